This is an optimization exercise on Yosys and OpenROAD, whose aim is small area, not a production implementation.
Where RTL was checked, it was by simulation tests only, not by an equivalence proof against the original.
The runs stand in the order in which they began. Some may have run side by side, so a run need not build on the results above it, and the first need not be the original design.
Not every run is shown, and edits may drop behaviour that the tests do not exercise.
Only the layout flow was run in runs 6 to 9; the RTL was not checked for function there.
The clock port is modelled as an ideal driver; clocking choices that lean on that would not hold on a real chip.
Power and IR drop assume default switching activity.

--- flow/design.v ---
module ws_frame_demux (
    input  wire        clk,
    input  wire        rst,
    input  wire        in_valid,
    input  wire [7:0]  in_data,
    input  wire        in_last,
    output reg         wr_valid,
    output reg  [2:0]  wr_chan,
    output reg  [9:0]  wr_addr,
    output reg  [23:0] wr_data,
    output reg         fr_valid,
    output reg  [13:0] fr_len,
    output reg  [12:0] fr_npairs,
    output reg         fr_term,
    output reg  [13:0] fr_offset,
    output reg  [11:0] fr_total,
    output reg  [3:0]  fr_nchan
);
    localparam MAX_CHANNELS = 8;
    localparam MESSAGE_SIZE = 9000;
    function [10:0] cap;
        input [2:0] c;
        case (c)
            3'd0: cap = 11'd1024;
            3'd1: cap = 11'd600;
            3'd2: cap = 11'd300;
            3'd3: cap = 11'd150;
            3'd4: cap = 11'd60;
            3'd5: cap = 11'd16;
            3'd6: cap = 11'd1;
            default: cap = 11'd0;
        endcase
    endfunction
    reg [13:0] bcnt;         
    reg        in_payload;   
    reg [7:0]  lo_byte;      
    reg [12:0] npairs;       
    reg [15:0] len   [0:MAX_CHANNELS-1];
    reg [18:0] start [0:MAX_CHANNELS-1];   
    reg [18:0] acc;          
    reg [1:0]  pphase;       
    reg [7:0]  r_byte, g_byte;
    reg [11:0] q;            
    wire       take    = in_valid && (bcnt < MESSAGE_SIZE);
    wire [13:0] n_now  = take ? bcnt + 14'd1 : bcnt;
    wire [3:0] nchan   = (npairs > MAX_CHANNELS) ? MAX_CHANNELS : npairs[3:0];
    wire        hdr_pair = take && !in_payload && bcnt[0];
    wire        is_term  = hdr_pair && (lo_byte == 8'hFF || in_data == 8'hFF);
    wire        is_len   = hdr_pair && !is_term;
    wire [12:0] npairs_n = npairs + {12'd0, is_len};
    wire        term_n   = in_payload || is_term;
    wire [3:0]  nchan_n  = (npairs_n > MAX_CHANNELS) ? MAX_CHANNELS : npairs_n[3:0];
    reg        hit;
    reg [2:0]  hit_chan;
    reg [18:0] hit_slot;
    integer k;
    always @(*) begin
        hit = 1'b0;
        hit_chan = 3'd0;
        hit_slot = 19'd0;
        for (k = 0; k < MAX_CHANNELS; k = k + 1) begin
            if (k < nchan && {7'd0, q} >= start[k] &&
                {7'd0, q} - start[k] < {3'd0, len[k]}) begin
                hit = 1'b1;
                hit_chan = k[2:0];
                hit_slot = {7'd0, q} - start[k];
            end
        end
    end
    wire pix_done = take && in_payload && (pphase == 2'd2);
    wire in_cap   = hit_slot < {8'd0, cap(hit_chan)};
    integer j;
    always @(posedge clk) begin
        if (rst) begin
            bcnt       <= 14'd0;
            in_payload <= 1'b0;
            lo_byte    <= 8'd0;
            npairs     <= 13'd0;
            acc        <= 19'd0;
            pphase     <= 2'd0;
            r_byte     <= 8'd0;
            g_byte     <= 8'd0;
            q          <= 12'd0;
            wr_valid   <= 1'b0;
            wr_chan    <= 3'd0;
            wr_addr    <= 10'd0;
            wr_data    <= 24'd0;
            fr_valid   <= 1'b0;
            fr_len     <= 14'd0;
            fr_npairs  <= 13'd0;
            fr_term    <= 1'b0;
            fr_offset  <= 14'd0;
            fr_total   <= 12'd0;
            fr_nchan   <= 4'd0;
            for (j = 0; j < MAX_CHANNELS; j = j + 1) begin
                len[j]   <= 16'd0;
                start[j] <= 19'd0;
            end
        end else begin
            wr_valid <= 1'b0;
            fr_valid <= 1'b0;
            if (take) begin
                bcnt <= bcnt + 14'd1;
                if (!in_payload) begin
                    if (!bcnt[0]) begin
                        lo_byte <= in_data;
                    end else if (lo_byte == 8'hFF || in_data == 8'hFF) begin
                        in_payload <= 1'b1;
                    end else begin
                        if (npairs < MAX_CHANNELS) begin
                            len[npairs[2:0]]   <= {in_data, lo_byte};
                            start[npairs[2:0]] <= acc;
                            acc <= acc + {3'd0, in_data, lo_byte};
                        end
                        npairs <= npairs + 13'd1;
                    end
                end else begin
                    case (pphase)
                        2'd0: begin r_byte <= in_data; pphase <= 2'd1; end
                        2'd1: begin g_byte <= in_data; pphase <= 2'd2; end
                        default: begin
                            pphase <= 2'd0;
                            q <= q + 12'd1;
                        end
                    endcase
                end
            end
            if (pix_done && hit && in_cap) begin
                wr_valid <= 1'b1;
                wr_chan  <= hit_chan;
                wr_addr  <= hit_slot[9:0];
                wr_data  <= {r_byte, g_byte, in_data};
            end
            if (in_valid && in_last) begin
                if (n_now >= 14'd4) begin
                    fr_valid  <= 1'b1;
                    fr_len    <= n_now;
                    fr_npairs <= npairs_n;
                    fr_term   <= term_n;
                    fr_offset <= {npairs_n, 1'b0} + {12'd0, term_n, 1'b0};
                    fr_total  <= pix_done ? q + 12'd1 : q;
                    fr_nchan  <= nchan_n;
                end
                bcnt       <= 14'd0;
                in_payload <= 1'b0;
                npairs     <= 13'd0;
                acc        <= 19'd0;
                pphase     <= 2'd0;
                q          <= 12'd0;
            end
        end
    end
endmodule
--- flow/run.sh ---
#!/bin/bash
# synth_recipe.tcl (not shown) runs the flow's synth.tcl, then flattens the netlist and writes it again
# the make line also repeats each setting of config.mk as NAME=value (left out here)
make -C /OpenROAD-flow-scripts/flow DESIGN_CONFIG=/design/flow/config.mk WORK_HOME=/design/flow/orfs CLKGATE_MAP_FILE= SYNTH_SCRIPT=/design/flow/synth_recipe.tcl finish
--- flow/config.mk ---
export PLATFORM = sky130hd
export DESIGN_NAME = ws_frame_demux
export DESIGN_NICKNAME = ws_frame_demux
export VERILOG_FILES = /design/flow/design.v
export SDC_FILE = /design/flow/constraint.sdc
export NUM_CORES = 4
export LEC_CHECK = 0
export CAP_MARGIN = 20
export CORE_MARGIN = 2
export CORE_UTILIZATION = 40
export SLEW_MARGIN = 20
--- flow/constraint.sdc ---
create_clock -name core_clock -period 10.0 [get_ports {clk}]
set_input_delay 2.0000 -clock core_clock [delete_from_list [all_inputs] [get_ports {clk}]]
set_output_delay 2.0000 -clock core_clock [all_outputs]
set_load 0.01 [all_outputs]
==> results of run 1 <==
==> synthesized netlist by cell type (62+ instances only) <==
library cell,instances
ha_1,251
inv_1,262
and2_1,275
xnor2_1,107
nand2_1,163
clkbuf_1,85
a211oi_1,62
o21ai_0,114
edfxtp_1,280
nor2_1,245
nor3_1,68
xor2_1,76
a21oi_1,191
dfxtp_1,181
nand3_1,88
==> area by class of cell <==
type / instances / area (sq um)
fillers: 6934 / 38630
multi-input cells: 2211 / 15380
flip-flops and latches: 461 / 12030
clock buffers: 70 / 1567
repair buffers: 161 / 1474
well taps: 950 / 1189
inverters: 265 / 994.7
clock inverters: 32 / 332.8
diodes: 6 / 15.01
==> critical path, delay by kind of cell (launching register included) <==
family | cells | cell delay [ps]
xor+xnor | 1 | 180
simple gates | 7 | 1700
mux | 1 | 200
buf+inv | 3 | 790
flops | 1 | 360
compound gates | 16 | 4150
fa+ha+maj | 4 | 1380
==> power breakdown <==
part	leakage [nW]	internal [mW]	switching [mW]
clock	0.940	1.22	0.870
sequential	4.35	2.06	0.0353
combinational	7.70	0.117	0.217
==> sequential cells by signal (all words and copies together), names as in the netlist <==
register and cells:
wr_valid 1, pphase 2, wr_chan 3, q 12, lo_byte 8, wr_data 24, bcnt 14, fr_len 14
fr_term 1, in_payload 1, r_byte 8, start 152, fr_nchan 4, acc 19, fr_offset 13, len 128
wr_addr 10, npairs 13, fr_valid 1, g_byte 8, fr_npairs 13, fr_total 12
==> stage by stage <==
stage	cell area (sq um)	hold WS, ps	utilization
after floorplan	28940	443.1	-
after global placement	31070	452.8	0.4339
after detailed placement	31070	457.7	0.4339
after CTS	32970	468.7	0.4604
after global routing	32970	486.3	0.4605
final	32980	465.1	0.4606
==> path summary, 6_finish.rpt <==
check / from / end / slack [ps]
max: q[0]$_SDFFE_PP0P_ / wr_addr[7]$_SDFFE_PP0P_ / 1150
max reg2reg: q[0]$_SDFFE_PP0P_ / wr_addr[7]$_SDFFE_PP0P_ / 1150
min: r_byte[0]$_SDFFE_PP0P_ / wr_data[16]$_SDFFE_PP0P_ / 470
min reg2reg: r_byte[0]$_SDFFE_PP0P_ / wr_data[16]$_SDFFE_PP0P_ / 470
==> kinds of logic after synthesis <==
kind of cell | count (synthesis)
and+or+nand+nor | 1087
buffers and inverters | 387
xor gates and xnor gates | 183
DFF | 461
AOI/OAI and AO/OA | 620
other | 1
adders and majority gates | 260
muxes | 60
==> per-layer routing <==
layer	global-route usage	routed length (microns)	share of wire	vias up
met4	0.07003	2325	0.025	0
met5	0	0	0	-
met3	0.02979	6893	0.073	122
li1	-	-	-	11030
met1	0.3615	42200	0.45	11150
met2	0.3946	42740	0.45	857
==> tab_implementation.tex, run 1 <==
\begin{tabular}{lr}
\hline
Metric & Value \\
\hline
\multicolumn{2}{l}{\textbf{Final layout}} \\
Relative area change from synthesis to final layout & 13.95\% \\
Post-route insts no fill & 4156 \\
Final net count & 3427 \\
Highest-count cells in the layout ignoring fill and taps & 280 x edfxtp\_1, 275 x and2\_1, 262 x inv\_1 \\
Layout cell share with drive strength beyond 1 & 0.06594 \\
Commonest non-fill, non-tap cell in the layout & edfxtp\_1 \\
\multicolumn{2}{l}{\textbf{Synth}} \\
Cell count after synthesis & 3059 \\
Multiplexer area fraction after synthesis & 0.02092 \\
Number of flops mapped to enable cells by yosys & 280 \\
Most instantiated flip-flop cell in the synthesis netlist & edfxtp\_1 \\
Average footprint of a synthesized cell & 9.462 sq um \\
Net count after synthesis & 3331 \\
Portion of synthesized cell area occupied by the leading cell type & 0.2905 \\
Count of synthesis-stage warnings from yosys & 1 \\
Dominant cells by area after synthesis & edfxtp\_1 29\%, dfxtp\_1 13\%, ha\_1 11\%, and2\_1 5.9\%, inv\_1 3.4\% \\
Main combinational cell family by area after synthesis & simple AND/OR/NAND/NOR gates \\
Synth async-reset ratio & 0 \\
Xor and xnor fraction of the mapped netlist area & 0.05538 \\
Area fraction in compound gates after synthesis & 0.1433 \\
Number of distinct standard cells referenced by the synthesized netlist & 94 \\
Area of the mapped netlist & 0.02894 sq mm \\
Basic-gate share of the synthesized area counting and, or, nand and nor cells & 0.1968 \\
Post-synth top area cell & edfxtp\_1 \\
Arithmetic-cell share of the synthesized area counting full adders, half adders and majority gates & 0.1147 \\
Number of synthesized register bits & 461 \\
Portion of the post-synthesis area used by sequential elements & 0.4157 \\
\multicolumn{2}{l}{\textbf{Min path}} \\
Worst Hold Class & reg2reg \\
Number of cells on the worst hold path & 2 \\
\multicolumn{2}{l}{\textbf{Outcome}} \\
Result of the run & timing/DRC/antenna clean \\
\multicolumn{2}{l}{\textbf{Placed design}} \\
Post-detail-place hpwl & 64.72 mm \\
Place WS & 1387 ps \\
Port Buffers & 107 \\
Post-placement cell count & 4048 \\
GPL Wtd Cong & 0.9295 \\
\multicolumn{2}{l}{\textbf{Drt}} \\
Average detailed-routed wire length per instance & 22.66 microns \\
Final WL & 94.16 mm \\
DRT Pass-1 Iters & 6 \\
Via/cell ratio & 5.573 \\
Routed via count & 23160 \\
Post-route DRC & 0 \\
Iteration-0 DRC count of the detailed router & 2617 \\
Detail Route Antenna Nets & 0 \\
\multicolumn{2}{l}{\textbf{Clock network}} \\
Number of hold-repair buffers added at the cts stage & 0 \\
Maximum number of buffers from clock root to sink & 3 \\
Clock insertion delay at the later pin of the skew report & 650 ps \\
Maximum level of the CTS H-tree & 2 \\
CTS tree & built \\
Buffer type at the clock tree root & clkbuf\_16 \\
Number of post-CTS setup repair buffers & 0 \\
TritonCTS Buffers & 55 \\
Number of clock sinks & 461 \\
Count of cells resized by post-cts repair & 0 \\
Clock-pin slew of the registers on the worst-case setup and hold paths & 60 ps \\
\multicolumn{2}{l}{\textbf{STA}} \\
Period Utilization, post-route & 0.8849 \\
Maximum clock rate & 113.0 MHz \\
Worst slew slack as a fraction of its limit & 0.2391 \\
Setup TNS & 0 ps \\
Minimum period implied by the final worst setup slack & 8849 ps \\
Number of endpoints with negative hold slack in the final report & 0 \\
Final setup violating endpoints & 0 \\
RSZ-0062 raised after global routing & no \\
Worst clock skew & 57.39 ps \\
Slew of the pin with the lowest slew margin & 1140 ps \\
Final max-slew violation count & 0 \\
Setup ws final & 1151 ps \\
\multicolumn{2}{l}{\textbf{Floorplanning}} \\
Placeable core area & 0.07161 sq mm \\
Effective utilization at floorplan & 0.4042 \\
Count of standard-cell rows & 98 \\
Die W & 273 microns \\
Floorplan die area & 0.07453 sq mm \\
Height of the chip & 273 microns \\
IO Pins & 109 \\
\multicolumn{2}{l}{\textbf{Power}} \\
Standby leakage power & 12.99 nW \\
PD cells & 136.9 mW/mm\^{}2 \\
Overall power consumption & 4.515 mW \\
VDD IR max & 0.1187 mV \\
\multicolumn{2}{l}{\textbf{Worst setup path}} \\
Critical path fanouts, max & 35 \\
Data arrival time of the critical path & 9420 ps \\
Slowest cell on the critical path & a2111oi\_0 \\
Crit path required time & 10580 ps \\
Endpoint type of the worst setup path & register \\
Critical Setup Path Class & reg2reg \\
Cells on worst reg2reg path & 32 \\
Largest stage delay on the critical path & 790 ps \\
Element type at the critical path start & register \\
\multicolumn{2}{l}{\textbf{Global routing}} \\
Number of global-route vias before repair & 21420 \\
Global router's overall resource usage & 0.2504 \\
Global-route wire length before repair & 139.4 mm \\
Number of antenna violations at the first check in global routing & 17 \\
GRT Residual Overflow & 0 \\
Maximum number of pins on one net before global-route repair & 89 \\
\multicolumn{2}{l}{\textbf{Flow run}} \\
MaxCap Viol Count & 0 \\
\hline
\end{tabular}
==> run 2: changes to the inputs <==
==> flow/design.v (replaced) <==
module ws_frame_demux (
    input  wire        clk,
    input  wire        rst,
    input  wire        in_valid,
    input  wire [7:0]  in_data,
    input  wire        in_last,
    output wire        wr_valid,
    output wire [2:0]  wr_chan,
    output wire [9:0]  wr_addr,
    output wire [23:0] wr_data,
    output wire        fr_valid,
    output wire [13:0] fr_len,
    output wire [12:0] fr_npairs,
    output wire        fr_term,
    output wire [13:0] fr_offset,
    output wire [11:0] fr_total,
    output wire [3:0]  fr_nchan
);
    localparam MESSAGE_SIZE = 9000;
    reg [13:0] bcnt;      
    reg        new_dg;    
    reg        term;      
    reg [12:0] hold;      
    reg [7:0]  r_q, g_q, b_q;   
    reg [1:0]  ph;        
    reg [11:0] q;         
    reg [11:0] len0, len1, len2, len3, len4, len5;
    reg        nz6;
    reg [2:0]  ch;        
    reg [11:0] slot;      
    reg        wv, fv;
    wire take = in_valid && (new_dg || bcnt != MESSAGE_SIZE);
    wire pair = take && !new_dg && !term && bcnt[0];
    wire isff = (r_q == 8'hFF) || (in_data == 8'hFF);
    wire lpair = pair && !isff;
    wire tpair = pair && isff;
    wire [11:0] lval = (|in_data[7:4]) ? 12'hFFF : {in_data[3:0], r_q};
    wire lidx_ok = bcnt[13:4] == 10'd0;
    wire pix = take && !new_dg && term && ph == 2'd2;
    wire clr = rst || (take && new_dg);
    wire [11:0] s1 = slot + 12'd1;
    reg  [11:0] lsel;
    always @(*) begin
        case (ch)
            3'd0: lsel = len0;
            3'd1: lsel = len1;
            3'd2: lsel = len2;
            3'd3: lsel = len3;
            3'd4: lsel = len4;
            default: lsel = len5;
        endcase
    end
    wire       many = |hold[12:3];
    wire [6:0] vld;
    assign vld[0] = many || hold[2:0] > 3'd0;
    assign vld[1] = many || hold[2:0] > 3'd1;
    assign vld[2] = many || hold[2:0] > 3'd2;
    assign vld[3] = many || hold[2:0] > 3'd3;
    assign vld[4] = many || hold[2:0] > 3'd4;
    assign vld[5] = many || hold[2:0] > 3'd5;
    assign vld[6] = many || hold[2:0] > 3'd6;
    wire [6:0] nz = {nz6, |len5, |len4, |len3, |len2, |len1, 1'b0};
    wire cur = (ch != 3'd0 || vld[0]) && ch <= 3'd5 && s1 != lsel;
    reg  [6:0] nxt;
    integer k;
    always @(*) begin
        for (k = 0; k < 7; k = k + 1)
            nxt[k] = (k > ch) && vld[k] && nz[k];
    end
    reg [2:0] nch;
    always @(*) begin
        nch = 3'd6;
        for (k = 5; k >= 1; k = k - 1)
            if (nxt[k]) nch = k[2:0];
    end
    reg capok;
    always @(*) begin
        case (ch)
            3'd0: capok = s1 < 12'd1024;
            3'd1: capok = s1 < 12'd600;
            3'd2: capok = s1 < 12'd300;
            3'd3: capok = s1 < 12'd150;
            3'd4: capok = s1 < 12'd60;
            default: capok = s1 < 12'd16;
        endcase
    end
    wire any = cur || (|nxt);
    always @(posedge clk) begin
        wv <= 1'b0;
        fv <= 1'b0;
        if (rst) begin
            new_dg <= 1'b1;
            bcnt   <= 14'd0;
        end else begin
            if (take) begin
                bcnt   <= (new_dg ? 14'd0 : bcnt) + 14'd1;
                new_dg <= 1'b0;
            end
            if (in_valid && in_last) begin
                new_dg <= 1'b1;
                fv <= !new_dg && (|bcnt[13:2] || &bcnt[1:0]);
            end
            if (pix)
                wv <= cur ? capok : |nxt;
        end
        if (clr) begin
            term <= 1'b0;
            ph   <= 2'd0;
            q    <= 12'd0;
            ch   <= 3'd0;
            slot <= 12'hFFF;
        end else begin
            if (tpair) begin
                term <= 1'b1;
                hold <= bcnt[13:1];
            end
            if (take && term) begin
                ph <= (ph == 2'd2) ? 2'd0 : ph + 2'd1;
                if (ph == 2'd2) q <= q + 12'd1;
            end
            if (pix && any) begin
                ch   <= cur ? ch : nch;
                slot <= cur ? s1 : 12'd0;
            end
        end
        if (rst || (take && (!term || new_dg || ph == 2'd0))) r_q <= rst ? 8'd0 : in_data;
        if (rst || (take && !new_dg && term && ph == 2'd1)) g_q <= rst ? 8'd0 : in_data;
        if (rst || pix) b_q <= rst ? 8'd0 : in_data;
        if (lpair && lidx_ok) begin
            case (bcnt[3:1])
                3'd0: len0 <= lval;
                3'd1: len1 <= lval;
                3'd2: len2 <= lval;
                3'd3: len3 <= lval;
                3'd4: len4 <= lval;
                3'd5: len5 <= lval;
                3'd6: nz6  <= |lval;
                default: ;
            endcase
        end
    end
    wire [12:0] np = term ? hold : bcnt[13:1];
    assign wr_valid  = wv;
    assign wr_chan   = ch;
    assign wr_addr   = slot[9:0];
    assign wr_data   = {r_q, g_q, b_q};
    assign fr_valid  = fv;
    assign fr_len    = bcnt;
    assign fr_npairs = np;
    assign fr_term   = term;
    assign fr_offset = {np + {12'd0, term}, 1'b0};
    assign fr_total  = q;
    assign fr_nchan  = (|np[12:3]) ? 4'd8 : {1'b0, np[2:0]};
endmodule
==> run 2 against run 1 <==
Against the previous run: worst setup slack better by 3300 ps; sequential share of layout area is 7.9 points higher; synthesized area is 73% lower; global-route usage is 5.5 points lower; sequential power is 66% lower; fmax is 58% higher; critical endpoint is now fr_nchan[1]; largest cell class is now sequential cells; largest power group unchanged.
==> tab_implementation.tex, run 2 <==
\begin{tabular}{lr}
\hline
Metric & Value \\
\hline
\multicolumn{2}{l}{\textbf{Outcome}} \\
Result of the run & timing/DRC/antenna clean \\
\multicolumn{2}{l}{\textbf{Drt}} \\
Via/cell ratio & 5.418 (-2.8\%) \\
Routed via count & 5781 (-75\%) \\
Final WL & 19.66 mm (-79\%) \\
Post-route DRC & 0 (unchanged) \\
DRT Pass-1 Iters & 5 (-1) \\
Average detailed-routed wire length per instance & 18.43 microns (-19\%) \\
Iteration-0 DRC count of the detailed router & 387 (-85\%) \\
Detail Route Antenna Nets & 0 (unchanged) \\
\multicolumn{2}{l}{\textbf{Global routing}} \\
Number of antenna violations at the first check in global routing & 0 (-17) \\
GRT Residual Overflow & 0 (unchanged) \\
Global-route wire length before repair & 30.83 mm (-78\%) \\
Maximum number of pins on one net before global-route repair & 39 (-56\%) \\
Number of global-route vias before repair & 5717 (-73\%) \\
Global router's overall resource usage & 0.1951 (-0.05525) \\
\multicolumn{2}{l}{\textbf{Synth}} \\
Most common library cells after synthesis & 110 x edfxtp\_1, 74 x nor2\_1, 47 x dfxtp\_1 \\
Count of synthesis-stage warnings from yosys & 1 (unchanged) \\
Average footprint of a synthesized cell & 11.06 sq um (+17\%) \\
Cell count after synthesis & 703 (-77\%) \\
Area of the mapped netlist & 0.007777 sq mm (-73\%) \\
Most instantiated flip-flop cell in the synthesis netlist & edfxtp\_1 \\
Xor and xnor fraction of the mapped netlist area & 0.06097 (+0.005596) \\
Cell with the most instances after synthesis & edfxtp\_1 \\
Portion of synthesized cell area occupied by the leading cell type & 0.4247 (+0.1342) \\
Number of distinct standard cells referenced by the synthesized netlist & 74 (-21\%) \\
Number of synthesized register bits & 157 (-66\%) \\
Number of flops mapped to enable cells by yosys & 110 (-61\%) \\
Main combinational cell family by area after synthesis & simple AND/OR/NAND/NOR gates \\
Arithmetic-cell share of the synthesized area counting full adders, half adders and majority gates & 0.006435 (-0.1083) \\
Area fraction in compound gates after synthesis & 0.09556 (-0.04774) \\
Portion of the post-synthesis area used by sequential elements & 0.5457 (+0.1300) \\
Dominant cells by area after synthesis & edfxtp\_1 42\%, dfxtp\_1 12\%, mux2i\_1 3.7\%, nor2\_1 3.6\%, xnor2\_1 3.4\% \\
Post-synth top area cell & edfxtp\_1 \\
Basic-gate share of the synthesized area counting and, or, nand and nor cells & 0.1871 (-0.009721) \\
Synth async-reset ratio & 0 (unchanged) \\
Net count after synthesis & 719 (-78\%) \\
Multiplexer area fraction after synthesis & 0.06049 (+0.03957) \\
\multicolumn{2}{l}{\textbf{STA}} \\
Number of endpoints with negative hold slack in the final report & 0 (unchanged) \\
RSZ-0062 raised after global routing & no \\
Setup TNS & 0 ps (unchanged) \\
Worst clock skew & 10.46 ps (-46.94 ps) \\
Final setup violating endpoints & 0 (unchanged) \\
Period Utilization, post-route & 0.5585 (-0.3264) \\
Slew of the pin with the lowest slew margin & 1068 ps (-71.44 ps) \\
Worst slew slack as a fraction of its limit & 0.2851 (+0.04603) \\
Minimum period implied by the final worst setup slack & 5585 ps (-3264 ps) \\
Final max-slew violation count & 0 (unchanged) \\
Setup ws final & 4415 ps (+3264 ps) \\
Maximum clock rate & 179.1 MHz (+58\%) \\
\multicolumn{2}{l}{\textbf{Floorplanning}} \\
IO Pins & 109 (unchanged) \\
Count of standard-cell rows & 51 (-48\%) \\
Die W & 143.4 microns (-47\%) \\
Placeable core area & 0.01927 sq mm (-73\%) \\
Height of the chip & 143.4 microns (-47\%) \\
Floorplan die area & 0.02058 sq mm (-72\%) \\
Effective utilization at floorplan & 0.4036 (-0.0006130) \\
\multicolumn{2}{l}{\textbf{Final layout}} \\
Register with the highest flop count & bcnt \\
Max FFs per register & 14 (-91\%) \\
Layout cell share with drive strength beyond 1 & 0.08354 (+0.01760) \\
Highest-count cells in the layout ignoring fill and taps & 110 x edfxtp\_1, 107 x clkdlybuf4s50\_1, 73 x nor2\_1 \\
Area occupied by multi-input gates & 0.003212 sq mm (-79\%) \\
Inserted Diodes & 0 (-6) \\
Regs by FF count & bcnt (14), hold (13) \\
Filler cells & 1756 (-75\%) \\
Reg area & 0.004244 sq mm (-65\%) \\
Commonest non-fill, non-tap cell in the layout & edfxtp\_1 \\
Relative area change from synthesis to final layout & 22.83\% \\
Final net count & 805 (-77\%) \\
\multicolumn{2}{l}{\textbf{Placed design}} \\
Port Buffers & 107 (unchanged) \\
Place WS & 4863 ps (+3476 ps) \\
GPL Wtd Cong & 0.8643 (-7.0\%) \\
Post-detail-place hpwl & 14.29 mm (-78\%) \\
\multicolumn{2}{l}{\textbf{Clock network}} \\
Number of post-CTS setup repair buffers & 0 (unchanged) \\
Maximum number of buffers from clock root to sink & 2 (-1) \\
TritonCTS Buffers & 17 (-69\%) \\
Clock-pin slew of the registers on the worst-case setup and hold paths & 60 ps (about the same) \\
Number of hold-repair buffers added at the cts stage & 0 (unchanged) \\
CTS tree & built \\
Number of clock sinks & 157 (-66\%) \\
Count of cells resized by post-cts repair & 0 (unchanged) \\
Buffer type at the clock tree root & clkbuf\_16 \\
Clock insertion delay at the later pin of the skew report & 430 ps (-220 ps) \\
Maximum level of the CTS H-tree & 4 (+2) \\
\multicolumn{2}{l}{\textbf{Worst setup path}} \\
Critical Setup Path Class & reg2out \\
Endpoint of the most critical register-to-register path & slot[5]\$\_SDFFE\_PP1P\_ \\
Data arrival time of the critical path & 3590 ps (-5830 ps) \\
Crit path required time & 8000 ps (-2580 ps) \\
Element type at the critical path start & register \\
Cells on worst reg2reg path & 9 (-72\%) \\
Endpoint type of the worst setup path & output port \\
Slack of the worst reg-to-reg path & 6280 ps (+5130 ps) \\
Critical R2R Launch & ch[1]\$\_SDFFE\_PP0P\_ \\
Critical path fanouts, max & 22 (-37\%) \\
\multicolumn{2}{l}{\textbf{Power}} \\
Standby leakage power & 3.438 nW (-74\%) \\
VDD IR max & 0.1452 mV (+22\%) \\
PD cells & 146.2 mW/mm\^{}2 (+6.8\%) \\
\multicolumn{2}{l}{\textbf{Min path}} \\
Number of cells on the worst hold path & 2 (unchanged) \\
Worst Hold Class & reg2reg \\
Endpoint of the worst hold path & slot[8]\$\_SDFFE\_PP1P\_ \\
Beginning of the worst hold path & slot[8]\$\_SDFFE\_PP1P\_ \\
\multicolumn{2}{l}{\textbf{Flow run}} \\
MaxCap Viol Count & 0 (unchanged) \\
\hline
\end{tabular}
-- run 2: cell count changes after synthesis, moves of 58 or more --
cell | previous run | this run
a211oi_1 | 62 | 4
a21oi_1 | 191 | 28
and2_1 | 275 | 5
clkbuf_1 | 85 | 17
dfxtp_1 | 181 | 47
edfxtp_1 | 280 | 110
ha_1 | 251 | 4
inv_1 | 262 | 18
nand2_1 | 163 | 45
nand3_1 | 88 | 22
nor2_1 | 245 | 74
o21ai_0 | 114 | 14
xnor2_1 | 107 | 30
-- run 2: cell type report --
| type | count | share of cell area |
|---|---|---|
| inverter | 18 | 0.007073 |
| tap | 265 | 0.03471 |
| timing repair buffer | 114 | 0.1176 |
| sequential | 157 | 0.4443 |
| clock inverter | 14 | 0.01519 |
| clock buffer | 18 | 0.04492 |
| multi-input combinational | 481 | 0.3362 |
-- run 2: report_power, final --
part	internal (mW)	total, mW	switching, mW
Sequential	0.701	0.708	0.00701
Combinational	0.0256	0.0534	0.0277
Clock	0.353	0.635	0.282
-- run 2: cells by family (layout without fill, tap and decap cells) --
logic type               after synthesis  in the layout
AND/OR/NAND/NOR                      274            274
flip-flops                           157            157
AO/OA/AOI/OAI                        108            108
buffers and inverters                 65            164
XOR/XNOR                              52             52
multiplexers                          42             42
adder cells (fa/ha/maj)                4              4
other                                  1              1
-- run 2: worst max-delay path, cell delays in order, from the launching register on --
cell and delay [ps]:
dfxtp_1 910, mux2_2 470, or4_1 520, or4_1 560, nor2b_1 150, clkdlybuf4s50_1 540
-- run 2: per-layer routing --
layer	share of wire	up-vias	global-route usage
met5	0	-	0
met4	0.017	0	0.05934
met3	0.051	28	0.04932
met2	0.48	167	0.3150
met1	0.45	2827	0.2597
li1	-	2759	-
-- run 2: metrics by stage --
step	total power [mW]	instance area, sq um	util	hold WS, ps	cells
CTS	1.407	9550	0.4956	536.0	1067
floorplan	0.7448	7777	-	490.6	703
global route	1.435	9553	0.4957	552.0	1067
detailed placement	0.7762	8976	0.4658	513.5	1035
global placement	0.7754	8976	0.4658	494.6	1035
finish	1.397	9553	0.4957	524.1	1067
-- run 2: worst max path at each step --
stage,startpoint,end,cells after the start
global route,term$_SDFFE_PP0P_,fr_nchan[1],5
floorplan,term$_SDFFE_PP0P_,fr_nchan[0],5
detailed placement,term$_SDFFE_PP0P_,fr_nchan[1],5
global placement,term$_SDFFE_PP0P_,fr_nchan[0],5
finish,term$_SDFFE_PP0P_,fr_nchan[1],5
CTS,term$_SDFFE_PP0P_,fr_nchan[1],5
==> run 3: changes to the inputs <==
--- a/flow/design.v
+++ b/flow/design.v
@@ -18,7 +18,7 @@
 );
     localparam MESSAGE_SIZE = 9000;
     reg [13:0] bcnt;      
-    reg        new_dg;    
+    reg        ended;     
     reg        term;      
     reg [12:0] hold;      
     reg [7:0]  r_q, g_q, b_q;   
@@ -28,16 +28,16 @@
     reg        nz6;
     reg [2:0]  ch;        
     reg [11:0] slot;      
-    reg        wv, fv;
-    wire take = in_valid && (new_dg || bcnt != MESSAGE_SIZE);
-    wire pair = take && !new_dg && !term && bcnt[0];
+    reg        wv;
+    wire take = in_valid && (ended || bcnt != MESSAGE_SIZE);
+    wire pair = take && !ended && !term && bcnt[0];
     wire isff = (r_q == 8'hFF) || (in_data == 8'hFF);
     wire lpair = pair && !isff;
     wire tpair = pair && isff;
     wire [11:0] lval = (|in_data[7:4]) ? 12'hFFF : {in_data[3:0], r_q};
     wire lidx_ok = bcnt[13:4] == 10'd0;
-    wire pix = take && !new_dg && term && ph == 2'd2;
-    wire clr = rst || (take && new_dg);
+    wire pix = take && !ended && term && ph == 2'd2;
+    wire clr = rst || ended;
     wire [11:0] s1 = slot + 12'd1;
     reg  [11:0] lsel;
     always @(*) begin
@@ -86,23 +86,14 @@
     end
     wire any = cur || (|nxt);
     always @(posedge clk) begin
-        wv <= 1'b0;
-        fv <= 1'b0;
-        if (rst) begin
-            new_dg <= 1'b1;
-            bcnt   <= 14'd0;
-        end else begin
-            if (take) begin
-                bcnt   <= (new_dg ? 14'd0 : bcnt) + 14'd1;
-                new_dg <= 1'b0;
-            end
-            if (in_valid && in_last) begin
-                new_dg <= 1'b1;
-                fv <= !new_dg && (|bcnt[13:2] || &bcnt[1:0]);
-            end
-            if (pix)
-                wv <= cur ? capok : |nxt;
-        end
+        wv    <= !rst && pix && (cur ? capok : |nxt);
+        ended <= !rst && in_valid && in_last;
+        if (rst)
+            bcnt <= 14'd0;
+        else if (take)
+            bcnt <= (ended ? 14'd0 : bcnt) + 14'd1;
+        else if (ended)
+            bcnt <= 14'd0;
         if (clr) begin
             term <= 1'b0;
             ph   <= 2'd0;
@@ -123,8 +114,8 @@
                 slot <= cur ? s1 : 12'd0;
             end
         end
-        if (rst || (take && (!term || new_dg || ph == 2'd0))) r_q <= rst ? 8'd0 : in_data;
-        if (rst || (take && !new_dg && term && ph == 2'd1)) g_q <= rst ? 8'd0 : in_data;
+        if (rst || (take && (!term || ended || ph == 2'd0))) r_q <= rst ? 8'd0 : in_data;
+        if (rst || (take && !ended && term && ph == 2'd1)) g_q <= rst ? 8'd0 : in_data;
         if (rst || pix) b_q <= rst ? 8'd0 : in_data;
         if (lpair && lidx_ok) begin
             case (bcnt[3:1])
@@ -144,7 +135,7 @@
     assign wr_chan   = ch;
     assign wr_addr   = slot[9:0];
     assign wr_data   = {r_q, g_q, b_q};
-    assign fr_valid  = fv;
+    assign fr_valid  = ended && |bcnt[13:2];
     assign fr_len    = bcnt;
     assign fr_npairs = np;
     assign fr_term   = term;
==> flow/flow/run.sh (new file) <==
#!/bin/bash
# Layout flow: the standard ORFS flow with three changes
#  * synthesis is ORFS's own synthesis script, only with an area-oriented
#    ABC mapping script (flow/abc_area.script) in place of the speed one;
#  * port buffers are the smallest buffer cell (buf_1);
#  * clock tree buffers come from the list in flow/cts.env.
# Every tool's output goes to a log file in this folder and ORFS's own logs.
set -euo pipefail
F=$(cd "$(dirname "${BASH_SOURCE[0]}")" && pwd)
W=$PWD
S=$W/mysynth
mkdir -p "$S"
# ORFS synthesis with the ABC script swapped; everything else unchanged
sed -e "s|set abc_script \$::env(SCRIPTS_DIR)/abc_speed.script|set abc_script $F/abc_area.script|" \
    "$FLOW_HOME/scripts/synth_preamble.tcl" > "$S/synth_preamble.tcl"
sed -e "s|source \$::env(SCRIPTS_DIR)/synth_preamble.tcl|source $S/synth_preamble.tcl|" \
    "$FLOW_HOME/scripts/synth.tcl" > "$S/synth.tcl"
sed -e "s|source \$::env(SCRIPTS_DIR)/synth.tcl|source $S/synth.tcl|" \
    synth_recipe.tcl > "$S/synth_recipe.tcl"
grep -q "$F/abc_area.script" "$S/synth_preamble.tcl"
grep -q "$S/synth_preamble.tcl" "$S/synth.tcl"
grep -q "$S/synth.tcl" "$S/synth_recipe.tcl"
source "$F/cts.env"
bash standard.sh SYNTH_SCRIPT="$S/synth_recipe.tcl" \
    BUFFER_PORTS_ARGS="-buffer_cell sky130_fd_sc_hd__buf_1" \
    CTS_BUF_LIST="$CTS_BUFS" ${CTS_EXTRA:-} finish > standard.log 2>&1
==> flow/flow/abc_area.script (new file) <==
strash
dch -f
amap
strash
dch -f
amap
==> flow/flow/cts.env (new file) <==
CTS_BUFS="sky130_fd_sc_hd__clkbuf_8"
==> flow/standard.sh (new file) <==
#!/bin/bash
# synth_recipe.tcl (not shown) runs the flow's synth.tcl, then flattens the netlist and writes it again
# the make line also repeats each setting of config.mk as NAME=value (left out here)
make -C /OpenROAD-flow-scripts/flow DESIGN_CONFIG=/design/flow/config.mk WORK_HOME=/design/flow/orfs CLKGATE_MAP_FILE= SYNTH_SCRIPT=/design/flow/synth_recipe.tcl "${@:-finish}"
removed: flow/run.sh
==> run 3 against run 2 <==
Against the previous run: clock skew rose by 11 ps; critical endpoint is now fr_offset[13]; via count decreased by 4.5%; highest routed layer unchanged; still clean on timing, DRC and antenna; synthesized area fell by 11%.
==> tab_implementation.tex, run 3 <==
\begin{tabular}{lr}
\hline
Metric & Value \\
\hline
\multicolumn{2}{l}{\textbf{Worst setup path}} \\
Critical path fanouts, max & 20 (-9.1\%) \\
Crit path required time & 8000 ps (about the same) \\
Largest stage delay on the critical path & 680 ps (-230 ps) \\
Data arrival time of the critical path & 3740 ps (+150 ps) \\
Critical Setup Path Class & reg2out \\
Slowest cell on the critical path & dfxtp\_1 \\
Element type at the critical path start & register \\
Critical Path Most Common Cell & nor2\_1 \\
Endpoint type of the worst setup path & output port \\
Cell chain of the critical path & clkinv\_1 > o22ai\_1 > ha\_1 > nand3\_1 > nor2\_1 > nand2\_1 > nor2\_1 > nand2\_1 > nor3\_1 > nand2\_1 > nor2\_1 > nor2\_1 > a21oi\_1 > buf\_1 \\
\multicolumn{2}{l}{\textbf{Synth}} \\
Most common library cells after synthesis & 110 x edfxtp\_1, 94 x nor2\_1, 73 x clkinv\_1 \\
Number of flops mapped to enable cells by yosys & 110 (unchanged) \\
Number of synthesized register bits & 156 (-0.64\%) \\
Area of the mapped netlist & 0.006890 sq mm (-11\%) \\
Net count after synthesis & 667 (-7.2\%) \\
Average footprint of a synthesized cell & 10.58 sq um (-4.3\%) \\
Cell with the most instances after synthesis & edfxtp\_1 \\
Most instantiated flip-flop cell in the synthesis netlist & edfxtp\_1 \\
Dominant cells by area after synthesis & edfxtp\_1 48\%, dfxtp\_1 13\%, nor2\_1 5.1\%, clkinv\_1 4.0\%, nand2\_1 2.7\% \\
Portion of the post-synthesis area used by sequential elements & 0.6130 (+0.06735) \\
Portion of synthesized cell area occupied by the leading cell type & 0.4794 (+0.05468) \\
Number of distinct standard cells referenced by the synthesized netlist & 38 (-49\%) \\
Synth async-reset ratio & 0 (unchanged) \\
Cell count after synthesis & 651 (-7.4\%) \\
Post-synth top area cell & edfxtp\_1 \\
Count of synthesis-stage warnings from yosys & 1 (unchanged) \\
\multicolumn{2}{l}{\textbf{Global routing}} \\
Maximum number of pins on one net before global-route repair & 24 (-38\%) \\
GRT Residual Overflow & 0 (unchanged) \\
Global-route wire length before repair & 28.25 mm (-8.4\%) \\
Met1 track utilization from global routing & 0.2809 (+0.02119) \\
Busiest layer in global routing & met2 \\
Number of antenna violations at the first check in global routing & 0 (unchanged) \\
Global routing usage on met2 & 0.3060 (-0.009059) \\
Global router's overall resource usage & 0.1998 (+0.004689) \\
Global routing usage on met3 & 0.05275 (+0.003433) \\
Number of global-route vias before repair & 5298 (-7.3\%) \\
\multicolumn{2}{l}{\textbf{Final layout}} \\
Regs by FF count & bcnt (14), hold (13) \\
Final net count & 791 (-1.7\%) \\
Relative area change from synthesis to final layout & 16.07\% \\
Commonest non-fill, non-tap cell in the layout & edfxtp\_1 \\
Max FFs per register & 14 (unchanged) \\
Layout cell share with drive strength beyond 1 & 0.05584 (-0.02770) \\
Highest-count cells in the layout ignoring fill and taps & 110 x edfxtp\_1, 107 x buf\_1, 93 x nor2\_1 \\
Inserted Diodes & 0 (unchanged) \\
Register with the highest flop count & bcnt \\
\multicolumn{2}{l}{\textbf{Placed design}} \\
GPL Wtd Cong & 0.8994 (+4.1\%) \\
Port Buffers & 107 (unchanged) \\
Post-detail-place hpwl & 13.19 mm (-7.7\%) \\
\multicolumn{2}{l}{\textbf{Power}} \\
Clk network pwr share & 0.408 (-0.047) \\
Sw Ratio & 0.2340 (+0.006992) \\
VDD IR max & 0.1183 mV (-19\%) \\
NetSw & 294.7 uW (-7.1\%) \\
Combinational cell fraction of total power & 0.033 (-0.005) \\
Overall power consumption & 1.259 mW (-9.8\%) \\
Standby leakage power & 2.684 nW (-22\%) \\
PD cells & 157.5 mW/mm\^{}2 (+7.7\%) \\
Sequential share of power & 0.559 (+0.052) \\
Internal power & 964.8 uW (-11\%) \\
\multicolumn{2}{l}{\textbf{Drt}} \\
Post-route DRC & 0 (unchanged) \\
Detail Route Antenna Nets & 0 (unchanged) \\
Final WL & 17.58 mm (-11\%) \\
DRT Pass-1 Iters & 5 (unchanged) \\
Via/cell ratio & 5.478 (+1.1\%) \\
Average detailed-routed wire length per instance & 17.44 microns (-5.4\%) \\
Routed via count & 5522 (-4.5\%) \\
Iteration-0 DRC count of the detailed router & 475 (+23\%) \\
\multicolumn{2}{l}{\textbf{STA}} \\
RSZ-0062 raised after global routing & no \\
Number of endpoints with negative hold slack in the final report & 0 (unchanged) \\
Minimum period implied by the final worst setup slack & 5737 ps (+151.8 ps) \\
Final max-slew violation count & 0 (unchanged) \\
Worst slew slack as a fraction of its limit & 0.3029 (+0.01783) \\
Slew of the pin with the lowest slew margin & 1042 ps (-26.65 ps) \\
Worst clock skew & 21.27 ps (+10.81 ps) \\
Maximum clock rate & 174.3 MHz (-2.6\%) \\
Period Utilization, post-route & 0.5737 (+0.01518) \\
Setup TNS & 0 ps (unchanged) \\
Final setup violating endpoints & 0 (unchanged) \\
\multicolumn{2}{l}{\textbf{Outcome}} \\
Result of the run & timing/DRC/antenna clean \\
\multicolumn{2}{l}{\textbf{Floorplanning}} \\
IO Pins & 109 (unchanged) \\
Floorplan die area & 0.01829 sq mm (-11\%) \\
Die W & 135.2 microns (-5.7\%) \\
Effective utilization at floorplan & 0.4126 (+0.008987) \\
Height of the chip & 135.2 microns (-5.7\%) \\
Count of standard-cell rows & 47 (-7.8\%) \\
Placeable core area & 0.01670 sq mm (-13\%) \\
\multicolumn{2}{l}{\textbf{Clock network}} \\
TritonCTS Buffers & 17 (unchanged) \\
Maximum level of the CTS H-tree & 4 (unchanged) \\
Clock-pin slew of the registers on the worst-case setup and hold paths & 90 ps (+30 ps) \\
Maximum number of buffers from clock root to sink & 2 (unchanged) \\
Buffer type at the clock tree root & clkbuf\_8 \\
CTS tree & built \\
Count of cells resized by post-cts repair & 0 (unchanged) \\
Number of clock sinks & 156 (-0.64\%) \\
Clock insertion delay at the later pin of the skew report & 470 ps (+40 ps) \\
Number of hold-repair buffers added at the cts stage & 0 (unchanged) \\
Number of post-CTS setup repair buffers & 0 (unchanged) \\
\multicolumn{2}{l}{\textbf{Flow run}} \\
MaxCap Viol Count & 0 (unchanged) \\
\multicolumn{2}{l}{\textbf{Min path}} \\
Worst Hold Class & reg2reg \\
\hline
\end{tabular}
run 3: routing by layer:
metal / wire length [microns] / up-vias
li1: - / 2699
met1: 8142 / 2610
met2: 7925 / 198
met3: 1308 / 15
met4: 201 / 0
met5: 0 / -
run 3: kinds of logic after synthesis:
family / Yosys count / share of synthesized area
flip-flops: 156 / 0.6130
AND/OR/NAND/NOR: 252 / 0.1709
adder cells (fa/ha/maj): 4 / 0.007264
other: 1 / 0.0005442
AO/OA/AOI/OAI: 154 / 0.1565
buffers and inverters: 84 / 0.05175
run 3: power groups by stage:
stage          combinational [mW]  sequential [mW]  clock [mW]
2_1_floorplan              0.0184            0.721           0
3_3_place_gp               0.0401            0.719           0
3_5_place_dp               0.0410            0.719           0
4_1_cts                    0.0413            0.704       0.523
5_1_grt                    0.0460            0.705       0.546
6_report                   0.0410            0.704       0.514
run 3: per-stage QoR:
stage	cell area, sq um	hold WS [ps]	utilization	instances	worst slack, ps
floorplan	6890	477.7	-	651	5050
global placement	7550	472.9	0.4521	975	4965
detailed placement	7557	477.2	0.4525	975	4814
CTS	7988	497.3	0.4783	1007	4282
global route	7998	518.4	0.4789	1008	3717
finish	7998	492.6	0.4789	1008	4263
run 3: final timing paths:
path,start,end,slack [ps],depth (start not counted)
setup / recovery,term$_SDFFE_PP0P_,fr_offset[13],4260,14
hold / removal,q[4]$_SDFFE_PP0P_,q[4]$_SDFFE_PP0P_,490,2
setup reg to reg,slot[2]$_SDFFE_PP1P_,slot[2]$_SDFFE_PP1P_,5640,20
hold reg to reg,q[4]$_SDFFE_PP0P_,q[4]$_SDFFE_PP0P_,490,2
run 3: final cells by class:
cell class	count	area, sq um
fillers	1606	8703
flip-flops and latches	156	4224
well taps	220	275.3
clock inverters	15	196.4
multi-input cells	411	2325
repair buffers	116	469.2
clock buffers	17	234.0
inverters	73	274.0
run 3: worst max-delay path: cells and delay by family, from the launching register on:
family          cells  cell delay (ps)
fa+ha+maj           1              240
buf+inv             2              670
flops               1              680
compound gates      2              500
simple gates        9             1170
==> run 4: changes to the inputs <==
--- a/flow/flow/run.sh
+++ b/flow/flow/run.sh
@@ -3,7 +3,7 @@
 #  * synthesis is ORFS's own synthesis script, only with an area-oriented
 #    ABC mapping script (flow/abc_area.script) in place of the speed one;
 #  * port buffers are the smallest buffer cell (buf_1);
-#  * clock tree buffers come from the list in flow/cts.env.
+#  * clock tree synthesis options come from flow/cts.env.
 # Every tool's output goes to a log file in this folder and ORFS's own logs.
 set -euo pipefail
 F=$(cd "$(dirname "${BASH_SOURCE[0]}")" && pwd)
@@ -23,4 +23,4 @@
 source "$F/cts.env"
 bash standard.sh SYNTH_SCRIPT="$S/synth_recipe.tcl" \
     BUFFER_PORTS_ARGS="-buffer_cell sky130_fd_sc_hd__buf_1" \
-    CTS_BUF_LIST="$CTS_BUFS" ${CTS_EXTRA:-} finish > standard.log 2>&1
+    CTS_ARGS="$CTS_ARGS" finish > standard.log 2>&1
==> flow/flow/cts.env (replaced) <==
CTS_ARGS="-sink_clustering_enable -repair_clock_nets -buf_list sky130_fd_sc_hd__clkbuf_8 -sink_clustering_size 30 -sink_clustering_max_diameter 150 -dont_use_dummy_load"
==> run 4 against run 3 <==
Against the previous run: still clean on timing, DRC and antenna; clock-buffer cell count unchanged; clock power fell by 33%; worst setup slack gained 36 ps; core utilization down 1.2 points; critical endpoint unchanged; largest power group unchanged.
==> tab_implementation.tex, run 4 <==
\begin{tabular}{lr}
\hline
Metric & Value \\
\hline
\multicolumn{2}{l}{\textbf{Placed design}} \\
Post-placement cell count & 975 (unchanged) \\
GPL Wtd Cong & 0.8994 (unchanged) \\
Cell Area, Placed & 0.007557 sq mm (unchanged) \\
Post-detail-place hpwl & 13.19 mm (unchanged) \\
Place WS & 4814 ps (unchanged) \\
Port Buffers & 107 (unchanged) \\
\multicolumn{2}{l}{\textbf{Synth}} \\
Net count after synthesis & 667 (unchanged) \\
Most common library cells after synthesis & 110 x edfxtp\_1, 94 x nor2\_1, 73 x clkinv\_1 \\
Most instantiated flip-flop cell in the synthesis netlist & edfxtp\_1 \\
Portion of the post-synthesis area used by sequential elements & 0.6130 (unchanged) \\
Number of synthesized register bits & 156 (unchanged) \\
Area of the mapped netlist & 0.006890 sq mm (unchanged) \\
Cell with the most instances after synthesis & edfxtp\_1 \\
Post-synth top area cell & edfxtp\_1 \\
Portion of synthesized cell area occupied by the leading cell type & 0.4794 (unchanged) \\
Cell count after synthesis & 651 (unchanged) \\
Dominant cells by area after synthesis & edfxtp\_1 48\%, dfxtp\_1 13\%, nor2\_1 5.1\%, clkinv\_1 4.0\%, nand2\_1 2.7\% \\
Number of flops mapped to enable cells by yosys & 110 (unchanged) \\
Number of distinct standard cells referenced by the synthesized netlist & 38 (unchanged) \\
Count of synthesis-stage warnings from yosys & 1 (unchanged) \\
Average footprint of a synthesized cell & 10.58 sq um (unchanged) \\
Synth async-reset ratio & 0 (unchanged) \\
\multicolumn{2}{l}{\textbf{Floorplanning}} \\
Floorplan die area & 0.01829 sq mm (unchanged) \\
Placeable core area & 0.01670 sq mm (unchanged) \\
Effective utilization at floorplan & 0.4126 (unchanged) \\
Height of the chip & 135.2 microns (unchanged) \\
Count of standard-cell rows & 47 (unchanged) \\
Die W & 135.2 microns (unchanged) \\
IO Pins & 109 (unchanged) \\
\multicolumn{2}{l}{\textbf{Clock network}} \\
CTS tree & built \\
Clock-pin slew of the registers on the worst-case setup and hold paths & 80 ps (about the same) \\
Number of hold-repair buffers added at the cts stage & 0 (unchanged) \\
TritonCTS Buffers & 17 (unchanged) \\
Clock insertion delay at the later pin of the skew report & 470 ps (about the same) \\
Maximum level of the CTS H-tree & 4 (unchanged) \\
Number of post-CTS setup repair buffers & 0 (unchanged) \\
Buffer type at the clock tree root & clkbuf\_8 \\
Count of cells resized by post-cts repair & 0 (unchanged) \\
Number of clock sinks & 156 (unchanged) \\
Maximum number of buffers from clock root to sink & 2 (unchanged) \\
\multicolumn{2}{l}{\textbf{STA}} \\
Minimum period implied by the final worst setup slack & 5701 ps (-35.53 ps) \\
Maximum clock rate & 175.4 MHz (+0.62\%) \\
Worst slew slack as a fraction of its limit & 0.2964 (-0.006552) \\
RSZ-0062 raised after global routing & no \\
Setup ws final & 4299 ps (+35.53 ps) \\
Final setup violating endpoints & 0 (unchanged) \\
Setup TNS & 0 ps (unchanged) \\
Final max-slew violation count & 0 (unchanged) \\
Period Utilization, post-route & 0.5701 (-0.003553) \\
Worst clock skew & 32.68 ps (+11.42 ps) \\
Number of endpoints with negative hold slack in the final report & 0 (unchanged) \\
Final hold slack & 489.5 ps (-3.128 ps) \\
Slew of the pin with the lowest slew margin & 1052 ps (+9.793 ps) \\
\multicolumn{2}{l}{\textbf{Drt}} \\
Final WL & 17.51 mm (-0.41\%) \\
Via/cell ratio & 5.567 (+1.6\%) \\
Average detailed-routed wire length per instance & 17.63 microns (+1.1\%) \\
Detail Route Antenna Nets & 0 (unchanged) \\
Routed via count & 5528 (+0.11\%) \\
Post-route DRC & 0 (unchanged) \\
DRT Pass-1 Iters & 6 (+1) \\
Iteration-0 DRC count of the detailed router & 518 (+9.1\%) \\
\multicolumn{2}{l}{\textbf{Power}} \\
Standby leakage power & 2.598 nW (-3.2\%) \\
Sequential share of power & 0.646 (+0.087) \\
VDD IR max & 0.09652 mV (-18\%) \\
Overall power consumption & 1.091 mW (-13\%) \\
Clk network pwr share & 0.317 (-0.091) \\
Sw Ratio & 0.2122 (-0.02184) \\
PD cells & 139.9 mW/mm\^{}2 (-11\%) \\
NetSw & 231.5 uW (-21\%) \\
Internal power & 859.7 uW (-11\%) \\
Combinational cell fraction of total power & 0.038 (+0.005) \\
\multicolumn{2}{l}{\textbf{Final layout}} \\
Highest-count cells in the layout ignoring fill and taps & 110 x edfxtp\_1, 107 x buf\_1, 93 x nor2\_1 \\
Final net count & 791 (unchanged) \\
Commonest non-fill, non-tap cell in the layout & edfxtp\_1 \\
Final Cell Area & 0.007801 sq mm (-2.5\%) \\
Relative area change from synthesis to final layout & 13.22\% \\
End-of-flow core utilization & 0.4671 (-0.01176) \\
Post-route insts no fill & 993 (-1.5\%) \\
Layout cell share with drive strength beyond 1 & 0.03752 (-0.01832) \\
Inserted Diodes & 0 (unchanged) \\
Regs by FF count & bcnt (14), hold (13) \\
Register with the highest flop count & bcnt \\
Max FFs per register & 14 (unchanged) \\
\multicolumn{2}{l}{\textbf{Worst setup path}} \\
Critical path fanouts, max & 20 (unchanged) \\
Slowest cell on the critical path & dfxtp\_1 \\
Capture point of the critical path & fr\_offset[13] \\
CP Depth & 14 (unchanged) \\
Element type at the critical path start & register \\
Cell chain of the critical path & clkinv\_1 > o22ai\_1 > ha\_1 > nand3\_1 > nor2\_1 > nand2\_1 > nor2\_1 > nand2\_1 > nor3\_1 > nand2\_1 > nor2\_1 > nor2\_1 > a21oi\_1 > buf\_1 \\
Crit path required time & 8000 ps (about the same) \\
Endpoint type of the worst setup path & output port \\
Sum of buffers and inverters on the critical path & 2 (unchanged) \\
Category of cells accounting for the largest share of critical-path delay & simple AND/OR/NAND/NOR gates \\
Startpoint of the worst setup timing path & term\$\_SDFFE\_PP0P\_ \\
Critical Setup Path Class & reg2out \\
Critical Path Most Common Cell & nor2\_1 \\
Slack of the worst reg-to-reg path & 5620 ps (-20 ps) \\
Data arrival time of the critical path & 3700 ps (-40 ps) \\
Largest stage delay on the critical path & 670 ps (about the same) \\
Cells on worst reg2reg path & 17 (-15\%) \\
Critical R2R Launch & ch[2]\$\_SDFFE\_PP0P\_ \\
Endpoint of the most critical register-to-register path & slot[2]\$\_SDFFE\_PP1P\_ \\
\multicolumn{2}{l}{\textbf{Global routing}} \\
Global router's overall resource usage & 0.1995 (-0.0003222) \\
Number of antenna violations at the first check in global routing & 0 (unchanged) \\
Number of global-route vias before repair & 5306 (+0.15\%) \\
Maximum number of pins on one net before global-route repair & 24 (unchanged) \\
Global-route wire length before repair & 28.12 mm (-0.46\%) \\
GRT Residual Overflow & 0 (unchanged) \\
\multicolumn{2}{l}{\textbf{Flow run}} \\
MaxCap Viol Count & 0 (unchanged) \\
\multicolumn{2}{l}{\textbf{Min path}} \\
Worst Hold Class & reg2reg \\
\multicolumn{2}{l}{\textbf{Outcome}} \\
Result of the run & timing/DRC/antenna clean \\
\hline
\end{tabular}
==> run 4: cell types whose count changed in the layout (fill, tap and decap cells not counted), sizes merged <==
cell / delta
bufinv: -3
clkinvlp: -3
inv: -9
==> run 4: cells by family after synthesis <==
kind of cell / after synthesis / synth area share
AOI/OAI and AO/OA: 154 / 0.1565
and+or+nand+nor: 252 / 0.1709
other: 1 / 0.0005442
adders and majority gates: 4 / 0.007264
buffers and inverters: 84 / 0.05175
DFF: 156 / 0.6130
==> run 4: power by group through the flow <==
stage                     Sequential, mW  Combinational [mW]  Clock [mW]
after floorplan                    0.721              0.0184           0
final                              0.705              0.0410       0.345
after global placement             0.719              0.0401           0
after CTS                          0.705              0.0413       0.353
after global routing               0.706              0.0460       0.376
after detailed placement           0.719              0.0410           0
==> run 4: layout make-up <==
type / instances / area, sq um
Sequential cell: 156 / 4224
Inverter: 73 / 274.0
Multi-Input combinational cell: 411 / 2325
Tap cell: 220 / 275.3
Clock buffer: 17 / 234.0
Fill cell: 1621 / 8900
Timing Repair Buffer: 116 / 469.2
==> run 4: worst min-delay path, delay by kind of cell, from the launching register on <==
kind / cells / cell delay [ps]
flip-flops: 1 / 320
AND/OR/NAND/NOR: 1 / 80
AO/OA/AOI/OAI: 1 / 60
==> run 4: worst min path at each step <==
| stage | endpoint | start | cells past startpoint | slack [ps] |
|---|---|---|---|---|
| 2_1_floorplan | ph[1]$_SDFFE_PP0P_ | ph[1]$_SDFFE_PP0P_ | 2 | 480 |
| 3_3_place_gp | q[8]$_SDFFE_PP0P_ | q[8]$_SDFFE_PP0P_ | 1 | 470 |
| 3_5_place_dp | hold[5]$_DFFE_PP_ | bcnt[6]$_SDFF_PP0_ | 0 | 480 |
| 4_1_cts | q[4]$_SDFFE_PP0P_ | q[3]$_SDFFE_PP0P_ | 2 | 490 |
| 5_1_grt | q[3]$_SDFFE_PP0P_ | q[3]$_SDFFE_PP0P_ | 2 | 510 |
| 6_report | q[4]$_SDFFE_PP0P_ | q[3]$_SDFFE_PP0P_ | 2 | 490 |
==> run 4: routing by layer <==
| layer | global-route usage | vias to the layer above | wire length, microns |
|---|---|---|---|
| li1 | - | 2687 | - |
| met1 | 0.2763 | 2631 | 8187 |
| met2 | 0.3051 | 195 | 7895 |
| met3 | 0.06397 | 15 | 1260 |
| met4 | 0.05150 | 0 | 163 |
| met5 | 0 | - | 0 |
==> run 5: changes to the inputs <==
==> flow/flow/cts.env (replaced) <==
CTS_ARGS="-sink_clustering_enable -repair_clock_nets -buf_list sky130_fd_sc_hd__clkbuf_8 -dont_use_dummy_load"
==> run 5 against run 4 <==
Against the previous run: critical endpoint unchanged; register-to-register slack about the same; core utilization is the same; sequential share of layout area unchanged; clock skew did not move; largest power group unchanged; critical path depth did not move.
==> tab_implementation.tex, run 5 <==
\begin{tabular}{lr}
\hline
Metric & Value \\
\hline
\multicolumn{2}{l}{\textbf{Global routing}} \\
Global-route wire length before repair & 28.12 mm (unchanged) \\
Number of global-route vias before repair & 5306 (unchanged) \\
Number of antenna violations at the first check in global routing & 0 (unchanged) \\
GRT Residual Overflow & 0 (unchanged) \\
Global router's overall resource usage & 0.1995 (unchanged) \\
Maximum number of pins on one net before global-route repair & 24 (unchanged) \\
\multicolumn{2}{l}{\textbf{Power}} \\
VDD IR max & 0.09652 mV (unchanged) \\
Overall power consumption & 1.091 mW (unchanged) \\
Standby leakage power & 2.598 nW (unchanged) \\
PD cells & 139.9 mW/mm\^{}2 (unchanged) \\
\multicolumn{2}{l}{\textbf{Worst setup path}} \\
Cell chain of the critical path & clkinv\_1 > o22ai\_1 > ha\_1 > nand3\_1 > nor2\_1 > nand2\_1 > nor2\_1 > nand2\_1 > nor3\_1 > nand2\_1 > nor2\_1 > nor2\_1 > a21oi\_1 > buf\_1 \\
Largest stage delay on the critical path & 670 ps (about the same) \\
Crit path required time & 8000 ps (about the same) \\
Slowest cell on the critical path & dfxtp\_1 \\
Data arrival time of the critical path & 3700 ps (about the same) \\
Critical R2R Launch & ch[2]\$\_SDFFE\_PP0P\_ \\
Endpoint of the most critical register-to-register path & slot[2]\$\_SDFFE\_PP1P\_ \\
Capture point of the critical path & fr\_offset[13] \\
Startpoint of the worst setup timing path & term\$\_SDFFE\_PP0P\_ \\
Element type at the critical path start & register \\
Cells on worst reg2reg path & 17 (unchanged) \\
Critical path fanouts, max & 20 (unchanged) \\
Critical Path Most Common Cell & nor2\_1 \\
Slack of the worst reg-to-reg path & 5620 ps (about the same) \\
Endpoint type of the worst setup path & output port \\
Critical Setup Path Class & reg2out \\
\multicolumn{2}{l}{\textbf{Final layout}} \\
Relative area change from synthesis to final layout & 13.22\% (unchanged) \\
Layout cell share with drive strength beyond 1 & 0.03752 (unchanged) \\
End-of-flow core utilization & 0.4671 (unchanged) \\
Final Cell Area & 0.007801 sq mm (unchanged) \\
Commonest non-fill, non-tap cell in the layout & edfxtp\_1 \\
Final net count & 791 (unchanged) \\
Post-route insts no fill & 993 (unchanged) \\
Regs by FF count & bcnt (14), hold (13) \\
Highest-count cells in the layout ignoring fill and taps & 110 x edfxtp\_1, 107 x buf\_1, 93 x nor2\_1 \\
Inserted Diodes & 0 (unchanged) \\
Max FFs per register & 14 (unchanged) \\
Register with the highest flop count & bcnt \\
\multicolumn{2}{l}{\textbf{Synth}} \\
Synth async-reset ratio & 0 (unchanged) \\
Dominant cells by area after synthesis & edfxtp\_1 48\%, dfxtp\_1 13\%, nor2\_1 5.1\%, clkinv\_1 4.0\%, nand2\_1 2.7\% \\
Net count after synthesis & 667 (unchanged) \\
Average footprint of a synthesized cell & 10.58 sq um (unchanged) \\
Count of synthesis-stage warnings from yosys & 1 (unchanged) \\
Number of flops mapped to enable cells by yosys & 110 (unchanged) \\
Number of distinct standard cells referenced by the synthesized netlist & 38 (unchanged) \\
Area of the mapped netlist & 0.006890 sq mm (unchanged) \\
Most instantiated flip-flop cell in the synthesis netlist & edfxtp\_1 \\
Most common library cells after synthesis & 110 x edfxtp\_1, 94 x nor2\_1, 73 x clkinv\_1 \\
Portion of synthesized cell area occupied by the leading cell type & 0.4794 (unchanged) \\
Post-synth top area cell & edfxtp\_1 \\
Portion of the post-synthesis area used by sequential elements & 0.6130 (unchanged) \\
Number of synthesized register bits & 156 (unchanged) \\
Cell count after synthesis & 651 (unchanged) \\
Cell with the most instances after synthesis & edfxtp\_1 \\
\multicolumn{2}{l}{\textbf{STA}} \\
Setup ws final & 4299 ps (unchanged) \\
Period Utilization, post-route & 0.5701 (unchanged) \\
Number of endpoints with negative hold slack in the final report & 0 (unchanged) \\
Worst clock skew & 32.68 ps (unchanged) \\
Minimum period implied by the final worst setup slack & 5701 ps (unchanged) \\
Maximum clock rate & 175.4 MHz (unchanged) \\
Final setup violating endpoints & 0 (unchanged) \\
Final hold slack & 489.5 ps (unchanged) \\
Worst slew slack as a fraction of its limit & 0.2964 (unchanged) \\
Setup TNS & 0 ps (unchanged) \\
Slew of the pin with the lowest slew margin & 1052 ps (unchanged) \\
Final max-slew violation count & 0 (unchanged) \\
RSZ-0062 raised after global routing & no \\
\multicolumn{2}{l}{\textbf{Outcome}} \\
Result of the run & timing/DRC/antenna clean \\
\multicolumn{2}{l}{\textbf{Floorplanning}} \\
IO Pins & 109 (unchanged) \\
Count of standard-cell rows & 47 (unchanged) \\
Height of the chip & 135.2 microns (unchanged) \\
Placeable core area & 0.01670 sq mm (unchanged) \\
Floorplan die area & 0.01829 sq mm (unchanged) \\
Die W & 135.2 microns (unchanged) \\
Effective utilization at floorplan & 0.4126 (unchanged) \\
\multicolumn{2}{l}{\textbf{Clock network}} \\
Clock-pin slew of the registers on the worst-case setup and hold paths & 80 ps (about the same) \\
Maximum number of buffers from clock root to sink & 2 (unchanged) \\
Number of post-CTS setup repair buffers & 0 (unchanged) \\
Clock insertion delay at the later pin of the skew report & 470 ps (about the same) \\
Buffer type at the clock tree root & clkbuf\_8 \\
CTS tree & built \\
Number of clock sinks & 156 (unchanged) \\
Maximum level of the CTS H-tree & 4 (unchanged) \\
TritonCTS Buffers & 17 (unchanged) \\
Number of hold-repair buffers added at the cts stage & 0 (unchanged) \\
Count of cells resized by post-cts repair & 0 (unchanged) \\
\multicolumn{2}{l}{\textbf{Drt}} \\
Average detailed-routed wire length per instance & 17.63 microns (unchanged) \\
Via/cell ratio & 5.567 (unchanged) \\
DRT Pass-1 Iters & 6 (unchanged) \\
Final WL & 17.51 mm (unchanged) \\
Iteration-0 DRC count of the detailed router & 518 (unchanged) \\
Routed via count & 5528 (unchanged) \\
Post-route DRC & 0 (unchanged) \\
Detail Route Antenna Nets & 0 (unchanged) \\
\multicolumn{2}{l}{\textbf{Placed design}} \\
Post-placement cell count & 975 (unchanged) \\
Place WS & 4814 ps (unchanged) \\
Cell Area, Placed & 0.007557 sq mm (unchanged) \\
Port Buffers & 107 (unchanged) \\
GPL Wtd Cong & 0.8994 (unchanged) \\
Post-detail-place hpwl & 13.19 mm (unchanged) \\
\multicolumn{2}{l}{\textbf{Min path}} \\
Worst Hold Class & reg2reg \\
Number of cells on the worst hold path & 2 (unchanged) \\
\multicolumn{2}{l}{\textbf{Flow run}} \\
MaxCap Viol Count & 0 (unchanged) \\
\hline
\end{tabular}
==> run 5: cell counts in the layout (fill, tap and decap cells not counted) <==
No cell type changed its count.
==> run 5: per-layer routing <==
layer,global-route usage,share of wire,vias to the layer above
met5,0,0,-
met4,0.05150,0.0093,0
met3,0.06397,0.072,15
met2,0.3051,0.45,195
met1,0.2763,0.47,2631
li1,-,-,2687
==> run 5: power by group <==
part | leakage (nW) | total [mW] | switching [mW] | internal [mW]
clock | 0.122 | 0.345 | 0.196 | 0.150
combinational | 0.970 | 0.0410 | 0.0294 | 0.0116
sequential | 1.51 | 0.705 | 0.00625 | 0.698
total | 2.60 | 1.09 | 0.231 | 0.860
==> run 5: area by class of cell <==
| type | instances | area, sq um |
|---|---|---|
| fillers | 1621 | 8900 |
| well taps | 220 | 275.3 |
| multi-input cells | 411 | 2325 |
| repair buffers | 116 | 469.2 |
| clock buffers | 17 | 234.0 |
| flip-flops and latches | 156 | 4224 |
| inverters | 73 | 274.0 |
==> run 5: critical path: cells and delay by family (launching register included) <==
family	cells	cell delay (ps)
and+or+nand+nor	9	1160
DFF	1	670
buffers and inverters	2	670
AOI/OAI and AO/OA	2	500
adders and majority gates	1	240
==> run 5: logic make-up after synthesis <==
logic type / share of synthesized area
AND/OR/NAND/NOR: 0.1709
flip-flops: 0.6130
AO/OA/AOI/OAI: 0.1565
buffers and inverters: 0.05175
adder cells (fa/ha/maj): 0.007264
other: 0.0005442
==> run 5: worst min-delay path by stage <==
stage / endpoint / slack, ps / startpoint
floorplan: ph[1]$_SDFFE_PP0P_ / 480 / ph[1]$_SDFFE_PP0P_
global placement: q[8]$_SDFFE_PP0P_ / 470 / q[8]$_SDFFE_PP0P_
detailed placement: hold[5]$_DFFE_PP_ / 480 / bcnt[6]$_SDFF_PP0_
CTS: q[4]$_SDFFE_PP0P_ / 490 / q[3]$_SDFFE_PP0P_
global route: q[3]$_SDFFE_PP0P_ / 510 / q[3]$_SDFFE_PP0P_
finish: q[4]$_SDFFE_PP0P_ / 490 / q[3]$_SDFFE_PP0P_
==> run 6: changes to the inputs <==
--- a/flow/design.v
+++ b/flow/design.v
@@ -6,7 +6,7 @@
     input  wire        in_last,
     output wire        wr_valid,
     output wire [2:0]  wr_chan,
-    output wire [9:0]  wr_addr,
+    output reg  [9:0]  wr_addr,
     output wire [23:0] wr_data,
     output wire        fr_valid,
     output wire [13:0] fr_len,
@@ -27,7 +27,7 @@
     reg [11:0] len0, len1, len2, len3, len4, len5;
     reg        nz6;
     reg [2:0]  ch;        
-    reg [11:0] slot;      
+    reg [1:0]  slot_hi;   
     reg        wv;
     wire take = in_valid && (ended || bcnt != MESSAGE_SIZE);
     wire pair = take && !ended && !term && bcnt[0];
@@ -38,7 +38,7 @@
     wire lidx_ok = bcnt[13:4] == 10'd0;
     wire pix = take && !ended && term && ph == 2'd2;
     wire clr = rst || ended;
-    wire [11:0] s1 = slot + 12'd1;
+    wire [11:0] s1 = {slot_hi, wr_addr} + 12'd1;
     reg  [11:0] lsel;
     always @(*) begin
         case (ch)
@@ -99,7 +99,7 @@
             ph   <= 2'd0;
             q    <= 12'd0;
             ch   <= 3'd0;
-            slot <= 12'hFFF;
+            {slot_hi, wr_addr} <= 12'hFFF;
         end else begin
             if (tpair) begin
                 term <= 1'b1;
@@ -111,12 +111,12 @@
             end
             if (pix && any) begin
                 ch   <= cur ? ch : nch;
-                slot <= cur ? s1 : 12'd0;
+                {slot_hi, wr_addr} <= cur ? s1 : 12'd0;
             end
         end
         if (rst || (take && (!term || ended || ph == 2'd0))) r_q <= rst ? 8'd0 : in_data;
         if (rst || (take && !ended && term && ph == 2'd1)) g_q <= rst ? 8'd0 : in_data;
-        if (rst || pix) b_q <= rst ? 8'd0 : in_data;
+        b_q <= in_data;
         if (lpair && lidx_ok) begin
             case (bcnt[3:1])
                 3'd0: len0 <= lval;
@@ -133,7 +133,6 @@
     wire [12:0] np = term ? hold : bcnt[13:1];
     assign wr_valid  = wv;
     assign wr_chan   = ch;
-    assign wr_addr   = slot[9:0];
     assign wr_data   = {r_q, g_q, b_q};
     assign fr_valid  = ended && |bcnt[13:2];
     assign fr_len    = bcnt;
==> run 6 against run 5 <==
Against the previous run: largest cell class unchanged; synthesized cell count down 0.61%; clock power hardly changed; combinational power decreased by 1%; synthesized area decreased by 2.1%; worst setup slack got worse by 550 ps.
==> tab_implementation.tex, run 6 <==
\begin{tabular}{lr}
\hline
Metric & Value \\
\hline
\multicolumn{2}{l}{\textbf{Outcome}} \\
Result of the run & timing/DRC/antenna clean \\
\multicolumn{2}{l}{\textbf{Final layout}} \\
Final net count & 801 (+1.3\%) \\
Relative area change from synthesis to final layout & 14.99\% \\
Final Cell Area & 0.007757 sq mm (-0.56\%) \\
Regs by FF count & bcnt (14), hold (13) \\
Register with the highest flop count & bcnt \\
Filler cells & 1555 (-4.1\%) \\
Commonest non-fill, non-tap cell in the layout & buf\_1 \\
End-of-flow core utilization & 0.4694 (+0.002337) \\
Highest-count cells in the layout ignoring fill and taps & 107 x buf\_1, 102 x edfxtp\_1, 94 x nor2\_1 \\
Layout cell share with drive strength beyond 1 & 0.04215 (+0.004629) \\
Max FFs per register & 14 (unchanged) \\
Inserted Diodes & 0 (unchanged) \\
\multicolumn{2}{l}{\textbf{Worst setup path}} \\
Slack of the worst reg-to-reg path & 4700 ps (-920 ps) \\
Critical path fanouts, max & 20 (unchanged) \\
Crit path required time & 8000 ps (about the same) \\
Critical Setup Path Class & reg2out \\
Endpoint type of the worst setup path & output port \\
Endpoint of the most critical register-to-register path & wr\_addr[0]\$\_SDFFE\_PP1P\_ \\
Critical R2R Launch & ch[2]\$\_SDFFE\_PP0P\_ \\
Data arrival time of the critical path & 4250 ps (+550 ps) \\
Element type at the critical path start & register \\
Cells on worst reg2reg path & 15 (-2) \\
\multicolumn{2}{l}{\textbf{Drt}} \\
Detail Route Antenna Nets & 0 (unchanged) \\
Final WL & 17.44 mm (-0.38\%) \\
DRT Pass-1 Iters & 5 (-1) \\
Via/cell ratio & 5.609 (+0.76\%) \\
Iteration-0 DRC count of the detailed router & 437 (-16\%) \\
Routed via count & 5626 (+1.8\%) \\
Post-route DRC & 0 (unchanged) \\
Average detailed-routed wire length per instance & 17.39 microns (-1.4\%) \\
\multicolumn{2}{l}{\textbf{Floorplanning}} \\
Effective utilization at floorplan & 0.4083 (-0.004303) \\
Placeable core area & 0.01652 sq mm (-1.1\%) \\
Floorplan die area & 0.01792 sq mm (-2.0\%) \\
Height of the chip & 133.9 microns (-1.0\%) \\
Die W & 133.9 microns (-1.0\%) \\
IO Pins & 109 (unchanged) \\
Count of standard-cell rows & 47 (unchanged) \\
\multicolumn{2}{l}{\textbf{Synth}} \\
Net count after synthesis & 663 (-0.60\%) \\
Portion of the post-synthesis area used by sequential elements & 0.6142 (+0.001205) \\
Number of flops mapped to enable cells by yosys & 102 (-7.3\%) \\
Number of synthesized register bits & 156 (unchanged) \\
Most common library cells after synthesis & 102 x edfxtp\_1, 96 x nor2\_1, 82 x clkinv\_1 \\
Average footprint of a synthesized cell & 10.43 sq um (-1.5\%) \\
Cell with the most instances after synthesis & edfxtp\_1 \\
Area of the mapped netlist & 0.006746 sq mm (-2.1\%) \\
Dominant cells by area after synthesis & edfxtp\_1 45\%, dfxtp\_1 16\%, nor2\_1 5.3\%, clkinv\_1 4.6\%, nor3\_1 2.6\% \\
Most instantiated flip-flop cell in the synthesis netlist & edfxtp\_1 \\
Count of synthesis-stage warnings from yosys & 1 (unchanged) \\
Number of distinct standard cells referenced by the synthesized netlist & 41 (+7.9\%) \\
Portion of synthesized cell area occupied by the leading cell type & 0.4540 (-0.02538) \\
Cell count after synthesis & 647 (-0.61\%) \\
Synth async-reset ratio & 0 (unchanged) \\
Post-synth top area cell & edfxtp\_1 \\
\multicolumn{2}{l}{\textbf{Clock network}} \\
Buffer type at the clock tree root & clkbuf\_8 \\
Number of hold-repair buffers added at the cts stage & 0 (unchanged) \\
Count of cells resized by post-cts repair & 0 (unchanged) \\
Maximum number of buffers from clock root to sink & 2 (unchanged) \\
Number of post-CTS setup repair buffers & 0 (unchanged) \\
Maximum level of the CTS H-tree & 4 (unchanged) \\
CTS tree & built \\
Clock-pin slew of the registers on the worst-case setup and hold paths & 80 ps (about the same) \\
Clock insertion delay at the later pin of the skew report & 450 ps (-20 ps) \\
Number of clock sinks & 156 (unchanged) \\
TritonCTS Buffers & 17 (unchanged) \\
\multicolumn{2}{l}{\textbf{Power}} \\
Standby leakage power & 2.631 nW (+1.3\%) \\
Sequential share of power & 0.644 (-0.002) \\
NetSw & 230.6 uW (-0.38\%) \\
VDD IR max & 0.09133 mV (-5.4\%) \\
PD cells & 139.9 mW/mm\^{}2 (about the same) \\
Internal power & 854.5 uW (-0.60\%) \\
Clk network pwr share & 0.318 (about the same) \\
Sw Ratio & 0.2125 (+0.0003763) \\
Combinational cell fraction of total power & 0.037 (about the same) \\
\multicolumn{2}{l}{\textbf{Placed design}} \\
Post-detail-place hpwl & 13.02 mm (-1.3\%) \\
GPL Wtd Cong & 0.8744 (-2.8\%) \\
Cell Area, Placed & 0.007518 sq mm (-0.51\%) \\
Port Buffers & 107 (unchanged) \\
\multicolumn{2}{l}{\textbf{Flow run}} \\
MaxCap Viol Count & 0 (unchanged) \\
\multicolumn{2}{l}{\textbf{STA}} \\
Final max-slew violation count & 0 (unchanged) \\
Setup TNS & 0 ps (unchanged) \\
Worst clock skew & 36.62 ps (+3.940 ps) \\
RSZ-0062 raised after global routing & no \\
Worst slew slack as a fraction of its limit & 0.2677 (-0.02867) \\
Number of endpoints with negative hold slack in the final report & 0 (unchanged) \\
Maximum clock rate & 159.9 MHz (-8.8\%) \\
Minimum period implied by the final worst setup slack & 6252 ps (+551.0 ps) \\
Final setup violating endpoints & 0 (unchanged) \\
Slew of the pin with the lowest slew margin & 1094 ps (+42.84 ps) \\
Period Utilization, post-route & 0.6252 (+0.05510) \\
\multicolumn{2}{l}{\textbf{Global routing}} \\
Number of antenna violations at the first check in global routing & 0 (unchanged) \\
Global router's overall resource usage & 0.1964 (-0.003148) \\
GRT Residual Overflow & 0 (unchanged) \\
Global-route wire length before repair & 27.48 mm (-2.3\%) \\
Number of global-route vias before repair & 5242 (-1.2\%) \\
Maximum number of pins on one net before global-route repair & 24 (unchanged) \\
\multicolumn{2}{l}{\textbf{Min path}} \\
Beginning of the worst hold path & q[10]\$\_SDFFE\_PP0P\_ \\
Number of cells on the worst hold path & 2 (unchanged) \\
Worst Hold Class & reg2reg \\
Endpoint of the worst hold path & q[10]\$\_SDFFE\_PP0P\_ \\
\hline
\end{tabular}
==> run 6: how the worst max path moves through the flow <==
stage                       from       endpoint  cells past startpoint
2_1_floorplan  term$_SDFFE_PP0P_  fr_offset[13]                     15
3_3_place_gp   term$_SDFFE_PP0P_  fr_offset[13]                     16
3_5_place_dp   term$_SDFFE_PP0P_  fr_offset[13]                     16
4_1_cts        term$_SDFFE_PP0P_  fr_offset[13]                     16
5_1_grt        term$_SDFFE_PP0P_  fr_offset[13]                     16
6_report       term$_SDFFE_PP0P_  fr_offset[13]                     16
==> run 6: worst max-delay path, stage by stage (launching register included) <==
cell and delay (ps):
dfxtp_1 630, clkinv_1 560, o22ai_1 440, ha_1 230, clkinv_1 90, nor3_1 210
clkinv_1 120, nor3_1 230, clkinv_1 130, nor3_1 230, clkinv_1 130, nor3_1 230
nand2_1 100, nor2_1 120, nor2_1 50, a21oi_1 130, buf_1 170
==> run 6: cell families (layout without fill, tap and decap cells) <==
group / after synthesis / in the layout / synth area share
AND/OR/NAND/NOR: 241 / 241 / 0.1649
flip-flops: 156 / 156 / 0.6142
buffers and inverters: 83 / 219 / 0.04674
AO/OA/AOI/OAI: 162 / 162 / 0.1662
other: 1 / 1 / 0.0005558
adder cells (fa/ha/maj): 4 / 4 / 0.007419
==> run 6: through the flow <==
stage          hold WS, ps  total power [mW]  std cells  worst slack [ps]
6_report             487.0             1.085       1003              3748
5_1_grt              512.5             1.121       1003              3164
4_1_cts              490.4             1.092       1003              3809
3_5_place_dp         479.8            0.7539        986              4320
3_3_place_gp         466.8            0.7529        986              4485
2_1_floorplan        498.3            0.7331        647              4603
==> run 6: layout make-up <==
| cell class | instances | area, sq um | share of cell area |
|---|---|---|---|
| inverters | 82 | 307.8 | 0.03968 |
| clock buffers | 17 | 234.0 | 0.03016 |
| flip-flops and latches | 156 | 4144 | 0.5342 |
| repair buffers | 120 | 499.2 | 0.06435 |
| well taps | 220 | 275.3 | 0.03548 |
| multi-input cells | 408 | 2297 | 0.2961 |
==> run 6: metal layers <==
layer	vias to the layer above	global-route usage	part of all wire
met5	-	0	0
met4	0	0.04905	0.0097
met2	223	0.2940	0.45
met3	13	0.05933	0.080
li1	2705	-	-
met1	2685	0.2798	0.46
==> run 6: power by group through the flow <==
stage | registers (mW) | logic, mW | clock network, mW
floorplan | 0.715 | 0.0179 | 0
global placement | 0.713 | 0.0398 | 0
detailed placement | 0.713 | 0.0406 | 0
CTS | 0.699 | 0.0408 | 0.352
global route | 0.700 | 0.0454 | 0.376
finish | 0.699 | 0.0406 | 0.345
==> run 7: changes to the inputs <==
--- a/flow/config.mk
+++ b/flow/config.mk
@@ -8,4 +8,5 @@
 export CAP_MARGIN = 20
 export CORE_MARGIN = 2
 export CORE_UTILIZATION = 40
+export GPL_TIMING_DRIVEN = 0
 export SLEW_MARGIN = 20
==> run 7 against run 6 <==
Against the previous run: sequential share of layout area about the same; final cell count decreased by 0.50%; first-iteration DRC count decreased by 15%; combinational power decreased by 2%; largest power group unchanged; clock power decreased by 1%; critical endpoint unchanged; clock skew increased by 5.1 ps; via count decreased by 1.9%; non-clock buffer count decreased by 5.
==> tab_implementation.tex, run 7 <==
\begin{tabular}{lr}
\hline
Metric & Value \\
\hline
\multicolumn{2}{l}{\textbf{STA}} \\
Number of endpoints with negative hold slack in the final report & 0 (unchanged) \\
Final setup violating endpoints & 0 (unchanged) \\
RSZ-0062 raised after global routing & no \\
Slew of the pin with the lowest slew margin & 1032 ps (-61.96 ps) \\
Period Utilization, post-route & 0.6444 (+0.01919) \\
Minimum period implied by the final worst setup slack & 6444 ps (+191.8 ps) \\
Worst clock skew & 41.73 ps (+5.104 ps) \\
Setup TNS & 0 ps (unchanged) \\
Final hold slack & 484.8 ps (-2.184 ps) \\
Maximum clock rate & 155.2 MHz (-3.0\%) \\
Final max-slew violation count & 0 (unchanged) \\
Worst slew slack as a fraction of its limit & 0.3092 (+0.04146) \\
\multicolumn{2}{l}{\textbf{Synth}} \\
Cell count after synthesis & 647 (unchanged) \\
Portion of the post-synthesis area used by sequential elements & 0.6142 (unchanged) \\
Dominant cells by area after synthesis & edfxtp\_1 45\%, dfxtp\_1 16\%, nor2\_1 5.3\%, clkinv\_1 4.6\%, nor3\_1 2.6\% \\
Number of flops mapped to enable cells by yosys & 102 (unchanged) \\
Cell with the most instances after synthesis & edfxtp\_1 \\
Number of synthesized register bits & 156 (unchanged) \\
Count of synthesis-stage warnings from yosys & 1 (unchanged) \\
Net count after synthesis & 663 (unchanged) \\
Average footprint of a synthesized cell & 10.43 sq um (unchanged) \\
Number of distinct standard cells referenced by the synthesized netlist & 41 (unchanged) \\
Area of the mapped netlist & 0.006746 sq mm (unchanged) \\
Post-synth top area cell & edfxtp\_1 \\
Synth async-reset ratio & 0 (unchanged) \\
Most common library cells after synthesis & 102 x edfxtp\_1, 96 x nor2\_1, 82 x clkinv\_1 \\
Portion of synthesized cell area occupied by the leading cell type & 0.4540 (unchanged) \\
Most instantiated flip-flop cell in the synthesis netlist & edfxtp\_1 \\
\multicolumn{2}{l}{\textbf{Global routing}} \\
Number of antenna violations at the first check in global routing & 0 (unchanged) \\
GRT Residual Overflow & 0 (unchanged) \\
Maximum number of pins on one net before global-route repair & 24 (unchanged) \\
Number of global-route vias before repair & 5205 (-0.71\%) \\
Global-route wire length before repair & 27.45 mm (about the same) \\
Global router's overall resource usage & 0.1952 (-0.001189) \\
\multicolumn{2}{l}{\textbf{Final layout}} \\
Regs by FF count & bcnt (14), hold (13) \\
Filler cells & 1563 (+0.51\%) \\
Max FFs per register & 14 (unchanged) \\
Commonest non-fill, non-tap cell in the layout & buf\_1 \\
Layout cell share with drive strength beyond 1 & 0.04627 (+0.004127) \\
Area occupied by multi-input gates & 0.002332 sq mm (+1.5\%) \\
Highest-count cells in the layout ignoring fill and taps & 106 x buf\_1, 102 x edfxtp\_1, 93 x nor2\_1 \\
Reg area & 0.004144 sq mm (unchanged) \\
Final net count & 796 (-0.62\%) \\
Inserted Diodes & 0 (unchanged) \\
Relative area change from synthesis to final layout & 15.02\% (about the same) \\
Register with the highest flop count & bcnt \\
\multicolumn{2}{l}{\textbf{Worst setup path}} \\
Critical path fanouts, max & 20 (unchanged) \\
Element type at the critical path start & register \\
Slowest cell on the critical path & dfxtp\_1 \\
Endpoint of the most critical register-to-register path & wr\_addr[0]\$\_SDFFE\_PP1P\_ \\
Largest stage delay on the critical path & 640 ps (about the same) \\
CP Depth & 16 (unchanged) \\
Cell chain of the critical path & clkinv\_1 > o22ai\_1 > ha\_1 > clkinv\_1 > nor3\_1 > clkinv\_1 > nor3\_1 > clkinv\_1 > nor3\_1 > clkinv\_1 > nor3\_1 > nand2\_1 > nor2\_1 > nor2\_1 > a21oi\_1 > buf\_1 \\
Category of cells accounting for the largest share of critical-path delay & buffers and inverters \\
Critical Path Most Common Cell & clkinv\_1 \\
Capture point of the critical path & fr\_offset[13] \\
Data arrival time of the critical path & 4440 ps (+190 ps) \\
Critical R2R Launch & ch[2]\$\_SDFFE\_PP0P\_ \\
Startpoint of the worst setup timing path & term\$\_SDFFE\_PP0P\_ \\
Sum of buffers and inverters on the critical path & 6 (unchanged) \\
Critical Setup Path Class & reg2out \\
Slack of the worst reg-to-reg path & 4530 ps (-170 ps) \\
Cells on worst reg2reg path & 14 (-1) \\
Endpoint type of the worst setup path & output port \\
Crit path required time & 8000 ps (about the same) \\
\multicolumn{2}{l}{\textbf{Drt}} \\
Via/cell ratio & 5.528 (-1.4\%) \\
Met2 layer wire length in the routed design & 7.573 mm (-2.5\%) \\
Detailed-routing wirelength on met1 & 8.161 mm (+0.69\%) \\
DRT Pass-1 Iters & 5 (unchanged) \\
Post-route DRC & 0 (unchanged) \\
Uppermost signal routing layer after detailed routing & met4 \\
Routed via count & 5517 (-1.9\%) \\
Routed length on met3 & 1.161 mm (-17\%) \\
Average detailed-routed wire length per instance & 17.13 microns (-1.5\%) \\
Final WL & 17.10 mm (-1.9\%) \\
Iteration-0 DRC count of the detailed router & 373 (-15\%) \\
Detail Route Antenna Nets & 0 (unchanged) \\
\multicolumn{2}{l}{\textbf{Clock network}} \\
Number of hold-repair buffers added at the cts stage & 0 (unchanged) \\
Maximum level of the CTS H-tree & 4 (unchanged) \\
Count of cells resized by post-cts repair & 0 (unchanged) \\
TritonCTS Buffers & 17 (unchanged) \\
Number of clock sinks & 156 (unchanged) \\
Maximum number of buffers from clock root to sink & 2 (unchanged) \\
Clock-pin slew of the registers on the worst-case setup and hold paths & 60 ps (-20 ps) \\
CTS tree & built \\
Clock insertion delay at the later pin of the skew report & 450 ps (about the same) \\
Buffer type at the clock tree root & clkbuf\_8 \\
Number of post-CTS setup repair buffers & 0 (unchanged) \\
\multicolumn{2}{l}{\textbf{Placed design}} \\
GPL Wtd Cong & 0.8762 (+0.21\%) \\
Port Buffers & 107 (unchanged) \\
Post-detail-place hpwl & 12.99 mm (-0.28\%) \\
\multicolumn{2}{l}{\textbf{Power}} \\
PD cells & 139.1 mW/mm\^{}2 (-0.58\%) \\
VDD IR max & 0.1249 mV (+37\%) \\
Overall power consumption & 1.079 mW (-0.55\%) \\
Standby leakage power & 2.616 nW (-0.55\%) \\
\multicolumn{2}{l}{\textbf{Floorplanning}} \\
Height of the chip & 133.9 microns (unchanged) \\
Floorplan die area & 0.01792 sq mm (unchanged) \\
IO Pins & 109 (unchanged) \\
Die W & 133.9 microns (unchanged) \\
Effective utilization at floorplan & 0.4083 (unchanged) \\
Placeable core area & 0.01652 sq mm (unchanged) \\
Count of standard-cell rows & 47 (unchanged) \\
\multicolumn{2}{l}{\textbf{Min path}} \\
Beginning of the worst hold path & q[7]\$\_SDFFE\_PP0P\_ \\
Worst Hold Class & reg2reg \\
\multicolumn{2}{l}{\textbf{Outcome}} \\
Result of the run & timing/DRC/antenna clean \\
\multicolumn{2}{l}{\textbf{Flow run}} \\
MaxCap Viol Count & 0 (unchanged) \\
\hline
\end{tabular}
-- run 7: logic make-up (layout without fill, tap and decap cells) --
logic type,Yosys count,in the layout,synth area share
DFF,156,156,0.6142
and+or+nand+nor,241,241,0.1649
buffers and inverters,83,214,0.04674
other,1,1,0.0005558
AOI/OAI and AO/OA,162,162,0.1662
adders and majority gates,4,4,0.007419
-- run 7: through the flow --
stage / setup WS (ps) / std cells / util / cell area [sq um]
finish: 3556 / 998 / 0.4696 / 7760
CTS: 3561 / 997 / 0.4688 / 7747
floorplan: 4603 / 647 / - / 6746
global placement: 4125 / 974 / 0.4492 / 7423
detailed placement: 4035 / 980 / 0.4547 / 7513
global route: 2905 / 998 / 0.4696 / 7760
-- run 7: worst min-delay path by stage --
stage,cells after the start,slack (ps),to
after floorplan,2,500,q[10]$_SDFFE_PP0P_
after global placement,2,470,q[7]$_SDFFE_PP0P_
after detailed placement,2,470,q[7]$_SDFFE_PP0P_
after CTS,2,480,q[7]$_SDFFE_PP0P_
after global routing,2,500,q[7]$_SDFFE_PP0P_
final,2,480,q[7]$_SDFFE_PP0P_
-- run 7: tightest hold or removal path, stage by stage (launching register included) --
cell	delay (ps)
dfxtp_1	320
clkinv_1	50
a211oi_1	60
-- run 7: area by class of cell --
| cell class | count | area share |
|---|---|---|
| buffer | 1 | 0.0009674 |
| clock buffer | 17 | 0.03015 |
| inverter | 82 | 0.03966 |
| multi-input combinational | 408 | 0.3005 |
| sequential | 156 | 0.5340 |
| tap | 220 | 0.03547 |
| timing repair buffer | 114 | 0.05917 |
-- run 7: where the power goes --
part / internal (mW) / total (mW) / switching, mW
Sequential: 0.693 / 0.700 / 0.00674
Clock: 0.150 / 0.340 / 0.190
Combinational: 0.0109 / 0.0396 / 0.0287
-- run 7: layer usage --
metal / vias up / track usage
li1: 2685 / -
met1: 2615 / 0.2846
met2: 197 / 0.2954
met3: 20 / 0.04837
met4: 0 / 0.04314
met5: - / 0
==> run 8: changes to the inputs <==
--- a/flow/design.v
+++ b/flow/design.v
@@ -29,14 +29,16 @@
     reg [2:0]  ch;        
     reg [1:0]  slot_hi;   
     reg        wv;
-    wire take = in_valid && (ended || bcnt != MESSAGE_SIZE);
+    wire full = bcnt[13] && bcnt[9] && bcnt[8] && bcnt[5] && bcnt[3];
+    wire take = in_valid && (ended || !full);
     wire pair = take && !ended && !term && bcnt[0];
     wire isff = (r_q == 8'hFF) || (in_data == 8'hFF);
     wire lpair = pair && !isff;
     wire tpair = pair && isff;
-    wire [11:0] lval = (|in_data[7:4]) ? 12'hFFF : {in_data[3:0], r_q};
+    wire        big  = |in_data[7:4];
+    wire [11:0] lval = {in_data[3:2] | {2{big}}, in_data[1:0], r_q};
     wire lidx_ok = bcnt[13:4] == 10'd0;
-    wire pix = take && !ended && term && ph == 2'd2;
+    wire pix = take && !ended && term && ph[1];
     wire clr = rst || ended;
     wire [11:0] s1 = {slot_hi, wr_addr} + 12'd1;
     reg  [11:0] lsel;
@@ -60,7 +62,7 @@
     assign vld[5] = many || hold[2:0] > 3'd5;
     assign vld[6] = many || hold[2:0] > 3'd6;
     wire [6:0] nz = {nz6, |len5, |len4, |len3, |len2, |len1, 1'b0};
-    wire cur = (ch != 3'd0 || vld[0]) && ch <= 3'd5 && s1 != lsel;
+    wire cur = (ch != 3'd0 || vld[0]) && !(ch[2] && ch[1]) && s1 != lsel;
     reg  [6:0] nxt;
     integer k;
     always @(*) begin
@@ -106,16 +108,16 @@
                 hold <= bcnt[13:1];
             end
             if (take && term) begin
-                ph <= (ph == 2'd2) ? 2'd0 : ph + 2'd1;
-                if (ph == 2'd2) q <= q + 12'd1;
+                ph <= {ph[0], !ph[1] && !ph[0]};
+                if (ph[1]) q <= q + 12'd1;
             end
             if (pix && any) begin
                 ch   <= cur ? ch : nch;
                 {slot_hi, wr_addr} <= cur ? s1 : 12'd0;
             end
         end
-        if (rst || (take && (!term || ended || ph == 2'd0))) r_q <= rst ? 8'd0 : in_data;
-        if (rst || (take && !ended && term && ph == 2'd1)) g_q <= rst ? 8'd0 : in_data;
+        if (rst || (take && (!term || ended || !ph[1] && !ph[0]))) r_q <= rst ? 8'd0 : in_data;
+        if (rst || (take && !ended && term && ph[0])) g_q <= rst ? 8'd0 : in_data;
         b_q <= in_data;
         if (lpair && lidx_ok) begin
             case (bcnt[3:1])
--- a/flow/flow/run.sh
+++ b/flow/flow/run.sh
@@ -3,7 +3,8 @@
 #  * synthesis is ORFS's own synthesis script, only with an area-oriented
 #    ABC mapping script (flow/abc_area.script) in place of the speed one;
 #  * port buffers are the smallest buffer cell (buf_1);
-#  * clock tree synthesis options come from flow/cts.env.
+#  * clock tree synthesis options come from flow/cts.env, and flow/post_cts.tcl
+#    upsizes the leaf clock buffers that drive many flip-flops.
 # Every tool's output goes to a log file in this folder and ORFS's own logs.
 set -euo pipefail
 F=$(cd "$(dirname "${BASH_SOURCE[0]}")" && pwd)
@@ -23,4 +24,4 @@
 source "$F/cts.env"
 bash standard.sh SYNTH_SCRIPT="$S/synth_recipe.tcl" \
     BUFFER_PORTS_ARGS="-buffer_cell sky130_fd_sc_hd__buf_1" \
-    CTS_ARGS="$CTS_ARGS" finish > standard.log 2>&1
+    CTS_ARGS="$CTS_ARGS" POST_CTS_TCL="$F/post_cts.tcl" finish > standard.log 2>&1
==> flow/flow/cts.env (replaced) <==
CTS_ARGS="-sink_clustering_enable -repair_clock_nets -buf_list sky130_fd_sc_hd__clkbuf_4 -root_buf sky130_fd_sc_hd__clkbuf_8 -dont_use_dummy_load"
==> flow/flow/post_cts.tcl (new file) <==
# Sourced by ORFS's cts.tcl after clock tree synthesis (POST_CTS_TCL).
# The tree is built from small clock buffers; a leaf buffer that drives
# many flip-flops is swapped for the next size up, so every flip-flop
# clock pin keeps a sharp edge.
set big_fanout 12
set swapped 0
foreach inst [[ord::get_db_block] getInsts] {
  if {[[$inst getMaster] getName] ne "sky130_fd_sc_hd__clkbuf_4"} { continue }
  foreach it [$inst getITerms] {
    if {[$it getIoType] ne "OUTPUT"} { continue }
    set net [$it getNet]
    if {$net eq "NULL"} { continue }
    set fanout [expr {[llength [$net getITerms]] - 1}]
    if {$fanout >= $big_fanout} {
      puts "post_cts: [$inst getName] drives $fanout pins, using clkbuf_8"
      replace_cell [get_cells [$inst getName]] sky130_fd_sc_hd__clkbuf_8
      incr swapped
    }
  }
}
puts "post_cts: swapped $swapped clock buffers"
if {$swapped > 0} {
  detailed_placement
  check_placement -verbose
  estimate_parasitics -placement
}
--- a/flow/config.mk
+++ b/flow/config.mk
@@ -8,5 +8,4 @@
 export CAP_MARGIN = 20
 export CORE_MARGIN = 2
 export CORE_UTILIZATION = 40
-export GPL_TIMING_DRIVEN = 0
 export SLEW_MARGIN = 20
==> run 8 against run 7 <==
Against the previous run: still clean; register-to-register slack improved by 540 ps; flip-flop and latch count unchanged; wire length grew 0.88%; first-iteration DRC count increased by 16%; clock-buffer cell count is the same; die area down 0.42%; critical path depth is the same; design area decreased by 1.9%; non-clock buffer count increased by 8; synthesized area is 0.43% lower; hold slack better by 8.2 ps; critical path type unchanged; critical endpoint unchanged.
==> tab_implementation.tex, run 8 <==
\begin{tabular}{lr}
\hline
Metric & Value \\
\hline
\multicolumn{2}{l}{\textbf{Synth}} \\
Portion of the post-synthesis area used by sequential elements & 0.6169 (+0.002631) \\
Average footprint of a synthesized cell & 10.61 sq um (+1.8\%) \\
Number of flops mapped to enable cells by yosys & 102 (unchanged) \\
Number of synthesized register bits & 156 (unchanged) \\
Synth async-reset ratio & 0 (unchanged) \\
Area of the mapped netlist & 0.006718 sq mm (-0.43\%) \\
Net count after synthesis & 649 (-2.1\%) \\
Portion of synthesized cell area occupied by the leading cell type & 0.4560 (+0.001945) \\
Most instantiated flip-flop cell in the synthesis netlist & edfxtp\_1 \\
Most common library cells after synthesis & 102 x edfxtp\_1, 84 x nor2\_1, 78 x clkinv\_1 \\
Cell count after synthesis & 633 (-2.2\%) \\
Number of distinct standard cells referenced by the synthesized netlist & 40 (-2.4\%) \\
Count of synthesis-stage warnings from yosys & 1 (unchanged) \\
Cell with the most instances after synthesis & edfxtp\_1 \\
Post-synth top area cell & edfxtp\_1 \\
Dominant cells by area after synthesis & edfxtp\_1 46\%, dfxtp\_1 16\%, nor2\_1 4.7\%, clkinv\_1 4.4\%, nor3\_1 2.7\% \\
\multicolumn{2}{l}{\textbf{Drt}} \\
Iteration-0 DRC count of the detailed router & 434 (+16\%) \\
Average detailed-routed wire length per instance & 17.53 microns (+2.3\%) \\
Detail Route Antenna Nets & 0 (unchanged) \\
Final WL & 17.25 mm (+0.88\%) \\
Routed via count & 5452 (-1.2\%) \\
DRT Pass-1 Iters & 7 (+2) \\
Via/cell ratio & 5.541 (+0.23\%) \\
Post-route DRC & 0 (unchanged) \\
\multicolumn{2}{l}{\textbf{Worst setup path}} \\
Endpoint type of the worst setup path & output port \\
Critical Setup Path Class & reg2out \\
Sum of buffers and inverters on the critical path & 6 (unchanged) \\
Largest stage delay on the critical path & 650 ps (about the same) \\
Slowest cell on the critical path & dfxtp\_1 \\
Category of cells accounting for the largest share of critical-path delay & buffers and inverters \\
Startpoint of the worst setup timing path & term\$\_SDFFE\_PP0P\_ \\
Element type at the critical path start & register \\
Critical Path Most Common Cell & clkinv\_1 \\
Cell chain of the critical path & clkinv\_1 > o22ai\_1 > ha\_1 > clkinv\_1 > nor3\_1 > clkinv\_1 > nor3\_1 > clkinv\_1 > nor3\_1 > clkinv\_1 > nor3\_1 > nand2\_1 > nor2\_1 > nor2\_1 > a21oi\_1 > buf\_1 \\
Crit path required time & 8000 ps (about the same) \\
Data arrival time of the critical path & 4220 ps (-220 ps) \\
Critical R2R Launch & ch[0]\$\_SDFFE\_PP0P\_ \\
Critical path fanouts, max & 20 (unchanged) \\
\multicolumn{2}{l}{\textbf{Final layout}} \\
Relative area change from synthesis to final layout & 13.30\% \\
Inserted Diodes & 0 (unchanged) \\
Register with the highest flop count & bcnt \\
Layout cell share with drive strength beyond 1 & 0.04581 (-0.0004610) \\
Max FFs per register & 14 (unchanged) \\
Regs by FF count & bcnt (14), hold (13) \\
Final Cell Area & 0.007611 sq mm (-1.9\%) \\
Commonest non-fill, non-tap cell in the layout & buf\_1 \\
Filler cells & 1553 (-0.64\%) \\
Highest-count cells in the layout ignoring fill and taps & 107 x buf\_1, 102 x edfxtp\_1, 84 x nor2\_1 \\
Final net count & 782 (-1.8\%) \\
End-of-flow core utilization & 0.4606 (-0.009010) \\
Post-route insts no fill & 984 (-1.4\%) \\
\multicolumn{2}{l}{\textbf{Placed design}} \\
Place WS & 4309 ps (+273.4 ps) \\
Cell Area, Placed & 0.007458 sq mm (-0.73\%) \\
Post-detail-place hpwl & 12.75 mm (-1.8\%) \\
GPL Wtd Cong & 0.9073 (+3.5\%) \\
Port Buffers & 107 (unchanged) \\
Post-placement cell count & 967 (-1.3\%) \\
\multicolumn{2}{l}{\textbf{Clock network}} \\
Clock-pin slew of the registers on the worst-case setup and hold paths & 100 ps (+40 ps) \\
Clock insertion delay at the later pin of the skew report & 430 ps (-20 ps) \\
Number of clock sinks & 156 (unchanged) \\
CTS tree & built \\
\multicolumn{2}{l}{\textbf{STA}} \\
Minimum period implied by the final worst setup slack & 6217 ps (-226.8 ps) \\
Final setup violating endpoints & 0 (unchanged) \\
Final hold slack & 493.0 ps (+8.194 ps) \\
Worst slew slack as a fraction of its limit & 0.3245 (+0.01537) \\
Slew of the pin with the lowest slew margin & 1009 ps (-22.96 ps) \\
Maximum clock rate & 160.8 MHz (+3.6\%) \\
Final max-slew violation count & 0 (unchanged) \\
Setup TNS & 0 ps (unchanged) \\
Setup ws final & 3783 ps (+226.8 ps) \\
Period Utilization, post-route & 0.6217 (-0.02268) \\
RSZ-0062 raised after global routing & no \\
Worst clock skew & 37.27 ps (-4.461 ps) \\
Number of endpoints with negative hold slack in the final report & 0 (unchanged) \\
\multicolumn{2}{l}{\textbf{Floorplanning}} \\
Height of the chip & 133.6 microns (-0.21\%) \\
Effective utilization at floorplan & 0.4065 (-0.001741) \\
Count of standard-cell rows & 47 (unchanged) \\
Floorplan die area & 0.01785 sq mm (-0.42\%) \\
IO Pins & 109 (unchanged) \\
Placeable core area & 0.01652 sq mm (unchanged) \\
Die W & 133.6 microns (-0.21\%) \\
\multicolumn{2}{l}{\textbf{Outcome}} \\
Result of the run & timing/DRC/antenna clean \\
\multicolumn{2}{l}{\textbf{Global routing}} \\
Number of antenna violations at the first check in global routing & 0 (unchanged) \\
Number of global-route vias before repair & 5115 (-1.7\%) \\
Global-route wire length before repair & 27.09 mm (-1.3\%) \\
Global router's overall resource usage & 0.1945 (-0.0006442) \\
GRT Residual Overflow & 0 (unchanged) \\
Maximum number of pins on one net before global-route repair & 24 (unchanged) \\
\multicolumn{2}{l}{\textbf{Min path}} \\
Beginning of the worst hold path & q[4]\$\_SDFFE\_PP0P\_ \\
Worst Hold Class & reg2reg \\
\multicolumn{2}{l}{\textbf{Power}} \\
Overall power consumption & 1.025 mW (-5.1\%) \\
Standby leakage power & 2.446 nW (-6.5\%) \\
VDD IR max & 0.08482 mV (-32\%) \\
PD cells & 134.6 mW/mm\^{}2 (-3.2\%) \\
\multicolumn{2}{l}{\textbf{Flow run}} \\
MaxCap Viol Count & 0 (unchanged) \\
\hline
\end{tabular}
-- run 8: path summary, 6_finish.rpt --
kind / to / slack [ps] / cells after the start
worst max-delay path: fr_offset[13] / 3780 / 16
worst min-delay path: q[4]$_SDFFE_PP0P_ / 490 / 2
worst max register to register: ch[0]$_SDFFE_PP0P_ / 5070 / 18
worst min register to register: q[4]$_SDFFE_PP0P_ / 490 / 2
-- run 8: cell type report --
| class | instances | area [sq um] | area share |
|---|---|---|---|
| Multi-Input combinational cell | 390 | 2225 | 0.2923 |
| Timing Repair Buffer | 123 | 521.8 | 0.06855 |
| Clock buffer | 17 | 152.6 | 0.02006 |
| Sequential cell | 156 | 4144 | 0.5445 |
| Tap cell | 220 | 275.3 | 0.03617 |
| Inverter | 78 | 292.8 | 0.03847 |
-- run 8: per-layer routing --
metal | part of all wire | track usage
met1 | 0.46 | 0.2692
met2 | 0.47 | 0.3061
met3 | 0.062 | 0.04871
met4 | 0.011 | 0.05319
met5 | 0 | 0
-- run 8: power breakdown --
group / switching [mW] / total [mW] / internal [mW]
Sequential: 0.00983 / 0.706 / 0.696
Combinational: 0.0275 / 0.0385 / 0.0110
Clock: 0.184 / 0.280 / 0.0962
Total: 0.222 / 1.02 / 0.803
-- run 8: tightest hold or removal path, cell delays in order, from the launching register on --
cell and delay (ps):
dfxtp_1 330, clkinv_1 60, a211oi_1 60
-- run 8: cells by family after synthesis --
family / share of synthesized area
compound gates: 0.1611
fa+ha+maj: 0.007450
buf+inv: 0.05364
flops: 0.6169
other cells: 0.0005582
simple gates: 0.1604
==> run 9: changes to the inputs <==
--- a/flow/config.mk
+++ b/flow/config.mk
@@ -5,7 +5,7 @@
 export SDC_FILE = /design/flow/constraint.sdc
 export NUM_CORES = 4
 export LEC_CHECK = 0
-export CAP_MARGIN = 20
+export CAP_MARGIN = 0
 export CORE_MARGIN = 2
 export CORE_UTILIZATION = 40
-export SLEW_MARGIN = 20
+export SLEW_MARGIN = 0
==> run 9 against run 8 <==
Against the previous run: register-to-register slack about the same; sequential share of layout area unchanged; fmax is the same; clock power about the same; core utilization unchanged; wire length unchanged; clock skew stayed put; hold slack did not move; worst setup slack unchanged; combinational power is essentially flat; largest power group unchanged.
==> tab_implementation.tex, run 9 <==
\begin{tabular}{lr}
\hline
Metric & Value \\
\hline
\multicolumn{2}{l}{\textbf{Drt}} \\
Final WL & 17.25 mm (unchanged) \\
Detail Route Antenna Nets & 0 (unchanged) \\
Routed via count & 5452 (unchanged) \\
Iteration-0 DRC count of the detailed router & 434 (unchanged) \\
Average detailed-routed wire length per instance & 17.53 microns (unchanged) \\
Via/cell ratio & 5.541 (unchanged) \\
Post-route DRC & 0 (unchanged) \\
DRT Pass-1 Iters & 7 (unchanged) \\
\multicolumn{2}{l}{\textbf{Power}} \\
NetSw & 221.6 uW (unchanged) \\
VDD IR max & 0.08482 mV (unchanged) \\
Sequential share of power & 0.689 (about the same) \\
Internal power & 802.9 uW (unchanged) \\
Sw Ratio & 0.2163 (unchanged) \\
Combinational cell fraction of total power & 0.038 (about the same) \\
PD cells & 134.6 mW/mm\^{}2 (unchanged) \\
Clk network pwr share & 0.274 (about the same) \\
Standby leakage power & 2.446 nW (unchanged) \\
\multicolumn{2}{l}{\textbf{Synth}} \\
Portion of synthesized cell area occupied by the leading cell type & 0.4560 (unchanged) \\
Post-synth top area cell & edfxtp\_1 \\
Synth async-reset ratio & 0 (unchanged) \\
Count of synthesis-stage warnings from yosys & 1 (unchanged) \\
Area of the mapped netlist & 0.006718 sq mm (unchanged) \\
Net count after synthesis & 649 (unchanged) \\
Portion of the post-synthesis area used by sequential elements & 0.6169 (unchanged) \\
Number of distinct standard cells referenced by the synthesized netlist & 40 (unchanged) \\
Average footprint of a synthesized cell & 10.61 sq um (unchanged) \\
Most instantiated flip-flop cell in the synthesis netlist & edfxtp\_1 \\
Number of synthesized register bits & 156 (unchanged) \\
Cell count after synthesis & 633 (unchanged) \\
Cell with the most instances after synthesis & edfxtp\_1 \\
Number of flops mapped to enable cells by yosys & 102 (unchanged) \\
Most common library cells after synthesis & 102 x edfxtp\_1, 84 x nor2\_1, 78 x clkinv\_1 \\
Dominant cells by area after synthesis & edfxtp\_1 46\%, dfxtp\_1 16\%, nor2\_1 4.7\%, clkinv\_1 4.4\%, nor3\_1 2.7\% \\
\multicolumn{2}{l}{\textbf{STA}} \\
Minimum period implied by the final worst setup slack & 6217 ps (unchanged) \\
RSZ-0062 raised after global routing & no \\
Maximum clock rate & 160.8 MHz (unchanged) \\
Final max-slew violation count & 0 (unchanged) \\
Period Utilization, post-route & 0.6217 (unchanged) \\
Slew of the pin with the lowest slew margin & 1009 ps (unchanged) \\
Number of endpoints with negative hold slack in the final report & 0 (unchanged) \\
Setup TNS & 0 ps (unchanged) \\
Final setup violating endpoints & 0 (unchanged) \\
Worst clock skew & 37.27 ps (unchanged) \\
Worst slew slack as a fraction of its limit & 0.3245 (unchanged) \\
\multicolumn{2}{l}{\textbf{Final layout}} \\
Final net count & 782 (unchanged) \\
Final Cell Area & 0.007611 sq mm (unchanged) \\
Register with the highest flop count & bcnt \\
Highest-count cells in the layout ignoring fill and taps & 107 x buf\_1, 102 x edfxtp\_1, 84 x nor2\_1 \\
Layout cell share with drive strength beyond 1 & 0.04581 (unchanged) \\
Filler cells & 1553 (unchanged) \\
Max FFs per register & 14 (unchanged) \\
Commonest non-fill, non-tap cell in the layout & buf\_1 \\
Relative area change from synthesis to final layout & 13.30\% (unchanged) \\
Inserted Diodes & 0 (unchanged) \\
Regs by FF count & bcnt (14), hold (13) \\
\multicolumn{2}{l}{\textbf{Clock network}} \\
Clock insertion delay at the later pin of the skew report & 430 ps (about the same) \\
Clock-pin slew of the registers on the worst-case setup and hold paths & 100 ps (about the same) \\
Number of clock sinks & 156 (unchanged) \\
CTS tree & built \\
\multicolumn{2}{l}{\textbf{Placed design}} \\
Post-detail-place hpwl & 12.75 mm (unchanged) \\
GPL Wtd Cong & 0.9073 (unchanged) \\
Cell Area, Placed & 0.007458 sq mm (unchanged) \\
Port Buffers & 107 (unchanged) \\
\multicolumn{2}{l}{\textbf{Global routing}} \\
Global routing usage on met3 & 0.04871 (unchanged) \\
Global routing usage on met2 & 0.3061 (unchanged) \\
Maximum number of pins on one net before global-route repair & 24 (unchanged) \\
Number of antenna violations at the first check in global routing & 0 (unchanged) \\
Global router's overall resource usage & 0.1945 (unchanged) \\
Busiest layer in global routing & met2 \\
Met1 track utilization from global routing & 0.2692 (unchanged) \\
GRT Residual Overflow & 0 (unchanged) \\
Global-route wire length before repair & 27.09 mm (unchanged) \\
Number of global-route vias before repair & 5115 (unchanged) \\
\multicolumn{2}{l}{\textbf{Worst setup path}} \\
Endpoint of the most critical register-to-register path & ch[0]\$\_SDFFE\_PP0P\_ \\
Critical path fanouts, max & 20 (unchanged) \\
Element type at the critical path start & register \\
Endpoint type of the worst setup path & output port \\
Crit path required time & 8000 ps (about the same) \\
Slack of the worst reg-to-reg path & 5070 ps (about the same) \\
Critical Setup Path Class & reg2out \\
Cells on worst reg2reg path & 18 (unchanged) \\
Data arrival time of the critical path & 4220 ps (about the same) \\
Critical R2R Launch & ch[0]\$\_SDFFE\_PP0P\_ \\
\multicolumn{2}{l}{\textbf{Floorplanning}} \\
IO Pins & 109 (unchanged) \\
Height of the chip & 133.6 microns (unchanged) \\
Floorplan die area & 0.01785 sq mm (unchanged) \\
Effective utilization at floorplan & 0.4065 (unchanged) \\
Count of standard-cell rows & 47 (unchanged) \\
Die W & 133.6 microns (unchanged) \\
Placeable core area & 0.01652 sq mm (unchanged) \\
\multicolumn{2}{l}{\textbf{Min path}} \\
Worst Hold Class & reg2reg \\
Endpoint of the worst hold path & q[4]\$\_SDFFE\_PP0P\_ \\
Number of cells on the worst hold path & 2 (unchanged) \\
Beginning of the worst hold path & q[4]\$\_SDFFE\_PP0P\_ \\
\multicolumn{2}{l}{\textbf{Outcome}} \\
Result of the run & timing/DRC/antenna clean \\
\multicolumn{2}{l}{\textbf{Flow run}} \\
MaxCap Viol Count & 0 (unchanged) \\
\hline
\end{tabular}
==> run 9: cell families after synthesis <==
family / count (synthesis) / share of synthesized area
DFF: 156 / 0.6169
buffers and inverters: 87 / 0.05364
adders and majority gates: 4 / 0.007450
and+or+nand+nor: 228 / 0.1604
AOI/OAI and AO/OA: 157 / 0.1611
other: 1 / 0.0005582
==> run 9: final cells by class <==
cell class / count / area, sq um / share of cell area
flip-flops and latches: 156 / 4144 / 0.5445
repair buffers: 123 / 521.8 / 0.06855
multi-input cells: 390 / 2225 / 0.2923
well taps: 220 / 275.3 / 0.03617
inverters: 78 / 292.8 / 0.03847
clock buffers: 17 / 152.6 / 0.02006
==> run 9: critical path, cell delays in order (launching register included) <==
cell and delay [ps]:
dfxtp_1 650, clkinv_1 570, o22ai_1 450, ha_1 230
clkinv_1 80, nor3_1 220, clkinv_1 130, nor3_1 220
clkinv_1 130, nor3_1 220, clkinv_1 130, nor3_1 210
nand2_1 110, nor2_1 130, nor2_1 60, a21oi_1 100
buf_1 160
==> run 9: worst max path at each step <==
| stage | from | end | slack [ps] | cells after the start |
|---|---|---|---|---|
| after detailed placement | term$_SDFFE_PP0P_ | fr_offset[13] | 4310 | 16 |
| after global placement | term$_SDFFE_PP0P_ | fr_offset[13] | 4500 | 16 |
| after global routing | term$_SDFFE_PP0P_ | fr_offset[13] | 3100 | 16 |
| after floorplan | term$_SDFFE_PP0P_ | fr_offset[13] | 4680 | 15 |
| final | term$_SDFFE_PP0P_ | fr_offset[13] | 3780 | 16 |
==> run 9: power by group through the flow <==
stage                     combinational [mW]  sequential, mW  clock (mW)
after detailed placement              0.0385           0.720           0
after global routing                  0.0425           0.707       0.317
after global placement                0.0381           0.720           0
after floorplan                       0.0206           0.719           0
final                                 0.0385           0.706       0.280
==> run 9: per-stage QoR <==
| stage | utilization | total power [mW] | setup WS (ps) | hold WS, ps | std cells |
|---|---|---|---|---|---|
| 6_report | 0.4606 | 1.025 | 3783 | 493.0 | 984 |
| 5_1_grt | 0.4606 | 1.067 | 3101 | 518.4 | 984 |
| 3_5_place_dp | 0.4514 | 0.7589 | 4309 | 475.2 | 967 |
| 3_3_place_gp | 0.4514 | 0.7582 | 4502 | 461.3 | 967 |
| 2_1_floorplan | - | 0.7398 | 4676 | 449.5 | 633 |
==> run 9: routing by layer <==
metal	share of wire	wire length, microns
met1	0.46	7908
met5	0	0
met2	0.47	8074
met3	0.062	1077
met4	0.011	188
==> run 10: changes to the inputs <==
--- a/flow/design.v
+++ b/flow/design.v
@@ -36,7 +36,7 @@
     wire lpair = pair && !isff;
     wire tpair = pair && isff;
     wire        big  = |in_data[7:4];
-    wire [11:0] lval = {in_data[3:2] | {2{big}}, in_data[1:0], r_q};
+    wire [3:0]  lhi  = {in_data[3:2] | {2{big}}, in_data[1:0]};
     wire lidx_ok = bcnt[13:4] == 10'd0;
     wire pix = take && !ended && term && ph[1];
     wire clr = rst || ended;
@@ -121,13 +121,13 @@
         b_q <= in_data;
         if (lpair && lidx_ok) begin
             case (bcnt[3:1])
-                3'd0: len0 <= lval;
-                3'd1: len1 <= lval;
-                3'd2: len2 <= lval;
-                3'd3: len3 <= lval;
-                3'd4: len4 <= lval;
-                3'd5: len5 <= lval;
-                3'd6: nz6  <= |lval;
+                3'd0: len0 <= {lhi, r_q};
+                3'd1: len1 <= {lhi, r_q};
+                3'd2: len2 <= {lhi, r_q};
+                3'd3: len3 <= {lhi, r_q};
+                3'd4: len4 <= {lhi, r_q};
+                3'd5: len5 <= {lhi, r_q};
+                3'd6: nz6  <= |{lhi, r_q};
                 default: ;
             endcase
         end
--- a/flow/config.mk
+++ b/flow/config.mk
@@ -5,7 +5,7 @@
 export SDC_FILE = /design/flow/constraint.sdc
 export NUM_CORES = 4
 export LEC_CHECK = 0
-export CAP_MARGIN = 0
+export CAP_MARGIN = 20
 export CORE_MARGIN = 2
 export CORE_UTILIZATION = 40
-export SLEW_MARGIN = 0
+export SLEW_MARGIN = 20
==> run 10 against run 9 <==
Against the previous run: via count is 1.3% lower; fmax is 0.19% higher; clock power is 2% higher; clock skew is 9.5 ps higher; sequential share of layout area is 0.072 points lower; flip-flop and latch count stayed put; non-clock buffer count is 1 lower; register-to-register slack better by 140 ps; worst setup slack better by 12 ps; design area is 0.13% higher; critical endpoint unchanged; largest power group unchanged.
==> tab_implementation.tex, run 10 <==
\begin{tabular}{lr}
\hline
Metric & Value \\
\hline
\multicolumn{2}{l}{\textbf{Power}} \\
VDD IR max & 0.08858 mV (+4.4\%) \\
Standby leakage power & 2.445 nW (about the same) \\
Overall power consumption & 1.030 mW (+0.50\%) \\
PD cells & 135.1 mW/mm\^{}2 (+0.37\%) \\
\multicolumn{2}{l}{\textbf{Final layout}} \\
Area occupied by multi-input gates & 0.002230 sq mm (+0.23\%) \\
Filler cells & 1585 (+2.1\%) \\
Final net count & 781 (-0.13\%) \\
Relative area change from synthesis to final layout & 14.47\% \\
Inserted Diodes & 0 (unchanged) \\
Commonest non-fill, non-tap cell in the layout & buf\_1 \\
Layout cell share with drive strength beyond 1 & 0.04587 (+0.00006004) \\
Regs by FF count & bcnt (14), hold (13) \\
Highest-count cells in the layout ignoring fill and taps & 107 x buf\_1, 102 x edfxtp\_1, 84 x nor2\_1 \\
Max FFs per register & 14 (unchanged) \\
Register with the highest flop count & bcnt \\
Reg area & 0.004144 sq mm (unchanged) \\
\multicolumn{2}{l}{\textbf{Worst setup path}} \\
Slowest cell on the critical path & dfxtp\_1 \\
Element type at the critical path start & register \\
Crit path required time & 8000 ps (about the same) \\
Largest stage delay on the critical path & 640 ps (about the same) \\
Critical Path Most Common Cell & clkinv\_1 \\
Critical Setup Path Class & reg2out \\
Data arrival time of the critical path & 4210 ps (about the same) \\
Endpoint type of the worst setup path & output port \\
Critical path fanouts, max & 20 (unchanged) \\
Cell chain of the critical path & clkinv\_1 > o22ai\_1 > ha\_1 > clkinv\_1 > nor3\_1 > clkinv\_1 > nor3\_1 > clkinv\_1 > nor3\_1 > clkinv\_1 > nor3\_1 > nand2\_1 > nor2\_1 > nor2\_1 > a21oi\_1 > buf\_1 \\
\multicolumn{2}{l}{\textbf{Placed design}} \\
Port Buffers & 107 (unchanged) \\
GPL Wtd Cong & 0.8426 (-7.1\%) \\
Post-detail-place hpwl & 12.53 mm (-1.7\%) \\
\multicolumn{2}{l}{\textbf{STA}} \\
Setup TNS & 0 ps (unchanged) \\
Final setup violating endpoints & 0 (unchanged) \\
Final hold slack & 470.6 ps (-22.39 ps) \\
RSZ-0062 raised after global routing & no \\
Slew of the pin with the lowest slew margin & 1029 ps (+19.33 ps) \\
Maximum clock rate & 161.2 MHz (+0.19\%) \\
Period Utilization, post-route & 0.6205 (-0.001193) \\
Minimum period implied by the final worst setup slack & 6205 ps (-11.93 ps) \\
Final max-slew violation count & 0 (unchanged) \\
Number of endpoints with negative hold slack in the final report & 0 (unchanged) \\
Worst slew slack as a fraction of its limit & 0.3116 (-0.01293) \\
Worst clock skew & 46.79 ps (+9.521 ps) \\
\multicolumn{2}{l}{\textbf{Clock network}} \\
Clock insertion delay at the later pin of the skew report & 440 ps (about the same) \\
Number of clock sinks & 156 (unchanged) \\
CTS tree & built \\
Clock-pin slew of the registers on the worst-case setup and hold paths & 120 ps (+20 ps) \\
\multicolumn{2}{l}{\textbf{Drt}} \\
Via/cell ratio & 5.473 (-1.2\%) \\
Post-route DRC & 0 (unchanged) \\
Routed via count & 5380 (-1.3\%) \\
Detail Route Antenna Nets & 0 (unchanged) \\
Average detailed-routed wire length per instance & 16.94 microns (-3.4\%) \\
DRT Pass-1 Iters & 4 (-3) \\
Iteration-0 DRC count of the detailed router & 416 (-4.1\%) \\
Final WL & 16.65 mm (-3.5\%) \\
\multicolumn{2}{l}{\textbf{Floorplanning}} \\
Die W & 133.0 microns (-0.43\%) \\
Placeable core area & 0.01641 sq mm (-0.71\%) \\
Floorplan die area & 0.01769 sq mm (-0.87\%) \\
Height of the chip & 133.0 microns (-0.43\%) \\
Effective utilization at floorplan & 0.4058 (-0.0007464) \\
IO Pins & 109 (unchanged) \\
Count of standard-cell rows & 47 (unchanged) \\
\multicolumn{2}{l}{\textbf{Synth}} \\
Area of the mapped netlist & 0.006658 sq mm (-0.89\%) \\
Number of synthesized register bits & 156 (unchanged) \\
Number of flops mapped to enable cells by yosys & 102 (unchanged) \\
Post-synth top area cell & edfxtp\_1 \\
Count of synthesis-stage warnings from yosys & 1 (unchanged) \\
Average footprint of a synthesized cell & 10.65 sq um (+0.37\%) \\
Net count after synthesis & 641 (-1.2\%) \\
Number of distinct standard cells referenced by the synthesized netlist & 40 (unchanged) \\
Synth async-reset ratio & 0 (unchanged) \\
Most instantiated flip-flop cell in the synthesis netlist & edfxtp\_1 \\
Dominant cells by area after synthesis & edfxtp\_1 46\%, dfxtp\_1 16\%, nor2\_1 4.7\%, clkinv\_1 4.4\%, nor3\_1 2.7\% \\
Portion of synthesized cell area occupied by the leading cell type & 0.4601 (+0.004113) \\
Cell count after synthesis & 625 (-1.3\%) \\
Portion of the post-synthesis area used by sequential elements & 0.6224 (+0.005565) \\
Cell with the most instances after synthesis & edfxtp\_1 \\
Most common library cells after synthesis & 102 x edfxtp\_1, 84 x nor2\_1, 78 x clkinv\_1 \\
\multicolumn{2}{l}{\textbf{Global routing}} \\
Global router's overall resource usage & 0.1919 (-0.002611) \\
Number of global-route vias before repair & 5167 (+1.0\%) \\
GRT Residual Overflow & 0 (unchanged) \\
Number of antenna violations at the first check in global routing & 0 (unchanged) \\
Maximum number of pins on one net before global-route repair & 24 (unchanged) \\
Global-route wire length before repair & 26.63 mm (-1.7\%) \\
\multicolumn{2}{l}{\textbf{Min path}} \\
Worst Hold Class & reg2reg \\
\multicolumn{2}{l}{\textbf{Flow run}} \\
MaxCap Viol Count & 0 (unchanged) \\
\multicolumn{2}{l}{\textbf{Outcome}} \\
Result of the run & timing/DRC/antenna clean \\
\hline
\end{tabular}
[run 10: changes by cell type in the layout (fill, tap and decap cells not counted)]
cell / before / now
clkbuf_8: 4 / 6
clkbuf_4: 13 / 11
nor3_1: 35 / 34
nor3_2: 1 / 2
buf_4: 16 / 15
[run 10: per-stage QoR]
stage | utilization | worst slack (ps) | area [sq um] | cells
after global placement | 0.4544 | 4470 | 7456 | 966
final | 0.4645 | 3795 | 7621 | 983
after global routing | 0.4645 | 3328 | 7621 | 983
after detailed placement | 0.4544 | 4333 | 7456 | 966
after floorplan | - | 4676 | 6658 | 625
[run 10: cell type report]
cell class                      instances  share of cell area
Clock buffer                           17             0.02167
Inverter                               78             0.03842
Multi-Input combinational cell        390              0.2926
Sequential cell                       156              0.5438
Tap cell                              220             0.03612
Timing Repair Buffer                  122             0.06748
[run 10: per-layer routing]
layer / track usage / vias to the layer above / wire length [microns]
li1: - / 2645 / -
met1: 0.2599 / 2567 / 7743
met2: 0.3057 / 143 / 7775
met3: 0.04176 / 25 / 839
met4: 0.06810 / 0 / 297
met5: 0 / - / 0
[run 10: worst paths after layout]
kind | startpoint | to | slack, ps | cells after the start
worst max register to register | ch[2]$_SDFFE_PP0P_ | ch[0]$_SDFFE_PP0P_ | 5210 | 19
worst min register to register | ph[0]$_SDFFE_PP0P_ | ph[1]$_SDFFE_PP0P_ | 470 | 2
worst max-delay path | term$_SDFFE_PP0P_ | fr_offset[13] | 3790 | 16
worst min-delay path | ph[0]$_SDFFE_PP0P_ | ph[1]$_SDFFE_PP0P_ | 470 | 2
[run 10: worst max-delay path, delay by kind of cell (launching register included)]
kind | cells | cell delay (ps)
AO/OA/AOI/OAI | 2 | 540
buffers and inverters | 6 | 1190
adder cells (fa/ha/maj) | 1 | 230
AND/OR/NAND/NOR | 7 | 1170
flip-flops | 1 | 640
[run 10: power breakdown]
| group | switching, mW | internal [mW] | leakage (nW) |
|---|---|---|---|
| sequential | 0.00985 | 0.696 | 1.40 |
| combinational | 0.0271 | 0.0110 | 0.954 |
| clock | 0.181 | 0.104 | 0.0937 |
[run 10: kinds of logic (layout without fill, tap and decap cells)]
group | after synthesis | after routing | synth area share
AOI/OAI and AO/OA | 157 | 157 | 0.1626
other | 1 | 1 | 0.0005633
buffers and inverters | 79 | 217 | 0.04510
adders and majority gates | 4 | 4 | 0.007518
DFF | 156 | 156 | 0.6224
and+or+nand+nor | 228 | 228 | 0.1618
==> run 11: changes to the inputs <==
--- a/flow/config.mk
+++ b/flow/config.mk
@@ -5,7 +5,8 @@
 export SDC_FILE = /design/flow/constraint.sdc
 export NUM_CORES = 4
 export LEC_CHECK = 0
-export CAP_MARGIN = 20
+export CAP_MARGIN = 0
 export CORE_MARGIN = 2
 export CORE_UTILIZATION = 40
-export SLEW_MARGIN = 20
+export GPL_TIMING_DRIVEN = 0
+export SLEW_MARGIN = 0
==> run 11 against run 10 <==
Against the previous run: critical path depth unchanged; final cell count decreased by 1.0%; clock power is essentially flat; largest power group unchanged; first-iteration DRC count grew 9.4%; critical endpoint unchanged.
==> tab_implementation.tex, run 11 <==
\begin{tabular}{lr}
\hline
Metric & Value \\
\hline
\multicolumn{2}{l}{\textbf{Worst setup path}} \\
Endpoint type of the worst setup path & output port \\
Element type at the critical path start & register \\
Sum of buffers and inverters on the critical path & 6 (unchanged) \\
Critical Setup Path Class & reg2out \\
Endpoint of the most critical register-to-register path & ch[0]\$\_SDFFE\_PP0P\_ \\
Critical Path Most Common Cell & clkinv\_1 \\
Critical R2R Launch & ch[2]\$\_SDFFE\_PP0P\_ \\
Data arrival time of the critical path & 4460 ps (+250 ps) \\
Startpoint of the worst setup timing path & term\$\_SDFFE\_PP0P\_ \\
Cells on worst reg2reg path & 16 (-3) \\
Cell chain of the critical path & clkinv\_1 > o22ai\_1 > ha\_1 > clkinv\_1 > nor3\_1 > clkinv\_1 > nor3\_1 > clkinv\_1 > nor3\_1 > clkinv\_1 > nor3\_1 > nand2\_1 > nor2\_1 > nor2\_1 > a21oi\_1 > buf\_1 \\
CP Depth & 16 (unchanged) \\
Slack of the worst reg-to-reg path & 4480 ps (-730 ps) \\
Largest stage delay on the critical path & 690 ps (+50 ps) \\
Crit path required time & 8000 ps (about the same) \\
Capture point of the critical path & fr\_offset[13] \\
Slowest cell on the critical path & dfxtp\_1 \\
Category of cells accounting for the largest share of critical-path delay & buffers and inverters \\
Critical path fanouts, max & 20 (unchanged) \\
\multicolumn{2}{l}{\textbf{Final layout}} \\
Max FFs per register & 14 (unchanged) \\
Layout cell share with drive strength beyond 1 & 0.04382 (-0.002047) \\
Relative area change from synthesis to final layout & 14.11\% \\
Final Cell Area & 0.007597 sq mm (-0.31\%) \\
Filler cells & 1535 (-3.2\%) \\
Register with the highest flop count & bcnt \\
Inserted Diodes & 0 (unchanged) \\
Commonest non-fill, non-tap cell in the layout & buf\_1 \\
Highest-count cells in the layout ignoring fill and taps & 107 x buf\_1, 102 x edfxtp\_1, 84 x nor2\_1 \\
End-of-flow core utilization & 0.4631 (-0.001449) \\
Final net count & 771 (-1.3\%) \\
Regs by FF count & bcnt (14), hold (13) \\
\multicolumn{2}{l}{\textbf{Global routing}} \\
Maximum number of pins on one net before global-route repair & 24 (unchanged) \\
Number of global-route vias before repair & 5146 (-0.41\%) \\
Number of antenna violations at the first check in global routing & 0 (unchanged) \\
Global router's overall resource usage & 0.1926 (+0.0006306) \\
Global-route wire length before repair & 26.85 mm (+0.83\%) \\
GRT Residual Overflow & 0 (unchanged) \\
\multicolumn{2}{l}{\textbf{Placed design}} \\
Port Buffers & 107 (unchanged) \\
Cell Area, Placed & 0.007432 sq mm (-0.32\%) \\
Post-detail-place hpwl & 12.56 mm (+0.21\%) \\
GPL Wtd Cong & 0.8860 (+5.2\%) \\
\multicolumn{2}{l}{\textbf{Drt}} \\
Routed via count & 5369 (-0.20\%) \\
Routed length on met3 & 918 microns (+9.4\%) \\
Detail Route Antenna Nets & 0 (unchanged) \\
Iteration-0 DRC count of the detailed router & 455 (+9.4\%) \\
Final WL & 16.76 mm (+0.62\%) \\
Via/cell ratio & 5.518 (+0.82\%) \\
Average detailed-routed wire length per instance & 17.22 microns (+1.7\%) \\
Detailed-routing wirelength on met1 & 7.732 mm (-0.14\%) \\
Uppermost signal routing layer after detailed routing & met4 \\
Post-route DRC & 0 (unchanged) \\
DRT Pass-1 Iters & 5 (+1) \\
Met2 layer wire length in the routed design & 7.913 mm (+1.8\%) \\
\multicolumn{2}{l}{\textbf{Synth}} \\
Dominant cells by area after synthesis & edfxtp\_1 46\%, dfxtp\_1 16\%, nor2\_1 4.7\%, clkinv\_1 4.4\%, nor3\_1 2.7\% \\
Most common library cells after synthesis & 102 x edfxtp\_1, 84 x nor2\_1, 78 x clkinv\_1 \\
Number of flops mapped to enable cells by yosys & 102 (unchanged) \\
Cell count after synthesis & 625 (unchanged) \\
Number of distinct standard cells referenced by the synthesized netlist & 40 (unchanged) \\
Count of synthesis-stage warnings from yosys & 1 (unchanged) \\
Cell with the most instances after synthesis & edfxtp\_1 \\
Synth async-reset ratio & 0 (unchanged) \\
Post-synth top area cell & edfxtp\_1 \\
Average footprint of a synthesized cell & 10.65 sq um (unchanged) \\
Portion of the post-synthesis area used by sequential elements & 0.6224 (unchanged) \\
Number of synthesized register bits & 156 (unchanged) \\
Most instantiated flip-flop cell in the synthesis netlist & edfxtp\_1 \\
Portion of synthesized cell area occupied by the leading cell type & 0.4601 (unchanged) \\
Area of the mapped netlist & 0.006658 sq mm (unchanged) \\
Net count after synthesis & 641 (unchanged) \\
\multicolumn{2}{l}{\textbf{STA}} \\
Number of endpoints with negative hold slack in the final report & 0 (unchanged) \\
Final max-slew violation count & 0 (unchanged) \\
Worst slew slack as a fraction of its limit & 0.1912 (-0.1204) \\
RSZ-0062 raised after global routing & no \\
Minimum period implied by the final worst setup slack & 6465 ps (+259.4 ps) \\
Period Utilization, post-route & 0.6465 (+0.02594) \\
Slew of the pin with the lowest slew margin & 1213 ps (+184.4 ps) \\
Maximum clock rate & 154.7 MHz (-4.0\%) \\
Setup TNS & 0 ps (unchanged) \\
Worst clock skew & 36.66 ps (-10.13 ps) \\
Final setup violating endpoints & 0 (unchanged) \\
Final hold slack & 501.4 ps (+30.84 ps) \\
\multicolumn{2}{l}{\textbf{Floorplanning}} \\
Effective utilization at floorplan & 0.4058 (unchanged) \\
IO Pins & 109 (unchanged) \\
Placeable core area & 0.01641 sq mm (unchanged) \\
Floorplan die area & 0.01769 sq mm (unchanged) \\
Die W & 133.0 microns (unchanged) \\
Height of the chip & 133.0 microns (unchanged) \\
Count of standard-cell rows & 47 (unchanged) \\
\multicolumn{2}{l}{\textbf{Min path}} \\
Beginning of the worst hold path & q[4]\$\_SDFFE\_PP0P\_ \\
Worst Hold Class & reg2reg \\
\multicolumn{2}{l}{\textbf{Clock network}} \\
Clock-pin slew of the registers on the worst-case setup and hold paths & 100 ps (-20 ps) \\
CTS tree & built \\
Clock insertion delay at the later pin of the skew report & 430 ps (about the same) \\
Number of clock sinks & 156 (unchanged) \\
\multicolumn{2}{l}{\textbf{Flow run}} \\
MaxCap Viol Count & 0 (unchanged) \\
\multicolumn{2}{l}{\textbf{Power}} \\
VDD IR max & 0.1099 mV (+24\%) \\
PD cells & 135.6 mW/mm\^{}2 (+0.36\%) \\
Overall power consumption & 1.030 mW (about the same) \\
Standby leakage power & 2.411 nW (-1.4\%) \\
\multicolumn{2}{l}{\textbf{Outcome}} \\
Result of the run & timing/DRC/antenna clean \\
\hline
\end{tabular}
run 11: cell counts after synthesis:
Identical to the previous run, type by type.
run 11: layout make-up:
| cell class | count | area, sq um | area share |
|---|---|---|---|
| plain buffers | 1 | 7.507 | 0.0009881 |
| clock buffers | 17 | 165.2 | 0.02174 |
| inverters | 78 | 292.8 | 0.03854 |
| multi-input cells | 390 | 2270 | 0.2987 |
| flip-flops and latches | 156 | 4144 | 0.5455 |
| well taps | 220 | 275.3 | 0.03623 |
| repair buffers | 111 | 442.9 | 0.05830 |
run 11: how the worst min path moves through the flow:
stage,cells past startpoint,endpoint,slack [ps]
after floorplan,2,ph[1]$_SDFFE_PP0P_,450
final,2,q[4]$_SDFFE_PP0P_,500
after global routing,2,q[4]$_SDFFE_PP0P_,530
after global placement,2,ph[1]$_SDFFE_PP0P_,460
after detailed placement,1,q[2]$_SDFFE_PP0P_,470
run 11: worst min-delay path, cell delays in order (launching register included):
cell	delay (ps)
dfxtp_1	340
clkinv_1	60
a211oi_1	60
run 11: routing by layer:
metal / GRT usage / vias up
li1: - / 2627
met5: 0 / -
met2: 0.3086 / 187
met4: 0.04839 / 0
met3: 0.04521 / 19
met1: 0.2652 / 2536
run 11: power breakdown:
part,total (mW),switching (mW),internal (mW),leakage [nW]
Clock,0.287,0.182,0.105,0.0937
Sequential,0.706,0.0105,0.696,1.40
Combinational,0.0370,0.0266,0.0104,0.920
Total,1.03,0.219,0.811,2.41
run 11: logic make-up (layout without fill, tap and decap cells):
logic type,count (synthesis),count (layout),share of synthesized area
AO/OA/AOI/OAI,157,157,0.1626
AND/OR/NAND/NOR,228,228,0.1618
buffers and inverters,79,207,0.04510
other,1,1,0.0005633
flip-flops,156,156,0.6224
adder cells (fa/ha/maj),4,4,0.007518
run 11: stage by stage:
step | std cells | worst slack, ps
final | 973 | 3535
after global routing | 973 | 3140
after detailed placement | 956 | 4066
after global placement | 952 | 3419
after floorplan | 625 | 4676
==> run 12: changes to the inputs <==
--- a/flow/config.mk
+++ b/flow/config.mk
@@ -7,6 +7,5 @@
 export LEC_CHECK = 0
 export CAP_MARGIN = 0
 export CORE_MARGIN = 2
-export CORE_UTILIZATION = 40
-export GPL_TIMING_DRIVEN = 0
+export CORE_UTILIZATION = 70
 export SLEW_MARGIN = 0
==> run 12 against run 11 <==
Against the previous run: still clean; clock-buffer cell count unchanged; register-to-register slack improved by 690 ps; total power decreased by 0.24%; critical path type unchanged; critical endpoint unchanged; sequential power about the same; first-iteration DRC count increased by 25%; largest power group unchanged; global-route usage increased by 12 points; fmax increased by 3.8%; flip-flop and latch count unchanged.
==> tab_implementation.tex, run 12 <==
\begin{tabular}{lr}
\hline
Metric & Value \\
\hline
\multicolumn{2}{l}{\textbf{Floorplanning}} \\
Placeable core area & 0.009240 sq mm (-44\%) \\
IO Pins & 109 (unchanged) \\
Floorplan die area & 0.01031 sq mm (-42\%) \\
Die W & 101.5 microns (-24\%) \\
Effective utilization at floorplan & 0.7205 (+0.3147) \\
Count of standard-cell rows & 35 (-26\%) \\
Height of the chip & 101.5 microns (-24\%) \\
\multicolumn{2}{l}{\textbf{STA}} \\
Minimum period implied by the final worst setup slack & 6230 ps (-234.4 ps) \\
Slew of the pin with the lowest slew margin & 1218 ps (+5.130 ps) \\
Worst clock skew & 41.69 ps (+5.023 ps) \\
RSZ-0062 raised after global routing & no \\
Final hold slack & 480.1 ps (-21.30 ps) \\
Period Utilization, post-route & 0.6230 (-0.02344) \\
Final max-slew violation count & 0 (unchanged) \\
Number of endpoints with negative hold slack in the final report & 0 (unchanged) \\
Setup TNS & 0 ps (unchanged) \\
Maximum clock rate & 160.5 MHz (+3.8\%) \\
Worst slew slack as a fraction of its limit & 0.1792 (-0.01200) \\
Final setup violating endpoints & 0 (unchanged) \\
\multicolumn{2}{l}{\textbf{Final layout}} \\
Inserted Diodes & 0 (unchanged) \\
Max FFs per register & 14 (unchanged) \\
Register with the highest flop count & bcnt \\
Commonest non-fill, non-tap cell in the layout & buf\_1 \\
Final net count & 779 (+1.0\%) \\
Final Cell Area & 0.007482 sq mm (-1.5\%) \\
Layout cell share with drive strength beyond 1 & 0.04074 (-0.003089) \\
Regs by FF count & bcnt (14), hold (13) \\
Relative area change from synthesis to final layout & 12.38\% \\
Post-route insts no fill & 890 (-8.5\%) \\
Highest-count cells in the layout ignoring fill and taps & 107 x buf\_1, 102 x edfxtp\_1, 84 x nor2\_1 \\
\multicolumn{2}{l}{\textbf{Worst setup path}} \\
Sum of buffers and inverters on the critical path & 6 (unchanged) \\
Endpoint of the most critical register-to-register path & ch[0]\$\_SDFFE\_PP0P\_ \\
Critical Setup Path Class & reg2out \\
Largest stage delay on the critical path & 640 ps (-50 ps) \\
Cell chain of the critical path & clkinv\_1 > o22ai\_1 > ha\_1 > clkinv\_1 > nor3\_1 > clkinv\_1 > nor3\_1 > clkinv\_1 > nor3\_1 > clkinv\_1 > nor3\_1 > nand2\_1 > nor2\_1 > nor2\_1 > a21oi\_1 > buf\_1 \\
Critical R2R Launch & ch[2]\$\_SDFFE\_PP0P\_ \\
Endpoint type of the worst setup path & output port \\
Slack of the worst reg-to-reg path & 5170 ps (+690 ps) \\
Slowest cell on the critical path & dfxtp\_1 \\
Critical path fanouts, max & 20 (unchanged) \\
Critical Path Most Common Cell & clkinv\_1 \\
Data arrival time of the critical path & 4230 ps (-230 ps) \\
Crit path required time & 8000 ps (about the same) \\
Cells on worst reg2reg path & 19 (+3) \\
Category of cells accounting for the largest share of critical-path delay & buffers and inverters \\
Element type at the critical path start & register \\
\multicolumn{2}{l}{\textbf{Power}} \\
Clk network pwr share & 0.277 (about the same) \\
Internal power & 810.8 uW (about the same) \\
Standby leakage power & 2.436 nW (+1.0\%) \\
PD cells & 137.3 mW/mm\^{}2 (+1.3\%) \\
Sw Ratio & 0.2109 (-0.001896) \\
NetSw & 216.8 uW (-1.1\%) \\
VDD IR max & 0.1279 mV (+16\%) \\
Sequential share of power & 0.687 (about the same) \\
Combinational cell fraction of total power & 0.036 (about the same) \\
Overall power consumption & 1.028 mW (-0.24\%) \\
\multicolumn{2}{l}{\textbf{Synth}} \\
Portion of synthesized cell area occupied by the leading cell type & 0.4601 (unchanged) \\
Most instantiated flip-flop cell in the synthesis netlist & edfxtp\_1 \\
Cell with the most instances after synthesis & edfxtp\_1 \\
Portion of the post-synthesis area used by sequential elements & 0.6224 (unchanged) \\
Number of flops mapped to enable cells by yosys & 102 (unchanged) \\
Dominant cells by area after synthesis & edfxtp\_1 46\%, dfxtp\_1 16\%, nor2\_1 4.7\%, clkinv\_1 4.4\%, nor3\_1 2.7\% \\
Average footprint of a synthesized cell & 10.65 sq um (unchanged) \\
Post-synth top area cell & edfxtp\_1 \\
Net count after synthesis & 641 (unchanged) \\
Count of synthesis-stage warnings from yosys & 1 (unchanged) \\
Cell count after synthesis & 625 (unchanged) \\
Area of the mapped netlist & 0.006658 sq mm (unchanged) \\
Most common library cells after synthesis & 102 x edfxtp\_1, 84 x nor2\_1, 78 x clkinv\_1 \\
Synth async-reset ratio & 0 (unchanged) \\
Number of synthesized register bits & 156 (unchanged) \\
Number of distinct standard cells referenced by the synthesized netlist & 40 (unchanged) \\
\multicolumn{2}{l}{\textbf{Placed design}} \\
Port Buffers & 107 (unchanged) \\
Post-detail-place hpwl & 11.62 mm (-7.5\%) \\
GPL Wtd Cong & 1.033 (+17\%) \\
Cell Area, Placed & 0.007317 sq mm (-1.5\%) \\
Post-placement cell count & 873 (-8.7\%) \\
\multicolumn{2}{l}{\textbf{Global routing}} \\
Global routing usage on met2 & 0.5223 (+0.2137) \\
Number of global-route vias before repair & 5050 (-1.9\%) \\
Busiest layer in global routing & met2 \\
Global-route wire length before repair & 24.82 mm (-7.6\%) \\
Number of antenna violations at the first check in global routing & 0 (unchanged) \\
Met1 track utilization from global routing & 0.4282 (+0.1631) \\
GRT Residual Overflow & 0 (unchanged) \\
Global routing usage on met3 & 0.05797 (+0.01276) \\
Maximum number of pins on one net before global-route repair & 24 (unchanged) \\
Global router's overall resource usage & 0.3162 (+0.1236) \\
\multicolumn{2}{l}{\textbf{Min path}} \\
Endpoint of the worst hold path & ph[1]\$\_SDFFE\_PP0P\_ \\
Beginning of the worst hold path & ph[1]\$\_SDFFE\_PP0P\_ \\
Number of cells on the worst hold path & 2 (unchanged) \\
Worst Hold Class & reg2reg \\
\multicolumn{2}{l}{\textbf{Drt}} \\
Iteration-0 DRC count of the detailed router & 570 (+25\%) \\
Final WL & 15.64 mm (-6.7\%) \\
Detail Route Antenna Nets & 0 (unchanged) \\
Via/cell ratio & 6.229 (+13\%) \\
DRT Pass-1 Iters & 6 (+1) \\
Post-route DRC & 0 (unchanged) \\
Average detailed-routed wire length per instance & 17.57 microns (+2.0\%) \\
Routed via count & 5544 (+3.3\%) \\
\multicolumn{2}{l}{\textbf{Clock network}} \\
Number of clock sinks & 156 (unchanged) \\
Clock insertion delay at the later pin of the skew report & 430 ps (about the same) \\
Clock-pin slew of the registers on the worst-case setup and hold paths & 90 ps (about the same) \\
CTS tree & built \\
\multicolumn{2}{l}{\textbf{Outcome}} \\
Result of the run & timing/DRC/antenna clean \\
\multicolumn{2}{l}{\textbf{Flow run}} \\
MaxCap Viol Count & 0 (unchanged) \\
\hline
\end{tabular}
-- run 12: routing by layer --
metal,share of wire,vias to the layer above
met2,0.48,330
li1,-,2634
met4,0.024,0
met3,0.098,46
met1,0.39,2534
met5,0,-
-- run 12: area by class of cell --
cell class                 count  area [sq um]
inverter                      78         292.8
fill                         605          1758
clock buffer                  17         165.2
timing repair buffer         120         499.2
tap                          129         161.4
sequential                   156          4144
multi-input combinational    390          2220
-- run 12: worst max-delay path by stage --
stage                     cells past startpoint            end              start  slack [ps]
after floorplan                              15  fr_offset[13]  term$_SDFFE_PP0P_        4680
after global placement                       16  fr_offset[13]  term$_SDFFE_PP0P_        4570
after detailed placement                     16  fr_offset[13]  term$_SDFFE_PP0P_        4320
after global routing                         16  fr_offset[13]  term$_SDFFE_PP0P_        3260
final                                        16  fr_offset[13]  term$_SDFFE_PP0P_        3770
-- run 12: power by group through the flow --
| stage | clock (mW) | sequential (mW) | combinational (mW) |
|---|---|---|---|
| after detailed placement | 0 | 0.721 | 0.0365 |
| after global routing | 0.310 | 0.708 | 0.0405 |
| after floorplan | 0 | 0.721 | 0.0160 |
| after global placement | 0 | 0.720 | 0.0350 |
| final | 0.285 | 0.706 | 0.0367 |
-- run 12: through the flow --
stage,util,setup slack (ps)
6_report,0.8097,3770
2_1_floorplan,-,4676
3_5_place_dp,0.7919,4324
5_1_grt,0.8097,3263
3_3_place_gp,0.7919,4566
-- run 12: cells by family (layout without fill, tap and decap cells) --
logic type	Yosys count	in the layout	share of synthesized area
compound gates	157	157	0.1626
fa+ha+maj	4	4	0.007518
buf+inv	79	215	0.04510
flops	156	156	0.6224
other cells	1	1	0.0005633
simple gates	228	228	0.1618
-- run 12: worst register-to-register path: cells and delay by family (launching register included) --
family | cells | cell delay, ps
AND/OR/NAND/NOR | 7 | 1620
AO/OA/AOI/OAI | 9 | 2040
flip-flops | 1 | 460
buffers and inverters | 3 | 560
==> run 13: changes to the inputs <==
--- a/flow/config.mk
+++ b/flow/config.mk
@@ -8,4 +8,5 @@
 export CAP_MARGIN = 0
 export CORE_MARGIN = 2
 export CORE_UTILIZATION = 70
+export GPL_TIMING_DRIVEN = 0
 export SLEW_MARGIN = 0
==> run 13 against run 12 <==
Against the previous run: critical endpoint unchanged; clock power about the same; design area decreased by 0.28%; clock skew decreased by 9.9 ps; via count increased by 1.1%; sequential share of layout area increased by 0.16 points; critical path type unchanged.
==> tab_implementation.tex, run 13 <==
\begin{tabular}{lr}
\hline
Metric & Value \\
\hline
\multicolumn{2}{l}{\textbf{Synth}} \\
Net count after synthesis & 641 (unchanged) \\
Average footprint of a synthesized cell & 10.65 sq um (unchanged) \\
Cell count after synthesis & 625 (unchanged) \\
Most instantiated flip-flop cell in the synthesis netlist & edfxtp\_1 \\
Number of synthesized register bits & 156 (unchanged) \\
Area of the mapped netlist & 0.006658 sq mm (unchanged) \\
Number of distinct standard cells referenced by the synthesized netlist & 40 (unchanged) \\
Count of synthesis-stage warnings from yosys & 1 (unchanged) \\
Dominant cells by area after synthesis & edfxtp\_1 46\%, dfxtp\_1 16\%, nor2\_1 4.7\%, clkinv\_1 4.4\%, nor3\_1 2.7\% \\
Synth async-reset ratio & 0 (unchanged) \\
Portion of the post-synthesis area used by sequential elements & 0.6224 (unchanged) \\
Cell with the most instances after synthesis & edfxtp\_1 \\
Number of flops mapped to enable cells by yosys & 102 (unchanged) \\
Most common library cells after synthesis & 102 x edfxtp\_1, 84 x nor2\_1, 78 x clkinv\_1 \\
Portion of synthesized cell area occupied by the leading cell type & 0.4601 (unchanged) \\
Post-synth top area cell & edfxtp\_1 \\
\multicolumn{2}{l}{\textbf{Drt}} \\
Average detailed-routed wire length per instance & 17.83 microns (+1.5\%) \\
Via/cell ratio & 6.355 (+2.0\%) \\
Iteration-0 DRC count of the detailed router & 550 (-3.5\%) \\
Post-route DRC & 0 (unchanged) \\
DRT Pass-1 Iters & 6 (unchanged) \\
Routed via count & 5605 (+1.1\%) \\
Final WL & 15.72 mm (+0.55\%) \\
Detail Route Antenna Nets & 0 (unchanged) \\
\multicolumn{2}{l}{\textbf{Final layout}} \\
Reg area & 0.004144 sq mm (unchanged) \\
Final net count & 771 (-1.0\%) \\
Highest-count cells in the layout ignoring fill and taps & 107 x buf\_1, 102 x edfxtp\_1, 84 x nor2\_1 \\
Relative area change from synthesis to final layout & 12.07\% \\
Commonest non-fill, non-tap cell in the layout & buf\_1 \\
Register with the highest flop count & bcnt \\
Area occupied by multi-input gates & 0.002260 sq mm (+1.8\%) \\
Filler cells & 571 (-5.6\%) \\
Inserted Diodes & 0 (unchanged) \\
Layout cell share with drive strength beyond 1 & 0.04117 (+0.0004328) \\
Regs by FF count & bcnt (14), hold (13) \\
Max FFs per register & 14 (unchanged) \\
\multicolumn{2}{l}{\textbf{Global routing}} \\
Number of global-route vias before repair & 5088 (+0.75\%) \\
Global router's overall resource usage & 0.3149 (-0.001263) \\
Maximum number of pins on one net before global-route repair & 24 (unchanged) \\
Number of antenna violations at the first check in global routing & 0 (unchanged) \\
GRT Residual Overflow & 0 (unchanged) \\
Global-route wire length before repair & 24.68 mm (-0.56\%) \\
\multicolumn{2}{l}{\textbf{Flow run}} \\
MaxCap Viol Count & 0 (unchanged) \\
\multicolumn{2}{l}{\textbf{Power}} \\
Standby leakage power & 2.407 nW (-1.2\%) \\
VDD IR max & 0.1310 mV (+2.4\%) \\
NetSw & 216.4 uW (-0.15\%) \\
Sequential share of power & 0.688 (about the same) \\
Sw Ratio & 0.2107 (-0.0002467) \\
Overall power consumption & 1.027 mW (about the same) \\
Clk network pwr share & 0.276 (about the same) \\
Internal power & 810.8 uW (about the same) \\
PD cells & 137.7 mW/mm\^{}2 (+0.25\%) \\
Combinational cell fraction of total power & 0.036 (about the same) \\
\multicolumn{2}{l}{\textbf{Clock network}} \\
Clock insertion delay at the later pin of the skew report & 420 ps (about the same) \\
Clock-pin slew of the registers on the worst-case setup and hold paths & 100 ps (about the same) \\
CTS tree & built \\
Number of clock sinks & 156 (unchanged) \\
\multicolumn{2}{l}{\textbf{Floorplanning}} \\
Height of the chip & 101.5 microns (unchanged) \\
Die W & 101.5 microns (unchanged) \\
Count of standard-cell rows & 35 (unchanged) \\
Floorplan die area & 0.01031 sq mm (unchanged) \\
Effective utilization at floorplan & 0.7205 (unchanged) \\
IO Pins & 109 (unchanged) \\
Placeable core area & 0.009240 sq mm (unchanged) \\
\multicolumn{2}{l}{\textbf{STA}} \\
Setup TNS & 0 ps (unchanged) \\
Minimum period implied by the final worst setup slack & 6473 ps (+242.6 ps) \\
Slew of the pin with the lowest slew margin & 1188 ps (-30.53 ps) \\
Worst clock skew & 31.78 ps (-9.902 ps) \\
Final setup violating endpoints & 0 (unchanged) \\
RSZ-0062 raised after global routing & no \\
Number of endpoints with negative hold slack in the final report & 0 (unchanged) \\
Worst slew slack as a fraction of its limit & 0.1998 (+0.02057) \\
Maximum clock rate & 154.5 MHz (-3.7\%) \\
Period Utilization, post-route & 0.6473 (+0.02426) \\
Setup ws final & 3527 ps (-242.6 ps) \\
Final max-slew violation count & 0 (unchanged) \\
\multicolumn{2}{l}{\textbf{Worst setup path}} \\
Element type at the critical path start & register \\
Data arrival time of the critical path & 4470 ps (+240 ps) \\
Crit path required time & 8000 ps (about the same) \\
Critical Setup Path Class & reg2out \\
Endpoint type of the worst setup path & output port \\
Critical path fanouts, max & 20 (unchanged) \\
\multicolumn{2}{l}{\textbf{Placed design}} \\
GPL Wtd Cong & 0.9715 (-5.9\%) \\
Post-detail-place hpwl & 11.81 mm (+1.7\%) \\
Place WS & 4063 ps (-261.2 ps) \\
Port Buffers & 107 (unchanged) \\
\multicolumn{2}{l}{\textbf{Outcome}} \\
Result of the run & timing/DRC/antenna clean \\
\multicolumn{2}{l}{\textbf{Min path}} \\
Worst Hold Class & reg2reg \\
\hline
\end{tabular}
==> run 13: cell counts after synthesis <==
Identical to the previous run, type by type.
==> run 13: final timing paths <==
check                     start                  to  slack, ps  depth (start not counted)
min          q[11]$_SDFFE_PP0P_  q[11]$_SDFFE_PP0P_        490                          1
max reg2reg  ch[2]$_SDFFE_PP0P_  ch[0]$_SDFFE_PP0P_       4610                         17
max           term$_SDFFE_PP0P_       fr_offset[13]       3530                         16
min reg2reg  q[11]$_SDFFE_PP0P_  q[11]$_SDFFE_PP0P_        490                          1
==> run 13: cells by family (layout without fill, tap and decap cells) <==
logic type / after synthesis / after routing / share of synthesized area
compound gates: 157 / 157 / 0.1626
buf+inv: 79 / 207 / 0.04510
other cells: 1 / 1 / 0.0005633
flops: 156 / 156 / 0.6224
fa+ha+maj: 4 / 4 / 0.007518
simple gates: 228 / 228 / 0.1618
==> run 13: metal layers <==
| metal | part of all wire | wire (microns) | vias to the layer above | global-route usage |
|---|---|---|---|---|
| li1 | - | - | 2633 | - |
| met1 | 0.40 | 6236 | 2610 | 0.4147 |
| met2 | 0.48 | 7583 | 313 | 0.5091 |
| met3 | 0.091 | 1435 | 49 | 0.07384 |
| met4 | 0.030 | 467 | 0 | 0.1279 |
| met5 | 0 | 0 | - | 0 |
==> run 13: final cells by class <==
type	instances	area share
Buffer	1	0.001006
Clock buffer	17	0.02214
Inverter	78	0.03924
Multi-Input combinational cell	390	0.3029
Sequential cell	156	0.5554
Tap cell	129	0.02163
Timing Repair Buffer	111	0.05769
==> run 13: stage by stage <==
step / instance area (sq um) / instances / hold slack [ps] / utilization
after global routing: 7461 / 882 / 517.4 / 0.8074
after floorplan: 6658 / 625 / 449.5 / -
after global placement: 7221 / 861 / 456.8 / 0.7814
final: 7461 / 882 / 489.0 / 0.8074
after detailed placement: 7296 / 865 / 470.7 / 0.7896
==> run 13: power by group through the flow <==
stage	Clock, mW	Sequential, mW	Combinational (mW)
detailed placement	0	0.721	0.0368
finish	0.284	0.707	0.0371
global route	0.308	0.708	0.0409
floorplan	0	0.721	0.0160
global placement	0	0.720	0.0341
==> run 13: critical path: stages, from the launching register on <==
cell and delay (ps):
dfxtp_1 670, clkinv_1 660, o22ai_1 510, ha_1 240, clkinv_1 90, nor3_1 230
clkinv_1 130, nor3_1 240, clkinv_1 140, nor3_1 230, clkinv_1 120, nor3_1 210
nand2_1 110, nor2_1 160, nor2_1 60, a21oi_1 110, buf_1 160
==> run 14: changes to the inputs <==
--- a/flow/config.mk
+++ b/flow/config.mk
@@ -5,8 +5,8 @@
 export SDC_FILE = /design/flow/constraint.sdc
 export NUM_CORES = 4
 export LEC_CHECK = 0
-export CAP_MARGIN = 0
+export CAP_MARGIN = 20
 export CORE_MARGIN = 2
 export CORE_UTILIZATION = 70
 export GPL_TIMING_DRIVEN = 0
-export SLEW_MARGIN = 0
+export SLEW_MARGIN = 20
==> run 14 against run 13 <==
Against the previous run: final cell count grew 0.57%; fmax is essentially flat; global-route usage grew 1.4 points.
==> tab_implementation.tex, run 14 <==
\begin{tabular}{lr}
\hline
Metric & Value \\
\hline
\multicolumn{2}{l}{\textbf{Outcome}} \\
Result of the run & timing/DRC/antenna clean \\
\multicolumn{2}{l}{\textbf{Worst setup path}} \\
Cells on worst reg2reg path & 16 (-1) \\
Critical Setup Path Class & reg2out \\
Critical Path Most Common Cell & clkinv\_1 \\
Slack of the worst reg-to-reg path & 5040 ps (+430 ps) \\
Crit path required time & 8000 ps (about the same) \\
Endpoint type of the worst setup path & output port \\
Critical R2R Launch & ch[2]\$\_SDFFE\_PP0P\_ \\
Element type at the critical path start & register \\
Slowest cell on the critical path & dfxtp\_1 \\
Largest stage delay on the critical path & 680 ps (about the same) \\
Endpoint of the most critical register-to-register path & ch[0]\$\_SDFFE\_PP0P\_ \\
Cell chain of the critical path & clkinv\_1 > o22ai\_1 > ha\_1 > clkinv\_1 > nor3\_1 > clkinv\_1 > nor3\_1 > clkinv\_1 > nor3\_1 > clkinv\_1 > nor3\_1 > nand2\_1 > nor2\_1 > nor2\_1 > a21oi\_1 > buf\_1 \\
Data arrival time of the critical path & 4470 ps (about the same) \\
Critical path fanouts, max & 20 (unchanged) \\
\multicolumn{2}{l}{\textbf{Drt}} \\
Average detailed-routed wire length per instance & 18.46 microns (+3.6\%) \\
Detail Route Antenna Nets & 0 (unchanged) \\
Via/cell ratio & 6.368 (+0.20\%) \\
DRT Pass-1 Iters & 6 (unchanged) \\
Final WL & 16.38 mm (+4.2\%) \\
Post-route DRC & 0 (unchanged) \\
Iteration-0 DRC count of the detailed router & 679 (+23\%) \\
Routed via count & 5648 (+0.77\%) \\
\multicolumn{2}{l}{\textbf{Global routing}} \\
Number of global-route vias before repair & 5248 (+3.1\%) \\
Global router's overall resource usage & 0.3284 (+0.01351) \\
Number of antenna violations at the first check in global routing & 0 (unchanged) \\
Maximum number of pins on one net before global-route repair & 24 (unchanged) \\
GRT Residual Overflow & 0 (unchanged) \\
Global-route wire length before repair & 25.74 mm (+4.3\%) \\
\multicolumn{2}{l}{\textbf{Synth}} \\
Cell count after synthesis & 625 (unchanged) \\
Number of distinct standard cells referenced by the synthesized netlist & 40 (unchanged) \\
Dominant cells by area after synthesis & edfxtp\_1 46\%, dfxtp\_1 16\%, nor2\_1 4.7\%, clkinv\_1 4.4\%, nor3\_1 2.7\% \\
Portion of synthesized cell area occupied by the leading cell type & 0.4601 (unchanged) \\
Most instantiated flip-flop cell in the synthesis netlist & edfxtp\_1 \\
Cell with the most instances after synthesis & edfxtp\_1 \\
Number of flops mapped to enable cells by yosys & 102 (unchanged) \\
Post-synth top area cell & edfxtp\_1 \\
Average footprint of a synthesized cell & 10.65 sq um (unchanged) \\
Net count after synthesis & 641 (unchanged) \\
Area of the mapped netlist & 0.006658 sq mm (unchanged) \\
Count of synthesis-stage warnings from yosys & 1 (unchanged) \\
Number of synthesized register bits & 156 (unchanged) \\
Portion of the post-synthesis area used by sequential elements & 0.6224 (unchanged) \\
Synth async-reset ratio & 0 (unchanged) \\
Most common library cells after synthesis & 102 x edfxtp\_1, 84 x nor2\_1, 78 x clkinv\_1 \\
\multicolumn{2}{l}{\textbf{Clock network}} \\
Clock insertion delay at the later pin of the skew report & 430 ps (about the same) \\
Clock-pin slew of the registers on the worst-case setup and hold paths & 110 ps (about the same) \\
CTS tree & built \\
Number of clock sinks & 156 (unchanged) \\
\multicolumn{2}{l}{\textbf{Final layout}} \\
Commonest non-fill, non-tap cell in the layout & buf\_1 \\
End-of-flow core utilization & 0.8119 (+0.004468) \\
Highest-count cells in the layout ignoring fill and taps & 106 x buf\_1, 102 x edfxtp\_1, 84 x nor2\_1 \\
Max FFs per register & 14 (unchanged) \\
Final Cell Area & 0.007502 sq mm (+0.55\%) \\
Inserted Diodes & 0 (unchanged) \\
Regs by FF count & bcnt (14), hold (13) \\
Layout cell share with drive strength beyond 1 & 0.05145 (+0.01028) \\
Relative area change from synthesis to final layout & 12.69\% \\
Register with the highest flop count & bcnt \\
Final net count & 776 (+0.65\%) \\
\multicolumn{2}{l}{\textbf{Floorplanning}} \\
Count of standard-cell rows & 35 (unchanged) \\
IO Pins & 109 (unchanged) \\
Height of the chip & 101.5 microns (unchanged) \\
Die W & 101.5 microns (unchanged) \\
Effective utilization at floorplan & 0.7205 (unchanged) \\
Floorplan die area & 0.01031 sq mm (unchanged) \\
Placeable core area & 0.009240 sq mm (unchanged) \\
\multicolumn{2}{l}{\textbf{Power}} \\
VDD IR max & 0.1347 mV (+2.9\%) \\
PD cells & 137.1 mW/mm\^{}2 (-0.41\%) \\
Standby leakage power & 2.437 nW (+1.3\%) \\
\multicolumn{2}{l}{\textbf{Min path}} \\
Worst Hold Class & reg2reg \\
Beginning of the worst hold path & ph[1]\$\_SDFFE\_PP0P\_ \\
Number of cells on the worst hold path & 2 (+1) \\
Endpoint of the worst hold path & ph[1]\$\_SDFFE\_PP0P\_ \\
\multicolumn{2}{l}{\textbf{STA}} \\
Period Utilization, post-route & 0.6468 (about the same) \\
Worst slew slack as a fraction of its limit & 0.2692 (+0.06943) \\
Worst clock skew & 38.79 ps (+7.011 ps) \\
Number of endpoints with negative hold slack in the final report & 0 (unchanged) \\
Maximum clock rate & 154.6 MHz (about the same) \\
Slew of the pin with the lowest slew margin & 1092 ps (-95.63 ps) \\
Minimum period implied by the final worst setup slack & 6468 ps (-4.670 ps) \\
Final setup violating endpoints & 0 (unchanged) \\
Setup TNS & 0 ps (unchanged) \\
RSZ-0062 raised after global routing & no \\
Final max-slew violation count & 0 (unchanged) \\
\multicolumn{2}{l}{\textbf{Placed design}} \\
Port Buffers & 107 (unchanged) \\
Post-detail-place hpwl & 12.03 mm (+1.9\%) \\
Cell Area, Placed & 0.007342 sq mm (+0.63\%) \\
GPL Wtd Cong & 0.9715 (unchanged) \\
\multicolumn{2}{l}{\textbf{Flow run}} \\
MaxCap Viol Count & 0 (unchanged) \\
\hline
\end{tabular}
run 14: where the power goes:
| part | internal [mW] | switching (mW) | leakage [nW] | total, mW |
|---|---|---|---|---|
| registers | 0.696 | 0.0111 | 1.40 | 0.707 |
| clock network | 0.100 | 0.184 | 0.0912 | 0.285 |
| logic | 0.0104 | 0.0269 | 0.948 | 0.0373 |
| total | 0.807 | 0.222 | 2.44 | 1.03 |
run 14: layout make-up:
cell class                      count  area, sq um
Tap cell                          129        161.4
Clock buffer                       17        158.9
Timing Repair Buffer              116        467.9
Sequential cell                   156         4144
Inverter                           78        292.8
Buffer                              1        7.507
Fill cell                         587         1738
Multi-Input combinational cell    390         2270
run 14: cells by family (layout without fill, tap and decap cells):
group	Yosys count	in the layout	share of synthesized area
AO/OA/AOI/OAI	157	157	0.1626
adder cells (fa/ha/maj)	4	4	0.007518
buffers and inverters	79	212	0.04510
flip-flops	156	156	0.6224
other	1	1	0.0005633
AND/OR/NAND/NOR	228	228	0.1618
run 14: worst max-delay path: cells and delay by family, from the launching register on:
family	cells	cell delay, ps
AO/OA/AOI/OAI	2	580
adder cells (fa/ha/maj)	1	240
buffers and inverters	6	1280
flip-flops	1	680
AND/OR/NAND/NOR	7	1250
run 14: layer usage:
| metal | up-vias | track usage | share of wire |
|---|---|---|---|
| met5 | - | 0 | 0 |
| met1 | 2618 | 0.4346 | 0.39 |
| met4 | 0 | 0.1258 | 0.023 |
| met2 | 351 | 0.5445 | 0.50 |
| met3 | 42 | 0.06073 | 0.090 |
| li1 | 2637 | - | - |
run 14: metrics by stage:
step / hold slack (ps) / total power, mW / instances / setup slack [ps]
6_report: 489.2 / 1.029 / 887 / 3532
3_5_place_dp: 469.8 / 0.7578 / 870 / 4085
5_1_grt: 499.4 / 1.057 / 887 / 3023
2_1_floorplan: 449.5 / 0.7366 / 625 / 4676
3_3_place_gp: 456.8 / 0.7541 / 861 / 3641
run 14: how the worst max path moves through the flow:
stage | from | endpoint | slack (ps) | depth (start not counted)
after floorplan | term$_SDFFE_PP0P_ | fr_offset[13] | 4680 | 15
after global placement | rst | hold[10]$_DFFE_PP_ | 3640 | 4
after detailed placement | term$_SDFFE_PP0P_ | fr_offset[13] | 4080 | 16
after global routing | term$_SDFFE_PP0P_ | fr_offset[13] | 3020 | 16
final | term$_SDFFE_PP0P_ | fr_offset[13] | 3530 | 16

port drivers added, routing unchanged:
The results above use ideal ports. As a check the final layouts listed here were re-extracted and re-timed, cells and wires unchanged. Step 1 sets driving cells, clkbuf_16 on the clock port and buf_2 on the other inputs (assumed; they add their load-dependent delay and slew). Step 2 adds t to the input delays and takes it off the output delays; t is the mean of the earliest and latest rising clock arrival at the registers after step 1. Input paths then give back, and output paths get back, about the clock's delay inside the block. a / b / c = no drivers / after step 1 / after step 2; a / b = the first two.
| run | t (ns) | setup slack, ns | hold slack, ns | worst setup path after step 2 | worst slew at a driven data input, ns |
|---|---|---|---|---|---|
| run 1 | 0.684 | 1.151 / 1.151 / 1.151 | 0.465 / 0.465 / 0.465 | register to register | 0.05 |
| run 2 | 0.473 | 4.415 / 4.369 / 4.841 | 0.524 / 0.524 / 0.524 | register to output | 0.04 |
| run 3 | 0.495 | 4.263 / 4.225 / 4.721 | 0.493 / 0.493 / 0.493 | register to output | 0.04 |
| run 4 | 0.484 | 4.299 / 4.261 / 4.745 | 0.489 / 0.489 / 0.489 | register to output | 0.04 |
| run 5 | 0.484 | 4.299 / 4.261 / 4.745 | 0.489 / 0.489 / 0.489 | register to output | 0.04 |
| run 6 | 0.472 | 3.748 / 3.711 / 4.182 | 0.487 / 0.487 / 0.487 | register to output | 0.03 |
| run 7 | 0.467 | 3.556 / 3.519 / 3.986 | 0.485 / 0.485 / 0.485 | register to output | 0.03 |
| run 8 | 0.451 | 3.783 / 3.747 / 4.197 | 0.493 / 0.493 / 0.493 | register to output | 0.03 |
| run 9 | 0.451 | 3.783 / 3.747 / 4.197 | 0.493 / 0.493 / 0.493 | register to output | 0.03 |
| run 10 | 0.461 | 3.795 / 3.753 / 4.214 | 0.471 / 0.471 / 0.471 | register to output | 0.03 |
| run 11 | 0.447 | 3.535 / 3.498 / 3.945 | 0.501 / 0.501 / 0.501 | register to output | 0.03 |
| run 12 | 0.445 | 3.770 / 3.736 / 4.181 | 0.480 / 0.480 / 0.480 | register to output | 0.03 |
| run 13 | 0.444 | 3.527 / 3.491 / 3.935 | 0.489 / 0.489 / 0.489 | register to output | 0.03 |
| run 14 | 0.451 | 3.532 / 3.494 / 3.945 | 0.489 / 0.489 / 0.489 | register to output | 0.03 |
After both steps setup and hold are still met in every run listed.
